From an optimization exercise on the open Yosys and OpenROAD flow, aimed at small area; shortcuts taken in it are not production practice.
Function was checked by simulation only, so behaviour that the tests miss may differ from the original.
Runs are listed by start time; runs that overlapped did not see each other's results, and the first one shown may already differ from the original design.
Some runs may be left out. An edit can pass the tests and still lose a function that they never use.
Power is estimated from default activity; no workload was simulated.

`run.sh`:
```
#!/bin/bash
# synth_recipe.tcl (not shown) runs the flow's synth.tcl, then flattens the netlist and writes it again
# the make line also repeats each setting of config.mk as NAME=value (left out here)
make -C /OpenROAD-flow-scripts/flow DESIGN_CONFIG=/design/flow/config.mk WORK_HOME=/design/flow/orfs CLKGATE_MAP_FILE= SYNTH_SCRIPT=/design/flow/synth_recipe.tcl finish
```
`config.mk`:
```
export PLATFORM = sky130hd
export DESIGN_NAME = adc_seq
export DESIGN_NICKNAME = adc_seq
export VERILOG_FILES = /design/flow/design.v
export SDC_FILE = /design/flow/constraint.sdc
export NUM_CORES = 4
export LEC_CHECK = 0
export CAP_MARGIN = 20
export CORE_MARGIN = 2
export CORE_UTILIZATION = 40
export SLEW_MARGIN = 20
```
`constraint.sdc`:
```
create_clock -name core_clock -period 6.0 [get_ports {clk}]
set_input_delay 1.2000 -clock core_clock [delete_from_list [all_inputs] [get_ports {clk}]]
set_output_delay 1.2000 -clock core_clock [all_outputs]
set_load 0.01 [all_outputs]
```
`design.v`:
```
module adc_seq_regs (
    input  wire        clk,
    input  wire        rst,
    input  wire        bus_rd,
    input  wire        bus_wr,
    input  wire        bus_wcheck,
    input  wire [31:0] bus_addr,
    input  wire [31:0] bus_wdata,
    output reg  [31:0] bus_rdata,
    output reg  [2:0]  bus_fault,
    input  wire        end_stab,
    output wire        conv_start,
    output wire [4:0]  conv_ch,
    output wire        conv_trusted,
    input  wire        conv_done,
    input  wire [11:0] conv_data,
    output wire [15:0] pin_oe,
    output wire [15:0] pin_out
);
    localparam [31:0] A_CLK0  = 32'h1000_0000;  
    localparam [31:0] A_CLK1  = 32'h1000_0004;  
    localparam [31:0] A_MODER = 32'h2000_0000;
    localparam [31:0] A_ODR   = 32'h2000_0014;
    localparam [31:0] A_SR    = 32'h3000_0000;
    localparam [31:0] A_CR    = 32'h3000_0008;
    localparam [31:0] A_SQR   = 32'h3000_0034;
    localparam [31:0] A_DR    = 32'h3000_004C;
    localparam B_CLK_OUT  = 0;
    localparam B_CLK_ADC  = 8;
    localparam B_ADON     = 0;
    localparam B_START    = 30;
    localparam B_EOC      = 1;
    localparam PIN_SENSOR = 4;
    localparam [4:0] CH_SENSOR = 5'd4;
    localparam [2:0] F_NONE = 3'd0, F_MISALIGNED = 3'd2, F_UNMAPPED = 3'd3,
                     F_UNCLOCKED = 3'd4, F_RO_WRITE = 3'd5, F_DISTURBED = 3'd6;
    reg [31:0] clk0, clk1, moder, odr, cr, sqr;
    reg [11:0] dr;
    reg        eoc;
    reg        settled;
    reg        conv_busy;
    wire is_clk0  = (bus_addr == A_CLK0);
    wire is_clk1  = (bus_addr == A_CLK1);
    wire is_moder = (bus_addr == A_MODER);
    wire is_odr   = (bus_addr == A_ODR);
    wire is_sr    = (bus_addr == A_SR);
    wire is_cr    = (bus_addr == A_CR);
    wire is_sqr   = (bus_addr == A_SQR);
    wire is_dr    = (bus_addr == A_DR);
    wire mapped   = is_clk0 | is_clk1 | is_moder | is_odr | is_sr | is_cr | is_sqr | is_dr;
    wire out_on = clk0[B_CLK_OUT];
    wire adc_on = clk1[B_CLK_ADC];
    wire clocked = is_clk0 | is_clk1 |
                   ((is_moder | is_odr) & out_on) |
                   ((is_sr | is_cr | is_sqr | is_dr) & adc_on);
    wire disturbs = conv_busy &
                    ((is_cr & (bus_wdata[B_START] | ~bus_wdata[B_ADON])) |
                     is_sqr |
                     (is_clk1 & ~bus_wdata[B_CLK_ADC]));
    always @(*) begin
        bus_fault = F_NONE;
        if (bus_rd | bus_wr) begin
            if (bus_addr[1:0] != 2'b00)
                bus_fault = F_MISALIGNED;
            else if (!mapped)
                bus_fault = F_UNMAPPED;
            else if (!clocked)
                bus_fault = F_UNCLOCKED;
            else if ((bus_wr | bus_wcheck) & (is_sr | is_dr))
                bus_fault = F_RO_WRITE;
            else if (bus_wr & disturbs)
                bus_fault = F_DISTURBED;
        end
    end
    always @(*) begin
        bus_rdata = 32'd0;
        case (1'b1)
            is_clk0:  bus_rdata = clk0;
            is_clk1:  bus_rdata = clk1;
            is_moder: bus_rdata = moder;
            is_odr:   bus_rdata = odr;
            is_sr:    bus_rdata = {30'd0, eoc, 1'b0};
            is_cr:    bus_rdata = cr;
            is_sqr:   bus_rdata = sqr;
            is_dr:    bus_rdata = {20'd0, dr};
            default:  bus_rdata = 32'd0;
        endcase
    end
    wire rd_ok = bus_rd & (bus_fault == F_NONE);
    wire wr_ok = bus_wr & (bus_fault == F_NONE);
    wire adon_change = wr_ok & is_cr & (cr[B_ADON] != bus_wdata[B_ADON]);
    wire adc_unclock = wr_ok & is_clk1 & ~bus_wdata[B_CLK_ADC];
    wire settled_cleared = adon_change | adc_unclock;
    wire start_req   = wr_ok & is_cr & bus_wdata[B_START] & bus_wdata[B_ADON];
    wire [4:0] start_ch = sqr[4:0];
    wire start_trusted = settled & ~settled_cleared & (start_ch == CH_SENSOR) &
                         (moder[2*PIN_SENSOR+1:2*PIN_SENSOR] == 2'b11);
    assign conv_start   = start_req;
    assign conv_ch      = start_ch;
    assign conv_trusted = start_trusted;
    always @(posedge clk) begin
        if (rst) begin
            clk0 <= 32'd0;
            clk1 <= 32'd0;
            moder <= 32'd0;
            odr <= 32'd0;
            cr <= 32'd0;
            sqr <= 32'd0;
            dr <= 12'd0;
            eoc <= 1'b0;
            settled <= 1'b0;
            conv_busy <= 1'b0;
        end else begin
            if (wr_ok) begin
                if (is_clk0)  clk0 <= bus_wdata;
                if (is_clk1)  clk1 <= bus_wdata;
                if (is_moder) moder <= bus_wdata;
                if (is_odr)   odr <= bus_wdata;
                if (is_sqr)   sqr <= bus_wdata;
                if (is_cr)    cr <= bus_wdata & ~(32'd1 << B_START);
            end
            if (settled_cleared)
                settled <= 1'b0;
            else if (end_stab & cr[B_ADON])
                settled <= 1'b1;
            if (rd_ok & is_dr)
                eoc <= 1'b0;
            if (start_req) begin
                eoc <= 1'b0;
                conv_busy <= 1'b1;
            end
            if (conv_done & conv_busy) begin
                dr <= conv_data;
                eoc <= 1'b1;
                conv_busy <= 1'b0;
            end
        end
    end
    genvar n;
    generate
        for (n = 0; n < 16; n = n + 1) begin : g_pin
            assign pin_oe[n]  = out_on & (moder[2*n+1:2*n] == 2'b01);
            assign pin_out[n] = pin_oe[n] & odr[n];
        end
    endgenerate
endmodule
module adc_seq (
    input  wire        clk,
    input  wire        rst,
    input  wire        cmd_valid,
    input  wire [31:0] cmd_word,
    input  wire [31:0] cmd_addr,
    input  wire [31:0] cmd_a,
    input  wire [31:0] cmd_b,
    output wire        ready,
    output wire        rsp_valid,
    output wire [1:0]  rsp_kind,
    output wire [31:0] rsp_data,
    input  wire        rsp_take,
    output wire        busy,
    output wire        fault,
    output wire [2:0]  fault_cause,
    output wire [31:0] fault_info,
    output wire [15:0] pin_oe,
    output wire [15:0] pin_out,
    output wire        conv_start,
    output wire [4:0]  conv_ch,
    output wire        conv_trusted,
    input  wire        conv_done,
    input  wire [11:0] conv_data
);
    localparam STAB_COUNT = 16;
    localparam [31:0] A_CLK0  = 32'h1000_0000;
    localparam [31:0] A_CLK1  = 32'h1000_0004;
    localparam [31:0] A_MODER = 32'h2000_0000;
    localparam [31:0] A_ODR   = 32'h2000_0014;
    localparam [31:0] A_SR    = 32'h3000_0000;
    localparam [31:0] A_CR    = 32'h3000_0008;
    localparam [31:0] A_SQR   = 32'h3000_0034;
    localparam [31:0] A_DR    = 32'h3000_004C;
    localparam B_CLK_OUT  = 0;
    localparam B_CLK_AN   = 0;
    localparam B_CLK_ADC  = 8;
    localparam B_ADON     = 0;
    localparam B_START    = 30;
    localparam B_EOC      = 1;
    localparam PIN_SENSOR = 4;
    localparam [31:0] CH_SENSOR = 32'd4;
    localparam SQ1_POS    = 0;
    localparam [31:0] SQ1_MASK = 32'h0000_001F;
    localparam [3:0] OP_RD = 4'h1, OP_WR = 4'h2, OP_MOD = 4'h3, OP_PORT_INIT = 4'h4,
                     OP_PIN_SET = 4'h5, OP_ADC_INIT = 4'h6, OP_ADC_READ = 4'h7;
    localparam [2:0] P_IDLE = 3'd0, P_DECODE = 3'd1, P_EXEC = 3'd2, P_STAB = 3'd3,
                     P_STARTREQ = 3'd4, P_CONV = 3'd5, P_DONE = 3'd6, P_FAULT = 3'd7;
    localparam [1:0] R_NONE = 2'b00, R_OK = 2'b01, R_DATA = 2'b10;
    localparam [2:0] F_ILLEGAL = 3'd1;
    reg [2:0]  phase;
    reg [3:0]  upc;
    reg [4:0]  cnt;
    reg [31:0] cmd, opaddr, opa, opb;
    reg [31:0] t;
    reg [1:0]  rsp_k;
    reg [31:0] rsp_d;
    reg [2:0]  fcause;
    reg [31:0] finfo;
    wire [3:0] op = cmd[3:0];
    reg legal;
    always @(*) begin
        legal = 1'b0;
        if (cmd[31:9] == 23'd0) begin
            case (op)
                OP_RD, OP_WR, OP_MOD, OP_ADC_INIT, OP_ADC_READ:
                    legal = (cmd[8:4] == 5'd0);
                OP_PORT_INIT:
                    legal = (cmd[8:4] == 5'd0) && (opa[31:16] == 16'd0);
                OP_PIN_SET:
                    legal = 1'b1;
                default:
                    legal = 1'b0;
            endcase
        end
    end
    reg [31:0] out_set, out_clr;
    integer i;
    always @(*) begin
        out_set = 32'd0;
        out_clr = 32'd0;
        for (i = 0; i < 16; i = i + 1) begin
            if (opa[i]) begin
                out_set[2*i]   = 1'b1;
                out_clr[2*i]   = 1'b1;
                out_clr[2*i+1] = 1'b1;
            end
        end
    end
    wire [31:0] pin_bit = 32'd1 << cmd[7:4];
    reg        bus_rd, bus_wr, bus_wcheck;
    reg [31:0] bus_addr;
    reg [31:0] set_mask, clr_mask;
    reg        use_opa;      
    wire [31:0] bus_rdata;
    wire [2:0]  bus_fault;
    always @(*) begin
        bus_rd = 1'b0;
        bus_wr = 1'b0;
        bus_wcheck = 1'b0;
        bus_addr = 32'd0;
        set_mask = 32'd0;
        clr_mask = 32'd0;
        use_opa = 1'b0;
        case (phase)
            P_EXEC: begin
                case (op)
                    OP_RD: begin
                        bus_rd = 1'b1; bus_addr = opaddr;
                    end
                    OP_WR: begin
                        bus_wr = 1'b1; bus_addr = opaddr; use_opa = 1'b1;
                    end
                    OP_MOD: begin
                        bus_addr = opaddr;
                        if (upc == 4'd0) begin
                            bus_rd = 1'b1; bus_wcheck = 1'b1;
                        end else begin
                            bus_wr = 1'b1; set_mask = opa; clr_mask = opb;
                        end
                    end
                    OP_PORT_INIT: begin
                        case (upc)
                            4'd0: begin bus_rd = 1'b1; bus_addr = A_CLK0; end
                            4'd1: begin bus_wr = 1'b1; bus_addr = A_CLK0;
                                        set_mask = 32'd1 << B_CLK_OUT; end
                            4'd2: begin bus_rd = 1'b1; bus_addr = A_MODER; end
                            default: begin bus_wr = 1'b1; bus_addr = A_MODER;
                                        set_mask = out_set; clr_mask = out_clr; end
                        endcase
                    end
                    OP_PIN_SET: begin
                        bus_addr = A_ODR;
                        if (upc == 4'd0) begin
                            bus_rd = 1'b1;
                        end else begin
                            bus_wr = 1'b1;
                            if (cmd[8]) set_mask = pin_bit;
                            else        clr_mask = pin_bit;
                        end
                    end
                    OP_ADC_INIT: begin
                        bus_rd = ~upc[0];
                        bus_wr = upc[0];
                        case (upc)
                            4'd0, 4'd1: begin bus_addr = A_CLK0;
                                              set_mask = 32'd1 << B_CLK_AN; end
                            4'd2, 4'd3: begin bus_addr = A_CLK1;
                                              set_mask = 32'd1 << B_CLK_ADC; end
                            4'd4, 4'd5: begin bus_addr = A_MODER;
                                              set_mask = 32'd3 << (2*PIN_SENSOR); end
                            4'd6, 4'd7: begin bus_addr = A_SQR;
                                              set_mask = CH_SENSOR << SQ1_POS;
                                              clr_mask = SQ1_MASK; end
                            default:    begin bus_addr = A_CR;
                                              set_mask = 32'd1 << B_ADON; end
                        endcase
                    end
                    default: ;
                endcase
            end
            P_STARTREQ: begin
                bus_addr = A_CR;
                if (upc == 4'd0) begin
                    bus_rd = 1'b1;
                end else begin
                    bus_wr = 1'b1; set_mask = 32'd1 << B_START;
                end
            end
            P_CONV: begin
                bus_rd = 1'b1; bus_addr = A_SR;
            end
            P_DONE: begin
                bus_rd = 1'b1; bus_addr = A_DR;
            end
            default: ;
        endcase
    end
    wire [31:0] merged   = (t & ~clr_mask) | set_mask;
    wire [31:0] bus_wdata = use_opa ? opa : merged;
    wire end_stab = (phase == P_STAB && cnt == 5'd1);
    adc_seq_regs u_regs (
        .clk         (clk),
        .rst         (rst),
        .bus_rd      (bus_rd),
        .bus_wr      (bus_wr),
        .bus_wcheck  (bus_wcheck),
        .bus_addr    (bus_addr),
        .bus_wdata   (bus_wdata),
        .bus_rdata   (bus_rdata),
        .bus_fault   (bus_fault),
        .end_stab    (end_stab),
        .conv_start  (conv_start),
        .conv_ch     (conv_ch),
        .conv_trusted(conv_trusted),
        .conv_done   (conv_done),
        .conv_data   (conv_data),
        .pin_oe      (pin_oe),
        .pin_out     (pin_out)
    );
    always @(posedge clk) begin
        if (rst) begin
            phase <= P_IDLE;
            upc <= 4'd0;
            cnt <= 5'd0;
            rsp_k <= R_NONE;
            rsp_d <= 32'd0;
            fcause <= 3'd0;
            finfo <= 32'd0;
        end else begin
            if (rsp_k != R_NONE && rsp_take) begin
                rsp_k <= R_NONE;
                rsp_d <= 32'd0;
            end
            case (phase)
                P_IDLE: begin
                    if (cmd_valid && rsp_k == R_NONE) begin
                        cmd <= cmd_word;
                        opaddr <= cmd_addr;
                        opa <= cmd_a;
                        opb <= cmd_b;
                        phase <= P_DECODE;
                    end
                end
                P_DECODE: begin
                    upc <= 4'd0;
                    if (!legal) begin
                        phase <= P_FAULT;
                        fcause <= F_ILLEGAL;
                        finfo <= cmd;
                    end else if (op == OP_ADC_READ) begin
                        phase <= P_STARTREQ;
                    end else begin
                        phase <= P_EXEC;
                    end
                end
                P_EXEC, P_STARTREQ, P_CONV, P_DONE: begin
                    if (bus_fault != 3'd0) begin
                        phase <= P_FAULT;
                        fcause <= bus_fault;
                        finfo <= bus_addr;
                    end else begin
                        if (bus_rd)
                            t <= bus_rdata;
                        upc <= upc + 4'd1;
                        case (phase)
                            P_EXEC: begin
                                case (op)
                                    OP_RD: begin
                                        phase <= P_IDLE; rsp_k <= R_DATA; rsp_d <= bus_rdata;
                                    end
                                    OP_WR: begin
                                        phase <= P_IDLE; rsp_k <= R_OK;
                                    end
                                    OP_MOD, OP_PIN_SET: begin
                                        if (upc == 4'd1) begin
                                            phase <= P_IDLE; rsp_k <= R_OK;
                                        end
                                    end
                                    OP_PORT_INIT: begin
                                        if (upc == 4'd3) begin
                                            phase <= P_IDLE; rsp_k <= R_OK;
                                        end
                                    end
                                    default: begin  
                                        if (upc == 4'd9) begin
                                            phase <= P_STAB;
                                            cnt <= STAB_COUNT;
                                        end
                                    end
                                endcase
                            end
                            P_STARTREQ: begin
                                if (upc == 4'd1) begin
                                    phase <= P_CONV;
                                    cnt <= 5'd0;
                                end
                            end
                            P_CONV: begin
                                if (bus_rdata[B_EOC])
                                    phase <= P_DONE;
                            end
                            default: begin  
                                phase <= P_IDLE;
                                rsp_k <= R_DATA;
                                rsp_d <= {20'd0, bus_rdata[11:0]};
                            end
                        endcase
                    end
                end
                P_STAB: begin
                    cnt <= cnt - 5'd1;
                    if (cnt == 5'd1) begin
                        phase <= P_IDLE;
                        rsp_k <= R_OK;
                    end
                end
                default: ;  
            endcase
        end
    end
    assign ready       = (phase == P_IDLE) && (rsp_k == R_NONE);
    assign busy        = (phase != P_IDLE) && (phase != P_FAULT);
    assign fault       = (phase == P_FAULT);
    assign fault_cause = fcause;
    assign fault_info  = finfo;
    assign rsp_valid   = (rsp_k != R_NONE);
    assign rsp_kind    = rsp_k;
    assign rsp_data    = rsp_d;
endmodule
```
==> report_table.html, run 1 <==
<table>
<tr><th>Metric</th><th>Value</th></tr>
<tr><th colspan="2">Critical path</th></tr>
<tr><td>WP data arrival</td><td>between 4 and 5 ns</td></tr>
<tr><td>Crit-path max FO</td><td>31</td></tr>
<tr><td>Startpoint type of the worst setup path</td><td>flip-flop</td></tr>
<tr><td>Worst Setup End Kind</td><td>output port</td></tr>
<tr><td>Worst setup path category</td><td>flip-flop to output port</td></tr>
<tr><td>Required @ worst endpoint</td><td>4.80 ns</td></tr>
<tr><th colspan="2">Synthesis</th></tr>
<tr><td>Post-synthesis instance area</td><td>0.0199 sq mm</td></tr>
<tr><td>Syn Inst Count</td><td>approximately 2100</td></tr>
<tr><td>Cell type with the largest total area after synthesis</td><td>dfxtp_1</td></tr>
<tr><td>Cell with the most instances after synthesis</td><td>nand2_1</td></tr>
<tr><td>Share of synthesized area occupied by flip-flops and latches</td><td>53.6%</td></tr>
<tr><td>Most used standard cells in the synthesized netlist</td><td>nand2_1 (338), dfxtp_1 (294), nor2_1 (265)</td></tr>
<tr><td>Number of register bits inferred by synthesis</td><td>454</td></tr>
<tr><td>Area share of the leading cell type in the synthesized netlist</td><td>29.5%</td></tr>
<tr><td>Top cells by area in the synthesized netlist</td><td>dfxtp_1 (30%), edfxtp_1 (24%), nand2_1 (6.4%)</td></tr>
<tr><td>Net count after synthesis</td><td>2269</td></tr>
<tr><td>Count of flip-flops with a built-in enable after synthesis</td><td>160</td></tr>
<tr><td>Mean cell area of the mapped netlist</td><td>around 9.4 sq um</td></tr>
<tr><td>Number of distinct library cell variants in the gate-level netlist after synthesis</td><td>94</td></tr>
<tr><td>Ys flop type</td><td>dfxtp_1</td></tr>
<tr><td>Count of warnings emitted by yosys</td><td>2</td></tr>
<tr><td>Post-synthesis async set-or-reset flop share</td><td>0%</td></tr>
<tr><th colspan="2">Power and ir drop</th></tr>
<tr><td>Fraction of power spent switching nets</td><td>approximately 34%</td></tr>
<tr><td>Combinational fraction of design power</td><td>26.8%</td></tr>
<tr><td>Total design power</td><td>a little over 9000 uW</td></tr>
<tr><td>Part of the total power dissipated in the clock network</td><td>between 30 and 40%</td></tr>
<tr><td>Cell leakage power</td><td>0.00854 uW</td></tr>
<tr><td>VDD IR max</td><td>0.211 mV</td></tr>
<tr><td>Reported net switching power</td><td>3130 uW</td></tr>
<tr><td>Cell internal pwr</td><td>between 6000 and 7000 uW</td></tr>
<tr><td>Portion of total power attributed to sequential cells</td><td>39.8%</td></tr>
<tr><td>Pwr dens</td><td>about 370 mW/mm^2</td></tr>
<tr><th colspan="2">Timing</th></tr>
<tr><td>Max transition margin</td><td>a little over a quarter</td></tr>
<tr><td>Portion of the clock cycle consumed by the worst path in the final layout</td><td>between 90% and 100%</td></tr>
<tr><td>Post-layout min period</td><td>around 5.7 ns</td></tr>
<tr><td>Peak clock frequency supported by timing</td><td>0.175 GHz</td></tr>
<tr><td>Setup repair after global routing missed its margin</td><td>no</td></tr>
<tr><td>Total count of max-transition violations in the final report</td><td>0</td></tr>
<tr><td>Final Hold Vio Count</td><td>0</td></tr>
<tr><td>Least-Margin Pin Slew</td><td>roughly 1.1 ns</td></tr>
<tr><td>Aggregate negative setup slack</td><td>0 ns</td></tr>
<tr><td>Number of setup violations in the final report</td><td>0</td></tr>
<tr><td>Setup clock skew after layout</td><td>0.0319 ns</td></tr>
<tr><th colspan="2">CTS</th></tr>
<tr><td>Inserted Clock Buffers</td><td>50</td></tr>
<tr><td>Clock tree root buffer cell</td><td>clkbuf_16</td></tr>
<tr><td>Clock edge transition at the registers on the reported setup and hold paths</td><td>0.06 ns</td></tr>
<tr><td>Clock tree from TritonCTS</td><td>built</td></tr>
<tr><td>H-tree levels</td><td>2</td></tr>
<tr><td>Number of hold-repair buffers added at the cts stage</td><td>0</td></tr>
<tr><td>Total clock sinks</td><td>454</td></tr>
<tr><td>Bufs on Longest Clock Path</td><td>3</td></tr>
<tr><td>Clk Latency, worst-skew pair</td><td>0.62 ns</td></tr>
<tr><th colspan="2">Final layout</th></tr>
<tr><td>Share of final-layout standard cells stronger than drive strength 1</td><td>9.96%</td></tr>
<tr><td>Layout net count</td><td>2481</td></tr>
<tr><td>Area of the multi-input gates</td><td>around 0.0085 sq mm</td></tr>
<tr><td>Inserted Diodes</td><td>0</td></tr>
<tr><td>Area used by sequential logic in the layout</td><td>roughly 0.011 sq mm</td></tr>
<tr><td>Area growth from synthesis to layout</td><td>24.8%</td></tr>
<tr><td>Fill count</td><td>4600</td></tr>
<tr><th colspan="2">Floorplan</th></tr>
<tr><td>Floorplan Core Area</td><td>0.0491 sq mm</td></tr>
<tr><td>Die outline area</td><td>0.0516 sq mm</td></tr>
<tr><td>Initial core utilization</td><td>40.6%</td></tr>
<tr><td>Width of the die</td><td>227 um</td></tr>
<tr><td>Die span in y</td><td>between 200 and 250 um</td></tr>
<tr><td>Total I/O pin count</td><td>approximately 260</td></tr>
<tr><td>Core Rows</td><td>81</td></tr>
<tr><th colspan="2">Drt</th></tr>
<tr><td>Residual DRC count</td><td>0</td></tr>
<tr><td>Vias after detailed routing</td><td>~18000</td></tr>
<tr><td>Count of nets left with antenna violations after detail routing</td><td>0</td></tr>
<tr><td>Number of DRC violations after detailed-routing iteration 0</td><td>1943</td></tr>
<tr><td>WL per Instance</td><td>approximately 24 um</td></tr>
<tr><td>Number of detailed-routing iterations run before antenna repair</td><td>6</td></tr>
<tr><td>Ratio of routed vias to standard cells</td><td>between 5 and 6</td></tr>
<tr><td>Detailed-route wire length</td><td>72500 um</td></tr>
<tr><th colspan="2">Run</th></tr>
<tr><td>Max-capacitance violation count</td><td>0</td></tr>
<tr><th colspan="2">Placed design</th></tr>
<tr><td>Number of port buffers</td><td>roughly 260</td></tr>
<tr><td>HPWL after DPL</td><td>roughly 52000 um</td></tr>
<tr><td>Routability Congestion</td><td>slightly above 0.9</td></tr>
<tr><th colspan="2">Global route</th></tr>
<tr><td>GR Util All Layers</td><td>27.6%</td></tr>
<tr><td>Vias in the first global route</td><td>16386</td></tr>
<tr><td>First-pass GRT wire length</td><td>106000 um</td></tr>
<tr><td>GR Overflow Total</td><td>0</td></tr>
<tr><td>Number of antenna violations at the first check in global routing</td><td>0</td></tr>
<tr><td>Maximum number of pins on one net before global-route repair</td><td>169</td></tr>
<tr><th colspan="2">Status</th></tr>
<tr><td>Result of the run</td><td>timing/DRC/antenna clean</td></tr>
<tr><th colspan="2">Min path</th></tr>
<tr><td>Hold crit path type</td><td>flip-flop to flip-flop</td></tr>
</table>
-- layout by cell type, fill, tap and decap left out, types with 27 or more instances in the layout --
master,instances
a21oi_1,188
o21ai_0,46
a22oi_1,70
clkbuf_16,50
nor2_1,262
nor3_1,30
clkdlybuf4s50_1,254
or2_2,33
buf_4,59
nand3_1,27
dfxtp_1,294
edfxtp_1,160
nand2_1,338
a221oi_1,33
a211oi_1,125
-- per-layer routing --
layer	wire, um	GRT usage [%]
met1	31400	37.3
met2	34600	45.7
met3	4070	3.72
met4	2390	9.45
met5	0	0
-- critical path: stages (launching register included) --
cell and delay (ns):
edfxtp_1 0.51, buf_4 0.24, nor4b_4 0.40, nand3b_1 0.18, a31o_4 0.32, or2_4 0.34
nor3_2 0.30, buf_4 0.45, and4_2 0.33, and3_1 0.27, clkdlybuf4s50_1 0.57
-- final timing paths --
path / start / endpoint / slack, ns / cells after the start
max reg2reg: cmd[2] / finfo[21] / 1.14 / 12
min: u_regs.clk1[18] / u_regs.clk1[18] / 0.45 / 2
min reg2reg: u_regs.clk1[18] / u_regs.clk1[18] / 0.45 / 2
max: cmd[0] / conv_start / 0.29 / 10
-- layout make-up --
type / count / area share, %
Sequential cell: 454 / 43.0
Inverter: 22 / 0.332
Clock inverter: 28 / 1.13
Timing Repair Buffer: 318 / 12.3
Tap cell: 664 / 3.34
Clock buffer: 64 / 5.60
Multi-Input combinational cell: 1484 / 34.3
-- cell families (layout without fill, tap and decap cells) --
kind of cell	after synthesis	count (layout)	synth area share [%]
DFF	454	454	53.6
xor gates and xnor gates	4	4	0.176
and+or+nand+nor	855	855	20.1
AOI/OAI and AO/OA	597	597	20.4
adders and majority gates	6	6	0.377
muxes	22	22	1.14
buffers and inverters	180	432	4.18
-- power groups by stage --
stage          clock network (uW)  registers, uW  logic [uW]
4_1_cts                      3140           3680        2440
2_1_floorplan                   0           3710        1450
3_5_place_dp                    0           3750        2400
5_1_grt                      3280           3710        2680
6_report                     3090           3690        2480
3_3_place_gp                    0           3750        2400
-- state kept, by name, indices dropped and copies added, names as in the netlist, 2 cells and up, named ones only --
name and count:
cmd 32, cnt 5, fcause 3, finfo 32
opa 32, opaddr 32, opb 32, phase 3
rsp_d 32, rsp_k 2, t 32, u_regs.clk0 32
u_regs.clk1 32, u_regs.cr 31, u_regs.dr 12, u_regs.moder 32
u_regs.odr 32, u_regs.sqr 32, upc 4
-- stage by stage --
stage          utilization (%)  hold WS [ns]  std cells  area [sq um]  setup WS (ns)
6_report                  50.7         0.451       3034         24900          0.293
5_1_grt                   50.7         0.470       3034         24900         0.0708
4_1_cts                   50.5         0.453       3028         24800         0.0647
3_5_place_dp              47.0         0.441       2929         23000          0.342
3_3_place_gp              47.0         0.437       2929         23000          0.345
2_1_floorplan                -         0.428       2118         19900          0.583
-- repair_timing --
action / CTS / global route
endpoints found under the hold margin: 0 / 0
setup buffers: 7 / 5
setup endpoints to repair: 2 / 2
pin swaps: 0 / 2
gates resized for setup: 3 / 7
==> run 2, diff against run 1 <==
==> design.v (replaced) <==
module adc_seq (
    input  wire        clk,
    input  wire        rst,
    input  wire        cmd_valid,
    input  wire [31:0] cmd_word,
    input  wire [31:0] cmd_addr,
    input  wire [31:0] cmd_a,
    input  wire [31:0] cmd_b,
    output wire        ready,
    output wire        rsp_valid,
    output wire [1:0]  rsp_kind,
    output wire [31:0] rsp_data,
    input  wire        rsp_take,
    output wire        busy,
    output wire        fault,
    output wire [2:0]  fault_cause,
    output wire [31:0] fault_info,
    output wire [15:0] pin_oe,
    output wire [15:0] pin_out,
    output wire        conv_start,
    output wire [4:0]  conv_ch,
    output wire        conv_trusted,
    input  wire        conv_done,
    input  wire [11:0] conv_data
);
    localparam [31:0] A_CLK0  = 32'h1000_0000;
    localparam [31:0] A_CLK1  = 32'h1000_0004;
    localparam [31:0] A_MODER = 32'h2000_0000;
    localparam [31:0] A_ODR   = 32'h2000_0014;
    localparam [31:0] A_SR    = 32'h3000_0000;
    localparam [31:0] A_CR    = 32'h3000_0008;
    localparam [31:0] A_SQR   = 32'h3000_0034;
    localparam [31:0] A_DR    = 32'h3000_004C;
    localparam [3:0] OP_RD = 4'h1, OP_WR = 4'h2, OP_MOD = 4'h3, OP_PORT_INIT = 4'h4,
                     OP_PIN_SET = 4'h5, OP_ADC_INIT = 4'h6, OP_ADC_READ = 4'h7;
    localparam [2:0] S_IDLE = 3'd0, S_RSP = 3'd1, S_FAULT = 3'd2, S_START = 3'd3,
                     S_STAB = 3'd4, S_POLL = 3'd5;
    localparam [2:0] F_NONE = 3'd0, F_ILLEGAL = 3'd1, F_MISALIGNED = 3'd2,
                     F_UNMAPPED = 3'd3, F_UNCLOCKED = 3'd4, F_RO_WRITE = 3'd5,
                     F_DISTURBED = 3'd6;
    reg [31:0] clk0, clk1, moder, odr, sqr, cr;
    reg [11:0] dr;
    reg        eoc, settled, conv_busy;
    reg [2:0]  st;
    reg        isdata;       
    reg [2:0]  fcause;
    reg [31:0] d;            
    reg [3:0]  cnt;
    wire idle = (st == S_IDLE);
    wire acc  = idle & cmd_valid;
    wire [3:0] op = cmd_word[3:0];
    wire hi_zero  = (cmd_word[31:9] == 23'd0);
    wire mid_zero = (cmd_word[8:4] == 5'd0);
    reg legal;
    always @(*) begin
        case (op)
            OP_RD, OP_WR, OP_MOD, OP_ADC_INIT, OP_ADC_READ:
                legal = hi_zero & mid_zero;
            OP_PORT_INIT:
                legal = hi_zero & mid_zero & (cmd_a[31:16] == 16'd0);
            OP_PIN_SET:
                legal = hi_zero;
            default:
                legal = 1'b0;
        endcase
    end
    wire op_rd   = (op == OP_RD);
    wire op_wr   = (op == OP_WR);
    wire op_mod  = (op == OP_MOD);
    wire op_pi   = (op == OP_PORT_INIT);
    wire op_ps   = (op == OP_PIN_SET);
    wire op_ai   = (op == OP_ADC_INIT);
    wire op_ar   = (op == OP_ADC_READ);
    wire op_wm   = op_wr | op_mod;
    wire [31:0] a = cmd_addr;
    wire op_gen = op_rd | op_wm;
    wire is_clk0  = (a == A_CLK0);
    wire is_clk1  = (a == A_CLK1);
    wire is_moder = (a == A_MODER);
    wire is_odr   = (a == A_ODR);
    wire is_sr    = (a == A_SR);
    wire is_cr    = (a == A_CR);
    wire is_sqr   = (a == A_SQR);
    wire is_dr    = (a == A_DR);
    wire mapped   = is_clk0 | is_clk1 | is_moder | is_odr | is_sr | is_cr | is_sqr | is_dr;
    wire clocked  = is_clk0 | is_clk1 |
                    ((is_moder | is_odr) & clk0[0]) |
                    ((is_sr | is_cr | is_sqr | is_dr) & clk1[8]);
    wire gen = idle & op_gen;
    wire b_clk0  = gen & is_clk0;
    wire b_clk1  = gen & is_clk1;
    wire b_moder = (gen & is_moder) | (idle & op_pi);
    wire b_odr   = (gen & is_odr) | (idle & op_ps);
    wire b_sr    = gen & is_sr;
    wire b_cr    = gen & is_cr;
    wire b_sqr   = gen & is_sqr;
    wire b_dr    = (gen & is_dr) | ~idle;
    wire [31:0] rdata = ({32{b_clk0}}  & clk0)  |
                        ({32{b_clk1}}  & clk1)  |
                        ({32{b_moder}} & moder) |
                        ({32{b_odr}}   & odr)   |
                        ({32{b_sr}}    & {30'd0, eoc, 1'b0}) |
                        ({32{b_cr}}    & cr)    |
                        ({32{b_sqr}}   & sqr)   |
                        ({32{b_dr}}    & {20'd0, dr});
    wire [15:0] pin_bit = 16'd1 << cmd_word[7:4];
    reg  [31:0] clr, set;
    integer i;
    always @(*) begin
        for (i = 0; i < 32; i = i + 1) begin
            clr[i] = op_wr | (op_mod & cmd_b[i]) | (op_pi & cmd_a[i/2]) |
                     (op_ps & (i < 16) & pin_bit[i % 16]);
            set[i] = (op_wm & cmd_a[i]) | (op_pi & (i % 2 == 0) & cmd_a[i/2]) |
                     (op_ps & (i < 16) & pin_bit[i % 16] & cmd_word[8]);
        end
    end
    wire [31:0] wdata = (rdata & ~clr) | set;
    wire [31:0] wbus  = wdata & {32{~rst}};
    wire cr_w0   = cmd_a[0] | (op_mod & cr[0] & ~cmd_b[0]);
    wire cr_w30  = cmd_a[30];
    wire clk1_w8 = cmd_a[8] | (op_mod & clk1[8] & ~cmd_b[8]);
    wire disturbs = conv_busy & ((is_cr & (cr_w30 | ~cr_w0)) | is_sqr | (is_clk1 & ~clk1_w8));
    reg [2:0] gfault;
    always @(*) begin
        if (a[1:0] != 2'b00)
            gfault = F_MISALIGNED;
        else if (!mapped)
            gfault = F_UNMAPPED;
        else if (!clocked)
            gfault = F_UNCLOCKED;
        else if (op_wm & (is_sr | is_dr))
            gfault = F_RO_WRITE;
        else if (op_wm & disturbs)
            gfault = F_DISTURBED;
        else
            gfault = F_NONE;
    end
    reg [2:0]  cause;
    reg [31:0] finfo;
    always @(*) begin
        cause = F_NONE;
        finfo = a;
        if (!legal) begin
            cause = F_ILLEGAL;
            finfo = cmd_word;
        end else if (op_gen) begin
            cause = gfault;
        end else if (op_ps) begin
            cause = clk0[0] ? F_NONE : F_UNCLOCKED;
            finfo = A_ODR;
        end else if (op_ai) begin
            cause = conv_busy ? F_DISTURBED : F_NONE;
            finfo = A_SQR;
        end else if (op_ar) begin
            cause = !clk1[8] ? F_UNCLOCKED : conv_busy ? F_DISTURBED : F_NONE;
            finfo = A_CR;
        end
    end
    wire ok   = acc & (cause == F_NONE);
    wire g_wr = ok & op_wm;
    wire b_wr = ok & (op_wm | op_pi | op_ps);    
    wire ai_ok    = ok & op_ai;
    wire ai_run   = acc & legal & op_ai;           
    wire pi_ok    = ok & op_pi;
    wire ar_ok    = ok & op_ar;
    wire wr_start = g_wr & is_cr & cr_w30 & cr_w0;
    wire ar_start = ar_ok & cr[0];
    wire start    = wr_start | ar_start;
    wire settle_clr = (g_wr & is_cr & (cr_w0 != cr[0])) | (g_wr & is_clk1 & ~clk1_w8) |
                      (ai_ok & ~cr[0]);
    wire stab_end = (st == S_STAB) & (cnt == 4'd15);
    wire we_clk0  = (b_wr & b_clk0)  | rst;
    wire we_clk1  = (b_wr & b_clk1)  | rst;
    wire we_moder = (b_wr & b_moder) | rst;
    wire we_odr   = (b_wr & b_odr)   | rst;
    wire we_sqr   = (b_wr & b_sqr)   | rst;
    wire we_cr    = (b_wr & b_cr)    | rst;
    wire set_clk0_0  = (pi_ok | ai_run) & ~rst;
    wire set_ai      = ai_run & ~rst;
    wire set_ai_ok   = ai_ok & ~rst;
    always @(posedge clk) begin
        if (we_clk0) clk0[31:1] <= wbus[31:1];
        if (we_clk0 | set_clk0_0) clk0[0] <= wbus[0] | set_clk0_0;
        if (we_clk1) begin clk1[31:9] <= wbus[31:9]; clk1[7:0] <= wbus[7:0]; end
        if (we_clk1 | set_ai) clk1[8] <= wbus[8] | set_ai;
        if (we_moder) begin moder[31:10] <= wbus[31:10]; moder[7:0] <= wbus[7:0]; end
        if (we_moder | set_ai) moder[9:8] <= wbus[9:8] | {2{set_ai}};
        if (we_odr) odr <= wbus;
        if (we_sqr) sqr[31:5] <= wbus[31:5];
        if (we_sqr | set_ai_ok) sqr[4:0] <= set_ai_ok ? 5'd4 : wbus[4:0];
        if (we_cr) begin cr[31] <= wbus[31]; cr[29:1] <= wbus[29:1]; end
        if (we_cr | set_ai_ok) cr[0] <= wbus[0] | set_ai_ok;
        cr[30] <= 1'b0;
    end
    always @(posedge clk) begin
        if (rst) begin
            dr <= 12'd0;
            eoc <= 1'b0;
            settled <= 1'b0;
            conv_busy <= 1'b0;
        end else begin
            if (settle_clr)
                settled <= 1'b0;
            else if (stab_end & cr[0])
                settled <= 1'b1;
            if ((ok & op_rd & is_dr) | ((st == S_POLL) & eoc))
                eoc <= 1'b0;
            if (start) begin
                eoc <= 1'b0;
                conv_busy <= 1'b1;
            end
            if (conv_done & conv_busy) begin
                dr <= conv_data;
                eoc <= 1'b1;
                conv_busy <= 1'b0;
            end
        end
    end
    always @(posedge clk) begin
        if (idle | ((st == S_POLL) & eoc))
            d <= (idle & (cause != F_NONE)) ? finfo : rdata;
        if (idle) begin
            fcause <= cause;
            isdata <= op_rd | op_ar;
            cnt <= 4'd0;
        end else begin
            cnt <= cnt + 4'd1;
        end
        if (rst) begin
            st <= S_IDLE;
        end else begin
            case (st)
                S_IDLE:
                    if (acc) begin
                        if (cause != F_NONE)    st <= S_FAULT;
                        else if (start)         st <= S_START;
                        else if (op_ai)         st <= S_STAB;
                        else if (op_ar)         st <= S_POLL;
                        else                    st <= S_RSP;
                    end
                S_RSP:   if (rsp_take) st <= S_IDLE;
                S_START: st <= isdata ? S_POLL : S_RSP;
                S_STAB:  if (cnt == 4'd15) st <= S_RSP;
                S_POLL:  if (eoc) st <= S_RSP;
                default: ;  
            endcase
        end
    end
    wire rsp_on = (st == S_RSP);
    assign ready       = idle;
    assign busy        = ~idle & ~rsp_on & ~fault;
    assign fault       = (st == S_FAULT);
    assign fault_cause = fcause & {3{fault}};
    assign fault_info  = d & {32{fault}};
    assign rsp_valid   = rsp_on;
    assign rsp_kind    = {rsp_on & isdata, rsp_on & ~isdata};
    assign rsp_data    = d & {32{rsp_on & isdata}};
    assign conv_start   = (st == S_START);
    assign conv_ch      = sqr[4:0];
    assign conv_trusted = settled & (sqr[4:0] == 5'd4) & (moder[9:8] == 2'b11);
    genvar n;
    generate
        for (n = 0; n < 16; n = n + 1) begin : g_pin
            assign pin_oe[n]  = clk0[0] & (moder[2*n+1:2*n] == 2'b01);
            assign pin_out[n] = pin_oe[n] & odr[n];
        end
    endgenerate
endmodule
==> report_table.html, run 2 <==
<table>
<tr><th>Metric</th><th>Value</th></tr>
<tr><th colspan="2">CTS</th></tr>
<tr><td>Clock edge transition at the registers on the reported setup and hold paths</td><td>0.06 ns (about the same)</td></tr>
<tr><td>H-tree levels</td><td>1 (-1)</td></tr>
<tr><td>Post-CTS setup buffer count</td><td>0 (-7)</td></tr>
<tr><td>Clock tree from TritonCTS</td><td>built</td></tr>
<tr><td>Inserted Clock Buffers</td><td>27 (-46%)</td></tr>
<tr><td>Clock tree root buffer cell</td><td>clkbuf_16</td></tr>
<tr><td>Post-cts repair resize count</td><td>0 (-3)</td></tr>
<tr><td>Total clock sinks</td><td>249 (-45%)</td></tr>
<tr><td>Clk Latency, worst-skew pair</td><td>0.56 ns (-0.06 ns)</td></tr>
<tr><td>Number of hold-repair buffers added at the cts stage</td><td>0 (unchanged)</td></tr>
<tr><td>Bufs on Longest Clock Path</td><td>3 (unchanged)</td></tr>
<tr><th colspan="2">Global route</th></tr>
<tr><td>Number of antenna violations at the first check in global routing</td><td>3 (+3)</td></tr>
<tr><td>GR Util All Layers</td><td>30.6% (+3.0 points)</td></tr>
<tr><td>First-pass GRT wire length</td><td>75000 um (-29%)</td></tr>
<tr><td>Maximum number of pins on one net before global-route repair</td><td>61 (-64%)</td></tr>
<tr><td>Vias in the first global route</td><td>11111 (-32%)</td></tr>
<tr><td>GR Overflow Total</td><td>0 (unchanged)</td></tr>
<tr><th colspan="2">Final layout</th></tr>
<tr><td>Inserted Diodes</td><td>0 (unchanged)</td></tr>
<tr><td>Leading cell type in the layout, fill and taps excluded</td><td>clkdlybuf4s50_1</td></tr>
<tr><td>Area growth from synthesis to layout</td><td>32.0%</td></tr>
<tr><td>Final core utilization</td><td>53.5% (+2.8 points)</td></tr>
<tr><td>Share of final-layout standard cells stronger than drive strength 1</td><td>9.21% (-0.74 points)</td></tr>
<tr><td>Most frequent cells in the layout</td><td>clkdlybuf4s50_1 (255), edfxtp_1 (227), nand2_1 (108)</td></tr>
<tr><td>Post-route insts no fill</td><td>1813 (-40%)</td></tr>
<tr><td>Post-Layout Inst Area</td><td>0.0168 sq mm (-33%)</td></tr>
<tr><td>Layout net count</td><td>1541 (-38%)</td></tr>
<tr><th colspan="2">Drt</th></tr>
<tr><td>Count of nets left with antenna violations after detail routing</td><td>0 (unchanged)</td></tr>
<tr><td>Number of detailed-routing iterations run before antenna repair</td><td>6 (unchanged)</td></tr>
<tr><td>Number of DRC violations after detailed-routing iteration 0</td><td>1383 (-29%)</td></tr>
<tr><td>Vias after detailed routing</td><td>11431 (-35%)</td></tr>
<tr><td>Detailed-route wire length</td><td>52000 um (-28%)</td></tr>
<tr><td>Ratio of routed vias to standard cells</td><td>6.31 (+9.3%)</td></tr>
<tr><td>Residual DRC count</td><td>0 (unchanged)</td></tr>
<tr><td>WL per Instance</td><td>28.7 um (+20%)</td></tr>
<tr><th colspan="2">Placed design</th></tr>
<tr><td>Number of placed instances, taps included</td><td>1768 (-40%)</td></tr>
<tr><td>HPWL after DPL</td><td>37900 um (-26%)</td></tr>
<tr><td>Number of port buffers</td><td>256 (unchanged)</td></tr>
<tr><td>Cell Area, Placed</td><td>0.0160 sq mm (-31%)</td></tr>
<tr><td>Routability Congestion</td><td>1.03 (+11%)</td></tr>
<tr><th colspan="2">Synthesis</th></tr>
<tr><td>Count of flip-flops with a built-in enable after synthesis</td><td>227 (+42%)</td></tr>
<tr><td>Post-synthesis async set-or-reset flop share</td><td>0% (unchanged)</td></tr>
<tr><td>Area share of the leading cell type in the synthesized netlist</td><td>53.6% (+24 points)</td></tr>
<tr><td>Post-synthesis instance area</td><td>0.0127 sq mm (-36%)</td></tr>
<tr><td>Top cells by area in the synthesized netlist</td><td>edfxtp_1 (54%), and3_1 (3.7%), dfxtp_1 (3.5%)</td></tr>
<tr><td>Ys flop type</td><td>edfxtp_1</td></tr>
<tr><td>Number of register bits inferred by synthesis</td><td>249 (-45%)</td></tr>
<tr><td>Most used standard cells in the synthesized netlist</td><td>edfxtp_1 (227), nand2_1 (108), a21oi_1 (76), and3_1 (76), clkbuf_1 (71)</td></tr>
<tr><td>Mean cell area of the mapped netlist</td><td>11.1 sq um (+18%)</td></tr>
<tr><td>Number of distinct library cell variants in the gate-level netlist after synthesis</td><td>69 (-27%)</td></tr>
<tr><td>Count of warnings emitted by yosys</td><td>1 (-1)</td></tr>
<tr><td>Net count after synthesis</td><td>1287 (-43%)</td></tr>
<tr><td>Syn Inst Count</td><td>1141 (-46%)</td></tr>
<tr><td>Cell with the most instances after synthesis</td><td>edfxtp_1</td></tr>
<tr><td>Cell type with the largest total area after synthesis</td><td>edfxtp_1</td></tr>
<tr><td>Share of synthesized area occupied by flip-flops and latches</td><td>57.1% (+3.4 points)</td></tr>
<tr><th colspan="2">Floorplan</th></tr>
<tr><td>Width of the die</td><td>182 um (-20%)</td></tr>
<tr><td>Core Rows</td><td>65 (-20%)</td></tr>
<tr><td>Floorplan Core Area</td><td>0.0314 sq mm (-36%)</td></tr>
<tr><td>Die outline area</td><td>0.0332 sq mm (-36%)</td></tr>
<tr><td>Initial core utilization</td><td>40.5% (-0.13 points)</td></tr>
<tr><td>Die span in y</td><td>182 um (-20%)</td></tr>
<tr><td>Total I/O pin count</td><td>257 (unchanged)</td></tr>
<tr><th colspan="2">Timing</th></tr>
<tr><td>Setup clock skew after layout</td><td>0.0120 ns (-0.0199 ns)</td></tr>
<tr><td>Portion of the clock cycle consumed by the worst path in the final layout</td><td>86.2% (-8.9 points)</td></tr>
<tr><td>Final Hold Vio Count</td><td>0 (unchanged)</td></tr>
<tr><td>Max transition margin</td><td>22.4% (-3.7 points)</td></tr>
<tr><td>Post-layout min period</td><td>5.17 ns (-0.534 ns)</td></tr>
<tr><td>Hold WS</td><td>0.447 ns (-0.00321 ns)</td></tr>
<tr><td>Number of setup violations in the final report</td><td>0 (unchanged)</td></tr>
<tr><td>Setup repair after global routing missed its margin</td><td>no</td></tr>
<tr><td>Aggregate negative setup slack</td><td>0 ns (unchanged)</td></tr>
<tr><td>Least-Margin Pin Slew</td><td>1.16 ns (+0.0558 ns)</td></tr>
<tr><td>Peak clock frequency supported by timing</td><td>0.193 GHz (+10%)</td></tr>
<tr><td>Total count of max-transition violations in the final report</td><td>0 (unchanged)</td></tr>
<tr><th colspan="2">Critical path</th></tr>
<tr><td>Worst Setup End Kind</td><td>flip-flop</td></tr>
<tr><td>Startpoint type of the worst setup path</td><td>input pin</td></tr>
<tr><td>Required @ worst endpoint</td><td>6.30 ns (+1.50 ns)</td></tr>
<tr><td>Crit-path max FO</td><td>15 (-52%)</td></tr>
<tr><td>WP data arrival</td><td>5.47 ns (+0.96 ns)</td></tr>
<tr><td>Setup slack, reg-to-reg</td><td>2.07 ns (+0.93 ns)</td></tr>
<tr><td>Worst setup path category</td><td>input pin to flip-flop</td></tr>
<tr><th colspan="2">Run</th></tr>
<tr><td>Max-capacitance violation count</td><td>0 (unchanged)</td></tr>
<tr><th colspan="2">Min path</th></tr>
<tr><td>Hold crit path type</td><td>flip-flop to flip-flop</td></tr>
<tr><th colspan="2">Status</th></tr>
<tr><td>Result of the run</td><td>timing/DRC/antenna clean</td></tr>
<tr><th colspan="2">Power and ir drop</th></tr>
<tr><td>VDD IR max</td><td>0.237 mV (+12%)</td></tr>
<tr><td>Cell leakage power</td><td>0.00594 uW (-30%)</td></tr>
<tr><td>Pwr dens</td><td>259 mW/mm^2 (-31%)</td></tr>
</table>
==> run 2: cell types whose count changed after synthesis, sizes merged, moves of 23 or more <==
cell    previous run  this run
a21oi            189        76
nand2            338       108
dfxtp            294        22
a22oi             70        29
and3              16        76
edfxtp           160       227
clkbuf            94        71
nor2             268        42
buf               64        17
a211oi           127         9
or2               36         7
==> run 2: per-stage QoR <==
stage	worst slack (ns)	power, uW
finish	0.827	4340
global route	0.741	4470
CTS	1.03	4340
detailed placement	0.490	2800
global placement	0.522	2800
floorplan	0.0274	2420
==> run 2: cell type report <==
cell class | count | area, sq um
sequential | 249 | 7260
fill | 2752 | 14600
tap | 402 | 503
multi-input combinational | 796 | 5130
clock inverter | 14 | 116
clock buffer | 31 | 691
inverter | 8 | 30.0
timing repair buffer | 313 | 3060
==> run 2: power by group <==
group          switching (uW)  internal (uW)  total, uW  leakage (uW)
clock network             694            866       1560      0.000388
logic                     375            269        643       0.00303
registers                81.0           2060       2140       0.00252
total                    1150           3190       4340       0.00594
==> run 2: worst max-delay path: stages <==
cell             delay, ns
clkdlybuf4s50_1       0.43
nor4_1                0.77
nand4_1               0.38
buf_4                 0.29
or4_1                 0.54
a21oi_2               0.56
buf_4                 0.38
a221oi_1              0.28
nand3b_1              0.24
a21oi_1               0.39
==> run 2: kinds of logic after synthesis <==
kind of cell    count (synthesis)  synth area share [%]
xor+xnor                        3                 0.207
mux                            34                  2.71
simple gates                  434                  19.2
compound gates                324                  17.6
fa+ha+maj                       1                0.0984
flops                         249                  57.1
buf+inv                        96                  3.10
==> run 2: per-layer routing <==
layer,routed length (um),part of all wire (%),global-route usage (%),vias to the layer above
met3,5120,9.8,5.45,132
met1,21200,41,41.9,5582
li1,-,-,-,5001
met2,23400,45,48.4,710
met5,46,0.088,0,-
met4,2270,4.4,12.2,6
==> run 2: final timing paths <==
check / depth (start not counted) / startpoint / endpoint
hold reg to reg: 1 / cnt[0] / cnt[0]
hold / removal: 1 / cnt[0] / cnt[0]
setup / recovery: 10 / cmd_addr[17] / clk0[21]
setup reg to reg: 8 / clk0[0] / clk1[28]
==> run 3, diff against run 2 <==
==> design.v (replaced) <==
module adc_seq (
    input  wire        clk,
    input  wire        rst,
    input  wire        cmd_valid,
    input  wire [31:0] cmd_word,
    input  wire [31:0] cmd_addr,
    input  wire [31:0] cmd_a,
    input  wire [31:0] cmd_b,
    output wire        ready,
    output wire        rsp_valid,
    output wire [1:0]  rsp_kind,
    output wire [31:0] rsp_data,
    input  wire        rsp_take,
    output wire        busy,
    output wire        fault,
    output wire [2:0]  fault_cause,
    output wire [31:0] fault_info,
    output wire [15:0] pin_oe,
    output wire [15:0] pin_out,
    output wire        conv_start,
    output wire [4:0]  conv_ch,
    output wire        conv_trusted,
    input  wire        conv_done,
    input  wire [11:0] conv_data
);
    localparam [31:0] A_CLK0  = 32'h1000_0000;
    localparam [31:0] A_CLK1  = 32'h1000_0004;
    localparam [31:0] A_MODER = 32'h2000_0000;
    localparam [31:0] A_ODR   = 32'h2000_0014;
    localparam [31:0] A_SR    = 32'h3000_0000;
    localparam [31:0] A_CR    = 32'h3000_0008;
    localparam [31:0] A_SQR   = 32'h3000_0034;
    localparam [31:0] A_DR    = 32'h3000_004C;
    localparam [3:0] OP_RD = 4'h1, OP_WR = 4'h2, OP_MOD = 4'h3, OP_PORT_INIT = 4'h4,
                     OP_PIN_SET = 4'h5, OP_ADC_INIT = 4'h6, OP_ADC_READ = 4'h7;
    localparam [3:0] S_IDLE = 4'b0000, S_RSP_OK = 4'b0001, S_RSP_DATA = 4'b0010,
                     S_START_OK = 4'b0100, S_START_RD = 4'b0101,
                     S_STAB = 4'b0110, S_POLL = 4'b0111;
    localparam [2:0] F_NONE = 3'd0, F_ILLEGAL = 3'd1, F_MISALIGNED = 3'd2,
                     F_UNMAPPED = 3'd3, F_UNCLOCKED = 3'd4, F_RO_WRITE = 3'd5,
                     F_DISTURBED = 3'd6;
    reg [31:0] clk0, clk1, moder, odr, sqr;
    reg [31:0] cr;
    reg [11:0] dr;
    reg        eoc, settled, conv_busy;
    reg [3:0]  st;
    reg [31:0] d;            
    wire idle = (st == S_IDLE);
    wire stab = (st == S_STAB);
    wire poll = (st == S_POLL);
    wire k    = idle & ~rst;             
    wire acc  = k & cmd_valid;
    wire [3:0] op = cmd_word[3:0];
    wire hi_zero  = (cmd_word[31:9] == 23'd0);
    wire mid_zero = (cmd_word[8:4] == 5'd0);
    reg legal;
    always @(*) begin
        case (op)
            OP_RD, OP_WR, OP_MOD, OP_ADC_INIT, OP_ADC_READ:
                legal = hi_zero & mid_zero;
            OP_PORT_INIT:
                legal = hi_zero & mid_zero & (cmd_a[31:16] == 16'd0);
            OP_PIN_SET:
                legal = hi_zero;
            default:
                legal = 1'b0;
        endcase
    end
    wire op_rd  = k & (op == OP_RD);
    wire op_wr  = k & (op == OP_WR);
    wire op_mod = k & (op == OP_MOD);
    wire op_pi  = k & (op == OP_PORT_INIT);
    wire op_ps  = k & (op == OP_PIN_SET);
    wire op_ai  = k & (op == OP_ADC_INIT);
    wire op_ar  = k & (op == OP_ADC_READ);
    wire op_wm  = op_wr | op_mod;
    wire op_gen = op_rd | op_wm;
    wire [31:0] a = cmd_addr;
    wire is_clk0  = (a == A_CLK0);
    wire is_clk1  = (a == A_CLK1);
    wire is_moder = (a == A_MODER);
    wire is_odr   = (a == A_ODR);
    wire is_sr    = (a == A_SR);
    wire is_cr    = (a == A_CR);
    wire is_sqr   = (a == A_SQR);
    wire is_dr    = (a == A_DR);
    wire mapped   = is_clk0 | is_clk1 | is_moder | is_odr | is_sr | is_cr | is_sqr | is_dr;
    wire clocked  = is_clk0 | is_clk1 |
                    ((is_moder | is_odr) & clk0[0]) |
                    ((is_sr | is_cr | is_sqr | is_dr) & clk1[8]);
    wire b_clk0  = op_gen & is_clk0;
    wire b_clk1  = op_gen & is_clk1;
    wire b_moder = op_gen & is_moder;
    wire b_odr   = op_gen & is_odr;
    wire b_sr    = op_gen & is_sr;
    wire b_cr    = op_gen & is_cr;
    wire b_sqr   = op_gen & is_sqr;
    wire b_dr    = (op_gen & is_dr) | poll;
    wire [31:0] rdata = ({32{b_clk0}}  & clk0)  |
                        ({32{b_clk1}}  & clk1)  |
                        ({32{b_moder}} & moder) |
                        ({32{b_odr}}   & odr)   |
                        ({32{b_sr}}    & {30'd0, eoc, 1'b0}) |
                        ({32{b_cr}}    & cr)    |
                        ({32{b_sqr}}   & sqr)   |
                        ({32{b_dr}}    & {20'd0, dr});
    wire [15:0] pin_bit = 16'd1 << cmd_word[7:4];
    reg  [31:0] clr, set;
    integer i;
    always @(*) begin
        for (i = 0; i < 32; i = i + 1) begin
            clr[i] = rst | op_wr | (op_mod & cmd_b[i]);
            set[i] = (op_wm & cmd_a[i]) | (op_pi & (i % 2 == 0)) |
                     (op_ps & (i < 16) & cmd_word[8]);
        end
    end
    wire [31:0] wbus = (rdata & ~clr) | set;
    wire cr_w0   = cmd_a[0] | (op_mod & cr[0] & ~cmd_b[0]);
    wire cr_w30  = cmd_a[30];
    wire clk1_w8 = cmd_a[8] | (op_mod & clk1[8] & ~cmd_b[8]);
    wire disturbs = conv_busy & ((is_cr & (cr_w30 | ~cr_w0)) | is_sqr | (is_clk1 & ~clk1_w8));
    reg [2:0] gfault;
    always @(*) begin
        if (a[1:0] != 2'b00)
            gfault = F_MISALIGNED;
        else if (!mapped)
            gfault = F_UNMAPPED;
        else if (!clocked)
            gfault = F_UNCLOCKED;
        else if (op_wm & (is_sr | is_dr))
            gfault = F_RO_WRITE;
        else if (op_wm & disturbs)
            gfault = F_DISTURBED;
        else
            gfault = F_NONE;
    end
    reg [2:0]  cause;
    reg [31:0] finfo;
    always @(*) begin
        cause = F_NONE;
        finfo = a;
        if (!legal) begin
            cause = F_ILLEGAL;
            finfo = cmd_word;
        end else if (op_gen) begin
            cause = gfault;
        end else if (op_ps) begin
            cause = clk0[0] ? F_NONE : F_UNCLOCKED;
            finfo = A_ODR;
        end else if (op_ai) begin
            cause = conv_busy ? F_DISTURBED : F_NONE;
            finfo = A_SQR;
        end else if (op_ar) begin
            cause = !clk1[8] ? F_UNCLOCKED : conv_busy ? F_DISTURBED : F_NONE;
            finfo = A_CR;
        end
    end
    wire good  = (cause == F_NONE);
    wire ok    = acc & good;
    wire g_wr  = ok & op_wm;
    wire b_wr  = g_wr;                            
    wire ai_run   = acc & legal & op_ai;          
    wire ai_ok    = ok & op_ai;
    wire pi_ok    = ok & op_pi;
    wire wr_start = g_wr & is_cr & cr_w30 & cr_w0;
    wire ar_start = ok & op_ar & cr[0];
    wire start    = wr_start | ar_start;
    wire settle_clr = (g_wr & is_cr & (cr_w0 != cr[0])) | (g_wr & is_clk1 & ~clk1_w8) |
                      (ai_ok & ~cr[0]);
    wire stab_end = stab & (d[3:0] == 4'd15);
    wire we_clk0  = (b_wr & b_clk0)  | rst;
    wire we_clk1  = (b_wr & b_clk1)  | rst;
    wire we_moder = (b_wr & b_moder) | rst;
    wire we_odr   = (b_wr & b_odr)   | rst;
    wire ps_ok    = ok & op_ps;
    wire [15:0] we_mfield = {16{we_moder}} | ({16{pi_ok}} & cmd_a[15:0]);
    wire [15:0] we_obit   = {16{we_odr}}   | ({16{ps_ok}} & pin_bit);
    wire we_sqr   = (b_wr & b_sqr)   | rst;
    wire we_cr    = (b_wr & b_cr)    | rst;
    wire set_clk0_0 = pi_ok | ai_run;
    always @(posedge clk) begin
        if (we_clk0) clk0[31:1] <= wbus[31:1];
        if (we_clk0 | set_clk0_0) clk0[0] <= wbus[0] | set_clk0_0;
        if (we_clk1) begin clk1[31:9] <= wbus[31:9]; clk1[7:0] <= wbus[7:0]; end
        if (we_clk1 | ai_run) clk1[8] <= wbus[8] | ai_run;
        for (i = 0; i < 16; i = i + 1) begin
            if (i == 4) begin
                if (we_mfield[i] | ai_run) moder[2*i +: 2] <= wbus[2*i +: 2] | {2{ai_run}};
            end else begin
                if (we_mfield[i]) moder[2*i +: 2] <= wbus[2*i +: 2];
            end
            if (we_obit[i]) odr[i] <= wbus[i];
        end
        if (we_odr) odr[31:16] <= wbus[31:16];
        if (we_sqr) sqr[31:5] <= wbus[31:5];
        if (we_sqr | ai_ok) sqr[4:0] <= ai_ok ? 5'd4 : wbus[4:0];
        if (we_cr) begin cr[31] <= wbus[31]; cr[29:1] <= wbus[29:1]; end
        if (we_cr | ai_ok) cr[0] <= wbus[0] | ai_ok;
        cr[30] <= 1'b0;
    end
    always @(posedge clk) begin
        if (rst) begin
            dr <= 12'd0;
            eoc <= 1'b0;
            settled <= 1'b0;
            conv_busy <= 1'b0;
        end else begin
            if (settle_clr)
                settled <= 1'b0;
            else if (stab_end)
                settled <= 1'b1;
            if ((ok & op_rd & is_dr) | (poll & eoc))
                eoc <= 1'b0;
            if (start) begin
                eoc <= 1'b0;
                conv_busy <= 1'b1;
            end
            if (conv_done & conv_busy) begin
                dr <= conv_data;
                eoc <= 1'b1;
                conv_busy <= 1'b0;
            end
        end
    end
    always @(posedge clk) begin
        if (idle | (poll & eoc))
            d <= (idle & ~good) ? finfo : rdata;
        else if (stab)
            d[3:0] <= d[3:0] + 4'd1;
        if (rst) begin
            st <= S_IDLE;
        end else begin
            case (st)
                S_IDLE:
                    if (acc) begin
                        if (!good)              st <= {1'b1, cause};
                        else if (wr_start)      st <= S_START_OK;
                        else if (ar_start)      st <= S_START_RD;
                        else if (op_ai)         st <= S_STAB;
                        else if (op_ar)         st <= S_POLL;
                        else if (op_rd)         st <= S_RSP_DATA;
                        else                    st <= S_RSP_OK;
                    end
                S_RSP_OK, S_RSP_DATA:
                    if (rsp_take) st <= S_IDLE;
                S_START_OK: st <= S_RSP_OK;
                S_START_RD: st <= S_POLL;
                S_STAB:  if (d[3:0] == 4'd15) st <= S_RSP_OK;
                S_POLL:  if (eoc) st <= S_RSP_DATA;
                default: ;  
            endcase
        end
    end
    wire rsp_on = ~st[3] & ~st[2] & (st[1] | st[0]);
    assign ready       = idle;
    assign busy        = ~st[3] & st[2];
    assign fault       = st[3];
    assign fault_cause = st[2:0] & {3{st[3]}};
    assign fault_info  = d & {32{st[3]}};
    assign rsp_valid   = rsp_on;
    assign rsp_kind    = st[1:0] & {2{~st[3] & ~st[2]}};
    assign rsp_data    = d & {32{st == S_RSP_DATA}};
    assign conv_start   = ~st[3] & st[2] & ~st[1];
    assign conv_ch      = sqr[4:0];
    assign conv_trusted = settled & (sqr[4:0] == 5'd4) & (moder[9:8] == 2'b11);
    genvar n;
    generate
        for (n = 0; n < 16; n = n + 1) begin : g_pin
            assign pin_oe[n]  = clk0[0] & (moder[2*n+1:2*n] == 2'b01);
            assign pin_out[n] = pin_oe[n] & odr[n];
        end
    endgenerate
endmodule
==> flow/run.sh (new file) <==
#!/bin/bash
# Layout: the standard flow (standard.sh, unchanged synthesis), with two
# changes to the cells it places:
#  - buffer_ports buffers every input and output port with
#    sky130_fd_sc_hd__buf_1 (left to itself it picks a 10 um2 delay buffer);
#  - the clock tree is built from clkbuf_4 with clusters of at most 10 sinks
#    and no dummy loads.
# make's full output goes to standard_finish.log here; ORFS writes each
# step's log under orfs/logs.
set -euo pipefail
bash standard.sh \
  "BUFFER_PORTS_ARGS=-buffer_cell sky130_fd_sc_hd__buf_1" \
  "CTS_ARGS=-sink_clustering_enable -repair_clock_nets -buf_list sky130_fd_sc_hd__clkbuf_4 -sink_clustering_size 10 -sink_clustering_max_diameter 50 -dont_use_dummy_load" \
  finish > standard_finish.log 2>&1
==> standard.sh (new file) <==
#!/bin/bash
# synth_recipe.tcl (not shown) runs the flow's synth.tcl, then flattens the netlist and writes it again
# the make line also repeats each setting of config.mk as NAME=value (left out here)
make -C /OpenROAD-flow-scripts/flow DESIGN_CONFIG=/design/flow/config.mk WORK_HOME=/design/flow/orfs CLKGATE_MAP_FILE= SYNTH_SCRIPT=/design/flow/synth_recipe.tcl "${@:-finish}"
--- a/config.mk
+++ b/config.mk
@@ -7,5 +7,5 @@
 export LEC_CHECK = 0
 export CAP_MARGIN = 20
 export CORE_MARGIN = 2
-export CORE_UTILIZATION = 40
+export CORE_UTILIZATION = 60
 export SLEW_MARGIN = 20
removed: run.sh
==> report_table.html, run 3 <==
<table>
<tr><th>Metric</th><th>Value</th></tr>
<tr><th colspan="2">Drt</th></tr>
<tr><td>Detailed-route wire length</td><td>41600 um (-20%)</td></tr>
<tr><td>Residual DRC count</td><td>0 (unchanged)</td></tr>
<tr><td>Count of nets left with antenna violations after detail routing</td><td>0 (unchanged)</td></tr>
<tr><td>WL per Instance</td><td>26.0 um (-9.2%)</td></tr>
<tr><td>Ratio of routed vias to standard cells</td><td>6.76 (+7.2%)</td></tr>
<tr><td>Number of DRC violations after detailed-routing iteration 0</td><td>1512 (+9.3%)</td></tr>
<tr><td>Vias after detailed routing</td><td>10802 (-5.5%)</td></tr>
<tr><td>Number of detailed-routing iterations run before antenna repair</td><td>9 (+3)</td></tr>
<tr><th colspan="2">Run</th></tr>
<tr><td>Max-capacitance violation count</td><td>0 (unchanged)</td></tr>
<tr><th colspan="2">Power and ir drop</th></tr>
<tr><td>Pwr dens</td><td>234 mW/mm^2 (-9.4%)</td></tr>
<tr><td>Cell leakage power</td><td>0.00503 uW (-15%)</td></tr>
<tr><td>Total design power</td><td>3250 uW (-25%)</td></tr>
<tr><td>VDD IR max</td><td>0.213 mV (-10%)</td></tr>
<tr><th colspan="2">Critical path</th></tr>
<tr><td>Slowest stage cell, crit path</td><td>nor4_1</td></tr>
<tr><td>Worst Setup End Kind</td><td>flip-flop</td></tr>
<tr><td>Setup slack, reg-to-reg</td><td>1.58 ns (-0.49 ns)</td></tr>
<tr><td>Start of the worst register-to-register path</td><td>st[0]</td></tr>
<tr><td>Stage delay of the slowest cell on the critical path</td><td>0.67 ns (-0.10 ns)</td></tr>
<tr><td>Cell depth of the worst flop-to-flop path</td><td>10 (+2)</td></tr>
<tr><td>Worst setup startpoint</td><td>cmd_addr[25]</td></tr>
<tr><td>Required @ worst endpoint</td><td>6.39 ns (+0.09 ns)</td></tr>
<tr><td>WP data arrival</td><td>5.11 ns (-0.36 ns)</td></tr>
<tr><td>Startpoint type of the worst setup path</td><td>input pin</td></tr>
<tr><td>Top cell by count, worst path</td><td>buf_4</td></tr>
<tr><td>Worst setup path category</td><td>input pin to flip-flop</td></tr>
<tr><td>Reg2Reg Capture Point</td><td>d[3]</td></tr>
<tr><td>Worst path bufs/invs</td><td>3 (unchanged)</td></tr>
<tr><td>Family with the most delay on the worst path</td><td>simple AND/OR/NAND/NOR gates</td></tr>
<tr><td>Crit-path max FO</td><td>15 (unchanged)</td></tr>
<tr><td>Series of cell instances along the critical path</td><td>buf_1 -&gt; nor4_1 -&gt; nand4_1 -&gt; a2111oi_0 -&gt; o32a_1 -&gt; a2111oi_4 -&gt; nor4_4 -&gt; buf_4 -&gt; nand2b_2 -&gt; buf_4 -&gt; o221ai_1</td></tr>
<tr><th colspan="2">Final layout</th></tr>
<tr><td>Fill count</td><td>1586 (-42%)</td></tr>
<tr><td>Share of final-layout standard cells stronger than drive strength 1</td><td>8.22% (-0.99 points)</td></tr>
<tr><td>Leading cell type in the layout, fill and taps excluded</td><td>buf_1</td></tr>
<tr><td>Post-Layout Inst Area</td><td>0.0139 sq mm (-17%)</td></tr>
<tr><td>Layout net count</td><td>1474 (-4.3%)</td></tr>
<tr><td>Most frequent cells in the layout</td><td>buf_1 (256), edfxtp_1 (223), nand2_1 (100)</td></tr>
<tr><td>Area growth from synthesis to layout</td><td>13.2%</td></tr>
<tr><th colspan="2">CTS</th></tr>
<tr><td>Post-CTS setup buffer count</td><td>0 (unchanged)</td></tr>
<tr><td>Number of hold-repair buffers added at the cts stage</td><td>0 (unchanged)</td></tr>
<tr><td>Post-cts repair resize count</td><td>0 (unchanged)</td></tr>
<tr><td>Clock edge transition at the registers on the reported setup and hold paths</td><td>0.10 ns (+0.04 ns)</td></tr>
<tr><td>Bufs on Longest Clock Path</td><td>3 (unchanged)</td></tr>
<tr><td>Total clock sinks</td><td>242 (-2.8%)</td></tr>
<tr><td>Inserted Clock Buffers</td><td>29 (+7.4%)</td></tr>
<tr><td>Clock tree from TritonCTS</td><td>built</td></tr>
<tr><td>H-tree levels</td><td>1 (unchanged)</td></tr>
<tr><td>Clock tree root buffer cell</td><td>clkbuf_4</td></tr>
<tr><td>Clk Latency, worst-skew pair</td><td>0.72 ns (+0.16 ns)</td></tr>
<tr><th colspan="2">Floorplan</th></tr>
<tr><td>Total I/O pin count</td><td>257 (unchanged)</td></tr>
<tr><td>Core Rows</td><td>52 (-20%)</td></tr>
<tr><td>Floorplan Core Area</td><td>0.0202 sq mm (-36%)</td></tr>
<tr><td>Initial core utilization</td><td>60.8% (+20 points)</td></tr>
<tr><td>Width of the die</td><td>147 um (-19%)</td></tr>
<tr><td>Die span in y</td><td>147 um (-19%)</td></tr>
<tr><td>Die outline area</td><td>0.0216 sq mm (-35%)</td></tr>
<tr><th colspan="2">Synthesis</th></tr>
<tr><td>Post-synthesis instance area</td><td>0.0123 sq mm (-3.5%)</td></tr>
<tr><td>Share of synthesized area occupied by flip-flops and latches</td><td>57.7% (+0.59 points)</td></tr>
<tr><td>Area share of the leading cell type in the synthesized netlist</td><td>54.6% (+0.95 points)</td></tr>
<tr><td>Mean cell area of the mapped netlist</td><td>11.5 sq um (+3.1%)</td></tr>
<tr><td>Count of warnings emitted by yosys</td><td>1 (unchanged)</td></tr>
<tr><td>Cell type with the largest total area after synthesis</td><td>edfxtp_1</td></tr>
<tr><td>Number of register bits inferred by synthesis</td><td>242 (-2.8%)</td></tr>
<tr><td>Number of distinct library cell variants in the gate-level netlist after synthesis</td><td>76 (+10%)</td></tr>
<tr><td>Post-synthesis async set-or-reset flop share</td><td>0% (unchanged)</td></tr>
<tr><td>Ys flop type</td><td>edfxtp_1</td></tr>
<tr><td>Net count after synthesis</td><td>1214 (-5.7%)</td></tr>
<tr><td>Cell with the most instances after synthesis</td><td>edfxtp_1</td></tr>
<tr><td>Count of flip-flops with a built-in enable after synthesis</td><td>223 (-1.8%)</td></tr>
<tr><td>Top cells by area in the synthesized netlist</td><td>edfxtp_1 (55%), a222oi_1 (3.8%), and2_1 (3.3%)</td></tr>
<tr><td>Syn Inst Count</td><td>1068 (-6.4%)</td></tr>
<tr><td>Most used standard cells in the synthesized netlist</td><td>edfxtp_1 (223), nand2_1 (100), and2_1 (65)</td></tr>
<tr><th colspan="2">Global route</th></tr>
<tr><td>Vias in the first global route</td><td>10199 (-8.2%)</td></tr>
<tr><td>Maximum number of pins on one net before global-route repair</td><td>45 (-26%)</td></tr>
<tr><td>GR Util All Layers</td><td>37.7% (+7.1 points)</td></tr>
<tr><td>GR Overflow Total</td><td>0 (unchanged)</td></tr>
<tr><td>Number of antenna violations at the first check in global routing</td><td>1 (-2)</td></tr>
<tr><td>First-pass GRT wire length</td><td>60900 um (-19%)</td></tr>
<tr><th colspan="2">Timing</th></tr>
<tr><td>Least-Margin Pin Slew</td><td>1.02 ns (-0.148 ns)</td></tr>
<tr><td>Setup repair after global routing missed its margin</td><td>no</td></tr>
<tr><td>Post-layout min period</td><td>4.72 ns (-0.457 ns)</td></tr>
<tr><td>Number of setup violations in the final report</td><td>0 (unchanged)</td></tr>
<tr><td>Aggregate negative setup slack</td><td>0 ns (unchanged)</td></tr>
<tr><td>Total count of max-transition violations in the final report</td><td>0 (unchanged)</td></tr>
<tr><td>Peak clock frequency supported by timing</td><td>0.212 GHz (+9.7%)</td></tr>
<tr><td>Final Hold Vio Count</td><td>0 (unchanged)</td></tr>
<tr><td>Setup clock skew after layout</td><td>0.0847 ns (+0.0727 ns)</td></tr>
<tr><td>Worst setup margin</td><td>1.28 ns (+0.457 ns)</td></tr>
<tr><td>Max transition margin</td><td>31.8% (+9.4 points)</td></tr>
<tr><td>Portion of the clock cycle consumed by the worst path in the final layout</td><td>78.6% (-7.6 points)</td></tr>
<tr><th colspan="2">Min path</th></tr>
<tr><td>HP Start</td><td>dr[5]</td></tr>
<tr><td>Worst Hold Endpoint</td><td>dr[5]</td></tr>
<tr><td>Hold crit path type</td><td>flip-flop to flip-flop</td></tr>
<tr><td>Number of cells on the worst hold path</td><td>2 (+1)</td></tr>
<tr><th colspan="2">Placed design</th></tr>
<tr><td>Dpl ws</td><td>0.706 ns (+0.216 ns)</td></tr>
<tr><td>HPWL after DPL</td><td>31000 um (-18%)</td></tr>
<tr><td>Number of port buffers</td><td>256 (unchanged)</td></tr>
<tr><td>Routability Congestion</td><td>0.968 (-5.8%)</td></tr>
<tr><td>Cell Area, Placed</td><td>0.0137 sq mm (-14%)</td></tr>
<tr><th colspan="2">Status</th></tr>
<tr><td>Result of the run</td><td>timing/DRC/antenna clean</td></tr>
</table>
-- run 3: cell types whose count changed after synthesis, moves of 15 or more --
cell and delta:
a221o_1 -20, clkbuf_1 -15, a21oi_1 -24, a222oi_1 +40, a22o_1 -22, a221oi_1 -20, a21o_1 +38, and3_1 -31
and2_1 +36
-- run 3: cell families after synthesis --
logic type               share of synthesized area, %
multiplexers                                     2.29
adder cells (fa/ha/maj)                         0.102
buffers and inverters                            3.39
XOR/XNOR                                        0.286
AO/OA/AOI/OAI                                    19.0
AND/OR/NAND/NOR                                  17.2
flip-flops                                       57.7
-- run 3: worst max-delay path by stage --
stage | cells after the start | slack, ns | end
detailed placement | 11 | 0.71 | d[3]
CTS | 11 | 1.42 | d[3]
finish | 11 | 1.28 | d[3]
global route | 11 | 1.06 | d[3]
floorplan | 10 | 0.35 | clk1[0]
global placement | 11 | 0.79 | d[3]
-- run 3: where the power goes --
group          internal [uW]  switching, uW  leakage, uW  total [uW]
clock                    220            503     0.000133         724
sequential              2000           72.3      0.00246        2080
combinational            153            300      0.00244         453
total                   2380            876      0.00503        3250
-- run 3: per-layer routing --
layer  GRT usage (%)  up-vias  wire (um)
met5               0        -          0
met2            60.1      810      19100
met4            15.1        0       1750
met3            8.48      119       5130
met1            50.9     5129      15600
li1                -     4744          -
-- run 3: final cells by class --
| type | count | area [sq um] | share of cell area [%] |
|---|---|---|---|
| Antenna cell | 2 | 5.00 | 0.0360 |
| Clock buffer | 29 | 218 | 1.57 |
| Inverter | 16 | 60.1 | 0.432 |
| Multi-Input combinational cell | 733 | 4830 | 34.8 |
| Sequential cell | 242 | 7080 | 51.0 |
| Tap cell | 270 | 338 | 2.43 |
| Timing Repair Buffer | 306 | 1360 | 9.80 |
-- run 3: worst register-to-register path, delay by kind of cell (launching register included) --
family / cells / cell delay [ns]
AND/OR/NAND/NOR: 3 / 1.77
buffers and inverters: 2 / 0.56
AO/OA/AOI/OAI: 5 / 1.37
flip-flops: 1 / 0.45
-- run 3: metrics by stage --
stage                     std cells  hold WS [ns]  utilization, %
final                          1598         0.478            68.9
after global routing           1597         0.510            68.8
after CTS                      1596         0.479            68.8
after detailed placement       1567         0.464            67.8
after global placement         1567         0.459            67.8
after floorplan                1068         0.436               -
==> run 4, diff against run 3 <==
--- a/design.v
+++ b/design.v
@@ -66,13 +66,14 @@
                 legal = 1'b0;
         endcase
     end
-    wire op_rd  = k & (op == OP_RD);
-    wire op_wr  = k & (op == OP_WR);
-    wire op_mod = k & (op == OP_MOD);
-    wire op_pi  = k & (op == OP_PORT_INIT);
-    wire op_ps  = k & (op == OP_PIN_SET);
-    wire op_ai  = k & (op == OP_ADC_INIT);
-    wire op_ar  = k & (op == OP_ADC_READ);
+    wire kl     = k & legal;
+    wire op_rd  = kl & (op == OP_RD);
+    wire op_wr  = kl & (op == OP_WR);
+    wire op_mod = kl & (op == OP_MOD);
+    wire op_pi  = kl & (op == OP_PORT_INIT);
+    wire op_ps  = kl & (op == OP_PIN_SET);
+    wire op_ai  = kl & (op == OP_ADC_INIT);
+    wire op_ar  = kl & (op == OP_ADC_READ);
     wire op_wm  = op_wr | op_mod;
     wire op_gen = op_rd | op_wm;
     wire [31:0] a = cmd_addr;
@@ -88,33 +89,6 @@
     wire clocked  = is_clk0 | is_clk1 |
                     ((is_moder | is_odr) & clk0[0]) |
                     ((is_sr | is_cr | is_sqr | is_dr) & clk1[8]);
-    wire b_clk0  = op_gen & is_clk0;
-    wire b_clk1  = op_gen & is_clk1;
-    wire b_moder = op_gen & is_moder;
-    wire b_odr   = op_gen & is_odr;
-    wire b_sr    = op_gen & is_sr;
-    wire b_cr    = op_gen & is_cr;
-    wire b_sqr   = op_gen & is_sqr;
-    wire b_dr    = (op_gen & is_dr) | poll;
-    wire [31:0] rdata = ({32{b_clk0}}  & clk0)  |
-                        ({32{b_clk1}}  & clk1)  |
-                        ({32{b_moder}} & moder) |
-                        ({32{b_odr}}   & odr)   |
-                        ({32{b_sr}}    & {30'd0, eoc, 1'b0}) |
-                        ({32{b_cr}}    & cr)    |
-                        ({32{b_sqr}}   & sqr)   |
-                        ({32{b_dr}}    & {20'd0, dr});
-    wire [15:0] pin_bit = 16'd1 << cmd_word[7:4];
-    reg  [31:0] clr, set;
-    integer i;
-    always @(*) begin
-        for (i = 0; i < 32; i = i + 1) begin
-            clr[i] = rst | op_wr | (op_mod & cmd_b[i]);
-            set[i] = (op_wm & cmd_a[i]) | (op_pi & (i % 2 == 0)) |
-                     (op_ps & (i < 16) & cmd_word[8]);
-        end
-    end
-    wire [31:0] wbus = (rdata & ~clr) | set;
     wire cr_w0   = cmd_a[0] | (op_mod & cr[0] & ~cmd_b[0]);
     wire cr_w30  = cmd_a[30];
     wire clk1_w8 = cmd_a[8] | (op_mod & clk1[8] & ~cmd_b[8]);
@@ -134,25 +108,57 @@
         else
             gfault = F_NONE;
     end
+    wire g_ok    = op_gen & (gfault == F_NONE);
+    wire b_clk0  = g_ok & is_clk0;
+    wire b_clk1  = g_ok & is_clk1;
+    wire b_moder = g_ok & is_moder;
+    wire b_odr   = g_ok & is_odr;
+    wire b_sr    = g_ok & is_sr;
+    wire b_cr    = g_ok & is_cr;
+    wire b_sqr   = g_ok & is_sqr;
+    wire b_dr    = (g_ok & is_dr) | (poll & ~rst);
+    wire f_word  = k & ~legal;
+    wire f_addr  = op_gen & (gfault != F_NONE);
+    wire f_odr   = op_ps & ~clk0[0];
+    wire f_sqr   = op_ai & conv_busy;
+    wire f_cr    = op_ar & (~clk1[8] | conv_busy);
+    wire [31:0] rdata = ({32{f_word}}  & cmd_word) |
+                        ({32{f_addr}}  & cmd_addr) |
+                        ({32{f_odr}}   & A_ODR) |
+                        ({32{f_sqr}}   & A_SQR) |
+                        ({32{f_cr}}    & A_CR)  |
+                        ({32{b_clk0}}  & clk0)  |
+                        ({32{b_clk1}}  & clk1)  |
+                        ({32{b_moder}} & moder) |
+                        ({32{b_odr}}   & odr)   |
+                        ({32{b_sr}}    & {30'd0, eoc, 1'b0}) |
+                        ({32{b_cr}}    & cr)    |
+                        ({32{b_sqr}}   & sqr)   |
+                        ({32{b_dr}}    & {20'd0, dr});
+    wire [15:0] pin_bit = 16'd1 << cmd_word[7:4];
+    reg  [31:0] clr, set;
+    integer i;
+    always @(*) begin
+        for (i = 0; i < 32; i = i + 1) begin
+            clr[i] = rst | op_wr | (op_mod & cmd_b[i]);
+            set[i] = (op_wm & cmd_a[i]) | (op_pi & (i % 2 == 0)) |
+                     (op_ps & (i < 16) & cmd_word[8]);
+        end
+    end
+    wire [31:0] wbus = (rdata & ~clr) | set;
     reg [2:0]  cause;
-    reg [31:0] finfo;
     always @(*) begin
         cause = F_NONE;
-        finfo = a;
         if (!legal) begin
             cause = F_ILLEGAL;
-            finfo = cmd_word;
         end else if (op_gen) begin
             cause = gfault;
         end else if (op_ps) begin
             cause = clk0[0] ? F_NONE : F_UNCLOCKED;
-            finfo = A_ODR;
         end else if (op_ai) begin
             cause = conv_busy ? F_DISTURBED : F_NONE;
-            finfo = A_SQR;
         end else if (op_ar) begin
             cause = !clk1[8] ? F_UNCLOCKED : conv_busy ? F_DISTURBED : F_NONE;
-            finfo = A_CR;
         end
     end
     wire good  = (cause == F_NONE);
@@ -224,7 +230,7 @@
     end
     always @(posedge clk) begin
         if (idle | (poll & eoc))
-            d <= (idle & ~good) ? finfo : rdata;
+            d <= rdata;
         else if (stab)
             d[3:0] <= d[3:0] + 4'd1;
         if (rst) begin
==> flow/run.sh (replaced) <==
#!/bin/bash
# Layout: the standard flow (standard.sh, unchanged synthesis), with two
# changes to the cells it places:
#  - buffer_ports buffers every input and output port with
#    sky130_fd_sc_hd__buf_1 (left to itself it picks a 10 um2 delay buffer);
#  - the clock tree is built from clkbuf_4 with clusters of at most 8 sinks
#    and no dummy loads.
# make's full output goes to standard_finish.log here; ORFS writes each
# step's log under orfs/logs.
set -euo pipefail
bash standard.sh \
  "BUFFER_PORTS_ARGS=-buffer_cell sky130_fd_sc_hd__buf_1" \
  "CTS_ARGS=-sink_clustering_enable -repair_clock_nets -buf_list sky130_fd_sc_hd__clkbuf_4 -sink_clustering_size 8 -sink_clustering_max_diameter 40 -dont_use_dummy_load" \
  finish > standard_finish.log 2>&1
--- a/config.mk
+++ b/config.mk
@@ -5,6 +5,7 @@
 export SDC_FILE = /design/flow/constraint.sdc
 export NUM_CORES = 4
 export LEC_CHECK = 0
+export ABC_AREA = 1
 export CAP_MARGIN = 20
 export CORE_MARGIN = 2
 export CORE_UTILIZATION = 60
==> report_table.html, run 4 <==
<table>
<tr><th>Metric</th><th>Value</th></tr>
<tr><th colspan="2">Status</th></tr>
<tr><td>Result of the run</td><td>timing/DRC/antenna clean</td></tr>
<tr><th colspan="2">Global route</th></tr>
<tr><td>GR Overflow Total</td><td>0 (unchanged)</td></tr>
<tr><td>First-pass GRT wire length</td><td>61800 um (+1.5%)</td></tr>
<tr><td>Vias in the first global route</td><td>10421 (+2.2%)</td></tr>
<tr><td>Maximum number of pins on one net before global-route repair</td><td>40 (-11%)</td></tr>
<tr><td>GR Util All Layers</td><td>38.8% (+1.1 points)</td></tr>
<tr><td>Number of antenna violations at the first check in global routing</td><td>2 (+1)</td></tr>
<tr><th colspan="2">Timing</th></tr>
<tr><td>Peak clock frequency supported by timing</td><td>0.200 GHz (-5.7%)</td></tr>
<tr><td>Portion of the clock cycle consumed by the worst path in the final layout</td><td>83.4% (+4.8 points)</td></tr>
<tr><td>Setup clock skew after layout</td><td>0.0730 ns (-0.0118 ns)</td></tr>
<tr><td>Hold WS</td><td>0.488 ns (+0.00945 ns)</td></tr>
<tr><td>Post-layout min period</td><td>5.00 ns (+0.287 ns)</td></tr>
<tr><td>Least-Margin Pin Slew</td><td>0.974 ns (-0.0422 ns)</td></tr>
<tr><td>Total count of max-transition violations in the final report</td><td>0 (unchanged)</td></tr>
<tr><td>Aggregate negative setup slack</td><td>0 ns (unchanged)</td></tr>
<tr><td>Number of setup violations in the final report</td><td>0 (unchanged)</td></tr>
<tr><td>Final Hold Vio Count</td><td>0 (unchanged)</td></tr>
<tr><td>Setup repair after global routing missed its margin</td><td>no</td></tr>
<tr><td>Max transition margin</td><td>34.9% (+3.1 points)</td></tr>
<tr><th colspan="2">Power and ir drop</th></tr>
<tr><td>Combinational fraction of design power</td><td>14.3% (+0.4 points)</td></tr>
<tr><td>Reported net switching power</td><td>1000 uW (+14%)</td></tr>
<tr><td>Fraction of power spent switching nets</td><td>28.8% (+1.9 points)</td></tr>
<tr><td>VDD IR max</td><td>0.191 mV (-10%)</td></tr>
<tr><td>Cell internal pwr</td><td>2470 uW (+3.9%)</td></tr>
<tr><td>Part of the total power dissipated in the clock network</td><td>24.0% (+1.8 points)</td></tr>
<tr><td>Pwr dens</td><td>251 mW/mm^2 (+7.2%)</td></tr>
<tr><td>Cell leakage power</td><td>0.00568 uW (+13%)</td></tr>
<tr><td>Portion of total power attributed to sequential cells</td><td>61.7% (-2.1 points)</td></tr>
<tr><th colspan="2">Critical path</th></tr>
<tr><td>Start of the worst register-to-register path</td><td>st[3]</td></tr>
<tr><td>Reg2Reg Capture Point</td><td>moder[17]</td></tr>
<tr><td>Top cell by count, worst path</td><td>nand2_1</td></tr>
<tr><td>Setup slack, reg-to-reg</td><td>1.58 ns (about the same)</td></tr>
<tr><td>Startpoint type of the worst setup path</td><td>input pin</td></tr>
<tr><td>WP data arrival</td><td>5.27 ns (+0.16 ns)</td></tr>
<tr><td>Worst setup path category</td><td>input pin to flip-flop</td></tr>
<tr><td>Series of cell instances along the critical path</td><td>buf_1 -&gt; nor2_1 -&gt; nand2_1 -&gt; nor2_1 -&gt; nand3_1 -&gt; nand2_1 -&gt; nand2_2 -&gt; nand2_4 -&gt; nand2_4 -&gt; nor2_4 -&gt; inv_1 -&gt; nor2_2 -&gt; buf_4 -&gt; nand3_2 -&gt; nand2_2 -&gt; nand4_2 -&gt; inv_2 -&gt; nand2_1 -&gt; o21ai_0</td></tr>
<tr><td>Worst path bufs/invs</td><td>4 (+1)</td></tr>
<tr><td>Slowest stage cell, crit path</td><td>o21ai_0</td></tr>
<tr><td>Stage delay of the slowest cell on the critical path</td><td>0.77 ns (+0.10 ns)</td></tr>
<tr><td>Required @ worst endpoint</td><td>6.27 ns (-0.12 ns)</td></tr>
<tr><td>Family with the most delay on the worst path</td><td>simple AND/OR/NAND/NOR gates</td></tr>
<tr><td>Cell depth of the worst flop-to-flop path</td><td>17 (+7)</td></tr>
<tr><td>Worst Setup End Kind</td><td>flip-flop</td></tr>
<tr><td>Crit-path max FO</td><td>19 (+4)</td></tr>
<tr><th colspan="2">Placed design</th></tr>
<tr><td>Number of port buffers</td><td>256 (unchanged)</td></tr>
<tr><td>HPWL after DPL</td><td>31500 um (+1.5%)</td></tr>
<tr><td>Number of placed instances, taps included</td><td>1823 (+16%)</td></tr>
<tr><td>Routability Congestion</td><td>1.01 (+4.7%)</td></tr>
<tr><th colspan="2">Synthesis</th></tr>
<tr><td>Mean cell area of the mapped netlist</td><td>9.26 sq um (-19%)</td></tr>
<tr><td>Area share of the leading cell type in the synthesized netlist</td><td>54.6% (+0.067 points)</td></tr>
<tr><td>Cell type with the largest total area after synthesis</td><td>edfxtp_1</td></tr>
<tr><td>Most used standard cells in the synthesized netlist</td><td>nand2_1 (280), edfxtp_1 (223), inv_1 (178)</td></tr>
<tr><td>Number of register bits inferred by synthesis</td><td>242 (unchanged)</td></tr>
<tr><td>Post-synthesis async set-or-reset flop share</td><td>0% (unchanged)</td></tr>
<tr><td>Syn Inst Count</td><td>1324 (+24%)</td></tr>
<tr><td>Count of warnings emitted by yosys</td><td>1 (unchanged)</td></tr>
<tr><td>Share of synthesized area occupied by flip-flops and latches</td><td>57.7% (+0.071 points)</td></tr>
<tr><td>Post-synthesis instance area</td><td>0.0123 sq mm (-0.12%)</td></tr>
<tr><td>Net count after synthesis</td><td>1470 (+21%)</td></tr>
<tr><td>Top cells by area in the synthesized netlist</td><td>edfxtp_1 (55%), nand2_1 (8.6%), inv_1 (5.5%)</td></tr>
<tr><td>Cell with the most instances after synthesis</td><td>nand2_1</td></tr>
<tr><td>Count of flip-flops with a built-in enable after synthesis</td><td>223 (unchanged)</td></tr>
<tr><td>Number of distinct library cell variants in the gate-level netlist after synthesis</td><td>48 (-37%)</td></tr>
<tr><td>Ys flop type</td><td>edfxtp_1</td></tr>
<tr><th colspan="2">Final layout</th></tr>
<tr><td>Area growth from synthesis to layout</td><td>12.7%</td></tr>
<tr><td>Leading cell type in the layout, fill and taps excluded</td><td>nand2_1</td></tr>
<tr><td>Post-route insts no fill</td><td>1862 (+17%)</td></tr>
<tr><td>Layout net count</td><td>1739 (+18%)</td></tr>
<tr><td>Share of final-layout standard cells stronger than drive strength 1</td><td>8.11% (-0.11 points)</td></tr>
<tr><td>Most frequent cells in the layout</td><td>nand2_1 (280), buf_1 (256), edfxtp_1 (223)</td></tr>
<tr><th colspan="2">CTS</th></tr>
<tr><td>Post-CTS setup buffer count</td><td>0 (unchanged)</td></tr>
<tr><td>Clock tree root buffer cell</td><td>clkbuf_4</td></tr>
<tr><td>Post-cts repair resize count</td><td>0 (unchanged)</td></tr>
<tr><td>Clk Latency, worst-skew pair</td><td>0.65 ns (-0.07 ns)</td></tr>
<tr><td>Bufs on Longest Clock Path</td><td>3 (unchanged)</td></tr>
<tr><td>H-tree levels</td><td>2 (+1)</td></tr>
<tr><td>Inserted Clock Buffers</td><td>38 (+31%)</td></tr>
<tr><td>Clock tree from TritonCTS</td><td>built</td></tr>
<tr><td>Number of hold-repair buffers added at the cts stage</td><td>0 (unchanged)</td></tr>
<tr><td>Total clock sinks</td><td>242 (unchanged)</td></tr>
<tr><td>Clock edge transition at the registers on the reported setup and hold paths</td><td>0.08 ns (-0.02 ns)</td></tr>
<tr><th colspan="2">Drt</th></tr>
<tr><td>Number of detailed-routing iterations run before antenna repair</td><td>7 (-2)</td></tr>
<tr><td>Number of DRC violations after detailed-routing iteration 0</td><td>1535 (+1.5%)</td></tr>
<tr><td>Detailed-route wire length</td><td>42500 um (+2.2%)</td></tr>
<tr><td>Vias after detailed routing</td><td>11253 (+4.2%)</td></tr>
<tr><td>Residual DRC count</td><td>0 (unchanged)</td></tr>
<tr><td>Count of nets left with antenna violations after detail routing</td><td>0 (unchanged)</td></tr>
<tr><td>Ratio of routed vias to standard cells</td><td>6.04 (-11%)</td></tr>
<tr><td>WL per Instance</td><td>22.8 um (-12%)</td></tr>
<tr><th colspan="2">Floorplan</th></tr>
<tr><td>Width of the die</td><td>147 um (about the same)</td></tr>
<tr><td>Die span in y</td><td>147 um (about the same)</td></tr>
<tr><td>Core Rows</td><td>52 (unchanged)</td></tr>
<tr><td>Die outline area</td><td>0.0216 sq mm (-0.12%)</td></tr>
<tr><td>Total I/O pin count</td><td>257 (unchanged)</td></tr>
<tr><td>Initial core utilization</td><td>60.8% (-0.074 points)</td></tr>
<tr><td>Floorplan Core Area</td><td>0.0202 sq mm (unchanged)</td></tr>
<tr><th colspan="2">Min path</th></tr>
<tr><td>HP Start</td><td>dr[5]</td></tr>
<tr><td>Hold crit path type</td><td>flip-flop to flip-flop</td></tr>
<tr><td>Worst Hold Endpoint</td><td>dr[5]</td></tr>
<tr><td>Number of cells on the worst hold path</td><td>2 (unchanged)</td></tr>
<tr><th colspan="2">Run</th></tr>
<tr><td>Max-capacitance violation count</td><td>0 (unchanged)</td></tr>
</table>
## run 4: cell families after synthesis
logic type,share of synthesized area (%)
buffers and inverters,8.18
adders and majority gates,0.102
AOI/OAI and AO/OA,12.4
and+or+nand+nor,21.4
xor gates and xnor gates,0.214
DFF,57.7
## run 4: cell type report
class / count / area, sq um
Multi-Input combinational cell: 833 / 4200
Clock buffer: 38 / 285
Sequential cell: 242 / 7080
Timing Repair Buffer: 285 / 1190
Antenna cell: 1 / 2.50
Tap cell: 270 / 338
Inverter: 193 / 724
Fill cell: 1686 / 6350
## run 4: worst max-delay path by stage
stage	startpoint	endpoint	slack (ns)	cells after the start
6_report	cmd_a[31]	moder[17]	1.0	19
5_1_grt	cmd_a[31]	moder[17]	0.95	19
4_1_cts	cmd_word[2]	moder[16]	1.22	20
3_5_place_dp	cmd_a[31]	moder[16]	0.59	19
3_3_place_gp	cmd_word[2]	moder[17]	0.61	20
2_1_floorplan	cmd_addr[23]	clk1[0]	0.17	19
## run 4: metrics by stage
step / util, % / cell area (sq um) / power [uW] / worst slack [ns]
after floorplan: - / 12300 / 2420 / 0.173
after global placement: 67.1 / 13500 / 2640 / 0.610
after detailed placement: 67.1 / 13500 / 2650 / 0.590
after CTS: 68.5 / 13800 / 3450 / 1.22
after global routing: 68.5 / 13800 / 3590 / 0.947
final: 68.5 / 13800 / 3470 / 0.997
## run 4: routing by layer
layer	track usage, %	wire length, um
met1	53.2	15800
met3	9.72	6070
met2	61.0	19100
met4	13.7	1610
met5	0	0
## run 4: tightest hold or removal path: stages (launching register included)
cell     delay (ns)
dfxtp_1        0.33
nor2_1         0.05
nor2_1         0.08
## run 4: power by group through the flow
stage | clock network, uW | logic (uW) | registers [uW]
after floorplan | 0 | 279 | 2140
after global placement | 0 | 469 | 2170
after detailed placement | 0 | 477 | 2180
after CTS | 830 | 480 | 2140
after global routing | 897 | 534 | 2160
final | 833 | 495 | 2140
==> run 5, diff against run 4 <==
--- a/config.mk
+++ b/config.mk
@@ -9,4 +9,5 @@
 export CAP_MARGIN = 20
 export CORE_MARGIN = 2
 export CORE_UTILIZATION = 60
+export PLACE_DENSITY = 0.9
 export SLEW_MARGIN = 20
==> report_table.html, run 5 <==
<table>
<tr><th>Metric</th><th>Value</th></tr>
<tr><th colspan="2">Global route</th></tr>
<tr><td>Maximum number of pins on one net before global-route repair</td><td>39 (-2.5%)</td></tr>
<tr><td>GR Util All Layers</td><td>38.9% (+0.14 points)</td></tr>
<tr><td>GR Overflow Total</td><td>0 (unchanged)</td></tr>
<tr><td>First-pass GRT wire length</td><td>62300 um (+0.72%)</td></tr>
<tr><td>Number of antenna violations at the first check in global routing</td><td>3 (+1)</td></tr>
<tr><td>Vias in the first global route</td><td>10566 (+1.4%)</td></tr>
<tr><th colspan="2">Timing</th></tr>
<tr><td>Total count of max-transition violations in the final report</td><td>0 (unchanged)</td></tr>
<tr><td>Hold WS</td><td>0.498 ns (+0.00973 ns)</td></tr>
<tr><td>Portion of the clock cycle consumed by the worst path in the final layout</td><td>85.2% (+1.9 points)</td></tr>
<tr><td>Final Hold Vio Count</td><td>0 (unchanged)</td></tr>
<tr><td>Peak clock frequency supported by timing</td><td>0.196 GHz (-2.2%)</td></tr>
<tr><td>Number of setup violations in the final report</td><td>0 (unchanged)</td></tr>
<tr><td>Setup repair after global routing missed its margin</td><td>no</td></tr>
<tr><td>Setup clock skew after layout</td><td>0.100 ns (+0.0273 ns)</td></tr>
<tr><td>Post-layout min period</td><td>5.11 ns (+0.111 ns)</td></tr>
<tr><td>Max transition margin</td><td>32.2% (-2.7 points)</td></tr>
<tr><td>Least-Margin Pin Slew</td><td>1.01 ns (+0.0397 ns)</td></tr>
<tr><td>Aggregate negative setup slack</td><td>0 ns (unchanged)</td></tr>
<tr><th colspan="2">Min path</th></tr>
<tr><td>Number of cells on the worst hold path</td><td>2 (unchanged)</td></tr>
<tr><td>Hold crit path type</td><td>flip-flop to flip-flop</td></tr>
<tr><th colspan="2">Status</th></tr>
<tr><td>Result of the run</td><td>timing/DRC/antenna clean</td></tr>
<tr><th colspan="2">Final layout</th></tr>
<tr><td>Layout net count</td><td>1733 (-0.35%)</td></tr>
<tr><td>Share of final-layout standard cells stronger than drive strength 1</td><td>7.76% (-0.35 points)</td></tr>
<tr><td>Area growth from synthesis to layout</td><td>12.4%</td></tr>
<tr><td>Most frequent cells in the layout</td><td>nand2_1 (280), buf_1 (256), edfxtp_1 (223)</td></tr>
<tr><td>Leading cell type in the layout, fill and taps excluded</td><td>nand2_1</td></tr>
<tr><td>Post-Layout Inst Area</td><td>0.0138 sq mm (-0.29%)</td></tr>
<tr><td>Post-route insts no fill</td><td>1858 (-0.21%)</td></tr>
<tr><th colspan="2">Drt</th></tr>
<tr><td>Vias after detailed routing</td><td>11582 (+2.9%)</td></tr>
<tr><td>Ratio of routed vias to standard cells</td><td>6.23 (+3.1%)</td></tr>
<tr><td>Residual DRC count</td><td>0 (unchanged)</td></tr>
<tr><td>WL per Instance</td><td>23.1 um (+1.2%)</td></tr>
<tr><td>Number of detailed-routing iterations run before antenna repair</td><td>8 (+1)</td></tr>
<tr><td>Number of DRC violations after detailed-routing iteration 0</td><td>1961 (+28%)</td></tr>
<tr><td>Count of nets left with antenna violations after detail routing</td><td>0 (unchanged)</td></tr>
<tr><td>Detailed-route wire length</td><td>43000 um (+0.98%)</td></tr>
<tr><th colspan="2">Power and ir drop</th></tr>
<tr><td>Combinational fraction of design power</td><td>14.4% (about the same)</td></tr>
<tr><td>Pwr dens</td><td>252 mW/mm^2 (+0.18%)</td></tr>
<tr><td>Portion of total power attributed to sequential cells</td><td>62.1% (+0.4 points)</td></tr>
<tr><td>Cell leakage power</td><td>0.00566 uW (-0.49%)</td></tr>
<tr><td>Cell internal pwr</td><td>2460 uW (-0.28%)</td></tr>
<tr><td>VDD IR max</td><td>0.193 mV (+1.1%)</td></tr>
<tr><td>Reported net switching power</td><td>1000 uW (+0.30%)</td></tr>
<tr><td>Part of the total power dissipated in the clock network</td><td>23.6% (-0.4 points)</td></tr>
<tr><td>Fraction of power spent switching nets</td><td>28.9% (+0.12 points)</td></tr>
<tr><th colspan="2">Synthesis</th></tr>
<tr><td>Number of distinct library cell variants in the gate-level netlist after synthesis</td><td>48 (unchanged)</td></tr>
<tr><td>Ys flop type</td><td>edfxtp_1</td></tr>
<tr><td>Share of synthesized area occupied by flip-flops and latches</td><td>57.7% (unchanged)</td></tr>
<tr><td>Post-synthesis async set-or-reset flop share</td><td>0% (unchanged)</td></tr>
<tr><td>Area share of the leading cell type in the synthesized netlist</td><td>54.6% (unchanged)</td></tr>
<tr><td>Count of flip-flops with a built-in enable after synthesis</td><td>223 (unchanged)</td></tr>
<tr><td>Cell with the most instances after synthesis</td><td>nand2_1</td></tr>
<tr><td>Mean cell area of the mapped netlist</td><td>9.26 sq um (unchanged)</td></tr>
<tr><td>Post-synthesis instance area</td><td>0.0123 sq mm (unchanged)</td></tr>
<tr><td>Number of register bits inferred by synthesis</td><td>242 (unchanged)</td></tr>
<tr><td>Net count after synthesis</td><td>1470 (unchanged)</td></tr>
<tr><td>Cell type with the largest total area after synthesis</td><td>edfxtp_1</td></tr>
<tr><td>Count of warnings emitted by yosys</td><td>1 (unchanged)</td></tr>
<tr><td>Top cells by area in the synthesized netlist</td><td>edfxtp_1 (55%), nand2_1 (8.6%), inv_1 (5.5%)</td></tr>
<tr><td>Most used standard cells in the synthesized netlist</td><td>nand2_1 (280), edfxtp_1 (223), inv_1 (178)</td></tr>
<tr><td>Syn Inst Count</td><td>1324 (unchanged)</td></tr>
<tr><th colspan="2">CTS</th></tr>
<tr><td>Clock edge transition at the registers on the reported setup and hold paths</td><td>0.09 ns (about the same)</td></tr>
<tr><td>Clock tree root buffer cell</td><td>clkbuf_4</td></tr>
<tr><td>Clk Latency, worst-skew pair</td><td>0.68 ns (+0.03 ns)</td></tr>
<tr><td>Number of hold-repair buffers added at the cts stage</td><td>0 (unchanged)</td></tr>
<tr><td>Post-cts repair resize count</td><td>0 (unchanged)</td></tr>
<tr><td>Clock tree from TritonCTS</td><td>built</td></tr>
<tr><td>Total clock sinks</td><td>242 (unchanged)</td></tr>
<tr><td>Inserted Clock Buffers</td><td>37 (-2.6%)</td></tr>
<tr><td>Bufs on Longest Clock Path</td><td>3 (unchanged)</td></tr>
<tr><td>Post-CTS setup buffer count</td><td>0 (unchanged)</td></tr>
<tr><td>H-tree levels</td><td>2 (unchanged)</td></tr>
<tr><th colspan="2">Floorplan</th></tr>
<tr><td>Die outline area</td><td>0.0216 sq mm (unchanged)</td></tr>
<tr><td>Die span in y</td><td>147 um (unchanged)</td></tr>
<tr><td>Floorplan Core Area</td><td>0.0202 sq mm (unchanged)</td></tr>
<tr><td>Width of the die</td><td>147 um (unchanged)</td></tr>
<tr><td>Total I/O pin count</td><td>257 (unchanged)</td></tr>
<tr><td>Core Rows</td><td>52 (unchanged)</td></tr>
<tr><td>Initial core utilization</td><td>60.8% (unchanged)</td></tr>
<tr><th colspan="2">Critical path</th></tr>
<tr><td>Worst Setup End Kind</td><td>flip-flop</td></tr>
<tr><td>Worst setup path category</td><td>input pin to flip-flop</td></tr>
<tr><td>Crit-path max FO</td><td>16 (-3)</td></tr>
<tr><td>Slowest stage cell, crit path</td><td>a21oi_2</td></tr>
<tr><td>Reg2Reg Capture Point</td><td>moder[16]</td></tr>
<tr><td>Stage delay of the slowest cell on the critical path</td><td>0.80 ns (+0.03 ns)</td></tr>
<tr><td>Worst setup startpoint</td><td>cmd_word[2]</td></tr>
<tr><td>Cell depth of the worst flop-to-flop path</td><td>18 (+1)</td></tr>
<tr><td>Start of the worst register-to-register path</td><td>st[1]</td></tr>
<tr><td>Top cell by count, worst path</td><td>nand2_1</td></tr>
<tr><td>Setup slack, reg-to-reg</td><td>1.66 ns (+0.08 ns)</td></tr>
<tr><td>Required @ worst endpoint</td><td>6.27 ns (about the same)</td></tr>
<tr><td>WP data arrival</td><td>5.39 ns (+0.12 ns)</td></tr>
<tr><td>Destination of the critical timing path</td><td>moder[16]</td></tr>
<tr><td>Series of cell instances along the critical path</td><td>buf_1 -&gt; inv_1 -&gt; nor2_2 -&gt; inv_2 -&gt; nor2_2 -&gt; nand3_1 -&gt; nand2_1 -&gt; nand2_2 -&gt; nand2_4 -&gt; nand2_4 -&gt; nor2_4 -&gt; nand3_1 -&gt; nor2_1 -&gt; nand2_1 -&gt; nand2_1 -&gt; inv_1 -&gt; nand2_1 -&gt; nand2_2 -&gt; nand4_2 -&gt; nor2_4 -&gt; a21oi_2 -&gt; o21ai_0</td></tr>
<tr><td>Startpoint type of the worst setup path</td><td>input pin</td></tr>
<tr><th colspan="2">Placed design</th></tr>
<tr><td>Number of port buffers</td><td>256 (unchanged)</td></tr>
<tr><td>Number of placed instances, taps included</td><td>1818 (-0.27%)</td></tr>
<tr><td>Cell Area, Placed</td><td>0.0135 sq mm (-0.28%)</td></tr>
<tr><td>HPWL after DPL</td><td>31400 um (-0.35%)</td></tr>
<tr><td>Routability Congestion</td><td>1.07 (+6.1%)</td></tr>
<tr><th colspan="2">Run</th></tr>
<tr><td>Max-capacitance violation count</td><td>0 (unchanged)</td></tr>
</table>
==> run 5: changes by cell type in the layout (fill, tap and decap cells not counted), sizes merged <==
cell,change
diode,+2
buf,-5
clkbuf,-1
==> run 5: kinds of logic (layout without fill, tap and decap cells) <==
kind of cell               Yosys count  in the layout  share of synthesized area [%]
buffers and inverters              249            510                           8.18
other                                0              3                              0
AOI/OAI and AO/OA                  249            249                           12.4
and+or+nand+nor                    580            580                           21.4
xor gates and xnor gates             3              3                          0.214
DFF                                242            242                           57.7
adders and majority gates            1              1                          0.102
==> run 5: per-layer routing <==
metal,track usage (%),vias up,share of wire [%]
met1,51.9,5289,35
met3,10.4,191,15
met2,60.5,1049,44
met4,17.5,2,5.6
li1,-,5051,-
met5,0,-,0.028
==> run 5: power by group through the flow <==
stage | clock, uW | combinational, uW | sequential (uW)
2_1_floorplan | 0 | 279 | 2140
3_3_place_gp | 0 | 464 | 2180
3_5_place_dp | 0 | 476 | 2180
4_1_cts | 815 | 479 | 2150
5_1_grt | 877 | 534 | 2170
6_report | 816 | 498 | 2150
==> run 5: worst min path at each step <==
stage             to  start  slack, ns
2_1_floorplan  dr[0]  dr[0]       0.46
3_3_place_gp   dr[1]  dr[1]       0.47
3_5_place_dp   dr[1]  dr[1]       0.48
4_1_cts        dr[4]  dr[4]       0.50
5_1_grt        dr[8]  dr[8]       0.53
6_report       dr[3]  dr[3]       0.50
==> run 5: final cells by class <==
type	instances	area (sq um)
sequential	242	7080
tap	270	338
antenna	3	7.51
multi-input combinational	833	4200
fill	1551	6390
timing repair buffer	280	1150
clock buffer	37	278
inverter	193	724
==> run 5: critical path, delay by kind of cell <==
family                 cells  cell delay, ns
AO/OA/AOI/OAI              2            1.37
AND/OR/NAND/NOR           16            2.39
buffers and inverters      4            0.38
==> run 5: stage by stage <==
stage          total power (uW)  setup WS, ns  utilization, %
2_1_floorplan              2420         0.173               -
3_3_place_gp               2640         0.495            66.9
3_5_place_dp               2660         0.499            66.9
4_1_cts                    3440          1.19            68.3
5_1_grt                    3580         0.866            68.3
6_report                   3470         0.886            68.3
==> run 6, diff against run 5 <==
==> flow/run.sh (replaced) <==
#!/bin/bash
# Layout: the standard flow (standard.sh), with these changes:
#  - after the standard synthesis (run unchanged), the combinational logic of
#    its netlist is re-mapped by ABC with an area-recovering script
#    (flow/remap.tcl, flow/remap.abc); the flip-flops keep their instances,
#    names and cell types. If anything in that step fails, or the flip-flops
#    do not come out the same, the standard netlist is kept;
#  - buffer_ports buffers every input and output port with
#    sky130_fd_sc_hd__buf_1 (left to itself it picks a 10 um2 delay buffer);
#  - the clock tree is built from clkbuf_4 with clusters of at most 8 sinks
#    and no dummy loads.
# Each tool's full output goes to a log here: standard_synth.log,
# remap.log, standard_finish.log; ORFS writes each step's log under orfs/logs.
set -euo pipefail
W=$PWD
R=$W/orfs/results/$FLOW_PLATFORM/adc_seq/base
bash standard.sh synth > standard_synth.log 2>&1
cp "$R/1_2_yosys.v" "$W/standard_1_2_yosys.v"

YOSYS=$(command -v yosys || echo "$FLOW_HOME/../tools/install/yosys/bin/yosys")
ffs() { grep -oE '^\s*sky130_fd_sc_hd__[a-z]*df[a-z0-9_]* +\S+' "$1" | sort; }
ok=0
if REMAP_IN="$W/standard_1_2_yosys.v" REMAP_OUT="$W/remap_1_2_yosys.v" \
   REMAP_LIB="$FLOW_HOME/platforms/$FLOW_PLATFORM/lib/sky130_fd_sc_hd__tt_025C_1v80.lib" \
   REMAP_STUB="$W/flow/ffstub.v" REMAP_ABC="$W/flow/remap.abc" REMAP_TOP="$FLOW_TOP" \
   "$YOSYS" -c "$W/flow/remap.tcl" > remap.log 2>&1; then
  if [[ -s remap_1_2_yosys.v ]] && diff <(ffs standard_1_2_yosys.v) <(ffs remap_1_2_yosys.v) >> remap.log 2>&1 \
     && [[ $(ffs standard_1_2_yosys.v | wc -l) -gt 0 ]]; then
    ok=1
  fi
fi
if [[ $ok == 1 ]]; then
  echo "remap: using the re-mapped netlist" >> remap.log
  cp remap_1_2_yosys.v "$R/1_2_yosys.v"
  rm -f "$R/1_synth.odb" "$R/1_synth.sdc"
else
  echo "remap: keeping the standard netlist" >> remap.log
fi

bash standard.sh \
  "BUFFER_PORTS_ARGS=-buffer_cell sky130_fd_sc_hd__buf_1" \
  "CTS_ARGS=-sink_clustering_enable -repair_clock_nets -buf_list sky130_fd_sc_hd__clkbuf_4 -sink_clustering_size 8 -sink_clustering_max_diameter 40 -dont_use_dummy_load" \
  finish > standard_finish.log 2>&1
==> flow/ffstub.v (new file) <==
// The flip-flop cells the standard synthesis uses, as blackboxes, so that the
// re-mapping leaves every register instance as it is.
(* blackbox *) module sky130_fd_sc_hd__edfxtp_1 (input CLK, input D, input DE, output Q); endmodule
(* blackbox *) module sky130_fd_sc_hd__dfxtp_1 (input CLK, input D, output Q); endmodule
==> flow/remap.abc (new file) <==
strash
&get -n
&fraig -x
&put
scorr
dc2
strash
&get -n
&dch -f
&nf -R 1000
&put
buffer -c
topo
stime -c
upsize -c
dnsize -c
==> flow/remap.tcl (new file) <==
# Re-map the standard synthesis's combinational logic with ABC; the flip-flops
# (blackboxes here) keep their instances, names and cell types.
# Environment: REMAP_IN, REMAP_OUT, REMAP_LIB, REMAP_STUB, REMAP_ABC, REMAP_TOP.
yosys read_verilog $::env(REMAP_STUB)
yosys read_liberty -wb -nooverwrite -ignore_miss_func $::env(REMAP_LIB)
yosys read_verilog $::env(REMAP_IN)
yosys hierarchy -check -top $::env(REMAP_TOP)
yosys flatten -wb
yosys opt -purge
yosys abc -liberty $::env(REMAP_LIB) \
  -dont_use sky130_fd_sc_hd__probe_p_8 -dont_use sky130_fd_sc_hd__probec_p_8 \
  -dont_use sky130_fd_sc_hd__lpflow_* \
  -D 4500 -script $::env(REMAP_ABC)
yosys opt_clean -purge
yosys setundef -zero
yosys splitnets
yosys opt_clean -purge
yosys hilomap -singleton -hicell sky130_fd_sc_hd__conb_1 HI -locell sky130_fd_sc_hd__conb_1 LO
yosys rename -hide w:*.*
yosys rename -enumerate
yosys check
yosys tee -o $::env(REMAP_OUT).stat stat -liberty $::env(REMAP_LIB)
yosys write_verilog -noattr -nohex -nodec $::env(REMAP_OUT)
==> report_table.html, run 6 <==
<table>
<tr><th>Metric</th><th>Value</th></tr>
<tr><th colspan="2">Global route</th></tr>
<tr><td>Maximum number of pins on one net before global-route repair</td><td>42 (+7.7%)</td></tr>
<tr><td>GR Overflow Total</td><td>0 (unchanged)</td></tr>
<tr><td>First-pass GRT wire length</td><td>63200 um (+1.5%)</td></tr>
<tr><td>Number of antenna violations at the first check in global routing</td><td>3 (unchanged)</td></tr>
<tr><td>GR Util All Layers</td><td>43.1% (+4.2 points)</td></tr>
<tr><td>Vias in the first global route</td><td>10288 (-2.6%)</td></tr>
<tr><th colspan="2">Timing</th></tr>
<tr><td>Portion of the clock cycle consumed by the worst path in the final layout</td><td>92.1% (+6.9 points)</td></tr>
<tr><td>Number of setup violations in the final report</td><td>0 (unchanged)</td></tr>
<tr><td>Hold WS</td><td>0.478 ns (-0.0200 ns)</td></tr>
<tr><td>Peak clock frequency supported by timing</td><td>0.181 GHz (-7.5%)</td></tr>
<tr><td>Post-layout min period</td><td>5.53 ns (+0.414 ns)</td></tr>
<tr><td>Final Hold Vio Count</td><td>0 (unchanged)</td></tr>
<tr><td>Setup repair after global routing missed its margin</td><td>no</td></tr>
<tr><td>Setup clock skew after layout</td><td>0.0955 ns (-0.00471 ns)</td></tr>
<tr><td>Max transition margin</td><td>19.4% (-13 points)</td></tr>
<tr><td>Aggregate negative setup slack</td><td>0 ns (unchanged)</td></tr>
<tr><td>Least-Margin Pin Slew</td><td>1.20 ns (+0.189 ns)</td></tr>
<tr><td>Total count of max-transition violations in the final report</td><td>0 (unchanged)</td></tr>
<tr><th colspan="2">Drt</th></tr>
<tr><td>Residual DRC count</td><td>0 (unchanged)</td></tr>
<tr><td>Number of DRC violations after detailed-routing iteration 0</td><td>2374 (+21%)</td></tr>
<tr><td>Vias after detailed routing</td><td>11028 (-4.8%)</td></tr>
<tr><td>WL per Instance</td><td>27.7 um (+20%)</td></tr>
<tr><td>Ratio of routed vias to standard cells</td><td>6.94 (+11%)</td></tr>
<tr><td>Count of nets left with antenna violations after detail routing</td><td>0 (unchanged)</td></tr>
<tr><td>Detailed-route wire length</td><td>44100 um (+2.6%)</td></tr>
<tr><td>Number of detailed-routing iterations run before antenna repair</td><td>9 (+1)</td></tr>
<tr><th colspan="2">CTS</th></tr>
<tr><td>Post-cts repair resize count</td><td>0 (unchanged)</td></tr>
<tr><td>Clock tree root buffer cell</td><td>clkbuf_4</td></tr>
<tr><td>Clk Latency, worst-skew pair</td><td>0.65 ns (-0.03 ns)</td></tr>
<tr><td>Post-CTS setup buffer count</td><td>0 (unchanged)</td></tr>
<tr><td>H-tree levels</td><td>2 (unchanged)</td></tr>
<tr><td>Clock edge transition at the registers on the reported setup and hold paths</td><td>0.08 ns (about the same)</td></tr>
<tr><td>Total clock sinks</td><td>242 (unchanged)</td></tr>
<tr><td>Inserted Clock Buffers</td><td>37 (unchanged)</td></tr>
<tr><td>Number of hold-repair buffers added at the cts stage</td><td>0 (unchanged)</td></tr>
<tr><td>Bufs on Longest Clock Path</td><td>3 (unchanged)</td></tr>
<tr><td>Clock tree from TritonCTS</td><td>built</td></tr>
<tr><th colspan="2">Power and ir drop</th></tr>
<tr><td>VDD IR max</td><td>0.192 mV (-0.72%)</td></tr>
<tr><td>Cell leakage power</td><td>0.00496 uW (-12%)</td></tr>
<tr><td>Pwr dens</td><td>289 mW/mm^2 (+15%)</td></tr>
<tr><th colspan="2">Synthesis</th></tr>
<tr><td>Post-synthesis instance area</td><td>0.0115 sq mm (-6.2%)</td></tr>
<tr><td>Mean cell area of the mapped netlist</td><td>11.2 sq um (+21%)</td></tr>
<tr><td>Count of warnings emitted by yosys</td><td>1 (unchanged)</td></tr>
<tr><td>Net count after synthesis</td><td>1170 (-20%)</td></tr>
<tr><td>Syn Inst Count</td><td>1025 (-23%)</td></tr>
<tr><th colspan="2">Run</th></tr>
<tr><td>Max-capacitance violation count</td><td>0 (unchanged)</td></tr>
<tr><th colspan="2">Floorplan</th></tr>
<tr><td>Die outline area</td><td>0.0203 sq mm (-6.0%)</td></tr>
<tr><td>Die span in y</td><td>142 um (-3.0%)</td></tr>
<tr><td>Width of the die</td><td>142 um (-3.0%)</td></tr>
<tr><td>Floorplan Core Area</td><td>0.0188 sq mm (-6.9%)</td></tr>
<tr><td>Initial core utilization</td><td>61.3% (+0.52 points)</td></tr>
<tr><td>Core Rows</td><td>50 (-3.8%)</td></tr>
<tr><td>Total I/O pin count</td><td>257 (unchanged)</td></tr>
<tr><th colspan="2">Final layout</th></tr>
<tr><td>Most frequent cells in the layout</td><td>buf_1 (256), edfxtp_1 (223), nand2_1 (169)</td></tr>
<tr><td>Layout net count</td><td>1500 (-13%)</td></tr>
<tr><td>Share of final-layout standard cells stronger than drive strength 1</td><td>10.4% (+2.7 points)</td></tr>
<tr><td>Area growth from synthesis to layout</td><td>18.3%</td></tr>
<tr><td>Leading cell type in the layout, fill and taps excluded</td><td>buf_1</td></tr>
<tr><th colspan="2">Min path</th></tr>
<tr><td>Hold crit path type</td><td>flip-flop to flip-flop</td></tr>
<tr><th colspan="2">Critical path</th></tr>
<tr><td>Worst setup path category</td><td>input pin to flip-flop</td></tr>
<tr><td>Crit-path max FO</td><td>15 (-1)</td></tr>
<tr><td>Startpoint type of the worst setup path</td><td>input pin</td></tr>
<tr><td>Worst Setup End Kind</td><td>flip-flop</td></tr>
<tr><td>WP data arrival</td><td>5.89 ns (+0.50 ns)</td></tr>
<tr><td>Required @ worst endpoint</td><td>6.36 ns (+0.09 ns)</td></tr>
<tr><th colspan="2">Placed design</th></tr>
<tr><td>Number of port buffers</td><td>256 (unchanged)</td></tr>
<tr><td>Routability Congestion</td><td>1.03 (-3.7%)</td></tr>
<tr><td>HPWL after DPL</td><td>33100 um (+5.6%)</td></tr>
<tr><th colspan="2">Status</th></tr>
<tr><td>Result of the run</td><td>timing/DRC/antenna clean</td></tr>
</table>
[run 6: per-stage QoR]
stage	area [sq um]	utilization, %	setup WS, ns	power [uW]	instances
after detailed placement	13300	71.0	-0.0146	3120	1550
after floorplan	11500	-	0.146	2710	1025
final	13600	72.5	0.471	3940	1589
after CTS	13600	72.5	0.646	3900	1587
after global placement	13300	71.0	0.0897	3080	1550
after global routing	13600	72.5	0.284	4080	1589
[run 6: cell type report]
class | count | area [sq um]
multi-input combinational | 721 | 4200
sequential | 242 | 7080
antenna | 2 | 5.00
tap | 234 | 293
clock buffer | 37 | 278
fill | 1352 | 5160
timing repair buffer | 338 | 1700
inverter | 15 | 56.3
[run 6: worst paths after layout]
| path | start | to | slack (ns) | cells after the start |
|---|---|---|---|---|
| max reg2reg | st[3] | clk1[4] | 1.16 | 15 |
| max | cmd_a[21] | cr[20] | 0.47 | 19 |
| min | dr[3] | dr[3] | 0.48 | 2 |
| min reg2reg | dr[3] | dr[3] | 0.48 | 2 |
[run 6: where the power goes]
part / total [uW] / internal [uW] / switching, uW
Combinational: 795 / 259 / 536
Sequential: 2320 / 2160 / 156
Clock: 824 / 284 / 540
[run 6: worst max-delay path: stages]
cell	delay, ns
buf_1	0.11
or4_4	0.52
nor3_2	0.11
nand4_1	0.20
a211oi_1	0.25
nor2_1	0.11
nor4_2	0.41
and4_1	0.28
a41oi_2	0.15
nor2_1	0.16
nor2_1	0.07
o311a_1	0.38
nor2b_2	0.20
nor2b_2	0.25
buf_12	0.23
a222oi_1	0.33
nand3_1	0.31
and2_1	0.24
a211o_1	0.36
[run 6: per-layer routing]
layer / vias up / wire [um] / global-route usage (%) / part of all wire (%)
met5: - / 17 / 0 / 0.039
met4: 2 / 3040 / 22.0 / 6.9
met3: 241 / 7840 / 14.7 / 18
met2: 1264 / 19000 / 65.7 / 43
met1: 4931 / 14200 / 55.1 / 32
li1: 4590 / - / - / -
==> run 7, diff against run 6 <==
--- a/design.v
+++ b/design.v
@@ -44,7 +44,8 @@
     reg [11:0] dr;
     reg        eoc, settled, conv_busy;
     reg [3:0]  st;
-    reg [31:0] d;            
+    reg [31:0] d_n;          
+    wire [31:0] d = ~d_n;
     wire idle = (st == S_IDLE);
     wire stab = (st == S_STAB);
     wire poll = (st == S_POLL);
@@ -230,9 +231,9 @@
     end
     always @(posedge clk) begin
         if (idle | (poll & eoc))
-            d <= rdata;
+            d_n <= ~rdata;
         else if (stab)
-            d[3:0] <= d[3:0] + 4'd1;
+            d_n[3:0] <= ~(d[3:0] + 4'd1);
         if (rst) begin
             st <= S_IDLE;
         end else begin
==> report_table.html, run 7 <==
<table>
<tr><th>Metric</th><th>Value</th></tr>
<tr><th colspan="2">Status</th></tr>
<tr><td>Result of the run</td><td>timing/DRC/antenna clean</td></tr>
<tr><th colspan="2">CTS</th></tr>
<tr><td>Clock tree root buffer cell</td><td>clkbuf_4</td></tr>
<tr><td>Number of hold-repair buffers added at the cts stage</td><td>0 (unchanged)</td></tr>
<tr><td>Clock edge transition at the registers on the reported setup and hold paths</td><td>0.09 ns (about the same)</td></tr>
<tr><td>Inserted Clock Buffers</td><td>37 (unchanged)</td></tr>
<tr><td>Bufs on Longest Clock Path</td><td>3 (unchanged)</td></tr>
<tr><td>H-tree levels</td><td>2 (unchanged)</td></tr>
<tr><td>Total clock sinks</td><td>242 (unchanged)</td></tr>
<tr><td>Clk Latency, worst-skew pair</td><td>0.64 ns (about the same)</td></tr>
<tr><td>Post-CTS setup buffer count</td><td>0 (unchanged)</td></tr>
<tr><td>Post-cts repair resize count</td><td>0 (unchanged)</td></tr>
<tr><td>Clock tree from TritonCTS</td><td>built</td></tr>
<tr><th colspan="2">Placed design</th></tr>
<tr><td>HPWL after DPL</td><td>30500 um (-8.0%)</td></tr>
<tr><td>Number of placed instances, taps included</td><td>1522 (-1.8%)</td></tr>
<tr><td>Routability Congestion</td><td>1.01 (-2.5%)</td></tr>
<tr><td>Number of port buffers</td><td>256 (unchanged)</td></tr>
<tr><th colspan="2">Min path</th></tr>
<tr><td>Number of cells on the worst hold path</td><td>2 (unchanged)</td></tr>
<tr><td>Hold crit path type</td><td>flip-flop to flip-flop</td></tr>
<tr><th colspan="2">Final layout</th></tr>
<tr><td>Share of final-layout standard cells stronger than drive strength 1</td><td>11.2% (+0.82 points)</td></tr>
<tr><td>Layout net count</td><td>1472 (-1.9%)</td></tr>
<tr><td>Post-route insts no fill</td><td>1560 (-1.8%)</td></tr>
<tr><td>Area growth from synthesis to layout</td><td>18.4% (about the same)</td></tr>
<tr><td>Most frequent cells in the layout</td><td>buf_1 (256), edfxtp_1 (223), nand2_1 (137)</td></tr>
<tr><td>Leading cell type in the layout, fill and taps excluded</td><td>buf_1</td></tr>
<tr><th colspan="2">Synthesis</th></tr>
<tr><td>Count of warnings emitted by yosys</td><td>1 (unchanged)</td></tr>
<tr><td>Mean cell area of the mapped netlist</td><td>11.4 sq um (+1.4%)</td></tr>
<tr><td>Post-synthesis instance area</td><td>0.0113 sq mm (-1.5%)</td></tr>
<tr><td>Net count after synthesis</td><td>1141 (-2.5%)</td></tr>
<tr><td>Syn Inst Count</td><td>996 (-2.8%)</td></tr>
<tr><th colspan="2">Critical path</th></tr>
<tr><td>Worst Setup End Kind</td><td>flip-flop</td></tr>
<tr><td>Slowest stage cell, crit path</td><td>a221oi_1</td></tr>
<tr><td>Cell depth of the worst flop-to-flop path</td><td>16 (+1)</td></tr>
<tr><td>Worst setup path category</td><td>input pin to flip-flop</td></tr>
<tr><td>WP data arrival</td><td>6.03 ns (+0.14 ns)</td></tr>
<tr><td>Crit-path max FO</td><td>24 (+9)</td></tr>
<tr><td>Startpoint type of the worst setup path</td><td>input pin</td></tr>
<tr><td>Series of cell instances along the critical path</td><td>buf_1 -&gt; nor4_1 -&gt; a41oi_1 -&gt; o21ai_1 -&gt; a21oi_1 -&gt; or3_4 -&gt; nor3_4 -&gt; and3_1 -&gt; buf_4 -&gt; nor2b_1 -&gt; nor3_4 -&gt; nand2_2 -&gt; nor2_2 -&gt; buf_4 -&gt; buf_4 -&gt; a222oi_1 -&gt; nand2_1 -&gt; a221oi_1 -&gt; a211oi_1 -&gt; a211o_1</td></tr>
<tr><td>Top cell by count, worst path</td><td>buf_4</td></tr>
<tr><td>Required @ worst endpoint</td><td>6.36 ns (about the same)</td></tr>
<tr><td>Stage delay of the slowest cell on the critical path</td><td>0.49 ns (-0.03 ns)</td></tr>
<tr><th colspan="2">Drt</th></tr>
<tr><td>Number of DRC violations after detailed-routing iteration 0</td><td>2186 (-7.9%)</td></tr>
<tr><td>Count of nets left with antenna violations after detail routing</td><td>0 (unchanged)</td></tr>
<tr><td>Detailed-route wire length</td><td>41200 um (-6.5%)</td></tr>
<tr><td>Vias after detailed routing</td><td>10724 (-2.8%)</td></tr>
<tr><td>Residual DRC count</td><td>0 (unchanged)</td></tr>
<tr><td>WL per Instance</td><td>26.4 um (-4.8%)</td></tr>
<tr><td>Number of detailed-routing iterations run before antenna repair</td><td>10 (+1)</td></tr>
<tr><td>Ratio of routed vias to standard cells</td><td>6.87 (-0.95%)</td></tr>
<tr><th colspan="2">Timing</th></tr>
<tr><td>Total count of max-transition violations in the final report</td><td>0 (unchanged)</td></tr>
<tr><td>Portion of the clock cycle consumed by the worst path in the final layout</td><td>94.5% (+2.4 points)</td></tr>
<tr><td>Setup repair after global routing missed its margin</td><td>no</td></tr>
<tr><td>Number of setup violations in the final report</td><td>0 (unchanged)</td></tr>
<tr><td>Final Hold Vio Count</td><td>0 (unchanged)</td></tr>
<tr><td>Hold WS</td><td>0.467 ns (-0.0108 ns)</td></tr>
<tr><td>Post-layout min period</td><td>5.67 ns (+0.141 ns)</td></tr>
<tr><td>Least-Margin Pin Slew</td><td>1.21 ns (+0.00340 ns)</td></tr>
<tr><td>Aggregate negative setup slack</td><td>0 ns (unchanged)</td></tr>
<tr><td>Peak clock frequency supported by timing</td><td>0.176 GHz (-2.5%)</td></tr>
<tr><td>Setup clock skew after layout</td><td>0.0335 ns (-0.0620 ns)</td></tr>
<tr><td>Max transition margin</td><td>19.6% (+0.14 points)</td></tr>
<tr><th colspan="2">Power and ir drop</th></tr>
<tr><td>Pwr dens</td><td>281 mW/mm^2 (-2.8%)</td></tr>
<tr><td>VDD IR max</td><td>0.182 mV (-4.8%)</td></tr>
<tr><td>Cell leakage power</td><td>0.00485 uW (-2.1%)</td></tr>
<tr><th colspan="2">Floorplan</th></tr>
<tr><td>Core Rows</td><td>50 (unchanged)</td></tr>
<tr><td>Total I/O pin count</td><td>257 (unchanged)</td></tr>
<tr><td>Die outline area</td><td>0.0200 sq mm (-1.5%)</td></tr>
<tr><td>Initial core utilization</td><td>60.8% (-0.52 points)</td></tr>
<tr><td>Width of the die</td><td>141 um (-0.74%)</td></tr>
<tr><td>Floorplan Core Area</td><td>0.0186 sq mm (-0.67%)</td></tr>
<tr><td>Die span in y</td><td>141 um (-0.74%)</td></tr>
<tr><th colspan="2">Global route</th></tr>
<tr><td>First-pass GRT wire length</td><td>59400 um (-6.0%)</td></tr>
<tr><td>Maximum number of pins on one net before global-route repair</td><td>35 (-17%)</td></tr>
<tr><td>Vias in the first global route</td><td>9914 (-3.6%)</td></tr>
<tr><td>Number of antenna violations at the first check in global routing</td><td>2 (-1)</td></tr>
<tr><td>GR Overflow Total</td><td>0 (unchanged)</td></tr>
<tr><td>GR Util All Layers</td><td>40.5% (-2.6 points)</td></tr>
<tr><th colspan="2">Run</th></tr>
<tr><td>Max-capacitance violation count</td><td>0 (unchanged)</td></tr>
</table>
## run 7: cell count changes in the layout (fill, tap and decap cells not counted), moves of 12 or more
| cell | previous run | this run |
|---|---|---|
| nand3_1 | 53 | 28 |
| nor2_1 | 63 | 125 |
| a221oi_1 | 8 | 20 |
| a211oi_1 | 4 | 36 |
| a21o_1 | 3 | 15 |
| a21oi_1 | 72 | 36 |
| and2_0 | 86 | 21 |
| a222oi_1 | 56 | 35 |
| a211o_1 | 9 | 21 |
| o21ai_1 | 0 | 19 |
| nand2_1 | 169 | 137 |
## run 7: critical path: cells and delay by family
kind / cells / cell delay, ns
buffers and inverters: 4 / 0.91
and+or+nand+nor: 9 / 2.12
AOI/OAI and AO/OA: 7 / 1.74
## run 7: where the power goes
part	switching, uW	total (uW)	internal, uW
sequential	123	2230	2100
combinational	502	730	228
clock	531	816	285
total	1160	3770	2620
## run 7: metal layers
layer | global-route usage [%] | routed length, um | up-vias
li1 | - | - | 4506
met1 | 53.3 | 13600 | 4830
met2 | 60.9 | 17700 | 1154
met3 | 11.6 | 7120 | 232
met4 | 22.9 | 2750 | 2
met5 | 0 | 11 | -
## run 7: worst paths after layout
kind	end	from	slack (ns)
worst max-delay path	cr[14]	cmd_a[30]	0.33
worst min-delay path	dr[3]	dr[3]	0.47
worst max register to register	cr[14]	st[3]	1.47
worst min register to register	dr[3]	dr[3]	0.47
## run 7: area by class of cell
| cell class | instances | area (sq um) |
|---|---|---|
| tap | 234 | 293 |
| multi-input combinational | 685 | 3960 |
| antenna | 1 | 2.50 |
| timing repair buffer | 346 | 1750 |
| inverter | 15 | 56.3 |
| clock buffer | 37 | 278 |
| sequential | 242 | 7080 |
| fill | 1317 | 5230 |
## run 7: per-stage QoR
step                      util [%]  total power, uW  area [sq um]  setup WS (ns)
after floorplan                  -             2600         11300          0.366
after global placement        70.4             2930         13100         0.0564
after detailed placement      70.4             2960         13100         -0.121
after CTS                     71.9             3730         13400          0.522
after global routing          71.9             3880         13400          0.128
final                         71.9             3770         13400          0.330
==> run 8, diff against run 7 <==
--- a/flow/remap.abc
+++ b/flow/remap.abc
@@ -9,6 +9,11 @@
 &dch -f
 &nf -R 1000
 &put
+strash
+&get -n
+&dch -f
+&nf -R 1000
+&put
 buffer -c
 topo
 stime -c
==> report_table.html, run 8 <==
<table>
<tr><th>Metric</th><th>Value</th></tr>
<tr><th colspan="2">Timing</th></tr>
<tr><td>Number of setup violations in the final report</td><td>0 (unchanged)</td></tr>
<tr><td>Setup repair after global routing missed its margin</td><td>no</td></tr>
<tr><td>Least-Margin Pin Slew</td><td>1.06 ns (-0.146 ns)</td></tr>
<tr><td>Peak clock frequency supported by timing</td><td>0.175 GHz (-1.0%)</td></tr>
<tr><td>Total count of max-transition violations in the final report</td><td>0 (unchanged)</td></tr>
<tr><td>Setup clock skew after layout</td><td>0.0688 ns (+0.0353 ns)</td></tr>
<tr><td>Post-layout min period</td><td>5.73 ns (+0.0591 ns)</td></tr>
<tr><td>Max transition margin</td><td>29.1% (+9.6 points)</td></tr>
<tr><td>Final Hold Vio Count</td><td>0 (unchanged)</td></tr>
<tr><td>Portion of the clock cycle consumed by the worst path in the final layout</td><td>95.5% (+0.98 points)</td></tr>
<tr><th colspan="2">CTS</th></tr>
<tr><td>Total clock sinks</td><td>242 (unchanged)</td></tr>
<tr><td>Clock edge transition at the registers on the reported setup and hold paths</td><td>0.09 ns (about the same)</td></tr>
<tr><td>Post-CTS setup buffer count</td><td>0 (unchanged)</td></tr>
<tr><td>Bufs on Longest Clock Path</td><td>3 (unchanged)</td></tr>
<tr><td>Inserted Clock Buffers</td><td>38 (+2.7%)</td></tr>
<tr><td>Clock tree root buffer cell</td><td>clkbuf_4</td></tr>
<tr><td>H-tree levels</td><td>2 (unchanged)</td></tr>
<tr><td>Number of hold-repair buffers added at the cts stage</td><td>0 (unchanged)</td></tr>
<tr><td>Clock tree from TritonCTS</td><td>built</td></tr>
<tr><td>Post-cts repair resize count</td><td>0 (unchanged)</td></tr>
<tr><td>Clk Latency, worst-skew pair</td><td>0.67 ns (+0.03 ns)</td></tr>
<tr><th colspan="2">Critical path</th></tr>
<tr><td>Start of the worst register-to-register path</td><td>st[3]</td></tr>
<tr><td>WP data arrival</td><td>6.20 ns (+0.17 ns)</td></tr>
<tr><td>Required @ worst endpoint</td><td>6.47 ns (+0.11 ns)</td></tr>
<tr><td>Worst setup path category</td><td>input pin to flip-flop</td></tr>
<tr><td>Startpoint type of the worst setup path</td><td>input pin</td></tr>
<tr><td>Worst Setup End Kind</td><td>flip-flop</td></tr>
<tr><td>Worst setup startpoint</td><td>cmd_a[18]</td></tr>
<tr><td>Crit-path max FO</td><td>11 (-54%)</td></tr>
<tr><th colspan="2">Final layout</th></tr>
<tr><td>Share of final-layout standard cells stronger than drive strength 1</td><td>12.1% (+0.89 points)</td></tr>
<tr><td>Fill count</td><td>1334 (+1.3%)</td></tr>
<tr><td>Final core utilization</td><td>72.8% (+0.87 points)</td></tr>
<tr><td>Leading cell type in the layout, fill and taps excluded</td><td>buf_1</td></tr>
<tr><td>Area growth from synthesis to layout</td><td>19.9%</td></tr>
<tr><td>Layout net count</td><td>1531 (+4.0%)</td></tr>
<tr><td>Most frequent cells in the layout</td><td>buf_1 (256), edfxtp_1 (223), nand2_1 (189)</td></tr>
<tr><th colspan="2">Power and ir drop</th></tr>
<tr><td>Cell leakage power</td><td>0.00483 uW (-0.41%)</td></tr>
<tr><td>Cell internal pwr</td><td>2640 uW (+0.85%)</td></tr>
<tr><td>Total design power</td><td>3830 uW (+1.6%)</td></tr>
<tr><td>Combinational fraction of design power</td><td>19.9% (+0.6 points)</td></tr>
<tr><td>Portion of total power attributed to sequential cells</td><td>58.1% (-0.9 points)</td></tr>
<tr><td>Part of the total power dissipated in the clock network</td><td>22.0% (+0.4 points)</td></tr>
<tr><td>Reported net switching power</td><td>1190 uW (+3.2%)</td></tr>
<tr><td>Pwr dens</td><td>282 mW/mm^2 (+0.35%)</td></tr>
<tr><td>VDD IR max</td><td>0.173 mV (-5.0%)</td></tr>
<tr><td>Fraction of power spent switching nets</td><td>31.1% (+0.49 points)</td></tr>
<tr><th colspan="2">Floorplan</th></tr>
<tr><td>Core Rows</td><td>50 (unchanged)</td></tr>
<tr><td>Floorplan Core Area</td><td>0.0186 sq mm (unchanged)</td></tr>
<tr><td>Width of the die</td><td>141 um (about the same)</td></tr>
<tr><td>Initial core utilization</td><td>60.7% (about the same)</td></tr>
<tr><td>Total I/O pin count</td><td>257 (unchanged)</td></tr>
<tr><td>Die span in y</td><td>141 um (about the same)</td></tr>
<tr><td>Die outline area</td><td>0.0200 sq mm (about the same)</td></tr>
<tr><th colspan="2">Drt</th></tr>
<tr><td>Detailed-route wire length</td><td>43400 um (+5.3%)</td></tr>
<tr><td>Count of nets left with antenna violations after detail routing</td><td>0 (unchanged)</td></tr>
<tr><td>WL per Instance</td><td>26.8 um (+1.4%)</td></tr>
<tr><td>Number of DRC violations after detailed-routing iteration 0</td><td>2150 (-1.6%)</td></tr>
<tr><td>Residual DRC count</td><td>0 (unchanged)</td></tr>
<tr><td>Vias after detailed routing</td><td>11235 (+4.8%)</td></tr>
<tr><td>Ratio of routed vias to standard cells</td><td>6.94 (+0.88%)</td></tr>
<tr><td>Number of detailed-routing iterations run before antenna repair</td><td>9 (-1)</td></tr>
<tr><th colspan="2">Global route</th></tr>
<tr><td>First-pass GRT wire length</td><td>63000 um (+6.1%)</td></tr>
<tr><td>Maximum number of pins on one net before global-route repair</td><td>46 (+31%)</td></tr>
<tr><td>Number of antenna violations at the first check in global routing</td><td>1 (-1)</td></tr>
<tr><td>GR Util All Layers</td><td>42.9% (+2.4 points)</td></tr>
<tr><td>GR Overflow Total</td><td>0 (unchanged)</td></tr>
<tr><td>Vias in the first global route</td><td>10413 (+5.0%)</td></tr>
<tr><th colspan="2">Synthesis</th></tr>
<tr><td>Count of warnings emitted by yosys</td><td>1 (unchanged)</td></tr>
<tr><td>Net count after synthesis</td><td>1181 (+3.5%)</td></tr>
<tr><td>Mean cell area of the mapped netlist</td><td>10.9 sq um (-3.9%)</td></tr>
<tr><td>Syn Inst Count</td><td>1036 (+4.0%)</td></tr>
<tr><td>Post-synthesis instance area</td><td>0.0113 sq mm (about the same)</td></tr>
<tr><th colspan="2">Min path</th></tr>
<tr><td>Hold crit path type</td><td>flip-flop to flip-flop</td></tr>
<tr><td>HP Start</td><td>dr[3]</td></tr>
<tr><th colspan="2">Run</th></tr>
<tr><td>Max-capacitance violation count</td><td>0 (unchanged)</td></tr>
<tr><th colspan="2">Placed design</th></tr>
<tr><td>Routability Congestion</td><td>1.01 (about the same)</td></tr>
<tr><td>Number of port buffers</td><td>256 (unchanged)</td></tr>
<tr><td>HPWL after DPL</td><td>31900 um (+4.6%)</td></tr>
<tr><th colspan="2">Status</th></tr>
<tr><td>Result of the run</td><td>timing/DRC/antenna clean</td></tr>
</table>
-- run 8: changes by cell type in the layout (fill, tap and decap cells not counted), moves of 8 or more --
cell      before  now
a211o_1       21    0
a211oi_1      36    7
a21o_1        15    2
a21oi_1       36   55
a22o_1         8   17
buf_4         81   95
nand2_1      137  189
nand3_1       28   44
nor3_1         8   16
o21ai_0       27   48
o21ai_1       19    3
-- run 8: stage by stage --
step | setup TNS, ns | hold slack [ns] | setup slack (ns) | cell area (sq um) | cells
floorplan | 0 | 0.430 | 0.713 | 11300 | 1036
global placement | -0.576 | 0.449 | -0.0900 | 13300 | 1580
detailed placement | -2.59 | 0.449 | -0.135 | 13300 | 1580
CTS | 0 | 0.461 | 0.495 | 13600 | 1618
global route | 0 | 0.492 | 0.0945 | 13600 | 1619
finish | 0 | 0.460 | 0.271 | 13600 | 1620
-- run 8: area by class of cell --
class | instances | area (sq um) | share of cell area [%]
flip-flops and latches | 242 | 7080 | 52.1
multi-input cells | 727 | 4000 | 29.4
repair buffers | 360 | 1850 | 13.7
well taps | 234 | 293 | 2.16
clock buffers | 38 | 285 | 2.10
inverters | 17 | 63.8 | 0.470
diodes | 2 | 5.00 | 0.0369
-- run 8: worst paths after layout --
kind	slack (ns)	end	cells after the start
hold reg to reg	0.46	dr[3]	2
setup reg to reg	1.60	cr[7]	16
setup / recovery	0.27	cr[7]	20
hold / removal	0.46	dr[3]	2
-- run 8: power groups by stage --
stage	clock network, uW	logic (uW)	registers, uW
after floorplan	0	392	2210
after global placement	0	713	2250
after detailed placement	0	734	2260
after CTS	830	737	2220
after global routing	891	810	2240
final	844	763	2220
-- run 8: critical path: stages --
cell and delay, ns:
buf_1 0.10, nor4_1 0.47, a41oi_1 0.28, o21ai_0 0.22
a21oi_1 0.10, or3_1 0.40, nor3_1 0.25, nand3_1 0.25
nor2_1 0.18, a31oi_1 0.15, o21ai_1 0.18, a311oi_2 0.13
nor2b_2 0.20, nand2_2 0.19, nor2_2 0.63, buf_4 0.35
a22o_1 0.16, a211oi_1 0.07, a2111o_1 0.45, nand3_1 0.22
-- run 8: per-layer routing --
metal	share of wire, %	track usage (%)	up-vias
met2	43	63.7	1252
met3	18	14.2	249
met5	0	0	-
met4	7.1	24.4	0
li1	-	-	4653
met1	33	55.9	5081
==> run 9, diff against run 8 <==
==> flow/remap.abc (replaced) <==
strash
&get -n
&fraig -x
&put
scorr
dc2
strash
&get -n
&dch -f
&nf -R 1000
&put
buffer -c
topo
stime -c
upsize -c
dnsize -c
--- a/config.mk
+++ b/config.mk
@@ -8,6 +8,6 @@
 export ABC_AREA = 1
 export CAP_MARGIN = 20
 export CORE_MARGIN = 2
-export CORE_UTILIZATION = 60
+export CORE_UTILIZATION = 70
 export PLACE_DENSITY = 0.9
 export SLEW_MARGIN = 20
==> report_table.html, run 9 <==
<table>
<tr><th>Metric</th><th>Value</th></tr>
<tr><th colspan="2">CTS</th></tr>
<tr><td>Bufs on Longest Clock Path</td><td>3 (unchanged)</td></tr>
<tr><td>Post-cts repair resize count</td><td>0 (unchanged)</td></tr>
<tr><td>H-tree levels</td><td>2 (unchanged)</td></tr>
<tr><td>Inserted Clock Buffers</td><td>38 (unchanged)</td></tr>
<tr><td>Clock edge transition at the registers on the reported setup and hold paths</td><td>0.09 ns (about the same)</td></tr>
<tr><td>Clock tree from TritonCTS</td><td>built</td></tr>
<tr><td>Total clock sinks</td><td>242 (unchanged)</td></tr>
<tr><td>Clk Latency, worst-skew pair</td><td>0.68 ns (about the same)</td></tr>
<tr><td>Clock tree root buffer cell</td><td>clkbuf_4</td></tr>
<tr><td>Number of hold-repair buffers added at the cts stage</td><td>0 (unchanged)</td></tr>
<tr><td>Post-CTS setup buffer count</td><td>0 (unchanged)</td></tr>
<tr><th colspan="2">Global route</th></tr>
<tr><td>Number of antenna violations at the first check in global routing</td><td>3 (+2)</td></tr>
<tr><td>GR Overflow Total</td><td>0 (unchanged)</td></tr>
<tr><td>Maximum number of pins on one net before global-route repair</td><td>35 (-24%)</td></tr>
<tr><td>First-pass GRT wire length</td><td>63500 um (+0.73%)</td></tr>
<tr><td>GR Util All Layers</td><td>49.4% (+6.5 points)</td></tr>
<tr><td>Vias in the first global route</td><td>10842 (+4.1%)</td></tr>
<tr><th colspan="2">Final layout</th></tr>
<tr><td>Layout net count</td><td>1456 (-4.9%)</td></tr>
<tr><td>Post-route insts no fill</td><td>1525 (-5.9%)</td></tr>
<tr><td>Area growth from synthesis to layout</td><td>17.3%</td></tr>
<tr><td>Area of the multi-input gates</td><td>0.00396 sq mm (-1.0%)</td></tr>
<tr><td>Leading cell type in the layout, fill and taps excluded</td><td>buf_1</td></tr>
<tr><td>Area used by sequential logic in the layout</td><td>0.00708 sq mm (unchanged)</td></tr>
<tr><td>Fill count</td><td>927 (-31%)</td></tr>
<tr><td>Most frequent cells in the layout</td><td>buf_1 (256), edfxtp_1 (223), nand2_1 (137)</td></tr>
<tr><td>Post-Layout Inst Area</td><td>0.0133 sq mm (-2.1%)</td></tr>
<tr><td>Inserted Diodes</td><td>0 (-2)</td></tr>
<tr><td>Share of final-layout standard cells stronger than drive strength 1</td><td>10.2% (-2.0 points)</td></tr>
<tr><th colspan="2">Status</th></tr>
<tr><td>Result of the run</td><td>timing/DRC/antenna clean</td></tr>
<tr><th colspan="2">Floorplan</th></tr>
<tr><td>Width of the die</td><td>131 um (-7.2%)</td></tr>
<tr><td>Initial core utilization</td><td>71.6% (+11 points)</td></tr>
<tr><td>Die span in y</td><td>131 um (-7.2%)</td></tr>
<tr><td>Floorplan Core Area</td><td>0.0158 sq mm (-15%)</td></tr>
<tr><td>Core Rows</td><td>46 (-8.0%)</td></tr>
<tr><td>Die outline area</td><td>0.0172 sq mm (-14%)</td></tr>
<tr><td>Total I/O pin count</td><td>257 (unchanged)</td></tr>
<tr><th colspan="2">Power and ir drop</th></tr>
<tr><td>VDD IR max</td><td>0.251 mV (+45%)</td></tr>
<tr><td>Part of the total power dissipated in the clock network</td><td>22.1% (about the same)</td></tr>
<tr><td>Combinational fraction of design power</td><td>19.4% (-0.5 points)</td></tr>
<tr><td>Reported net switching power</td><td>1190 uW (-0.22%)</td></tr>
<tr><td>Pwr dens</td><td>286 mW/mm^2 (+1.5%)</td></tr>
<tr><td>Fraction of power spent switching nets</td><td>31.3% (+0.13 points)</td></tr>
<tr><td>Portion of total power attributed to sequential cells</td><td>58.4% (+0.3 points)</td></tr>
<tr><td>Cell internal pwr</td><td>2620 uW (-0.81%)</td></tr>
<tr><td>Total design power</td><td>3810 uW (-0.62%)</td></tr>
<tr><td>Cell leakage power</td><td>0.00478 uW (-1.1%)</td></tr>
<tr><th colspan="2">Critical path</th></tr>
<tr><td>Series of cell instances along the critical path</td><td>buf_1 -&gt; nor4_1 -&gt; buf_4 -&gt; a41oi_1 -&gt; o21ai_1 -&gt; a21oi_1 -&gt; or3_4 -&gt; nor3_4 -&gt; and3_1 -&gt; buf_4 -&gt; nor2b_1 -&gt; nor3_4 -&gt; nand2_2 -&gt; nor2_2 -&gt; buf_12 -&gt; buf_4 -&gt; a222oi_1 -&gt; nand2_1 -&gt; a221oi_1 -&gt; a211oi_1 -&gt; a211o_1</td></tr>
<tr><td>Worst Setup End Kind</td><td>flip-flop</td></tr>
<tr><td>Worst setup path category</td><td>input pin to flip-flop</td></tr>
<tr><td>Setup slack, reg-to-reg</td><td>1.48 ns (-0.12 ns)</td></tr>
<tr><td>Top cell by count, worst path</td><td>buf_4</td></tr>
<tr><td>Startpoint type of the worst setup path</td><td>input pin</td></tr>
<tr><td>Stage delay of the slowest cell on the critical path</td><td>0.50 ns (-0.13 ns)</td></tr>
<tr><td>Destination of the critical timing path</td><td>clk0[14]</td></tr>
<tr><td>Reg2Reg Capture Point</td><td>clk0[14]</td></tr>
<tr><td>Required @ worst endpoint</td><td>6.33 ns (-0.14 ns)</td></tr>
<tr><td>Slowest stage cell, crit path</td><td>nor4_1</td></tr>
<tr><td>Start of the worst register-to-register path</td><td>st[3]</td></tr>
<tr><td>WP data arrival</td><td>6.11 ns (-0.09 ns)</td></tr>
<tr><td>Crit-path max FO</td><td>16 (+5)</td></tr>
<tr><td>Worst setup startpoint</td><td>cmd_a[27]</td></tr>
<tr><td>Cell depth of the worst flop-to-flop path</td><td>16 (unchanged)</td></tr>
<tr><th colspan="2">Placed design</th></tr>
<tr><td>Number of port buffers</td><td>256 (unchanged)</td></tr>
<tr><td>Number of placed instances, taps included</td><td>1487 (-5.9%)</td></tr>
<tr><td>Routability Congestion</td><td>1.02 (+1.6%)</td></tr>
<tr><td>HPWL after DPL</td><td>30500 um (-4.3%)</td></tr>
<tr><td>Cell Area, Placed</td><td>0.0130 sq mm (-2.1%)</td></tr>
<tr><td>Dpl ws</td><td>-0.214 ns (-0.0791 ns)</td></tr>
<tr><th colspan="2">Timing</th></tr>
<tr><td>Peak clock frequency supported by timing</td><td>0.173 GHz (-0.95%)</td></tr>
<tr><td>Final Hold Vio Count</td><td>0 (unchanged)</td></tr>
<tr><td>Number of setup violations in the final report</td><td>0 (unchanged)</td></tr>
<tr><td>Total count of max-transition violations in the final report</td><td>0 (unchanged)</td></tr>
<tr><td>Hold WS</td><td>0.477 ns (+0.0173 ns)</td></tr>
<tr><td>Portion of the clock cycle consumed by the worst path in the final layout</td><td>96.4% (+0.91 points)</td></tr>
<tr><td>Worst setup margin</td><td>0.216 ns (-0.0549 ns)</td></tr>
<tr><td>Setup clock skew after layout</td><td>0.102 ns (+0.0330 ns)</td></tr>
<tr><td>Setup repair after global routing missed its margin</td><td>no</td></tr>
<tr><td>Post-layout min period</td><td>5.78 ns (+0.0549 ns)</td></tr>
<tr><td>Least-Margin Pin Slew</td><td>1.04 ns (-0.0206 ns)</td></tr>
<tr><td>Max transition margin</td><td>30.5% (+1.4 points)</td></tr>
<tr><th colspan="2">Drt</th></tr>
<tr><td>WL per Instance</td><td>28.2 um (+5.4%)</td></tr>
<tr><td>Detailed-route wire length</td><td>43000 um (-0.80%)</td></tr>
<tr><td>Residual DRC count</td><td>0 (unchanged)</td></tr>
<tr><td>Count of nets left with antenna violations after detail routing</td><td>0 (unchanged)</td></tr>
<tr><td>Number of DRC violations after detailed-routing iteration 0</td><td>2262 (+5.2%)</td></tr>
<tr><td>Number of detailed-routing iterations run before antenna repair</td><td>20 (+11)</td></tr>
<tr><td>Vias after detailed routing</td><td>11158 (-0.69%)</td></tr>
<tr><td>Ratio of routed vias to standard cells</td><td>7.32 (+5.5%)</td></tr>
<tr><th colspan="2">Run</th></tr>
<tr><td>Max-capacitance violation count</td><td>0 (unchanged)</td></tr>
<tr><th colspan="2">Min path</th></tr>
<tr><td>Hold crit path type</td><td>flip-flop to flip-flop</td></tr>
<tr><th colspan="2">Synthesis</th></tr>
<tr><td>Mean cell area of the mapped netlist</td><td>11.4 sq um (+4.1%)</td></tr>
<tr><td>Syn Inst Count</td><td>996 (-3.9%)</td></tr>
<tr><td>Net count after synthesis</td><td>1141 (-3.4%)</td></tr>
<tr><td>Post-synthesis instance area</td><td>0.0113 sq mm (about the same)</td></tr>
<tr><td>Count of warnings emitted by yosys</td><td>1 (unchanged)</td></tr>
</table>
## run 9: how the worst min path moves through the flow
stage          cells after the start   from     to  slack (ns)
2_1_floorplan                      2  dr[6]  dr[6]        0.43
3_3_place_gp                       2  dr[1]  dr[1]        0.45
3_5_place_dp                       2  dr[0]  dr[0]        0.45
4_1_cts                            2  dr[9]  dr[9]        0.47
5_1_grt                            2  dr[1]  dr[1]        0.50
6_report                           2  dr[0]  dr[0]        0.48
## run 9: power by group through the flow
stage | Sequential (uW) | Clock (uW) | Combinational (uW)
2_1_floorplan | 2210 | 0 | 386
3_3_place_gp | 2240 | 0 | 681
3_5_place_dp | 2260 | 0 | 703
4_1_cts | 2220 | 822 | 707
5_1_grt | 2240 | 888 | 775
6_report | 2220 | 843 | 740
## run 9: worst max-delay path, delay by kind of cell
kind                   cells  cell delay (ns)
AND/OR/NAND/NOR            9             2.22
AO/OA/AOI/OAI              7             1.69
buffers and inverters      5             0.99
## run 9: final cells by class
class | instances | share of cell area [%]
Tap cell | 216 | 2.03
Clock buffer | 38 | 2.15
Sequential cell | 242 | 53.2
Timing Repair Buffer | 329 | 12.4
Multi-Input combinational cell | 685 | 29.8
Inverter | 15 | 0.424
## run 9: routing by layer
metal / global-route usage, % / part of all wire (%)
met1: 62.2 / 30
met2: 74.1 / 43
met3: 17.6 / 18
met4: 29.7 / 8.0
met5: 0.292 / 0.12
## run 9: per-stage QoR
stage / utilization, % / TNS, ns
2_1_floorplan: - / 0
3_3_place_gp: 82.2 / -1.31
3_5_place_dp: 82.2 / -7.07
4_1_cts: 84.0 / 0
5_1_grt: 84.0 / 0
6_report: 84.0 / 0

==> afterwards: timing with drivers on the ports <==
The flow's constraints put no driver on any port. The routed layouts listed below were extracted and timed again, unchanged, in two steps. Step 1 assumes that a clkbuf_16 drives the clock port and a buf_2 every other input. Step 2 also shifts input and output timing later by t, the mid clock arrival at the registers, as if the neighbouring blocks saw the same clock. a / b / c = ideal ports / drivers / drivers and shift; a / b = the first two.
run | shift t [ns] | setup WS [ns] | hold WS [ns] | worst slew at a driven data input, ns | cell pins on the clock port's net
run 1 | 0.660 | 0.293 / 0.234 / 0.894 | 0.451 / 0.451 / 0.451 | 0.08 | 1
run 2 | 0.604 | 0.827 / 0.849 / 0.245 | 0.447 / 0.447 / 0.447 | 0.07 | 1
run 3 | 0.718 | 1.284 / 1.305 / 0.587 | 0.478 / 0.478 / 0.478 | 0.05 | 1
run 4 | 0.655 | 0.997 / 1.014 / 0.359 | 0.488 / 0.488 / 0.488 | 0.07 | 1
run 5 | 0.670 | 0.886 / 0.895 / 0.225 | 0.498 / 0.498 / 0.498 | 0.08 | 1
run 6 | 0.649 | 0.471 / 0.491 / -0.158 | 0.478 / 0.478 / 0.478 | 0.08 | 1
run 7 | 0.666 | 0.330 / 0.351 / -0.315 | 0.467 / 0.467 / 0.467 | 0.05 | 1
run 8 | 0.679 | 0.271 / 0.288 / -0.391 | 0.460 / 0.460 / 0.460 | 0.07 | 1
run 9 | 0.661 | 0.216 / 0.228 / -0.434 | 0.477 / 0.477 / 0.477 | 0.06 | 1
With both steps, setup timing fails in run 6, run 7, run 8 and run 9, where it was met with ideal ports. For run 3, which loses most, drivers alone change the setup slack by +0.021 ns; drivers and shift together by -0.697 ns.
